Background: an optimization exercise with open tools, aiming at small area and a short achievable clock period. Do not read the settings as production practice. Where RTL was checked, it was by simulation tests only, not by an equivalence proof against the original. The runs stand in the order in which they began. Some may have run side by side, so a run need not build on the results above it, and the first need not be the original design. Not every run is shown, and edits may drop behaviour that the tests do not exercise. Only the layout flow was run in runs 1 and 14; the RTL was not checked for function there.

<file path="design/flow/design.v">
module r19c_timebase (
    input  wire        clk,
    input  wire        rst,
    input  wire        tmr_en,      
    input  wire        ie_clr,      
    input  wire        ie_set,      
    input  wire        tset,        
    input  wire [63:0] tset_val,
    output wire [63:0] now_us,
    output wire [63:0] now_ms
);
    localparam [7:0] TMR_MAX = 8'd255;
    reg  [7:0]  tcnt;
    reg  [63:0] mono;
    reg         ovf_pend;
    reg         ie;
    wire        ie_next = ie_clr ? 1'b0 : (ie_set ? 1'b1 : ie);
    wire        wrap    = tmr_en && (tcnt == TMR_MAX);
    always @(posedge clk) begin
        if (rst) begin
            tcnt     <= 8'd0;
            mono     <= 64'd0;
            ovf_pend <= 1'b0;
            ie       <= 1'b1;
        end else begin
            ie <= ie_next;
            if (tset) begin
                mono     <= {tset_val[63:8], 8'd0};
                tcnt     <= tset_val[7:0];
                ovf_pend <= 1'b0;
            end else begin
                if (tmr_en)
                    tcnt <= tcnt + 8'd1;
                if (ie_next) begin
                    if (ovf_pend && wrap)
                        mono <= mono + 64'd512;
                    else if (ovf_pend || wrap)
                        mono <= mono + 64'd256;
                    ovf_pend <= 1'b0;
                end else begin
                    ovf_pend <= ovf_pend | wrap;
                end
            end
        end
    end
    wire [63:0] count = mono + {56'd0, tcnt};
    assign now_us = count << 2;
    assign now_ms = now_us / 64'd1000;
endmodule
module r19c_buttons (
    input  wire       clk,
    input  wire       rst,
    input  wire       sample,       
    input  wire [9:0] adc_raw,
    output wire       edge_mode,
    output wire       edge_inc,
    output wire       edge_dec
);
    reg l_mode, l_inc, l_dec;
    wire in_mode = (adc_raw >= 10'd340) && (adc_raw < 10'd450);
    wire in_inc  = (adc_raw >= 10'd210) && (adc_raw < 10'd280);
    wire in_dec  = (adc_raw >= 10'd130) && (adc_raw < 10'd200);
    assign edge_mode = in_mode && !l_mode;
    assign edge_inc  = in_inc  && !l_inc;
    assign edge_dec  = in_dec  && !l_dec;
    always @(posedge clk) begin
        if (rst) begin
            l_mode <= 1'b0;
            l_inc  <= 1'b0;
            l_dec  <= 1'b0;
        end else if (sample) begin
            l_mode <= in_mode;
            l_inc  <= in_inc;
            l_dec  <= in_dec;
        end
    end
endmodule
module r19c_clock (
    input  wire        clk,
    input  wire        rst,
    input  wire        secchk,      
    input  wire [63:0] now_ms,
    input  wire        do_mode,     
    input  wire        do_inc,      
    input  wire        do_dec,      
    output reg  [4:0]  hh,
    output reg  [5:0]  mm,
    output reg  [5:0]  ss,
    output reg  [1:0]  clkmode,
    output wire        sec_event
);
    localparam [1:0] NORMAL = 2'd0, SET_HOURS = 2'd1, SET_MINUTES = 2'd2;
    localparam [7:0] IDLE_THRESHOLD = 8'd5;
    localparam [63:0] SEC_PERIOD_MS = 64'd1000;
    reg [7:0]  idle;
    reg [63:0] sec_mark;
    wire [63:0] ms_elapsed = now_ms - sec_mark;
    assign sec_event = secchk && (ms_elapsed >= SEC_PERIOD_MS);
    wire [7:0] idle_inc = idle + 8'd1;
    always @(posedge clk) begin
        if (rst) begin
            hh       <= 5'd0;
            mm       <= 6'd0;
            ss       <= 6'd0;
            clkmode  <= NORMAL;
            idle     <= 8'd0;
            sec_mark <= 64'd0;
        end else if (sec_event) begin
            sec_mark <= sec_mark + SEC_PERIOD_MS;
            if (clkmode == NORMAL) begin
                if (ss == 6'd59) begin
                    ss <= 6'd0;
                    if (mm == 6'd59) begin
                        mm <= 6'd0;
                        hh <= (hh == 5'd23) ? 5'd0 : hh + 5'd1;
                    end else begin
                        mm <= mm + 6'd1;
                    end
                end else begin
                    ss <= ss + 6'd1;
                end
            end else if (idle_inc > IDLE_THRESHOLD) begin
                clkmode <= NORMAL;
                idle    <= 8'd0;
            end else begin
                idle <= idle_inc;
            end
        end else if (do_mode) begin
            case (clkmode)
                NORMAL:    clkmode <= SET_HOURS;
                SET_HOURS: clkmode <= SET_MINUTES;
                default:   clkmode <= NORMAL;
            endcase
            idle <= 8'd0;
        end else if (do_inc) begin
            if (clkmode == SET_HOURS) begin
                hh   <= (hh == 5'd23) ? 5'd0 : hh + 5'd1;
                idle <= 8'd0;
            end else if (clkmode == SET_MINUTES) begin
                mm   <= (mm == 6'd59) ? 6'd0 : mm + 6'd1;
                idle <= 8'd0;
            end
        end else if (do_dec) begin
            if (clkmode == SET_HOURS) begin
                hh   <= (hh == 5'd0) ? 5'd23 : hh - 5'd1;
                idle <= 8'd0;
            end else if (clkmode == SET_MINUTES) begin
                mm   <= (mm == 6'd0) ? 6'd59 : mm - 6'd1;
                idle <= 8'd0;
            end
        end
    end
endmodule
module r19c_ranging (
    input  wire        clk,
    input  wire        rst,
    input  wire        step,        
    input  wire        echo,
    input  wire [63:0] now_us,
    input  wire        arm,         
    output reg         trig,
    output reg         status,
    output reg  [31:0] distance,
    output reg         dist_valid,
    output reg  [1:0]  rres,
    output wire        idle_state,  
    output wire        sample,      
    output wire        done         
);
    localparam [2:0] R_IDLE = 3'd0, R_TRIG = 3'd1, R_WAITH = 3'd2,
                     R_WAITL = 3'd3, R_RECOV = 3'd4;
    localparam [1:0] RES_NONE = 2'd0, RES_OK = 2'd1, RES_NO_ECHO = 2'd2,
                     RES_ECHO_STUCK = 2'd3;
    localparam [63:0] TRIG_PULSE_US        = 64'd10;
    localparam [63:0] ECHO_HIGH_TIMEOUT_US = 64'd1000000;
    localparam [63:0] ECHO_LOW_TIMEOUT_US  = 64'd1000000;
    localparam [63:0] RECOVERY_US          = 64'd250000;
    reg [2:0]  rstate;
    reg [63:0] t_mark;
    reg [63:0] t_rise;
    wire [63:0] since_mark = now_us - t_mark;
    wire [63:0] width      = now_us - t_rise;
    wire [23:0] width10 = width[23:0] * 24'd10;
    wire [23:0] cm      = width10 / 24'd582;
    assign idle_state = (rstate == R_IDLE);
    assign sample = step && (rstate == R_WAITL) &&
                    (width < ECHO_LOW_TIMEOUT_US) && !echo;
    assign done   = step && (rstate == R_RECOV) && (since_mark >= RECOVERY_US);
    always @(posedge clk) begin
        if (rst) begin
            rstate     <= R_IDLE;
            t_mark     <= 64'd0;
            t_rise     <= 64'd0;
            trig       <= 1'b0;
            status     <= 1'b0;
            distance       <= 32'd0;
            dist_valid <= 1'b0;
            rres       <= RES_NONE;
        end else begin
            if (arm)
                status <= 1'b1;
            if (step) begin
                case (rstate)
                    R_IDLE: begin
                        status <= 1'b0;
                        trig   <= 1'b1;
                        t_mark <= now_us;
                        rstate <= R_TRIG;
                    end
                    R_TRIG: begin
                        if (since_mark >= TRIG_PULSE_US) begin
                            trig   <= 1'b0;
                            t_mark <= now_us;
                            rstate <= R_WAITH;
                        end
                    end
                    R_WAITH: begin
                        if (since_mark >= ECHO_HIGH_TIMEOUT_US) begin
                            rres   <= RES_NO_ECHO;
                            t_mark <= now_us;
                            rstate <= R_RECOV;
                        end else if (echo) begin
                            t_rise <= now_us;
                            rstate <= R_WAITL;
                        end
                    end
                    R_WAITL: begin
                        if (width >= ECHO_LOW_TIMEOUT_US) begin
                            rres   <= RES_ECHO_STUCK;
                            t_mark <= now_us;
                            rstate <= R_RECOV;
                        end else if (!echo) begin
                            distance       <= {8'd0, cm};
                            dist_valid <= 1'b1;
                            rres       <= RES_OK;
                            t_mark     <= now_us;
                            rstate     <= R_RECOV;
                        end
                    end
                    R_RECOV: begin
                        if (since_mark >= RECOVERY_US) begin
                            status <= 1'b1;
                            rstate <= R_IDLE;
                        end
                    end
                    default: rstate <= R_IDLE;
                endcase
            end
        end
    end
endmodule
module r19c_top (
    input  wire        clk,
    input  wire        rst,
    input  wire        tmr_en,
    input  wire        ie_clr,
    input  wire        ie_set,
    input  wire        tset,
    input  wire [63:0] tset_val,
    input  wire [9:0]  adc_raw,
    input  wire        rev,
    input  wire        echo,
    output wire        trig,
    output wire        status,
    output wire [4:0]  hours,
    output wire [5:0]  minutes,
    output wire [5:0]  seconds,
    output wire [1:0]  clkmode,
    output reg         mainmode,
    output wire [31:0] dist_cm,
    output wire        dist_valid,
    output wire [1:0]  rres,
    output wire [63:0] now_us,
    output wire [63:0] now_ms,
    output reg         hb_stb,
    output reg         sample_stb,
    output reg         view_stb
);
    localparam [1:0] P_ARB = 2'd0, P_SEC = 2'd1, P_BTN = 2'd2, P_RNG = 2'd3;
    reg [1:0] ph;
    wire edge_mode, edge_inc, edge_dec;
    wire sec_event;
    wire rg_idle, rg_sample, rg_done;
    wire at_arb = (ph == P_ARB);
    wire at_sec = (ph == P_SEC);
    wire at_btn = (ph == P_BTN);
    wire at_rng = (ph == P_RNG);
    r19c_timebase u_tb (
        .clk(clk), .rst(rst), .tmr_en(tmr_en), .ie_clr(ie_clr), .ie_set(ie_set),
        .tset(tset), .tset_val(tset_val), .now_us(now_us), .now_ms(now_ms)
    );
    r19c_buttons u_bt (
        .clk(clk), .rst(rst), .sample(at_btn), .adc_raw(adc_raw),
        .edge_mode(edge_mode), .edge_inc(edge_inc), .edge_dec(edge_dec)
    );
    r19c_clock u_ck (
        .clk(clk), .rst(rst), .secchk(at_sec), .now_ms(now_ms),
        .do_mode(at_btn && edge_mode), .do_inc(at_btn && edge_inc),
        .do_dec(at_btn && edge_dec),
        .hh(hours), .mm(minutes), .ss(seconds), .clkmode(clkmode),
        .sec_event(sec_event)
    );
    r19c_ranging u_rg (
        .clk(clk), .rst(rst), .step(at_rng), .echo(echo), .now_us(now_us),
        .arm(at_arb && rg_idle && rev),
        .trig(trig), .status(status), .distance(dist_cm), .dist_valid(dist_valid),
        .rres(rres), .idle_state(rg_idle), .sample(rg_sample), .done(rg_done)
    );
    always @(posedge clk) begin
        if (rst) begin
            ph         <= P_ARB;
            mainmode   <= 1'b0;
            hb_stb     <= 1'b0;
            sample_stb <= 1'b0;
            view_stb   <= 1'b0;
        end else begin
            hb_stb     <= sec_event;
            sample_stb <= rg_sample;
            view_stb   <= 1'b0;
            case (ph)
                P_ARB: begin
                    mainmode <= rev;
                    ph       <= P_SEC;
                end
                P_SEC: ph <= P_BTN;
                P_BTN: begin
                    if (mainmode) begin
                        ph <= P_RNG;
                    end else begin
                        ph       <= P_ARB;
                        view_stb <= 1'b1;
                    end
                end
                default: begin
                    if (rg_done) begin
                        ph       <= P_ARB;
                        view_stb <= 1'b1;
                    end
                end
            endcase
        end
    end
endmodule
</file>
<file path="design/flow/run.sh">
#!/bin/bash
# synth_recipe.tcl (not shown) runs the flow's synth.tcl, then flattens the netlist and writes it again
# the make line also repeats each setting of config.mk as NAME=value (left out here)
make -C /OpenROAD-flow-scripts/flow DESIGN_CONFIG=/design/flow/config.mk WORK_HOME=/design/flow/orfs CLKGATE_MAP_FILE= SYNTH_SCRIPT=/design/flow/synth_recipe.tcl finish
</file>
<file path="design/flow/config.mk">
export PLATFORM = sky130hd
export DESIGN_NAME = r19c_top
export DESIGN_NICKNAME = r19c_top
export VERILOG_FILES = /design/flow/design.v
export SDC_FILE = /design/flow/constraint.sdc
export NUM_CORES = 4
export LEC_CHECK = 0
export CAP_MARGIN = 20
export CORE_MARGIN = 2
export CORE_UTILIZATION = 40
export SLEW_MARGIN = 20
</file>
<file path="design/flow/constraint.sdc">
create_clock -name core_clock -period 130.0 [get_ports {clk}]
set_input_delay 26.0000 -clock core_clock [delete_from_list [all_inputs] [get_ports {clk}]]
set_output_delay 26.0000 -clock core_clock [all_outputs]
set_load 0.01 [all_outputs]
</file>
==> results of run 1 <==
synth_stat cells (144+ instances only):
master,n
mux2i_1,213
buf_6,275
nor2_1,1865
nand2_1,1681
nor3_1,712
clkbuf_8,154
nand4_1,449
o21ai_0,510
or3_1,176
and3_2,163
and2_2,197
o211ai_1,165
or3_2,144
a21oi_1,897
a211oi_1,189
a31oi_1,207
a21oi_2,165
buf_12,215
nand3_1,825
o21ai_1,150
xor2_1,681
ha_1,233
dfxtp_1,308
or2_2,167
xnor2_1,1423
xnor2_2,189
inv_1,539
and2_1,144
nor4_1,368
through the flow:
stage | utilization (%) | area [um^2] | setup WS, ps | instances
final | 52.3 | 198000 | 3160 | 29981
after global routing | 52.3 | 198000 | 44.3 | 29965
after CTS | 52.2 | 197000 | 1390 | 29932
after detailed placement | 51.8 | 196000 | 2380 | 29858
after global placement | 51.8 | 196000 | 2740 | 29858
after floorplan | - | 152000 | 16830 | 19389
logic make-up (layout without fill, tap and decap cells):
family                   count (synthesis)  count (layout)  share of synthesized area [%]
other                                    1              47                        0.00247
flip-flops                             308             308                           4.06
XOR/XNOR                              2395            2395                           15.4
multiplexers                           328             328                           2.42
buffers and inverters                 1614            7169                           10.1
AO/OA/AOI/OAI                         5035            5036                           28.1
adder cells (fa/ha/maj)                248             248                           2.05
AND/OR/NAND/NOR                       9433            9434                           37.9
registers in the layout, summed over array words and instances (netlist names), 2 cells and up:
name	cells
u_rg.t_mark	62
u_ck.clkmode	2
u_ck.mm	6
ph	2
u_rg.t_rise	62
u_tb.tcnt	8
u_rg.rstate	3
u_ck.idle	8
u_rg.rres	2
u_ck.hh	5
u_rg.distance	15
u_ck.ss	6
u_tb.mono	54
u_ck.sec_mark	61
timing repair:
action / 4_1_cts / 5_1_grt
gates resized for setup: 0 / 39
endpoints found under the setup margin: 0 / 3
setup buffers: 0 / 28
hold buffers: 0 / 0
metal layers:
| layer | vias to the layer above | global-route usage (%) | wire, um |
|---|---|---|---|
| met5 | - | 0 | 165 |
| met2 | 7767 | 55.9 | 310000 |
| met1 | 86541 | 45.8 | 300000 |
| li1 | 84300 | - | - |
| met3 | 1615 | 5.78 | 60800 |
| met4 | 22 | 17.3 | 42100 |
worst max-delay path, delay by kind of cell (launching register included):
kind / cells / cell delay (ps)
AOI/OAI and AO/OA: 104 / 33420
xor gates and xnor gates: 15 / 3020
adders and majority gates: 1 / 430
DFF: 1 / 390
buffers and inverters: 69 / 14700
and+or+nand+nor: 127 / 46990
muxes: 2 / 830
area by class of cell:
cell class	count	share of cell area [%]
multi-input combinational	17469	66.2
antenna	19	0.0240
inverter	630	1.42
sequential	308	3.13
clock inverter	23	0.156
clock buffer	51	0.582
timing repair buffer	6465	25.3
tap	5016	3.17
path summary, 6_finish.rpt:
kind,startpoint,endpoint,slack (ps),depth (start not counted)
worst min-delay path,u_rg.t_rise[27]$_SDFFE_PP0P_,u_rg.t_rise[27]$_SDFFE_PP0P_,450,2
worst max register to register,u_tb.tcnt[0]$_SDFFE_PP0P_,u_ck.mm[0]$_SDFFE_PP0P_,22390,386
worst max-delay path,u_tb.tcnt[0]$_SDFFE_PP0P_,now_ms[0],3160,318
worst min register to register,u_rg.t_rise[27]$_SDFFE_PP0P_,u_rg.t_rise[27]$_SDFFE_PP0P_,450,2
==> results.txt, run 1 <==
# TYPE chip_impl_metric gauge
chip_impl_info{name="cts_tree",value="done"} 1
chip_impl_metric{name="max_clock_freq",unit="GHz"} 0.00788
chip_impl_metric{name="synth_seq_cells",unit=""} 308
chip_impl_metric{name="antenna_violations_before_repair",unit=""} 47
chip_impl_info{name="timing.critical_path.mode_cell",value="buf_4"} 1
chip_impl_metric{name="final_layout_size_suffix_gt1_share",unit="%"} 41.6
chip_impl_info{name="hold_path_class",value="reg -> reg"} 1
chip_impl_metric{name="grtUsageTotal",unit="%"} 35.1
chip_impl_metric{name="timing.slew.headroom",unit="%"} 7.21
chip_impl_info{name="timing_worst_setup_path_type",value="reg -> out"} 1
chip_impl_metric{name="max_stage_delay",unit="ps"} 880
chip_impl_metric{name="min_period_over_period",unit="%"} 97.6
chip_impl_metric{name="cp.required",unit="ps"} 104000
chip_impl_metric{name="hold-worst-slack",unit="ps"} 451
chip_impl_info{name="synth_top_cells_by_area",value="xnor2_1 (8.2%), nor2_1 (4.6%), nand2_1 (4.2%)"} 1
chip_impl_metric{name="worstPathMaxFanout",unit=""} 31
chip_impl_metric{name="timing.setup.tns",unit="ps"} 0
chip_impl_info{name="synth_top_area_cell",value="xnor2_1"} 1
chip_impl_metric{name="vias",unit=""} 180245
chip_impl_metric{name="clock-skew-final",unit="ps"} 42.7
chip_impl_metric{name="grt_pass1_wl",unit="um"} 1050000
chip_impl_metric{name="area_of_the_multi_input_gates",unit="mm^2"} 0.131
chip_impl_info{name="synth-main-ff-cell",value="dfxtp_1"} 1
chip_impl_metric{name="io-pin-count",unit=""} 270
chip_impl_metric{name="report.final.setup_viol",unit=""} 0
chip_impl_metric{name="first_global_vias",unit=""} 168874
chip_impl_metric{name="drt_drc_violations_left",unit=""} 0
chip_impl_metric{name="nets",unit=""} 25233
chip_impl_metric{name="area.growth.synth_to_final",unit="%"} 30.4
chip_impl_metric{name="globalRouteOverflowTotal",unit=""} 0
chip_impl_metric{name="post-synth-top-area-fraction",unit="%"} 8.21
chip_impl_metric{name="number_of_h_tree_levels",unit=""} 2
chip_impl_metric{name="synth_area_per_cell",unit="um^2"} 7.84
chip_impl_info{name="cpMaxStageDelayCell",value="o41ai_1"} 1
chip_impl_metric{name="die-width",unit="um"} 620
chip_impl_metric{name="number_of_endpoints_with_negative_hold_slack_in_the_final_report",unit=""} 0
chip_impl_metric{name="largest_net_degree_at_the_start_of_global_routing",unit=""} 92
chip_impl_metric{name="gp_routability_congestion",unit=""} 1.07
chip_impl_metric{name="fp-row-count",unit=""} 226
chip_impl_info{name="clock-root-buffer",value="clkbuf_16"} 1
chip_impl_metric{name="postSynth.asyncResetShare",unit="%"} 0
chip_impl_metric{name="netlist_area",unit="mm^2"} 0.152
chip_impl_metric{name="area.sequential",unit="mm^2"} 0.00620
chip_impl_metric{name="synth_enable_flop_cells",unit=""} 0
chip_impl_info{name="cp_startpoint_kind",value="register"} 1
chip_impl_metric{name="post_drt_wl_per_cell",unit="um"} 23.8
chip_impl_info{name="grt_setup_unrepaired",value="no"} 1
chip_impl_metric{name="tightest_slew",unit="ps"} 1380
chip_impl_metric{name="port_buffers",unit=""} 238
chip_impl_metric{name="cts_made_buffers",unit=""} 40
chip_impl_metric{name="drt_first_pass_iters",unit=""} 6
chip_impl_metric{name="clock_sinks",unit=""} 308
chip_impl_metric{name="die_area",unit="mm^2"} 0.384
chip_impl_metric{name="filler_cell_count",unit=""} 37305
chip_impl_metric{name="critPathArrivalTime",unit="ps"} 100840
chip_impl_metric{name="final_antenna_net_count",unit=""} 0
chip_impl_info{name="layout.cells.most_common_list",value="buf_4 (6,149), nor2_1 (1,846), nand2_1 (1,675)"} 1
chip_impl_info{name="most_frequent_standard_cell_in_the_layout_excluding_fill_and_tap_cells",value="buf_4"} 1
chip_impl_info{name="timing.critical_path.to_type",value="output pin"} 1
chip_impl_metric{name="hpwl_dp",unit="um"} 595000
chip_impl_metric{name="syn_inst",unit=""} 19362
chip_impl_info{name="result_of_the_run",value="finished clean"} 1
chip_impl_metric{name="average_vias_per_placed_instance",unit=""} 6.01
chip_impl_metric{name="final.min_clock_period",unit="ps"} 126840
chip_impl_metric{name="synth-warning-count",unit=""} 5
chip_impl_metric{name="number_of_buffers_between_clock_root_and_the_deepest_sink",unit=""} 3
chip_impl_metric{name="cts.clk_slew.worst_paths",unit="ps"} 60
chip_impl_metric{name="drt_iter0_markers",unit=""} 18544
chip_impl_metric{name="wirelength",unit="um"} 712000
chip_impl_metric{name="yosysSeqAreaShare",unit="%"} 4.06
chip_impl_metric{name="max_cap_viol_count",unit=""} 0
chip_impl_metric{name="yosys.cell_types.count",unit=""} 256
chip_impl_metric{name="starting_density_of_the_core",unit="%"} 40.1
chip_impl_metric{name="die_y",unit="um"} 620
chip_impl_metric{name="fp.coreArea",unit="mm^2"} 0.378
chip_impl_metric{name="clock_insertion_delay_worst_skew",unit="ps"} 680
chip_impl_metric{name="maxSlewViolCount",unit=""} 0
Power of run 1 is not shown: default switching activity piles up to over one toggle a cycle in this logic, so the estimate is an artifact.
==> run 2, diff against run 1 <==
--- a/design/flow/design.v
+++ b/design/flow/design.v
@@ -1,4 +1,6 @@
-module r19c_timebase (
+module r19c_timebase #(
+    parameter K = 27
+) (
     input  wire        clk,
     input  wire        rst,
     input  wire        tmr_en,      
@@ -6,46 +8,75 @@
     input  wire        ie_set,      
     input  wire        tset,        
     input  wire [63:0] tset_val,
+    output wire [61:0] cnt,         
     output wire [63:0] now_us,
     output wire [63:0] now_ms
 );
-    localparam [7:0] TMR_MAX = 8'd255;
-    reg  [7:0]  tcnt;
-    reg  [63:0] mono;
-    reg         ovf_pend;
-    reg         ie;
+    localparam NH = 62 - K;         
+    localparam QH = 55 - K;         
+    reg  [7:0]    tcnt;
+    reg  [61:8]   mono_h;
+    reg           ovf_pend;
+    reg           ie;
+    reg  [QH-1:0] q_hi;             
+    reg  [7:0]    r_hi;             
     wire        ie_next = ie_clr ? 1'b0 : (ie_set ? 1'b1 : ie);
-    wire        wrap    = tmr_en && (tcnt == TMR_MAX);
+    wire        wrap    = tmr_en && (tcnt == 8'd255);
+    wire [7:0]  tcnt_n  = tset ? tset_val[7:0] : tcnt + {7'd0, tmr_en};
+    wire [1:0]  add_n   = (ie_next && ovf_pend && wrap) ? 2'd2 :
+                          (ie_next && (ovf_pend || wrap)) ? 2'd1 : 2'd0;
+    wire [61:8] mono_n  = tset ? tset_val[61:8] : mono_h + {52'd0, add_n};
+    wire [61:0] cnt_n   = {mono_n, tcnt_n};
+    wire [7:0]  hr [0:NH];
+    wire [NH-1:0] hq;
+    assign hr[0] = 8'd0;
+    genvar i;
+    generate
+        for (i = 0; i < NH; i = i + 1) begin : g_hi
+            wire [8:0] t = {hr[i], cnt_n[61-i]};
+            wire       q = (t >= 9'd250);
+            wire [8:0] d = t - 9'd250;
+            assign hq[NH-1-i] = q;
+            assign hr[i+1]    = q ? d[7:0] : t[7:0];
+        end
+    endgenerate
     always @(posedge clk) begin
         if (rst) begin
             tcnt     <= 8'd0;
-            mono     <= 64'd0;
+            mono_h   <= 54'd0;
             ovf_pend <= 1'b0;
             ie       <= 1'b1;
+            q_hi     <= {QH{1'b0}};
+            r_hi     <= 8'd0;
         end else begin
-            ie <= ie_next;
-            if (tset) begin
-                mono     <= {tset_val[63:8], 8'd0};
-                tcnt     <= tset_val[7:0];
+            ie       <= ie_next;
+            tcnt     <= tcnt_n;
+            mono_h   <= mono_n;
+            q_hi     <= hq[QH-1:0];
+            r_hi     <= hr[NH];
+            if (tset)
                 ovf_pend <= 1'b0;
-            end else begin
-                if (tmr_en)
-                    tcnt <= tcnt + 8'd1;
-                if (ie_next) begin
-                    if (ovf_pend && wrap)
-                        mono <= mono + 64'd512;
-                    else if (ovf_pend || wrap)
-                        mono <= mono + 64'd256;
-                    ovf_pend <= 1'b0;
-                end else begin
-                    ovf_pend <= ovf_pend | wrap;
-                end
-            end
+            else if (ie_next)
+                ovf_pend <= 1'b0;
+            else
+                ovf_pend <= ovf_pend | wrap;
         end
     end
-    wire [63:0] count = mono + {56'd0, tcnt};
-    assign now_us = count << 2;
-    assign now_ms = now_us / 64'd1000;
+    wire [7:0]  lr [0:K];
+    wire [K-1:0] lq;
+    assign lr[0] = r_hi;
+    generate
+        for (i = 0; i < K; i = i + 1) begin : g_lo
+            wire [8:0] t = {lr[i], cnt[K-1-i]};
+            wire       q = (t >= 9'd250);
+            wire [8:0] d = t - 9'd250;
+            assign lq[K-1-i] = q;
+            assign lr[i+1]   = q ? d[7:0] : t[7:0];
+        end
+    endgenerate
+    assign cnt    = {mono_h, tcnt};
+    assign now_us = {mono_h, tcnt, 2'b00};
+    assign now_ms = {9'd0, q_hi, lq};
 endmodule
 module r19c_buttons (
     input  wire       clk,
@@ -90,23 +121,20 @@
     output wire        sec_event
 );
     localparam [1:0] NORMAL = 2'd0, SET_HOURS = 2'd1, SET_MINUTES = 2'd2;
-    localparam [7:0] IDLE_THRESHOLD = 8'd5;
-    localparam [63:0] SEC_PERIOD_MS = 64'd1000;
-    reg [7:0]  idle;
-    reg [63:0] sec_mark;
-    wire [63:0] ms_elapsed = now_ms - sec_mark;
-    assign sec_event = secchk && (ms_elapsed >= SEC_PERIOD_MS);
-    wire [7:0] idle_inc = idle + 8'd1;
+    reg [2:0]  idle;
+    reg [63:3] sec_mark;
+    wire [63:0] ms_elapsed = now_ms - {sec_mark, 3'd0};
+    assign sec_event = secchk && ((|ms_elapsed[63:10]) || (ms_elapsed[9:0] >= 10'd1000));
     always @(posedge clk) begin
         if (rst) begin
             hh       <= 5'd0;
             mm       <= 6'd0;
             ss       <= 6'd0;
             clkmode  <= NORMAL;
-            idle     <= 8'd0;
-            sec_mark <= 64'd0;
+            idle     <= 3'd0;
+            sec_mark <= 61'd0;
         end else if (sec_event) begin
-            sec_mark <= sec_mark + SEC_PERIOD_MS;
+            sec_mark <= sec_mark + 61'd125;
             if (clkmode == NORMAL) begin
                 if (ss == 6'd59) begin
                     ss <= 6'd0;
@@ -119,11 +147,11 @@
                 end else begin
                     ss <= ss + 6'd1;
                 end
-            end else if (idle_inc > IDLE_THRESHOLD) begin
+            end else if (idle == 3'd5) begin
                 clkmode <= NORMAL;
-                idle    <= 8'd0;
+                idle    <= 3'd0;
             end else begin
-                idle <= idle_inc;
+                idle <= idle + 3'd1;
             end
         end else if (do_mode) begin
             case (clkmode)
@@ -131,22 +159,22 @@
                 SET_HOURS: clkmode <= SET_MINUTES;
                 default:   clkmode <= NORMAL;
             endcase
-            idle <= 8'd0;
+            idle <= 3'd0;
         end else if (do_inc) begin
             if (clkmode == SET_HOURS) begin
                 hh   <= (hh == 5'd23) ? 5'd0 : hh + 5'd1;
-                idle <= 8'd0;
+                idle <= 3'd0;
             end else if (clkmode == SET_MINUTES) begin
                 mm   <= (mm == 6'd59) ? 6'd0 : mm + 6'd1;
-                idle <= 8'd0;
+                idle <= 3'd0;
             end
         end else if (do_dec) begin
             if (clkmode == SET_HOURS) begin
                 hh   <= (hh == 5'd0) ? 5'd23 : hh - 5'd1;
-                idle <= 8'd0;
+                idle <= 3'd0;
             end else if (clkmode == SET_MINUTES) begin
                 mm   <= (mm == 6'd0) ? 6'd59 : mm - 6'd1;
-                idle <= 8'd0;
+                idle <= 3'd0;
             end
         end
     end
@@ -156,11 +184,11 @@
     input  wire        rst,
     input  wire        step,        
     input  wire        echo,
-    input  wire [63:0] now_us,
+    input  wire [61:0] cnt,
     input  wire        arm,         
     output reg         trig,
     output reg         status,
-    output reg  [31:0] distance,
+    output wire [31:0] distance,
     output reg         dist_valid,
     output reg  [1:0]  rres,
     output wire        idle_state,  
@@ -171,29 +199,27 @@
                      R_WAITL = 3'd3, R_RECOV = 3'd4;
     localparam [1:0] RES_NONE = 2'd0, RES_OK = 2'd1, RES_NO_ECHO = 2'd2,
                      RES_ECHO_STUCK = 2'd3;
-    localparam [63:0] TRIG_PULSE_US        = 64'd10;
-    localparam [63:0] ECHO_HIGH_TIMEOUT_US = 64'd1000000;
-    localparam [63:0] ECHO_LOW_TIMEOUT_US  = 64'd1000000;
-    localparam [63:0] RECOVERY_US          = 64'd250000;
     reg [2:0]  rstate;
-    reg [63:0] t_mark;
-    reg [63:0] t_rise;
-    wire [63:0] since_mark = now_us - t_mark;
-    wire [63:0] width      = now_us - t_rise;
-    wire [23:0] width10 = width[23:0] * 24'd10;
-    wire [23:0] cm      = width10 / 24'd582;
+    reg [61:0] t_mark;              
+    reg [14:0] dist_q;                
+    wire [61:0] since   = cnt - t_mark;
+    wire        hi_zero = ~|since[61:18];
+    wire        ge_trig = ~hi_zero || (since[17:0] >= 18'd3);        
+    wire        ge_echo = ~hi_zero || (since[17:0] >= 18'd250000);   
+    wire        ge_rec  = ~hi_zero || (since[17:0] >= 18'd62500);    
+    wire [22:0] w20 = {since[17:0], 4'd0} + {2'd0, since[17:0], 2'd0};
+    wire [14:0] cm  = w20 / 23'd291;
+    assign distance   = {17'd0, dist_q};
     assign idle_state = (rstate == R_IDLE);
-    assign sample = step && (rstate == R_WAITL) &&
-                    (width < ECHO_LOW_TIMEOUT_US) && !echo;
-    assign done   = step && (rstate == R_RECOV) && (since_mark >= RECOVERY_US);
+    assign sample = step && (rstate == R_WAITL) && !ge_echo && !echo;
+    assign done   = step && (rstate == R_RECOV) && ge_rec;
     always @(posedge clk) begin
         if (rst) begin
             rstate     <= R_IDLE;
-            t_mark     <= 64'd0;
-            t_rise     <= 64'd0;
+            t_mark     <= 62'd0;
             trig       <= 1'b0;
             status     <= 1'b0;
-            distance       <= 32'd0;
+            dist_q       <= 15'd0;
             dist_valid <= 1'b0;
             rres       <= RES_NONE;
         end else begin
@@ -204,41 +230,41 @@
                     R_IDLE: begin
                         status <= 1'b0;
                         trig   <= 1'b1;
-                        t_mark <= now_us;
+                        t_mark <= cnt;
                         rstate <= R_TRIG;
                     end
                     R_TRIG: begin
-                        if (since_mark >= TRIG_PULSE_US) begin
+                        if (ge_trig) begin
                             trig   <= 1'b0;
-                            t_mark <= now_us;
+                            t_mark <= cnt;
                             rstate <= R_WAITH;
                         end
                     end
                     R_WAITH: begin
-                        if (since_mark >= ECHO_HIGH_TIMEOUT_US) begin
+                        if (ge_echo) begin
                             rres   <= RES_NO_ECHO;
-                            t_mark <= now_us;
+                            t_mark <= cnt;
                             rstate <= R_RECOV;
                         end else if (echo) begin
-                            t_rise <= now_us;
+                            t_mark <= cnt;
                             rstate <= R_WAITL;
                         end
                     end
                     R_WAITL: begin
-                        if (width >= ECHO_LOW_TIMEOUT_US) begin
+                        if (ge_echo) begin
                             rres   <= RES_ECHO_STUCK;
-                            t_mark <= now_us;
+                            t_mark <= cnt;
                             rstate <= R_RECOV;
                         end else if (!echo) begin
-                            distance       <= {8'd0, cm};
+                            dist_q       <= cm;
                             dist_valid <= 1'b1;
                             rres       <= RES_OK;
-                            t_mark     <= now_us;
+                            t_mark     <= cnt;
                             rstate     <= R_RECOV;
                         end
                     end
                     R_RECOV: begin
-                        if (since_mark >= RECOVERY_US) begin
+                        if (ge_rec) begin
                             status <= 1'b1;
                             rstate <= R_IDLE;
                         end
@@ -278,6 +304,7 @@
 );
     localparam [1:0] P_ARB = 2'd0, P_SEC = 2'd1, P_BTN = 2'd2, P_RNG = 2'd3;
     reg [1:0] ph;
+    wire [61:0] cnt;
     wire edge_mode, edge_inc, edge_dec;
     wire sec_event;
     wire rg_idle, rg_sample, rg_done;
@@ -287,7 +314,7 @@
     wire at_rng = (ph == P_RNG);
     r19c_timebase u_tb (
         .clk(clk), .rst(rst), .tmr_en(tmr_en), .ie_clr(ie_clr), .ie_set(ie_set),
-        .tset(tset), .tset_val(tset_val), .now_us(now_us), .now_ms(now_ms)
+        .tset(tset), .tset_val(tset_val), .cnt(cnt), .now_us(now_us), .now_ms(now_ms)
     );
     r19c_buttons u_bt (
         .clk(clk), .rst(rst), .sample(at_btn), .adc_raw(adc_raw),
@@ -301,7 +328,7 @@
         .sec_event(sec_event)
     );
     r19c_ranging u_rg (
-        .clk(clk), .rst(rst), .step(at_rng), .echo(echo), .now_us(now_us),
+        .clk(clk), .rst(rst), .step(at_rng), .echo(echo), .cnt(cnt),
         .arm(at_arb && rg_idle && rev),
         .trig(trig), .status(status), .distance(dist_cm), .dist_valid(dist_valid),
         .rres(rres), .idle_state(rg_idle), .sample(rg_sample), .done(rg_done)
==> run 2 against run 1 <==
  * Still clean on timing, DRC and antenna
  * Core utilization shrank 7.5 points
  * Register-to-register slack gained 51000 ps
  * Hold slack gained 0.90 ps
  * Non-clock buffer count shrank 6181
  * Global-route usage shrank 11 points
  * Routed wire length shrank 82%
  * Critical endpoint unchanged
==> results.txt, run 2 <==
# TYPE chip_impl_metric gauge
chip_impl_metric{name="grt_use_met3",unit="%"} 3.77
chip_impl_metric{name="cp.required",unit="ps"} 104000
chip_impl_metric{name="globalRouteOverflowTotal",unit=""} 0
chip_impl_metric{name="drt_drc_violations_left",unit=""} 0
chip_impl_metric{name="wirelength",unit="um"} 130000
chip_impl_metric{name="synthSimpleGateAreaFrac",unit="%"} 28.1
chip_impl_metric{name="groute.layer.met2.usage",unit="%"} 39.7
chip_impl_metric{name="whs_path_depth",unit=""} 2
chip_impl_info{name="hold_path_class",value="reg -> reg"} 1
chip_impl_metric{name="synth-warning-count",unit=""} 5
chip_impl_metric{name="die_y",unit="um"} 321
chip_impl_metric{name="cts.clk_slew.worst_paths",unit="ps"} 60
chip_impl_metric{name="postCtsResizedCells",unit=""} 0
chip_impl_metric{name="first_global_vias",unit=""} 39147
chip_impl_metric{name="final_antenna_net_count",unit=""} 0
chip_impl_metric{name="critPathArrivalTime",unit="ps"} 44290
chip_impl_metric{name="clock-skew-final",unit="ps"} 60.4
chip_impl_info{name="result_of_the_run",value="finished clean"} 1
chip_impl_metric{name="number_of_buffers_between_clock_root_and_the_deepest_sink",unit=""} 3
chip_impl_info{name="post-synth-top-count-cell",value="nor2_1"} 1
chip_impl_metric{name="nets",unit=""} 6107
chip_impl_metric{name="timing.setup.tns",unit="ps"} 0
chip_impl_metric{name="yosys.cell_types.count",unit=""} 149
chip_impl_info{name="timing.critical_path.mode_cell",value="ha_1"} 1
chip_impl_metric{name="port_buffers",unit=""} 239
chip_impl_info{name="layout.cells.most_common_list",value="nor2_1 (626), nand2_1 (605), a21oi_1 (389)"} 1
chip_impl_metric{name="syn_inst",unit=""} 5767
chip_impl_metric{name="gr_met1_demand_resource",unit="%"} 32.6
chip_impl_metric{name="drt_iter0_markers",unit=""} 3143
chip_impl_metric{name="fp.coreArea",unit="mm^2"} 0.0999
chip_impl_metric{name="ff_to_ff_path_depth",unit=""} 229
chip_impl_info{name="timing.critical_path.to_type",value="output pin"} 1
chip_impl_info{name="most_frequent_standard_cell_in_the_layout_excluding_fill_and_tap_cells",value="nor2_1"} 1
chip_impl_metric{name="min_period_over_period",unit="%"} 54.1
chip_impl_metric{name="muxShareOfSynthArea",unit="%"} 5.29
chip_impl_metric{name="timing.reg2reg.setup_slack",unit="ps"} 73630
chip_impl_metric{name="clock_sinks",unit=""} 276
chip_impl_metric{name="number_of_h_tree_levels",unit=""} 2
chip_impl_metric{name="report.final.setup_viol",unit=""} 0
chip_impl_metric{name="final_layout_size_suffix_gt1_share",unit="%"} 6.66
chip_impl_metric{name="timing.slew.headroom",unit="%"} 28.8
chip_impl_info{name="register_bank_with_the_most_flops",value="u_rg.t_mark"} 1
chip_impl_info{name="synth_top_area_cell",value="dfxtp_1"} 1
chip_impl_metric{name="drt_first_pass_iters",unit=""} 6
chip_impl_metric{name="largest_net_degree_at_the_start_of_global_routing",unit=""} 119
chip_impl_info{name="synth_top_cells_by_area",value="dfxtp_1 (14%), xnor2_1 (6.9%), nor2_1 (5.9%)"} 1
chip_impl_info{name="timing_worst_setup_path_type",value="reg -> out"} 1
chip_impl_metric{name="io-pin-count",unit=""} 270
chip_impl_metric{name="max_stage_delay",unit="ps"} 730
chip_impl_metric{name="tightest_slew",unit="ps"} 1060
chip_impl_metric{name="synth_seq_cells",unit=""} 276
chip_impl_metric{name="hpwl_dp",unit="um"} 100000
chip_impl_metric{name="yosysSeqAreaShare",unit="%"} 13.7
chip_impl_info{name="synth_top_cells_by_count",value="nor2_1 (628), nand2_1 (605), a21oi_1 (389), inv_1 (340), xnor2_1 (315)"} 1
chip_impl_metric{name="clock_insertion_delay_worst_skew",unit="ps"} 630
chip_impl_metric{name="largest_reg_flops",unit=""} 62
chip_impl_metric{name="area.growth.synth_to_final",unit="%"} 11.2
chip_impl_info{name="cpMaxStageDelayCell",value="a2111oi_0"} 1
chip_impl_metric{name="num_antenna_cells",unit=""} 0
chip_impl_metric{name="hold-worst-slack",unit="ps"} 452
chip_impl_metric{name="synth_enable_flop_cells",unit=""} 0
chip_impl_metric{name="final.min_clock_period",unit="ps"} 70290
chip_impl_info{name="biggestRegsByFlops",value="u_rg.t_mark (62), u_ck.sec_mark (61), u_tb.mono_h (53)"} 1
chip_impl_metric{name="post_drt_wl_per_cell",unit="um"} 18.1
chip_impl_metric{name="postSynth.asyncResetShare",unit="%"} 0
chip_impl_info{name="clock-root-buffer",value="clkbuf_16"} 1
chip_impl_metric{name="worstPathMaxFanout",unit=""} 14
chip_impl_metric{name="post-synth-top-area-fraction",unit="%"} 13.7
chip_impl_metric{name="die-width",unit="um"} 321
chip_impl_metric{name="starting_density_of_the_core",unit="%"} 40.3
chip_impl_metric{name="max_cap_viol_count",unit=""} 0
chip_impl_metric{name="maxSlewViolCount",unit=""} 0
chip_impl_metric{name="synth_area_per_cell",unit="um^2"} 6.97
chip_impl_metric{name="netlist_area",unit="mm^2"} 0.0402
chip_impl_metric{name="synth_xor_area_share",unit="%"} 9.15
chip_impl_info{name="combinational_family_with_the_most_area_after_synthesis",value="compound AO/OA/AOI/OAI gates"} 1
chip_impl_metric{name="average_vias_per_placed_instance",unit=""} 5.95
chip_impl_metric{name="number_of_endpoints_with_negative_hold_slack_in_the_final_report",unit=""} 0
chip_impl_metric{name="post_synth_fa_ha_maj_area_fraction",unit="%"} 5.96
chip_impl_metric{name="cts_made_buffers",unit=""} 40
chip_impl_metric{name="postCtsHoldBufs",unit=""} 0
chip_impl_metric{name="antenna_violations_before_repair",unit=""} 2
chip_impl_info{name="synth-main-ff-cell",value="dfxtp_1"} 1
chip_impl_metric{name="grt_pass1_wl",unit="um"} 207000
chip_impl_metric{name="compound_gate_fraction_of_synth_area",unit="%"} 30.9
chip_impl_info{name="globalRoute.busiestLayer",value="met2"} 1
chip_impl_info{name="cts_tree",value="done"} 1
chip_impl_info{name="cp_startpoint_kind",value="register"} 1
chip_impl_metric{name="max_clock_freq",unit="GHz"} 0.0142
chip_impl_metric{name="post_cts.repair.setup_buffers",unit=""} 0
chip_impl_metric{name="gp_routability_congestion",unit=""} 0.937
chip_impl_metric{name="fp-row-count",unit=""} 116
chip_impl_metric{name="vias",unit=""} 42673
chip_impl_metric{name="grtUsageTotal",unit="%"} 24.1
chip_impl_metric{name="die_area",unit="mm^2"} 0.103
chip_impl_info{name="grt_setup_unrepaired",value="no"} 1
==> run 2: changes by cell type in the layout (fill, tap and decap cells not counted), sizes merged, moves of 308 or more <==
| cell | before | now |
|---|---|---|
| nor3 | 868 | 196 |
| nand2 | 1785 | 608 |
| nor2 | 2047 | 631 |
| buf | 6230 | 47 |
| a21oi | 1119 | 400 |
| nand4 | 514 | 86 |
| xnor2 | 1630 | 322 |
| xor2 | 764 | 87 |
| and2 | 383 | 75 |
| nor4 | 520 | 76 |
| o21ai | 744 | 329 |
| nand3 | 893 | 179 |
==> run 2: metrics by stage <==
stage | area (um^2) | util [%] | setup slack [ps] | instances
3_3_place_gp | 43300 | 43.4 | 61340 | 7103
4_1_cts | 44700 | 44.8 | 60370 | 7172
6_report | 44700 | 44.8 | 59710 | 7172
2_1_floorplan | 40300 | - | 69070 | 5794
5_1_grt | 44700 | 44.8 | 56080 | 7172
3_5_place_dp | 43300 | 43.4 | 61300 | 7103
==> run 2: routing by layer <==
layer	vias to the layer above	share of wire, %
met4	4	2.4
met1	20047	46
met3	151	6.2
li1	21329	-
met2	1142	45
met5	-	0.018
==> run 2: worst max-delay path: cells and delay by family (launching register included) <==
kind / cells / cell delay [ps]
and+or+nand+nor: 28 / 6230
xor gates and xnor gates: 21 / 6120
muxes: 3 / 960
AOI/OAI and AO/OA: 62 / 16970
adders and majority gates: 24 / 8420
buffers and inverters: 24 / 4370
DFF: 1 / 510
==> run 2: logic make-up after synthesis <==
kind of cell             Yosys count
AND/OR/NAND/NOR                 2306
AO/OA/AOI/OAI                   1742
buffers and inverters            638
XOR/XNOR                         410
flip-flops                       276
multiplexers                     202
adder cells (fa/ha/maj)          192
other                              1
==> run 2: final timing paths <==
check                                                   from                              to
worst max-delay path                 u_tb.r_hi[0]$_SDFF_PP0_                       now_ms[0]
worst min-delay path            u_rg.t_mark[29]$_SDFFE_PP0P_    u_rg.t_mark[29]$_SDFFE_PP0P_
worst max register to register       u_tb.r_hi[0]$_SDFF_PP0_  u_ck.sec_mark[63]$_SDFFE_PP0P_
worst min register to register  u_rg.t_mark[29]$_SDFFE_PP0P_    u_rg.t_mark[29]$_SDFFE_PP0P_
==> run 2: layout make-up <==
class	instances	area, um^2
Fill cell	10368	55200
Multi-Input combinational cell	4880	32100
Sequential cell	276	5530
Timing Repair Buffer	284	2740
Tap cell	1298	1620
Inverter	365	1370
Clock buffer	54	1130
Clock inverter	15	213
Power of run 2 is left out for the same reason.
==> run 3, diff against run 2 <==
--- a/design/flow/design.v
+++ b/design/flow/design.v
@@ -1,5 +1,41 @@
+module r19c_d5s (
+    input  wire [2:0] r,
+    input  wire       b,
+    output wire       q,
+    output wire [2:0] rn
+);
+    assign q     = (b & r[1]) | (~r[0] & r[1]);
+    assign rn[0] = (b & ~r[0] & ~r[1]) | (~b & r[0] & ~r[1]) | (r[1] & ~r[2]);
+    assign rn[1] = (r[0] & ~r[1]) | (b & ~r[0] & r[1]) | (~b & r[2]);
+    assign rn[2] = (~b & r[0]) | (b & ~r[0] & r[1]);
+endmodule
+module r19c_d125c #(
+    parameter N = 8
+) (
+    input  wire [8:0]   s_in,       
+    input  wire [N-1:0] x,          
+    output wire [N-1:0] q,          
+    output wire [8:0]   s_out
+);
+    wire [2:0] r1 [0:N];
+    wire [2:0] r2 [0:N];
+    wire [2:0] r3 [0:N];
+    wire [N-1:0] q1, q2;
+    assign r1[0] = s_in[2:0];
+    assign r2[0] = s_in[5:3];
+    assign r3[0] = s_in[8:6];
+    genvar i;
+    generate
+        for (i = 0; i < N; i = i + 1) begin : g_c
+            r19c_d5s s1 (.r(r1[i]), .b(x[N-1-i]),  .q(q1[N-1-i]), .rn(r1[i+1]));
+            r19c_d5s s2 (.r(r2[i]), .b(q1[N-1-i]), .q(q2[N-1-i]), .rn(r2[i+1]));
+            r19c_d5s s3 (.r(r3[i]), .b(q2[N-1-i]), .q(q[N-1-i]),  .rn(r3[i+1]));
+        end
+    endgenerate
+    assign s_out = {r3[N], r2[N], r1[N]};
+endmodule
 module r19c_timebase #(
-    parameter K = 27
+    parameter J = 30
 ) (
     input  wire        clk,
     input  wire        rst,
@@ -12,34 +48,42 @@
     output wire [63:0] now_us,
     output wire [63:0] now_ms
 );
-    localparam NH = 62 - K;         
-    localparam QH = 55 - K;         
+    localparam NH = 61 - J;         
+    localparam QH = 55 - J;         
     reg  [7:0]    tcnt;
     reg  [61:8]   mono_h;
     reg           ovf_pend;
     reg           ie;
     reg  [QH-1:0] q_hi;             
-    reg  [7:0]    r_hi;             
+    reg  [8:0]    s_hi;             
     wire        ie_next = ie_clr ? 1'b0 : (ie_set ? 1'b1 : ie);
-    wire        wrap    = tmr_en && (tcnt == 8'd255);
-    wire [7:0]  tcnt_n  = tset ? tset_val[7:0] : tcnt + {7'd0, tmr_en};
-    wire [1:0]  add_n   = (ie_next && ovf_pend && wrap) ? 2'd2 :
-                          (ie_next && (ovf_pend || wrap)) ? 2'd1 : 2'd0;
-    wire [61:8] mono_n  = tset ? tset_val[61:8] : mono_h + {52'd0, add_n};
-    wire [61:0] cnt_n   = {mono_n, tcnt_n};
-    wire [7:0]  hr [0:NH];
-    wire [NH-1:0] hq;
-    assign hr[0] = 8'd0;
+    wire        wrap    = tmr_en && (&tcnt);
+    wire [8:0]  tc;
+    assign tc[0] = tmr_en;
     genvar i;
     generate
-        for (i = 0; i < NH; i = i + 1) begin : g_hi
-            wire [8:0] t = {hr[i], cnt_n[61-i]};
-            wire       q = (t >= 9'd250);
-            wire [8:0] d = t - 9'd250;
-            assign hq[NH-1-i] = q;
-            assign hr[i+1]    = q ? d[7:0] : t[7:0];
+        for (i = 0; i < 8; i = i + 1) begin : g_tc
+            assign tc[i+1] = tc[i] & tcnt[i];
+        end
+    endgenerate
+    wire [7:0]  tcnt_inc = tcnt ^ tc[7:0];
+    wire        add1 = ie_next & (ovf_pend ^ wrap);
+    wire        add2 = ie_next & ovf_pend & wrap;
+    wire        c9   = (mono_h[8] & add1) | add2;
+    wire [62:9] p9;
+    assign p9[9] = 1'b1;
+    generate
+        for (i = 9; i < 62; i = i + 1) begin : g_p9
+            assign p9[i+1] = p9[i] & mono_h[i];
         end
     endgenerate
+    wire [61:8] mono_inc = {mono_h[61:9] ^ ({53{c9}} & p9[61:9]), mono_h[8] ^ add1};
+    wire [7:0]  tcnt_n = tset ? tset_val[7:0]  : tcnt_inc;
+    wire [61:8] mono_n = tset ? tset_val[61:8] : mono_inc;
+    wire [61:0] cnt_n  = {mono_n, tcnt_n};
+    wire [NH-1:0] hq;
+    wire [8:0]    hs;
+    r19c_d125c #(.N(NH)) u_hi (.s_in(9'd0), .x(cnt_n[61:J+1]), .q(hq), .s_out(hs));
     always @(posedge clk) begin
         if (rst) begin
             tcnt     <= 8'd0;
@@ -47,33 +91,19 @@
             ovf_pend <= 1'b0;
             ie       <= 1'b1;
             q_hi     <= {QH{1'b0}};
-            r_hi     <= 8'd0;
+            s_hi     <= 9'd0;
         end else begin
             ie       <= ie_next;
             tcnt     <= tcnt_n;
             mono_h   <= mono_n;
             q_hi     <= hq[QH-1:0];
-            r_hi     <= hr[NH];
-            if (tset)
-                ovf_pend <= 1'b0;
-            else if (ie_next)
-                ovf_pend <= 1'b0;
-            else
-                ovf_pend <= ovf_pend | wrap;
+            s_hi     <= hs;
+            ovf_pend <= ~tset & ~ie_next & (ovf_pend | wrap);
         end
     end
-    wire [7:0]  lr [0:K];
-    wire [K-1:0] lq;
-    assign lr[0] = r_hi;
-    generate
-        for (i = 0; i < K; i = i + 1) begin : g_lo
-            wire [8:0] t = {lr[i], cnt[K-1-i]};
-            wire       q = (t >= 9'd250);
-            wire [8:0] d = t - 9'd250;
-            assign lq[K-1-i] = q;
-            assign lr[i+1]   = q ? d[7:0] : t[7:0];
-        end
-    endgenerate
+    wire [J-1:0] lq;
+    wire [8:0]   ls_unused;
+    r19c_d125c #(.N(J)) u_lo (.s_in(s_hi), .x(cnt[J:1]), .q(lq), .s_out(ls_unused));
     assign cnt    = {mono_h, tcnt};
     assign now_us = {mono_h, tcnt, 2'b00};
     assign now_ms = {9'd0, q_hi, lq};
@@ -106,6 +136,25 @@
         end
     end
 endmodule
+module r19c_eqinc #(
+    parameter N = 8
+) (
+    input  wire [N-1:0] a,
+    input  wire [N-1:0] b,
+    input  wire         ci,
+    output wire         eq
+);
+    wire [N-1:0] z = a ^ b;
+    wire [N-1:0] inc_ok;
+    assign inc_ok[0] = z[0];
+    genvar i;
+    generate
+        for (i = 1; i < N; i = i + 1) begin : g_b
+            assign inc_ok[i] = ~(z[i] ^ (z[i-1] & b[i-1]));
+        end
+    endgenerate
+    assign eq = ci ? (&inc_ok) : ~(|z);
+endmodule
 module r19c_clock (
     input  wire        clk,
     input  wire        rst,
@@ -122,19 +171,48 @@
 );
     localparam [1:0] NORMAL = 2'd0, SET_HOURS = 2'd1, SET_MINUTES = 2'd2;
     reg [2:0]  idle;
-    reg [63:3] sec_mark;
-    wire [63:0] ms_elapsed = now_ms - {sec_mark, 3'd0};
-    assign sec_event = secchk && ((|ms_elapsed[63:10]) || (ms_elapsed[9:0] >= 10'd1000));
+    reg [60:0] sm;
+    wire [60:0] n = now_ms[63:3];
+    wire [7:0] bo;
+    wire [6:0] e_lo;
+    assign bo[0] = 1'b0;
+    genvar i;
+    generate
+        for (i = 0; i < 7; i = i + 1) begin : g_lo
+            assign e_lo[i]  = n[i] ^ sm[i] ^ bo[i];
+            assign bo[i+1]  = (~n[i] & sm[i]) | (~(n[i] ^ sm[i]) & bo[i]);
+        end
+    endgenerate
+    wire hi_zero;
+    r19c_eqinc #(.N(54)) u_eq (.a(n[60:7]), .b(sm[60:7]), .ci(bo[7]), .eq(hi_zero));
+    wire lo_ge = (&e_lo[6:2]) & (e_lo[1] | e_lo[0]);
+    assign sec_event = secchk & (~hi_zero | lo_ge);
+    wire [61:0] sc;
+    assign sc[0] = 1'b0;
+    generate
+        for (i = 0; i < 61; i = i + 1) begin : g_sm
+            if (i < 7) begin : g_add
+                if (i == 1) begin : g_0
+                    assign sc[i+1] = sm[i] & sc[i];
+                end else begin : g_1
+                    assign sc[i+1] = sm[i] | sc[i];
+                end
+            end else begin : g_inc
+                assign sc[i+1] = sm[i] & sc[i];
+            end
+        end
+    endgenerate
+    wire [60:0] sm_add = sm ^ sc[60:0] ^ 61'd125;
     always @(posedge clk) begin
         if (rst) begin
-            hh       <= 5'd0;
-            mm       <= 6'd0;
-            ss       <= 6'd0;
-            clkmode  <= NORMAL;
-            idle     <= 3'd0;
-            sec_mark <= 61'd0;
+            hh      <= 5'd0;
+            mm      <= 6'd0;
+            ss      <= 6'd0;
+            clkmode <= NORMAL;
+            idle    <= 3'd0;
+            sm      <= 61'd0;
         end else if (sec_event) begin
-            sec_mark <= sec_mark + 61'd125;
+            sm <= sm_add;
             if (clkmode == NORMAL) begin
                 if (ss == 6'd59) begin
                     ss <= 6'd0;
@@ -179,6 +257,37 @@
         end
     end
 endmodule
+module r19c_d3s (
+    input  wire [1:0] r,
+    input  wire       b,
+    output wire       q,
+    output wire [1:0] rn
+);
+    assign q     = r[1] | (r[0] & b);
+    assign rn[1] = (r[0] & ~b) | (r[1] & b);
+    assign rn[0] = (~r[1] & ~r[0] & b) | (r[1] & ~b);
+endmodule
+module r19c_d97s (
+    input  wire [6:0] r,
+    input  wire       b,
+    output wire       q,
+    output wire [6:0] rn
+);
+    localparam [7:0] D = 8'd97;
+    wire [7:0] t = {r, b};
+    wire [8:0] bw;
+    wire [7:0] d;
+    assign bw[0] = 1'b0;
+    genvar i;
+    generate
+        for (i = 0; i < 8; i = i + 1) begin : g_s
+            assign d[i]    = t[i] ^ D[i] ^ bw[i];
+            assign bw[i+1] = (~t[i] & D[i]) | (~(t[i] ^ D[i]) & bw[i]);
+        end
+    endgenerate
+    assign q  = ~bw[8];
+    assign rn = q ? d[6:0] : t[6:0];
+endmodule
 module r19c_ranging (
     input  wire        clk,
     input  wire        rst,
@@ -201,14 +310,49 @@
                      RES_ECHO_STUCK = 2'd3;
     reg [2:0]  rstate;
     reg [61:0] t_mark;              
-    reg [14:0] dist_q;                
-    wire [61:0] since   = cnt - t_mark;
-    wire        hi_zero = ~|since[61:18];
-    wire        ge_trig = ~hi_zero || (since[17:0] >= 18'd3);        
-    wire        ge_echo = ~hi_zero || (since[17:0] >= 18'd250000);   
-    wire        ge_rec  = ~hi_zero || (since[17:0] >= 18'd62500);    
-    wire [22:0] w20 = {since[17:0], 4'd0} + {2'd0, since[17:0], 2'd0};
-    wire [14:0] cm  = w20 / 23'd291;
+    reg [14:0] dist_q;              
+    wire [18:0] bw;
+    wire [17:0] since;
+    assign bw[0] = 1'b0;
+    genvar i;
+    generate
+        for (i = 0; i < 18; i = i + 1) begin : g_s
+            assign since[i] = cnt[i] ^ t_mark[i] ^ bw[i];
+            assign bw[i+1]  = (~cnt[i] & t_mark[i]) | (~(cnt[i] ^ t_mark[i]) & bw[i]);
+        end
+    endgenerate
+    wire hi_zero;
+    r19c_eqinc #(.N(44)) u_eq (.a(cnt[61:18]), .b(t_mark[61:18]), .ci(bw[18]), .eq(hi_zero));
+    wire ge_trig = ~hi_zero | (|since[17:2]) | (&since[1:0]);       
+    wire ge_echo = ~hi_zero | (since >= 18'd250000);                 
+    wire ge_rec  = ~hi_zero | (since >= 18'd62500);                  
+    wire [20:0] f5;
+    wire [19:0] fc;
+    assign fc[0] = 1'b0;
+    assign f5[1:0] = since[1:0];
+    generate
+        for (i = 2; i < 20; i = i + 1) begin : g_f5
+            wire a = (i < 18) ? since[i] : 1'b0;
+            wire b = since[i-2];
+            assign f5[i]   = a ^ b ^ fc[i-1];
+            assign fc[i]   = (a & b) | ((a ^ b) & fc[i-1]);
+        end
+    endgenerate
+    assign fc[1] = 1'b0;
+    assign f5[20] = fc[19];
+    wire [22:0] w20 = {f5[20:0], 2'b00};
+    wire [1:0]  r3 [0:23];
+    wire [6:0]  r97 [0:23];
+    wire [22:0] q3, dq;
+    assign r3[0]  = 2'd0;
+    assign r97[0] = 7'd0;
+    generate
+        for (i = 0; i < 23; i = i + 1) begin : g_d
+            r19c_d3s  s3  (.r(r3[i]),  .b(w20[22-i]), .q(q3[22-i]), .rn(r3[i+1]));
+            r19c_d97s s97 (.r(r97[i]), .b(q3[22-i]),  .q(dq[22-i]), .rn(r97[i+1]));
+        end
+    endgenerate
+    wire [14:0] cm = dq[14:0];
     assign distance   = {17'd0, dist_q};
     assign idle_state = (rstate == R_IDLE);
     assign sample = step && (rstate == R_WAITL) && !ge_echo && !echo;
@@ -219,7 +363,7 @@
             t_mark     <= 62'd0;
             trig       <= 1'b0;
             status     <= 1'b0;
-            dist_q       <= 15'd0;
+            dist_q     <= 15'd0;
             dist_valid <= 1'b0;
             rres       <= RES_NONE;
         end else begin
@@ -256,7 +400,7 @@
                             t_mark <= cnt;
                             rstate <= R_RECOV;
                         end else if (!echo) begin
-                            dist_q       <= cm;
+                            dist_q     <= cm;
                             dist_valid <= 1'b1;
                             rres       <= RES_OK;
                             t_mark     <= cnt;
--- a/design/flow/config.mk
+++ b/design/flow/config.mk
@@ -5,6 +5,7 @@
 export SDC_FILE = /design/flow/constraint.sdc
 export NUM_CORES = 4
 export LEC_CHECK = 0
+export ABC_AREA = 1
 export CAP_MARGIN = 20
 export CORE_MARGIN = 2
 export CORE_UTILIZATION = 40
==> run 3 against run 2 <==
  * Still clean on timing, DRC and antenna
  * Die area decreased by 21%
  * Cell area decreased by 20%
  * Global-route usage decreased by 2.1 points
  * Routed wire length decreased by 30%
  * Count of clock-buffer cells in the layout increased by 1
  * Non-clock buffer count decreased by 35
  * Synthesized cell count decreased by 6.9%
  * First-iteration DRC count decreased by 38%
  * Synthesized area decreased by 22%
  * Sequential share of layout area increased by 3.0 points
  * Critical endpoint is now u_tb.s_hi[7]$_SDFF_PP0_
==> results.txt, run 3 <==
# TYPE chip_impl_metric gauge
chip_impl_metric{name="area_of_the_multi_input_gates",unit="mm^2"} 0.0217
chip_impl_metric{name="starting_density_of_the_core",unit="%"} 40.6
chip_impl_metric{name="largest_reg_flops",unit=""} 62
chip_impl_info{name="register_bank_with_the_most_flops",value="u_rg.t_mark"} 1
chip_impl_metric{name="timing.setup.tns",unit="ps"} 0
chip_impl_metric{name="postCtsResizedCells",unit=""} 0
chip_impl_metric{name="die-width",unit="um"} 285
chip_impl_metric{name="max_stage_delay",unit="ps"} 660
chip_impl_metric{name="drt_drc_violations_left",unit=""} 0
chip_impl_metric{name="worstPathMaxFanout",unit=""} 7
chip_impl_metric{name="synth-warning-count",unit=""} 7
chip_impl_metric{name="synth_seq_cells",unit=""} 275
chip_impl_metric{name="post_drt_wl_per_cell",unit="um"} 13.7
chip_impl_metric{name="hpwl_dp",unit="um"} 73700
chip_impl_metric{name="port_buffers",unit=""} 238
chip_impl_info{name="biggestRegsByFlops",value="u_rg.t_mark (62), u_ck.sm (61), u_tb.mono_h (54)"} 1
chip_impl_metric{name="post_cts.repair.setup_buffers",unit=""} 0
chip_impl_metric{name="number_of_buffers_between_clock_root_and_the_deepest_sink",unit=""} 3
chip_impl_info{name="synth-main-ff-cell",value="dfxtp_1"} 1
chip_impl_metric{name="tightest_slew",unit="ps"} 1160
chip_impl_metric{name="gr_met1_demand_resource",unit="%"} 28.5
chip_impl_metric{name="number_of_endpoints_with_negative_hold_slack_in_the_final_report",unit=""} 0
chip_impl_info{name="cp_startpoint_kind",value="primary input"} 1
chip_impl_metric{name="clock_insertion_delay_worst_skew",unit="ps"} 570
chip_impl_metric{name="clock_sinks",unit=""} 275
chip_impl_info{name="synth_top_cells_by_area",value="nand2_1 (18%), dfxtp_1 (17%), nand3_1 (11%)"} 1
chip_impl_metric{name="groute.layer.met2.usage",unit="%"} 38.6
chip_impl_metric{name="average_vias_per_placed_instance",unit=""} 4.95
chip_impl_info{name="synth_top_cells_by_count",value="nand2_1 (1,485), inv_1 (857), nand3_1 (676), nor2_1 (519), dfxtp_1 (275)"} 1
chip_impl_metric{name="post-synth-top-area-fraction",unit="%"} 17.7
chip_impl_metric{name="grt_pass1_wl",unit="um"} 149000
chip_impl_metric{name="synth_area_per_cell",unit="um^2"} 5.88
chip_impl_metric{name="filler_cell_count",unit=""} 8284
chip_impl_metric{name="syn_inst",unit=""} 5368
chip_impl_metric{name="cts_made_buffers",unit=""} 39
chip_impl_info{name="timing.critical_path.to_type",value="register"} 1
chip_impl_metric{name="vias",unit=""} 32614
chip_impl_info{name="result_of_the_run",value="finished clean"} 1
chip_impl_metric{name="final_core_utilization",unit="%"} 46.0
chip_impl_metric{name="final_antenna_net_count",unit=""} 0
chip_impl_metric{name="gp_routability_congestion",unit=""} 0.947
chip_impl_metric{name="max_clock_freq",unit="GHz"} 0.0264
chip_impl_metric{name="final.min_clock_period",unit="ps"} 37940
chip_impl_metric{name="max_cap_viol_count",unit=""} 0
chip_impl_info{name="post-synth-top-count-cell",value="nand2_1"} 1
chip_impl_metric{name="wirelength",unit="um"} 90600
chip_impl_metric{name="io-pin-count",unit=""} 270
chip_impl_metric{name="drt_iter0_markers",unit=""} 1935
chip_impl_metric{name="synth_enable_flop_cells",unit=""} 0
chip_impl_metric{name="die_y",unit="um"} 285
chip_impl_info{name="cpMaxStageDelayCell",value="nor2_1"} 1
chip_impl_metric{name="timing.slew.headroom",unit="%"} 21.5
chip_impl_metric{name="maxSlewViolCount",unit=""} 0
chip_impl_metric{name="area.growth.synth_to_final",unit="%"} 13.3
chip_impl_metric{name="min_period_over_period",unit="%"} 29.2
chip_impl_info{name="cts_tree",value="done"} 1
chip_impl_metric{name="report.final.setup_viol",unit=""} 0
chip_impl_info{name="hold_path_class",value="reg -> reg"} 1
chip_impl_metric{name="cp.required",unit="ps"} 130430
chip_impl_metric{name="grtUsageTotal",unit="%"} 22.0
chip_impl_info{name="most_frequent_standard_cell_in_the_layout_excluding_fill_and_tap_cells",value="nand2_1"} 1
chip_impl_metric{name="number_of_h_tree_levels",unit=""} 2
chip_impl_info{name="timing.critical_path.mode_cell",value="nand2_1"} 1
chip_impl_metric{name="critPathArrivalTime",unit="ps"} 38360
chip_impl_metric{name="globalRouteOverflowTotal",unit=""} 0
chip_impl_metric{name="netlist_area",unit="mm^2"} 0.0315
chip_impl_info{name="timing_worst_setup_path_type",value="in -> reg"} 1
chip_impl_info{name="clock-root-buffer",value="clkbuf_16"} 1
chip_impl_metric{name="fp-row-count",unit=""} 102
chip_impl_info{name="synth_top_area_cell",value="nand2_1"} 1
chip_impl_metric{name="largest_net_degree_at_the_start_of_global_routing",unit=""} 91
chip_impl_info{name="globalRoute.busiestLayer",value="met2"} 1
chip_impl_metric{name="drt_first_pass_iters",unit=""} 5
chip_impl_metric{name="postSynth.asyncResetShare",unit="%"} 0
chip_impl_metric{name="grt_use_met3",unit="%"} 3.27
chip_impl_metric{name="clock-skew-final",unit="ps"} 26.0
chip_impl_metric{name="yosysSeqAreaShare",unit="%"} 17.5
chip_impl_metric{name="postCtsHoldBufs",unit=""} 0
chip_impl_info{name="layout.cells.most_common_list",value="nand2_1 (1,483), inv_1 (854), nand3_1 (676)"} 1
chip_impl_metric{name="nets",unit=""} 5905
chip_impl_metric{name="antenna_violations_before_repair",unit=""} 3
chip_impl_metric{name="fp.coreArea",unit="mm^2"} 0.0777
chip_impl_metric{name="area.sequential",unit="mm^2"} 0.00551
chip_impl_info{name="grt_setup_unrepaired",value="no"} 1
chip_impl_metric{name="final_layout_size_suffix_gt1_share",unit="%"} 6.96
chip_impl_metric{name="yosys.cell_types.count",unit=""} 56
chip_impl_metric{name="first_global_vias",unit=""} 30436
chip_impl_metric{name="cts.clk_slew.worst_paths",unit="ps"} 60
chip_impl_metric{name="die_area",unit="mm^2"} 0.0811
run 3: worst max-delay path: cells and delay by family:
| kind | cells | cell delay (ps) |
|---|---|---|
| buf+inv | 8 | 930 |
| simple gates | 92 | 9950 |
| fa+ha+maj | 5 | 1430 |
run 3: path summary, 6_finish.rpt:
path,slack [ps],cells after the start,endpoint,from
worst max-delay path,92060,105,u_tb.s_hi[7]$_SDFF_PP0_,tmr_en
worst max register to register,93310,187,u_rg.dist_q[0]$_SDFFE_PP0P_,u_tb.tcnt[0]$_SDFF_PP0_
worst min-delay path,470,2,u_bt.l_inc$_SDFFE_PP0N_,u_bt.l_inc$_SDFFE_PP0N_
worst min register to register,470,2,u_bt.l_inc$_SDFFE_PP0N_,u_bt.l_inc$_SDFFE_PP0N_
run 3: kinds of logic (layout without fill, tap and decap cells):
kind of cell	after synthesis	count (layout)	share of synthesized area, %
simple gates	3091	3091	44.1
buf+inv	1090	1240	14.1
compound gates	545	545	9.68
fa+ha+maj	308	308	13.1
flops	275	275	17.5
xor+xnor	56	56	1.55
mux	2	2	0.0635
other cells	1	30	0.0119
run 3: metrics by stage:
stage                     hold WS [ps]  instances  worst slack (ps)  area, um^2
after detailed placement           456       6514             91580       34400
after global routing               497       6585             89650       35700
after global placement             453       6514             91750       34400
after CTS                          467       6585             92180       35700
after floorplan                    445       5395             93330       31600
final                              466       6587             92060       35800
run 3: cell type report:
type,instances,share of cell area [%]
Sequential cell,275,15.4
Clock inverter,16,0.486
Multi-Input combinational cell,4030,60.7
Tap cell,1040,3.64
Antenna cell,2,0.0140
Inverter,920,9.68
Clock buffer,55,3.15
Timing Repair Buffer,249,6.89
run 3: metal layers:
metal	wire length (um)	share of wire (%)
met4	1890	2.1
met3	4660	5.1
met5	34	0.038
met1	42100	47
met2	41800	46
Power of run 3 is left out for the same reason.
==> run 4, diff against run 3 <==
--- a/design/flow/design.v
+++ b/design/flow/design.v
@@ -1,13 +1,8 @@
-module r19c_d5s (
-    input  wire [2:0] r,
-    input  wire       b,
-    output wire       q,
-    output wire [2:0] rn
-);
-    assign q     = (b & r[1]) | (~r[0] & r[1]);
-    assign rn[0] = (b & ~r[0] & ~r[1]) | (~b & r[0] & ~r[1]) | (r[1] & ~r[2]);
-    assign rn[1] = (r[0] & ~r[1]) | (b & ~r[0] & r[1]) | (~b & r[2]);
-    assign rn[2] = (~b & r[0]) | (b & ~r[0] & r[1]);
+module r19c_d5s (input wire [2:0] r, input wire b, output wire q, output wire [2:0] rn);
+    assign q = r[2] | (r[1] & (r[0] | b));
+    assign rn[2] = b ? r[2] : (r[1] & ~r[0]);
+    assign rn[1] = b ? r[0] : (r[2] | (r[0] & ~r[1]));
+    assign rn[0] = b ? ~(r[1] | r[2]) : (r[2] | (r[1] & r[0]));
 endmodule
 module r19c_d125c #(
     parameter N = 8
@@ -273,20 +268,20 @@
     output wire       q,
     output wire [6:0] rn
 );
-    localparam [7:0] D = 8'd97;
     wire [7:0] t = {r, b};
-    wire [8:0] bw;
-    wire [7:0] d;
-    assign bw[0] = 1'b0;
-    genvar i;
-    generate
-        for (i = 0; i < 8; i = i + 1) begin : g_s
-            assign d[i]    = t[i] ^ D[i] ^ bw[i];
-            assign bw[i+1] = (~t[i] & D[i]) | (~(t[i] ^ D[i]) & bw[i]);
-        end
-    endgenerate
-    assign q  = ~bw[8];
-    assign rn = q ? d[6:0] : t[6:0];
+    wire nz1 = t[0];
+    wire nz2 = t[0] | t[1];
+    wire nz3 = t[0] | t[1] | t[2];
+    wire nz4 = t[0] | t[1] | t[2] | t[3];
+    wire nz5 = t[0] | t[1] | t[2] | t[3] | t[4];
+    assign q = t[7] | (t[6] & t[5] & nz5);
+    assign rn[0] = t[0] ^ q;
+    assign rn[1] = t[1] ^ (q & ~nz1);
+    assign rn[2] = t[2] ^ (q & ~nz2);
+    assign rn[3] = t[3] ^ (q & ~nz3);
+    assign rn[4] = t[4] ^ (q & ~nz4);
+    assign rn[5] = t[5] ^ (q & nz5);
+    assign rn[6] = t[6] ^ (q & t[5] & nz5);
 endmodule
 module r19c_ranging (
     input  wire        clk,
==> run 4 against run 3 <==
  * Global-route usage is essentially flat
  * Non-clock buffer count fell by 1
  * Core utilization rose by 0.12 points
  * Worst setup slack worse by 480 ps
  * First-iteration DRC count shrank 8.7%
  * Cell area fell by 1.7%
  * Maximum frequency shrank 1.3%
==> results.txt, run 4 <==
# TYPE chip_impl_metric gauge
chip_impl_metric{name="worstPathBufferInverterCount",unit=""} 18
chip_impl_metric{name="first_global_vias",unit=""} 29709
chip_impl_info{name="cts_tree",value="done"} 1
chip_impl_metric{name="drt_iter0_markers",unit=""} 1766
chip_impl_metric{name="maxSlewViolCount",unit=""} 0
chip_impl_metric{name="fp.coreArea",unit="mm^2"} 0.0762
chip_impl_metric{name="critPathArrivalTime",unit="ps"} 12420
chip_impl_metric{name="number_of_endpoints_with_negative_hold_slack_in_the_final_report",unit=""} 0
chip_impl_metric{name="min_period_over_period",unit="%"} 29.6
chip_impl_info{name="timing.critical_path.to_type",value="output pin"} 1
chip_impl_metric{name="timing.slew.headroom",unit="%"} 29.3
chip_impl_metric{name="tightest_slew",unit="ps"} 1050
chip_impl_metric{name="synth_area_per_cell",unit="um^2"} 5.73
chip_impl_metric{name="synth_enable_flop_cells",unit=""} 0
chip_impl_metric{name="number_of_h_tree_levels",unit=""} 2
chip_impl_metric{name="clock_sinks",unit=""} 275
chip_impl_metric{name="postCtsResizedCells",unit=""} 0
chip_impl_metric{name="cp.required",unit="ps"} 104000
chip_impl_metric{name="syn_inst",unit=""} 5388
chip_impl_metric{name="num_antenna_cells",unit=""} 0
chip_impl_metric{name="grt_pass1_wl",unit="um"} 144000
chip_impl_metric{name="fp-row-count",unit=""} 101
chip_impl_metric{name="final_antenna_net_count",unit=""} 0
chip_impl_info{name="register_bank_with_the_most_flops",value="u_rg.t_mark"} 1
chip_impl_metric{name="synth_seq_cells",unit=""} 275
chip_impl_metric{name="final_layout_size_suffix_gt1_share",unit="%"} 6.27
chip_impl_metric{name="netlist_area",unit="mm^2"} 0.0309
chip_impl_info{name="layout.cells.most_common_list",value="nand2_1 (1,592), inv_1 (813), nor2_1 (547)"} 1
chip_impl_metric{name="die_area",unit="mm^2"} 0.0794
chip_impl_metric{name="hpwl_dp",unit="um"} 72300
chip_impl_info{name="synth_top_cells_by_area",value="nand2_1 (19%), dfxtp_1 (18%), inv_1 (9.9%)"} 1
chip_impl_info{name="grt_setup_unrepaired",value="no"} 1
chip_impl_info{name="timing_worst_setup_path_type",value="reg -> out"} 1
chip_impl_metric{name="largest_net_degree_at_the_start_of_global_routing",unit=""} 138
chip_impl_metric{name="final.min_clock_period",unit="ps"} 38420
chip_impl_metric{name="report.final.setup_viol",unit=""} 0
chip_impl_metric{name="yosysSeqAreaShare",unit="%"} 17.8
chip_impl_metric{name="clock-skew-final",unit="ps"} 25.9
chip_impl_metric{name="drt_first_pass_iters",unit=""} 6
chip_impl_info{name="most_frequent_standard_cell_in_the_layout_excluding_fill_and_tap_cells",value="nand2_1"} 1
chip_impl_metric{name="cts.clk_slew.worst_paths",unit="ps"} 50
chip_impl_metric{name="worstPathMaxFanout",unit=""} 10
chip_impl_metric{name="max_clock_freq",unit="GHz"} 0.0260
chip_impl_metric{name="filler_cell_count",unit=""} 8134
chip_impl_info{name="post-synth-top-count-cell",value="nand2_1"} 1
chip_impl_metric{name="timing.setup.tns",unit="ps"} 0
chip_impl_metric{name="number_of_buffers_between_clock_root_and_the_deepest_sink",unit=""} 3
chip_impl_info{name="cpMaxStageDelayCell",value="clkdlybuf4s50_1"} 1
chip_impl_metric{name="yosys.cell_types.count",unit=""} 74
chip_impl_info{name="cpLargestDelayFamily",value="compound AO/OA/AOI/OAI gates"} 1
chip_impl_metric{name="largest_reg_flops",unit=""} 62
chip_impl_metric{name="grtUsageTotal",unit="%"} 22.1
chip_impl_metric{name="wirelength",unit="um"} 89200
chip_impl_metric{name="nets",unit=""} 5850
chip_impl_metric{name="postCtsHoldBufs",unit=""} 0
chip_impl_info{name="synth_top_area_cell",value="nand2_1"} 1
chip_impl_metric{name="vias",unit=""} 32739
chip_impl_metric{name="cts_made_buffers",unit=""} 39
chip_impl_metric{name="die-width",unit="um"} 282
chip_impl_metric{name="drt_drc_violations_left",unit=""} 0
chip_impl_metric{name="antenna_violations_before_repair",unit=""} 3
chip_impl_info{name="biggestRegsByFlops",value="u_rg.t_mark (62), u_ck.sm (61), u_tb.mono_h (54)"} 1
chip_impl_metric{name="starting_density_of_the_core",unit="%"} 40.5
chip_impl_metric{name="postSynth.asyncResetShare",unit="%"} 0
chip_impl_metric{name="max_cap_viol_count",unit=""} 0
chip_impl_metric{name="post_cts.repair.setup_buffers",unit=""} 0
chip_impl_metric{name="io-pin-count",unit=""} 270
chip_impl_info{name="timing.critical_path.mode_cell",value="nand2_1"} 1
chip_impl_info{name="cp_startpoint_kind",value="register"} 1
chip_impl_info{name="synth_top_cells_by_count",value="nand2_1 (1,593), inv_1 (816), nor2_1 (547), o21ai_0 (318), nand3_1 (309)"} 1
chip_impl_metric{name="max_stage_delay",unit="ps"} 530
chip_impl_info{name="result_of_the_run",value="finished clean"} 1
chip_impl_info{name="synth-main-ff-cell",value="dfxtp_1"} 1
chip_impl_metric{name="synth-warning-count",unit=""} 7
chip_impl_metric{name="post_drt_wl_per_cell",unit="um"} 13.5
chip_impl_info{name="clock-root-buffer",value="clkbuf_16"} 1
chip_impl_metric{name="port_buffers",unit=""} 239
chip_impl_metric{name="die_y",unit="um"} 282
chip_impl_info{name="hold_path_class",value="reg -> reg"} 1
chip_impl_metric{name="gp_routability_congestion",unit=""} 0.948
chip_impl_metric{name="area.growth.synth_to_final",unit="%"} 13.8
chip_impl_metric{name="post-synth-top-area-fraction",unit="%"} 19.4
chip_impl_metric{name="globalRouteOverflowTotal",unit=""} 0
chip_impl_metric{name="average_vias_per_placed_instance",unit=""} 4.96
chip_impl_metric{name="clock_insertion_delay_worst_skew",unit="ps"} 570
-- run 4: final timing paths --
kind	start	end	slack [ps]	depth (start not counted)
worst max-delay path	u_tb.mono_h[30]$_SDFF_PP0_	now_ms[0]	91580	78
worst min-delay path	u_bt.l_mode$_SDFFE_PP0N_	u_bt.l_mode$_SDFFE_PP0N_	470	2
worst max register to register	u_tb.tcnt[0]$_SDFF_PP0_	u_rg.dist_q[0]$_SDFFE_PP0P_	103380	148
worst min register to register	u_bt.l_mode$_SDFFE_PP0N_	u_bt.l_mode$_SDFFE_PP0N_	470	2
-- run 4: per-layer routing --
| layer | vias to the layer above | global-route usage, % | wire length (um) | share of wire (%) |
|---|---|---|---|---|
| met5 | - | 0 | 27 | 0.030 |
| li1 | 17540 | - | - | - |
| met3 | 87 | 3.78 | 4920 | 5.5 |
| met2 | 606 | 38.7 | 41300 | 46 |
| met4 | 4 | 5.06 | 1730 | 1.9 |
| met1 | 14502 | 28.0 | 41100 | 46 |
-- run 4: logic make-up (layout without fill, tap and decap cells) --
group | after synthesis | count (layout) | synth area share [%]
AOI/OAI and AO/OA | 895 | 895 | 16.2
xor gates and xnor gates | 59 | 59 | 1.67
adders and majority gates | 232 | 232 | 10.3
buffers and inverters | 1045 | 1196 | 13.9
DFF | 275 | 275 | 17.8
other | 1 | 28 | 0.0121
and+or+nand+nor | 2881 | 2881 | 40.0
-- run 4: cell type report --
class / instances / area (um^2) / area share (%)
Inverter: 877 / 3300 / 9.38
Sequential cell: 275 / 5510 / 15.7
Clock buffer: 50 / 1080 / 3.07
Tap cell: 1030 / 1290 / 3.67
Clock inverter: 21 / 324 / 0.922
Timing Repair Buffer: 248 / 2460 / 7.01
Multi-Input combinational cell: 4095 / 21200 / 60.3
-- run 4: worst min-delay path, stage by stage (launching register included) --
cell and delay [ps]:
dfxtp_1 300, nand2_1 60, a21oi_1 50
-- run 4: per-stage QoR --
stage | cells | setup WS, ps | area (um^2) | hold slack, ps | util, %
floorplan | 5415 | 94420 | 31000 | 441 | -
global placement | 6525 | 91560 | 33700 | 451 | 44.3
detailed placement | 6525 | 91500 | 33700 | 453 | 44.3
CTS | 6596 | 91650 | 35100 | 468 | 46.1
global route | 6596 | 89850 | 35100 | 488 | 46.1
finish | 6596 | 91580 | 35100 | 467 | 46.1
Power of run 4 is left out for the same reason.
==> run 5, diff against run 4 <==
--- a/design/flow/design.v
+++ b/design/flow/design.v
@@ -1,8 +1,8 @@
 module r19c_d5s (input wire [2:0] r, input wire b, output wire q, output wire [2:0] rn);
-    assign q = r[2] | (r[1] & (r[0] | b));
-    assign rn[2] = b ? r[2] : (r[1] & ~r[0]);
-    assign rn[1] = b ? r[0] : (r[2] | (r[0] & ~r[1]));
-    assign rn[0] = b ? ~(r[1] | r[2]) : (r[2] | (r[1] & r[0]));
+    assign q = (b & r[2]) | (r[1] & r[2]);
+    assign rn[0] = (~b & r[1]) | (r[0] & r[1]) | (b & ~r[2]);
+    assign rn[1] = (b & ~r[0]) | (b & ~r[2]) | (~b & r[2]);
+    assign rn[2] = (b & r[1]) | (~r[0] & r[1]) | (~b & r[0] & ~r[1]) | (r[0] & ~r[2]);
 endmodule
 module r19c_d125c #(
     parameter N = 8
==> run 5 against run 4 <==
  * Still clean on timing, DRC and antenna
  * Final cell count shrank 6.7%
  * Count of clock-buffer cells in the layout shrank 1
  * First-iteration DRC count shrank 7.5%
  * Die area shrank 1.7%
  * Maximum frequency shrank 3.9%
  * Critical path depth grew 8
  * Routed wire length shrank 5.4%
  * Critical path type unchanged
  * Highest routed layer is now met4
==> results.txt, run 5 <==
# TYPE chip_impl_metric gauge
chip_impl_info{name="result_of_the_run",value="finished clean"} 1
chip_impl_metric{name="synth_seq_cells",unit=""} 275
chip_impl_info{name="clock-root-buffer",value="clkbuf_16"} 1
chip_impl_metric{name="finish.cell_count_without_fillers",unit=""} 6155
chip_impl_metric{name="post_drt_wl_per_cell",unit="um"} 13.7
chip_impl_info{name="most_frequent_standard_cell_in_the_layout_excluding_fill_and_tap_cells",value="nand2_1"} 1
chip_impl_metric{name="largest_reg_flops",unit=""} 62
chip_impl_metric{name="cts_made_buffers",unit=""} 38
chip_impl_metric{name="place.detailed.instances",unit=""} 6086
chip_impl_metric{name="syn_inst",unit=""} 5001
chip_impl_metric{name="first_global_vias",unit=""} 28706
chip_impl_metric{name="vias",unit=""} 30751
chip_impl_info{name="synth_top_area_cell",value="dfxtp_1"} 1
chip_impl_info{name="timing.critical_path.mode_cell",value="nand2_1"} 1
chip_impl_info{name="synth_top_cells_by_count",value="nand2_1 (1,233), inv_1 (709), nor2_1 (506), o21ai_0 (369), nand3_1 (302)"} 1
chip_impl_metric{name="average_vias_per_placed_instance",unit=""} 5.00
chip_impl_metric{name="timing.slew.headroom",unit="%"} 25.6
chip_impl_metric{name="io-pin-count",unit=""} 270
chip_impl_info{name="synth-main-ff-cell",value="dfxtp_1"} 1
chip_impl_metric{name="gp_routability_congestion",unit=""} 0.934
chip_impl_metric{name="grtUsageTotal",unit="%"} 21.3
chip_impl_metric{name="grt_pass1_wl",unit="um"} 138000
chip_impl_metric{name="die-width",unit="um"} 279
chip_impl_metric{name="report.final.setup_viol",unit=""} 0
chip_impl_metric{name="final_antenna_net_count",unit=""} 0
chip_impl_metric{name="nets",unit=""} 5463
chip_impl_metric{name="yosysSeqAreaShare",unit="%"} 18.1
chip_impl_metric{name="yosys.cell_types.count",unit=""} 70
chip_impl_metric{name="drt_drc_violations_left",unit=""} 0
chip_impl_metric{name="drt_first_pass_iters",unit=""} 5
chip_impl_info{name="cpMaxStageDelayCell",value="clkdlybuf4s50_1"} 1
chip_impl_metric{name="synth_enable_flop_cells",unit=""} 0
chip_impl_metric{name="area.growth.synth_to_final",unit="%"} 13.2
chip_impl_info{name="hold_path_class",value="reg -> reg"} 1
chip_impl_metric{name="number_of_endpoints_with_negative_hold_slack_in_the_final_report",unit=""} 0
chip_impl_metric{name="fp.coreArea",unit="mm^2"} 0.0756
chip_impl_metric{name="starting_density_of_the_core",unit="%"} 40.2
chip_impl_metric{name="final.min_clock_period",unit="ps"} 39990
chip_impl_metric{name="netlist_area",unit="mm^2"} 0.0304
chip_impl_metric{name="timing.reg2reg.setup_slack",unit="ps"} 103060
chip_impl_metric{name="timing.setup.tns",unit="ps"} 0
chip_impl_info{name="biggestRegsByFlops",value="u_rg.t_mark (62), u_ck.sm (61), u_tb.mono_h (54)"} 1
chip_impl_info{name="post-synth-top-count-cell",value="nand2_1"} 1
chip_impl_metric{name="maxSlewViolCount",unit=""} 0
chip_impl_info{name="grt_setup_unrepaired",value="no"} 1
chip_impl_info{name="register_bank_with_the_most_flops",value="u_rg.t_mark"} 1
chip_impl_metric{name="max_cap_viol_count",unit=""} 0
chip_impl_metric{name="critPathArrivalTime",unit="ps"} 13990
chip_impl_info{name="timing_worst_setup_path_type",value="reg -> out"} 1
chip_impl_metric{name="port_buffers",unit=""} 238
chip_impl_metric{name="postCtsHoldBufs",unit=""} 0
chip_impl_metric{name="final_layout_size_suffix_gt1_share",unit="%"} 11.2
chip_impl_metric{name="clock_insertion_delay_worst_skew",unit="ps"} 570
chip_impl_metric{name="antenna_violations_before_repair",unit=""} 0
chip_impl_metric{name="postSynth.asyncResetShare",unit="%"} 0
chip_impl_info{name="cp_startpoint_kind",value="register"} 1
chip_impl_info{name="timing.critical_path.to_type",value="output pin"} 1
chip_impl_info{name="synth_top_cells_by_area",value="dfxtp_1 (18%), nand2_1 (15%), inv_1 (8.8%)"} 1
chip_impl_metric{name="clock-skew-final",unit="ps"} 26.0
chip_impl_metric{name="post-synth-top-area-fraction",unit="%"} 18.1
chip_impl_metric{name="tightest_slew",unit="ps"} 1100
chip_impl_metric{name="wirelength",unit="um"} 84300
chip_impl_metric{name="hpwl_dp",unit="um"} 67700
chip_impl_metric{name="drt_iter0_markers",unit=""} 1633
chip_impl_metric{name="number_of_h_tree_levels",unit=""} 2
chip_impl_metric{name="max_stage_delay",unit="ps"} 540
chip_impl_metric{name="min_period_over_period",unit="%"} 30.8
chip_impl_info{name="cts_tree",value="done"} 1
chip_impl_metric{name="number_of_buffers_between_clock_root_and_the_deepest_sink",unit=""} 3
chip_impl_metric{name="die_area",unit="mm^2"} 0.0781
chip_impl_metric{name="post_cts.repair.setup_buffers",unit=""} 0
chip_impl_metric{name="max_clock_freq",unit="GHz"} 0.0250
chip_impl_metric{name="filler_cell_count",unit=""} 7997
chip_impl_metric{name="die_y",unit="um"} 279
chip_impl_metric{name="postCtsResizedCells",unit=""} 0
chip_impl_metric{name="cts.clk_slew.worst_paths",unit="ps"} 60
chip_impl_metric{name="synth-warning-count",unit=""} 7
chip_impl_info{name="layout.cells.most_common_list",value="nand2_1 (1,232), inv_1 (707), nor2_1 (505)"} 1
chip_impl_metric{name="worstPathMaxFanout",unit=""} 5
chip_impl_metric{name="largest_net_degree_at_the_start_of_global_routing",unit=""} 100
chip_impl_metric{name="num_antenna_cells",unit=""} 0
chip_impl_metric{name="synth_area_per_cell",unit="um^2"} 6.07
chip_impl_metric{name="cp.required",unit="ps"} 104000
chip_impl_metric{name="clock_sinks",unit=""} 275
chip_impl_metric{name="globalRouteOverflowTotal",unit=""} 0
chip_impl_metric{name="fp-row-count",unit=""} 101
[run 5: through the flow]
step / setup WS [ps] / util [%] / hold WS (ps) / area, um^2
2_1_floorplan: 93820 / - / 442 / 30500
6_report: 90010 / 45.5 / 459 / 34400
3_3_place_gp: 90510 / 43.8 / 446 / 33100
5_1_grt: 88000 / 45.5 / 489 / 34400
3_5_place_dp: 90310 / 43.8 / 450 / 33100
4_1_cts: 89650 / 45.5 / 462 / 34300
[run 5: cells by family after synthesis]
kind of cell,share of synthesized area [%]
muxes,0.0330
and+or+nand+nor,40.3
xor gates and xnor gates,2.02
other,0.0124
adders and majority gates,10.5
buffers and inverters,12.9
AOI/OAI and AO/OA,16.0
DFF,18.1
[run 5: final timing paths]
kind | from | endpoint | cells after the start
setup / recovery | u_tb.mono_h[30]$_SDFF_PP0_ | now_ms[0] | 86
hold / removal | u_rg.dist_valid$_SDFFE_PP0P_ | u_rg.dist_valid$_SDFFE_PP0P_ | 2
setup reg to reg | u_tb.tcnt[0]$_SDFF_PP0_ | u_rg.dist_q[0]$_SDFFE_PP0P_ | 160
hold reg to reg | u_rg.dist_valid$_SDFFE_PP0P_ | u_rg.dist_valid$_SDFFE_PP0P_ | 2
[run 5: worst max-delay path: cells and delay by family, from the launching register on]
kind / cells / cell delay, ps
compound gates: 40 / 8020
simple gates: 33 / 3430
buf+inv: 13 / 1580
flops: 1 / 420
[run 5: area by class of cell]
type                       count  area, um^2  share of cell area, %
clock inverter                20         211                  0.616
tap                          978        1220                   3.56
timing repair buffer         247        2440                   7.11
clock buffer                  49        1050                   3.06
inverter                     766        2880                   8.38
multi-input combinational   3820       21000                   61.2
sequential                   275        5510                   16.0
[run 5: per-layer routing]
layer	track usage [%]	part of all wire (%)	vias to the layer above	wire, um
met4	5.92	2.6	0	2200
met3	3.34	5.0	91	4240
met5	0	0	-	0
met2	37.1	46	541	38900
li1	-	-	16422	-
met1	27.0	46	13697	39000
Power of run 5 is left out for the same reason.
==> run 6, diff against run 5 <==
--- a/design/flow/design.v
+++ b/design/flow/design.v
@@ -1,8 +1,8 @@
 module r19c_d5s (input wire [2:0] r, input wire b, output wire q, output wire [2:0] rn);
-    assign q = (b & r[2]) | (r[1] & r[2]);
-    assign rn[0] = (~b & r[1]) | (r[0] & r[1]) | (b & ~r[2]);
-    assign rn[1] = (b & ~r[0]) | (b & ~r[2]) | (~b & r[2]);
-    assign rn[2] = (b & r[1]) | (~r[0] & r[1]) | (~b & r[0] & ~r[1]) | (r[0] & ~r[2]);
+    assign q = r[2] | (r[1] & (r[0] | b));
+    assign rn[2] = b ? r[2] : (r[1] & ~r[0]);
+    assign rn[1] = b ? r[0] : (r[2] | (r[0] & ~r[1]));
+    assign rn[0] = b ? ~(r[1] | r[2]) : (r[2] | (r[1] & r[0]));
 endmodule
 module r19c_d125c #(
     parameter N = 8
--- a/design/flow/config.mk
+++ b/design/flow/config.mk
@@ -8,5 +8,6 @@
 export ABC_AREA = 1
 export CAP_MARGIN = 20
 export CORE_MARGIN = 2
-export CORE_UTILIZATION = 40
+export CORE_UTILIZATION = 70
+export PLACE_DENSITY = 0.8
 export SLEW_MARGIN = 20
==> run 6 against run 5 <==
  * Highest routed layer is now met5
  * Hold slack better by 7.9 ps
  * Non-clock buffer count is 2 higher
  * Die area is 41% lower
  * Still clean
==> results.txt, run 6 <==
# TYPE chip_impl_metric gauge
chip_impl_metric{name="globalRouteOverflowTotal",unit=""} 0
chip_impl_metric{name="final_antenna_net_count",unit=""} 0
chip_impl_info{name="startpoint_of_the_worst_setup_timing_path",value="u_tb.mono_h[30]$_SDFF_PP0_"} 1
chip_impl_info{name="synth-main-ff-cell",value="dfxtp_1"} 1
chip_impl_metric{name="timing.setup.tns",unit="ps"} 0
chip_impl_metric{name="netlist_area",unit="mm^2"} 0.0309
chip_impl_info{name="biggestRegsByFlops",value="u_rg.t_mark (62), u_ck.sm (61), u_tb.mono_h (54)"} 1
chip_impl_info{name="cp_startpoint_kind",value="register"} 1
chip_impl_metric{name="clock_insertion_delay_worst_skew",unit="ps"} 560
chip_impl_metric{name="max_clock_freq",unit="GHz"} 0.0261
chip_impl_metric{name="largest_reg_flops",unit=""} 62
chip_impl_info{name="clock-root-buffer",value="clkbuf_16"} 1
chip_impl_metric{name="final.min_clock_period",unit="ps"} 38310
chip_impl_metric{name="cts.clk_slew.worst_paths",unit="ps"} 60
chip_impl_metric{name="hpwl_dp",unit="um"} 67100
chip_impl_metric{name="synth_enable_flop_cells",unit=""} 0
chip_impl_metric{name="tightest_slew",unit="ps"} 1160
chip_impl_info{name="timing_worst_setup_path_type",value="reg -> out"} 1
chip_impl_metric{name="yosysSeqAreaShare",unit="%"} 17.8
chip_impl_metric{name="average_vias_per_placed_instance",unit=""} 5.56
chip_impl_info{name="timing.critical_path.mode_cell",value="nand2_1"} 1
chip_impl_metric{name="gr_met1_demand_resource",unit="%"} 44.1
chip_impl_metric{name="timing.critical_path.depth",unit=""} 77
chip_impl_metric{name="largest_net_degree_at_the_start_of_global_routing",unit=""} 95
chip_impl_info{name="cpLargestDelayFamily",value="compound AO/OA/AOI/OAI gates"} 1
chip_impl_metric{name="filler_cell_count",unit=""} 3492
chip_impl_info{name="layout.cells.most_common_list",value="nand2_1 (1,592), inv_1 (813), nor2_1 (547)"} 1
chip_impl_metric{name="port_buffers",unit=""} 239
chip_impl_metric{name="report.final.setup_viol",unit=""} 0
chip_impl_metric{name="antenna_violations_before_repair",unit=""} 5
chip_impl_info{name="globalRoute.busiestLayer",value="met2"} 1
chip_impl_info{name="grt_setup_unrepaired",value="no"} 1
chip_impl_metric{name="post_cts.repair.setup_buffers",unit=""} 0
chip_impl_metric{name="nets",unit=""} 5847
chip_impl_metric{name="postCtsHoldBufs",unit=""} 0
chip_impl_metric{name="cts_made_buffers",unit=""} 35
chip_impl_metric{name="groute.layer.met2.usage",unit="%"} 63.1
chip_impl_metric{name="die_y",unit="um"} 214
chip_impl_metric{name="drt_first_pass_iters",unit=""} 6
chip_impl_metric{name="cp.required",unit="ps"} 104000
chip_impl_info{name="register_bank_with_the_most_flops",value="u_rg.t_mark"} 1
chip_impl_metric{name="maxSlewViolCount",unit=""} 0
chip_impl_metric{name="io-pin-count",unit=""} 270
chip_impl_metric{name="die_area",unit="mm^2"} 0.0458
chip_impl_metric{name="yosys.cell_types.count",unit=""} 74
chip_impl_info{name="timing.critical_path.to_type",value="output pin"} 1
chip_impl_info{name="synth_top_cells_by_area",value="nand2_1 (19%), dfxtp_1 (18%), inv_1 (9.9%)"} 1
chip_impl_metric{name="timing.slew.headroom",unit="%"} 21.5
chip_impl_metric{name="synth-warning-count",unit=""} 7
chip_impl_metric{name="synth_area_per_cell",unit="um^2"} 5.73
chip_impl_metric{name="drt_iter0_markers",unit=""} 2520
chip_impl_metric{name="vias",unit=""} 34173
chip_impl_metric{name="fp-row-count",unit=""} 76
chip_impl_info{name="r2r_start",value="u_tb.tcnt[0]$_SDFF_PP0_"} 1
chip_impl_metric{name="ff_to_ff_path_depth",unit=""} 147
chip_impl_info{name="synth_top_area_cell",value="nand2_1"} 1
chip_impl_metric{name="max_stage_delay",unit="ps"} 520
chip_impl_metric{name="first_global_vias",unit=""} 31194
chip_impl_info{name="post-synth-top-count-cell",value="nand2_1"} 1
chip_impl_metric{name="fp.coreArea",unit="mm^2"} 0.0433
chip_impl_metric{name="number_of_buffers_between_clock_root_and_the_deepest_sink",unit=""} 3
chip_impl_info{name="most_frequent_standard_cell_in_the_layout_excluding_fill_and_tap_cells",value="nand2_1"} 1
chip_impl_info{name="result_of_the_run",value="finished clean"} 1
chip_impl_info{name="worstReg2RegEnd",value="u_rg.dist_q[0]$_SDFFE_PP0P_"} 1
chip_impl_metric{name="postSynth.asyncResetShare",unit="%"} 0
chip_impl_metric{name="grt_use_met3",unit="%"} 7.01
chip_impl_metric{name="worstPathMaxFanout",unit=""} 10
chip_impl_metric{name="post-synth-top-area-fraction",unit="%"} 19.4
chip_impl_metric{name="drt_drc_violations_left",unit=""} 0
chip_impl_metric{name="gp_routability_congestion",unit=""} 1.03
chip_impl_metric{name="worstPathBufferInverterCount",unit=""} 18
chip_impl_info{name="hold_path_class",value="reg -> reg"} 1
chip_impl_metric{name="wirelength",unit="um"} 86300
chip_impl_metric{name="critPathArrivalTime",unit="ps"} 12310
chip_impl_metric{name="min_period_over_period",unit="%"} 29.5
chip_impl_metric{name="area.growth.synth_to_final",unit="%"} 11.3
chip_impl_info{name="cts_tree",value="done"} 1
chip_impl_metric{name="final_layout_size_suffix_gt1_share",unit="%"} 6.17
chip_impl_metric{name="clock_sinks",unit=""} 275
chip_impl_metric{name="max_cap_viol_count",unit=""} 0
chip_impl_metric{name="number_of_endpoints_with_negative_hold_slack_in_the_final_report",unit=""} 0
chip_impl_info{name="synth_top_cells_by_count",value="nand2_1 (1,593), inv_1 (816), nor2_1 (547), o21ai_0 (318), nand3_1 (309)"} 1
chip_impl_metric{name="die-width",unit="um"} 214
chip_impl_metric{name="timing.reg2reg.setup_slack",unit="ps"} 103130
chip_impl_metric{name="synth_seq_cells",unit=""} 275
chip_impl_metric{name="number_of_h_tree_levels",unit=""} 2
chip_impl_metric{name="grt_pass1_wl",unit="um"} 142000
chip_impl_metric{name="postCtsResizedCells",unit=""} 0
chip_impl_metric{name="grtUsageTotal",unit="%"} 36.5
chip_impl_info{name="crit_path_end",value="now_ms[0]"} 1
chip_impl_metric{name="syn_inst",unit=""} 5388
chip_impl_metric{name="starting_density_of_the_core",unit="%"} 71.4
chip_impl_metric{name="clock-skew-final",unit="ps"} 24.6
chip_impl_info{name="cpMaxStageDelayCell",value="clkdlybuf4s50_1"} 1
chip_impl_metric{name="post_drt_wl_per_cell",unit="um"} 14.1
[run 6: worst min-delay path by stage]
| stage | from | to | depth (start not counted) |
|---|---|---|---|
| final | u_rg.dist_q[0]$_SDFFE_PP0P_ | u_rg.dist_q[0]$_SDFFE_PP0P_ | 2 |
| after global routing | u_rg.t_mark[16]$_SDFFE_PP0P_ | u_rg.t_mark[16]$_SDFFE_PP0P_ | 2 |
| after CTS | u_rg.dist_q[0]$_SDFFE_PP0P_ | u_rg.dist_q[0]$_SDFFE_PP0P_ | 2 |
| after detailed placement | u_bt.l_mode$_SDFFE_PP0N_ | u_bt.l_mode$_SDFFE_PP0N_ | 2 |
| after global placement | u_rg.dist_valid$_SDFFE_PP0P_ | u_rg.dist_valid$_SDFFE_PP0P_ | 2 |
| after floorplan | u_bt.l_mode$_SDFFE_PP0N_ | u_bt.l_mode$_SDFFE_PP0N_ | 2 |
[run 6: worst min-delay path, stage by stage (launching register included)]
cell	delay, ps
dfxtp_1	300
nand2_1	60
a21oi_1	60
[run 6: layout make-up]
| class | instances | area (um^2) | share of cell area, % |
|---|---|---|---|
| clock buffers | 41 | 950 | 2.76 |
| multi-input cells | 4095 | 21200 | 61.7 |
| well taps | 585 | 732 | 2.13 |
| inverters | 877 | 3290 | 9.59 |
| repair buffers | 249 | 2460 | 7.18 |
| clock inverters | 21 | 221 | 0.645 |
| diodes | 2 | 5.00 | 0.0146 |
| flip-flops and latches | 275 | 5510 | 16.0 |
[run 6: layer usage]
| layer | routed length, um | up-vias |
|---|---|---|
| li1 | - | 17546 |
| met1 | 35800 | 15296 |
| met2 | 39900 | 1096 |
| met3 | 6700 | 227 |
| met4 | 3800 | 8 |
| met5 | 49 | - |
[run 6: stage by stage]
stage               hold slack [ps]  setup slack, ps  util (%)  instances  instance area (um^2)
floorplan                       441            94420         -       5415                 31000
global placement                441            92070      76.7       6081                 33200
detailed placement              456            91700      76.7       6081                 33200
CTS                             471            91830      79.4       6143                 34300
global route                    497            90050      79.4       6144                 34300
finish                          467            91690      79.4       6145                 34300
[run 6: kinds of logic (layout without fill, tap and decap cells)]
family / Yosys count / count (layout) / synth area share, %
DFF: 275 / 275 / 17.8
other: 1 / 30 / 0.0121
buffers and inverters: 1045 / 1188 / 13.9
and+or+nand+nor: 2881 / 2881 / 40.0
adders and majority gates: 232 / 232 / 10.3
xor gates and xnor gates: 59 / 59 / 1.67
AOI/OAI and AO/OA: 895 / 895 / 16.2
Power of run 6 is left out for the same reason.
==> run 7, diff against run 6 <==
--- a/design/flow/config.mk
+++ b/design/flow/config.mk
@@ -8,6 +8,5 @@
 export ABC_AREA = 1
 export CAP_MARGIN = 20
 export CORE_MARGIN = 2
-export CORE_UTILIZATION = 70
-export PLACE_DENSITY = 0.8
+export CORE_UTILIZATION = 55
 export SLEW_MARGIN = 20
==> run 7 against run 6 <==
  * Register-to-register slack gained 370 ps
  * Critical path type unchanged
  * Sequential cell count did not move
  * Still clean
  * Routed wire length shrank 2.4%
  * Non-clock buffer count decreased by 3
  * Die area is 27% higher
  * Worst setup slack got worse by 73 ps
  * Sequential share of layout area decreased by 0.14 points
  * Hold slack worse by 13 ps
  * Core utilization fell by 17 points
  * Global-route usage is 8.0 points lower
==> results.txt, run 7 <==
# TYPE chip_impl_metric gauge
chip_impl_metric{name="maxSlewViolCount",unit=""} 0
chip_impl_metric{name="die_y",unit="um"} 241
chip_impl_metric{name="synth-warning-count",unit=""} 7
chip_impl_metric{name="io-pin-count",unit=""} 270
chip_impl_info{name="holdCritStartpoint",value="u_rg.dist_valid$_SDFFE_PP0P_"} 1
chip_impl_info{name="timing.critical_path.to_type",value="output pin"} 1
chip_impl_metric{name="num_antenna_cells",unit=""} 0
chip_impl_metric{name="finish.instance_area",unit="mm^2"} 0.0346
chip_impl_info{name="post-synth-top-count-cell",value="nand2_1"} 1
chip_impl_info{name="combinational_family_with_the_most_area_after_synthesis",value="simple AND/OR/NAND/NOR gates"} 1
chip_impl_metric{name="worstPathMaxFanout",unit=""} 10
chip_impl_metric{name="number_of_endpoints_with_negative_hold_slack_in_the_final_report",unit=""} 0
chip_impl_metric{name="drt_iter0_markers",unit=""} 1619
chip_impl_metric{name="min_period_over_period",unit="%"} 29.5
chip_impl_info{name="synth_top_cells_by_count",value="nand2_1 (1,593), inv_1 (816), nor2_1 (547), o21ai_0 (318), nand3_1 (309)"} 1
chip_impl_metric{name="clock_sinks",unit=""} 275
chip_impl_metric{name="syn_inst",unit=""} 5388
chip_impl_metric{name="synth_enable_flop_cells",unit=""} 0
chip_impl_metric{name="timing.slew.headroom",unit="%"} 29.9
chip_impl_metric{name="grt_pass1_wl",unit="um"} 137000
chip_impl_metric{name="yosys.cell_types.count",unit=""} 74
chip_impl_info{name="worstReg2RegEnd",value="u_rg.dist_q[0]$_SDFFE_PP0P_"} 1
chip_impl_metric{name="postCtsResizedCells",unit=""} 0
chip_impl_info{name="synth_top_area_cell",value="nand2_1"} 1
chip_impl_metric{name="synth_xor_area_share",unit="%"} 1.67
chip_impl_metric{name="first_global_vias",unit=""} 29199
chip_impl_metric{name="number_of_h_tree_levels",unit=""} 2
chip_impl_metric{name="largest_reg_flops",unit=""} 62
chip_impl_metric{name="max_stage_delay",unit="ps"} 520
chip_impl_metric{name="timing.reg2reg.setup_slack",unit="ps"} 103500
chip_impl_metric{name="compound_gate_fraction_of_synth_area",unit="%"} 16.2
chip_impl_metric{name="cts.clk_slew.worst_paths",unit="ps"} 60
chip_impl_metric{name="fp-row-count",unit=""} 86
chip_impl_metric{name="ff_to_ff_path_depth",unit=""} 148
chip_impl_metric{name="fp.coreArea",unit="mm^2"} 0.0553
chip_impl_metric{name="yosysSeqAreaShare",unit="%"} 17.8
chip_impl_metric{name="cp.required",unit="ps"} 104000
chip_impl_metric{name="wirelength",unit="um"} 84300
chip_impl_metric{name="globalRouteOverflowTotal",unit=""} 0
chip_impl_info{name="grt_setup_unrepaired",value="no"} 1
chip_impl_metric{name="max_cap_viol_count",unit=""} 0
chip_impl_metric{name="muxShareOfSynthArea",unit="%"} 0
chip_impl_info{name="synth-main-ff-cell",value="dfxtp_1"} 1
chip_impl_metric{name="synth_seq_cells",unit=""} 275
chip_impl_metric{name="number_of_buffers_between_clock_root_and_the_deepest_sink",unit=""} 3
chip_impl_metric{name="final_antenna_net_count",unit=""} 0
chip_impl_metric{name="whs_path_depth",unit=""} 2
chip_impl_metric{name="area.growth.synth_to_final",unit="%"} 12.2
chip_impl_metric{name="final_core_utilization",unit="%"} 62.6
chip_impl_info{name="top_layer_used",value="met5"} 1
chip_impl_metric{name="port_buffers",unit=""} 239
chip_impl_info{name="cp_startpoint_kind",value="register"} 1
chip_impl_metric{name="post_synth_fa_ha_maj_area_fraction",unit="%"} 10.3
chip_impl_metric{name="hpwl_dp",unit="um"} 67800
chip_impl_metric{name="largest_net_degree_at_the_start_of_global_routing",unit=""} 95
chip_impl_metric{name="synth_area_per_cell",unit="um^2"} 5.73
chip_impl_metric{name="netlist_area",unit="mm^2"} 0.0309
chip_impl_metric{name="die_area",unit="mm^2"} 0.0580
chip_impl_metric{name="average_vias_per_placed_instance",unit=""} 5.17
chip_impl_metric{name="final.min_clock_period",unit="ps"} 38390
chip_impl_metric{name="drt_drc_violations_left",unit=""} 0
chip_impl_info{name="result_of_the_run",value="finished clean"} 1
chip_impl_metric{name="postSynth.asyncResetShare",unit="%"} 0
chip_impl_metric{name="postCtsHoldBufs",unit=""} 0
chip_impl_metric{name="max_clock_freq",unit="GHz"} 0.0261
chip_impl_metric{name="clock_insertion_delay_worst_skew",unit="ps"} 560
chip_impl_metric{name="critPathArrivalTime",unit="ps"} 12390
chip_impl_metric{name="tightest_slew",unit="ps"} 1040
chip_impl_metric{name="post-synth-top-area-fraction",unit="%"} 19.4
chip_impl_info{name="layout.cells.most_common_list",value="nand2_1 (1,592), inv_1 (813), nor2_1 (547)"} 1
chip_impl_metric{name="post_drt_wl_per_cell",unit="um"} 13.4
chip_impl_info{name="whs_endpoint",value="u_rg.dist_valid$_SDFFE_PP0P_"} 1
chip_impl_metric{name="routedLengthMet1",unit="um"} 38500
chip_impl_metric{name="starting_density_of_the_core",unit="%"} 55.8
chip_impl_metric{name="drt_first_pass_iters",unit=""} 6
chip_impl_metric{name="worstPathBufferInverterCount",unit=""} 19
chip_impl_metric{name="cts_made_buffers",unit=""} 37
chip_impl_metric{name="post_cts.repair.setup_buffers",unit=""} 0
chip_impl_info{name="biggestRegsByFlops",value="u_rg.t_mark (62), u_ck.sm (61), u_tb.mono_h (54)"} 1
chip_impl_metric{name="clock-skew-final",unit="ps"} 20.4
chip_impl_info{name="timing.critical_path.mode_cell",value="nand2_1"} 1
chip_impl_metric{name="nets",unit=""} 5846
chip_impl_metric{name="postPlaceCellArea",unit="mm^2"} 0.0333
chip_impl_info{name="cpLargestDelayFamily",value="simple AND/OR/NAND/NOR gates"} 1
chip_impl_metric{name="antenna_violations_before_repair",unit=""} 6
chip_impl_info{name="timing_worst_setup_path_type",value="reg -> out"} 1
chip_impl_info{name="hold_path_class",value="reg -> reg"} 1
chip_impl_metric{name="gp_routability_congestion",unit=""} 0.978
chip_impl_metric{name="final_layout_size_suffix_gt1_share",unit="%"} 6.17
chip_impl_info{name="register_bank_with_the_most_flops",value="u_rg.t_mark"} 1
chip_impl_info{name="cpMaxStageDelayCell",value="clkdlybuf4s50_1"} 1
chip_impl_metric{name="grtUsageTotal",unit="%"} 28.5
chip_impl_metric{name="vias",unit=""} 32616
chip_impl_metric{name="synthSimpleGateAreaFrac",unit="%"} 40.0
chip_impl_metric{name="die-width",unit="um"} 241
chip_impl_info{name="synth_top_cells_by_area",value="nand2_1 (19%), dfxtp_1 (18%), inv_1 (9.9%)"} 1
chip_impl_info{name="most_frequent_standard_cell_in_the_layout_excluding_fill_and_tap_cells",value="nand2_1"} 1
chip_impl_info{name="clock-root-buffer",value="clkbuf_16"} 1
chip_impl_metric{name="met3_length",unit="um"} 5360
chip_impl_metric{name="timing.setup.tns",unit="ps"} 0
chip_impl_info{name="r2r_start",value="u_tb.tcnt[0]$_SDFF_PP0_"} 1
chip_impl_info{name="cts_tree",value="done"} 1
chip_impl_metric{name="report.final.setup_viol",unit=""} 0
chip_impl_metric{name="met2WireLength",unit="um"} 37500
==> run 7: cell counts after synthesis <==
No cell type changed its count.
==> run 7: layer usage <==
metal / track usage (%) / vias to the layer above
met5: 0 / -
met4: 9.37 / 12
met3: 5.95 / 131
met2: 48.2 / 624
met1: 36.1 / 14305
li1: - / 17544
==> run 7: metrics by stage <==
step	setup WS [ps]	std cells	hold slack, ps
3_5_place_dp	91740	6241	444
6_report	91610	6307	454
2_1_floorplan	94420	5415	441
3_3_place_gp	91860	6241	437
4_1_cts	91760	6307	457
5_1_grt	89930	6307	485
==> run 7: area by class of cell <==
type | count | area, um^2
multi-input combinational | 4095 | 21200
fill | 5488 | 20700
sequential | 275 | 5510
inverter | 877 | 3290
timing repair buffer | 246 | 2440
clock buffer | 48 | 1030
tap | 748 | 936
clock inverter | 18 | 267
==> run 7: cell families (layout without fill, tap and decap cells) <==
logic type      after synthesis  in the layout
simple gates               2881           2881
buf+inv                    1045           1189
compound gates              895            895
flops                       275            275
fa+ha+maj                   232            232
xor+xnor                     59             59
other cells                   1             28
==> run 7: worst max-delay path by stage <==
stage                                           from                       to  cells past startpoint
after floorplan                               tmr_en  u_tb.q_hi[0]$_SDFF_PP0_                     91
after global placement                        tmr_en  u_tb.q_hi[0]$_SDFF_PP0_                    104
after detailed placement                      tmr_en  u_tb.q_hi[0]$_SDFF_PP0_                    102
after CTS                 u_tb.mono_h[30]$_SDFF_PP0_                now_ms[0]                     82
after global routing      u_tb.mono_h[30]$_SDFF_PP0_                now_ms[0]                     83
final                     u_tb.mono_h[30]$_SDFF_PP0_                now_ms[0]                     82
==> run 7: tightest hold or removal path, cell delays in order (launching register included) <==
cell and delay (ps):
dfxtp_1 320, nand2_1 50, o21ai_0 50
Power of run 7 is left out for the same reason.
==> run 8, diff against run 7 <==
--- a/design/flow/design.v
+++ b/design/flow/design.v
@@ -29,8 +29,19 @@
     endgenerate
     assign s_out = {r3[N], r2[N], r1[N]};
 endmodule
+module r19c_d5inc (
+    input  wire [2:0] r,
+    input  wire       ci,
+    output wire [2:0] rn,
+    output wire       co
+);
+    assign co    = ci & r[2];
+    assign rn[0] = ci ? ~r[0] & ~r[2] : r[0];
+    assign rn[1] = ci ? r[1] ^ r[0]   : r[1];
+    assign rn[2] = ci ? r[1] & r[0]   : r[2];
+endmodule
 module r19c_timebase #(
-    parameter J = 30
+    parameter J = 26
 ) (
     input  wire        clk,
     input  wire        rst,
@@ -73,12 +84,26 @@
         end
     endgenerate
     wire [61:8] mono_inc = {mono_h[61:9] ^ ({53{c9}} & p9[61:9]), mono_h[8] ^ add1};
-    wire [7:0]  tcnt_n = tset ? tset_val[7:0]  : tcnt_inc;
-    wire [61:8] mono_n = tset ? tset_val[61:8] : mono_inc;
-    wire [61:0] cnt_n  = {mono_n, tcnt_n};
+    wire        cx     = c9 & p9[J+1];
+    wire        hi_all = &mono_h[61:J+1];
+    wire [2:0]  r1i, r2i, r3i;
+    wire        k1, k2, k3;
+    r19c_d5inc u_i1 (.r(s_hi[2:0]), .ci(cx), .rn(r1i), .co(k1));
+    r19c_d5inc u_i2 (.r(s_hi[5:3]), .ci(k1), .rn(r2i), .co(k2));
+    r19c_d5inc u_i3 (.r(s_hi[8:6]), .ci(k2), .rn(r3i), .co(k3));
+    wire [QH:0] qc;
+    assign qc[0] = k3;
+    generate
+        for (i = 0; i < QH; i = i + 1) begin : g_qc
+            assign qc[i+1] = qc[i] & q_hi[i];
+        end
+    endgenerate
+    wire          hwrap = cx & hi_all;
+    wire [QH-1:0] q_inc = hwrap ? {QH{1'b0}} : (q_hi ^ qc[QH-1:0]);
+    wire [8:0]    s_inc = hwrap ? 9'd0 : {r3i, r2i, r1i};
     wire [NH-1:0] hq;
     wire [8:0]    hs;
-    r19c_d125c #(.N(NH)) u_hi (.s_in(9'd0), .x(cnt_n[61:J+1]), .q(hq), .s_out(hs));
+    r19c_d125c #(.N(NH)) u_hi (.s_in(9'd0), .x(tset_val[61:J+1]), .q(hq), .s_out(hs));
     always @(posedge clk) begin
         if (rst) begin
             tcnt     <= 8'd0;
@@ -89,10 +114,17 @@
             s_hi     <= 9'd0;
         end else begin
             ie       <= ie_next;
-            tcnt     <= tcnt_n;
-            mono_h   <= mono_n;
-            q_hi     <= hq[QH-1:0];
-            s_hi     <= hs;
+            if (tset) begin
+                tcnt   <= tset_val[7:0];
+                mono_h <= tset_val[61:8];
+                q_hi   <= hq[QH-1:0];
+                s_hi   <= hs;
+            end else begin
+                tcnt   <= tcnt_inc;
+                mono_h <= mono_inc;
+                q_hi   <= q_inc;
+                s_hi   <= s_inc;
+            end
             ovf_pend <= ~tset & ~ie_next & (ovf_pend | wrap);
         end
     end
--- a/design/flow/config.mk
+++ b/design/flow/config.mk
@@ -8,5 +8,5 @@
 export ABC_AREA = 1
 export CAP_MARGIN = 20
 export CORE_MARGIN = 2
-export CORE_UTILIZATION = 55
+export CORE_UTILIZATION = 40
 export SLEW_MARGIN = 20
==> run 8 against run 7 <==
  * Hold slack better by 8.4 ps
  * Routed wire length up 6.4%
  * Global-route usage fell by 7.3 points
  * First-iteration DRC count rose by 4.6%
  * Count of clock-buffer cells in the layout grew 4
  * Highest routed layer unchanged
  * Core utilization is 17 points lower
  * Maximum frequency up 3.5%
  * Still clean on timing, DRC and antenna
  * Final cell count up 7.9%
  * Synthesized cell count increased by 3.1%
==> results.txt, run 8 <==
# TYPE chip_impl_metric gauge
chip_impl_info{name="timing.critical_path.mode_cell",value="nand2_1"} 1
chip_impl_metric{name="vias",unit=""} 33602
chip_impl_metric{name="fp.coreArea",unit="mm^2"} 0.0802
chip_impl_metric{name="clock_sinks",unit=""} 279
chip_impl_info{name="hold_path_class",value="reg -> reg"} 1
chip_impl_info{name="biggestRegsByFlops",value="u_rg.t_mark (62), u_ck.sm (61), u_tb.mono_h (54)"} 1
chip_impl_metric{name="worstPathMaxFanout",unit=""} 6
chip_impl_metric{name="yosysSeqAreaShare",unit="%"} 17.3
chip_impl_metric{name="area.sequential",unit="mm^2"} 0.00559
chip_impl_metric{name="postCtsHoldBufs",unit=""} 0
chip_impl_info{name="register_bank_with_the_most_flops",value="u_rg.t_mark"} 1
chip_impl_metric{name="yosys.cell_types.count",unit=""} 70
chip_impl_info{name="timing_worst_setup_path_type",value="reg -> out"} 1
chip_impl_info{name="clock-root-buffer",value="clkbuf_16"} 1
chip_impl_info{name="cpMaxStageDelayCell",value="clkdlybuf4s50_1"} 1
chip_impl_metric{name="clock_insertion_delay_worst_skew",unit="ps"} 570
chip_impl_info{name="synth_top_area_cell",value="nand2_1"} 1
chip_impl_metric{name="final_layout_size_suffix_gt1_share",unit="%"} 7.23
chip_impl_info{name="result_of_the_run",value="finished clean"} 1
chip_impl_metric{name="ff_to_ff_path_depth",unit=""} 138
chip_impl_metric{name="drt_iter0_markers",unit=""} 1694
chip_impl_metric{name="io-pin-count",unit=""} 270
chip_impl_metric{name="first_global_vias",unit=""} 30286
chip_impl_metric{name="critPathArrivalTime",unit="ps"} 11090
chip_impl_info{name="timing.critical_path.to_type",value="output pin"} 1
chip_impl_metric{name="die_area",unit="mm^2"} 0.0829
chip_impl_metric{name="filler_cell_count",unit=""} 8685
chip_impl_metric{name="number_of_endpoints_with_negative_hold_slack_in_the_final_report",unit=""} 0
chip_impl_metric{name="final_antenna_net_count",unit=""} 0
chip_impl_metric{name="synth_enable_flop_cells",unit=""} 0
chip_impl_metric{name="cp.required",unit="ps"} 104000
chip_impl_metric{name="die-width",unit="um"} 288
chip_impl_info{name="synth_top_cells_by_area",value="nand2_1 (18%), dfxtp_1 (17%), inv_1 (9.4%)"} 1
chip_impl_info{name="cts_tree",value="done"} 1
chip_impl_info{name="most_frequent_standard_cell_in_the_layout_excluding_fill_and_tap_cells",value="nand2_1"} 1
chip_impl_info{name="whs_endpoint",value="u_rg.dist_q[0]$_SDFFE_PP0P_"} 1
chip_impl_info{name="layout.cells.most_common_list",value="nand2_1 (1,577), inv_1 (802), nor2_1 (609)"} 1
chip_impl_metric{name="globalRouteOverflowTotal",unit=""} 0
chip_impl_metric{name="whs_path_depth",unit=""} 2
chip_impl_metric{name="number_of_h_tree_levels",unit=""} 2
chip_impl_metric{name="maxSlewViolCount",unit=""} 0
chip_impl_metric{name="clock-skew-final",unit="ps"} 24.0
chip_impl_metric{name="drt_first_pass_iters",unit=""} 5
chip_impl_info{name="synth-main-ff-cell",value="dfxtp_1"} 1
chip_impl_metric{name="starting_density_of_the_core",unit="%"} 40.2
chip_impl_metric{name="grt_pass1_wl",unit="um"} 146000
chip_impl_metric{name="report.final.setup_viol",unit=""} 0
chip_impl_metric{name="post-synth-top-area-fraction",unit="%"} 18.4
chip_impl_info{name="r2r_start",value="u_tb.tcnt[0]$_SDFF_PP0_"} 1
chip_impl_metric{name="timing.reg2reg.setup_slack",unit="ps"} 104540
chip_impl_metric{name="wirelength",unit="um"} 89700
chip_impl_metric{name="area_of_the_multi_input_gates",unit="mm^2"} 0.0224
chip_impl_metric{name="final.min_clock_period",unit="ps"} 37090
chip_impl_metric{name="max_clock_freq",unit="GHz"} 0.0270
chip_impl_metric{name="timing.slew.headroom",unit="%"} 32.4
chip_impl_metric{name="min_period_over_period",unit="%"} 28.5
chip_impl_metric{name="tightest_slew",unit="ps"} 1000
chip_impl_metric{name="grtUsageTotal",unit="%"} 21.2
chip_impl_metric{name="number_of_buffers_between_clock_root_and_the_deepest_sink",unit=""} 3
chip_impl_metric{name="area.growth.synth_to_final",unit="%"} 13.3
chip_impl_metric{name="netlist_area",unit="mm^2"} 0.0322
chip_impl_metric{name="post_drt_wl_per_cell",unit="um"} 13.2
chip_impl_metric{name="postSynth.asyncResetShare",unit="%"} 0
chip_impl_metric{name="drt_drc_violations_left",unit=""} 0
chip_impl_info{name="post-synth-top-count-cell",value="nand2_1"} 1
chip_impl_metric{name="gp_routability_congestion",unit=""} 0.931
chip_impl_metric{name="hpwl_dp",unit="um"} 72600
chip_impl_metric{name="largest_net_degree_at_the_start_of_global_routing",unit=""} 92
chip_impl_metric{name="die_y",unit="um"} 288
chip_impl_metric{name="fp-row-count",unit=""} 104
chip_impl_metric{name="cts_made_buffers",unit=""} 37
chip_impl_metric{name="antenna_violations_before_repair",unit=""} 5
chip_impl_metric{name="synth_seq_cells",unit=""} 279
chip_impl_metric{name="synth-warning-count",unit=""} 7
chip_impl_metric{name="largest_reg_flops",unit=""} 62
chip_impl_metric{name="synth_area_per_cell",unit="um^2"} 5.80
chip_impl_metric{name="postCtsResizedCells",unit=""} 0
chip_impl_info{name="grt_setup_unrepaired",value="no"} 1
chip_impl_metric{name="timing.setup.tns",unit="ps"} 0
chip_impl_info{name="holdCritStartpoint",value="u_rg.dist_q[0]$_SDFFE_PP0P_"} 1
chip_impl_metric{name="max_cap_viol_count",unit=""} 0
chip_impl_info{name="synth_top_cells_by_count",value="nand2_1 (1,578), inv_1 (805), nor2_1 (609), a21oi_1 (328), o21ai_0 (308)"} 1
chip_impl_metric{name="average_vias_per_placed_instance",unit=""} 4.94
chip_impl_info{name="worstReg2RegEnd",value="u_rg.dist_q[0]$_SDFFE_PP0P_"} 1
chip_impl_metric{name="max_stage_delay",unit="ps"} 530
chip_impl_info{name="cp_startpoint_kind",value="register"} 1
chip_impl_metric{name="post_cts.repair.setup_buffers",unit=""} 0
chip_impl_metric{name="hold-worst-slack",unit="ps"} 462
chip_impl_metric{name="port_buffers",unit=""} 238
chip_impl_metric{name="syn_inst",unit=""} 5556
chip_impl_metric{name="nets",unit=""} 6065
chip_impl_metric{name="cts.clk_slew.worst_paths",unit="ps"} 60
-- run 8: changes by cell type after synthesis, moves of 15 or more --
cell	delta
inv_2	+21
nand2_1	-15
o22ai_1	-15
nand2_2	+20
a21oi_2	+19
a21oi_1	+27
nand3_2	+22
ha_1	+38
a211oi_1	+35
nand3b_1	-16
nor2_1	+62
-- run 8: cell type report --
class	count	share of cell area, %
multi-input cells	4254	61.4
flip-flops and latches	279	15.3
inverters	888	9.14
repair buffers	253	6.82
well taps	1060	3.63
clock buffers	52	2.91
clock inverters	15	0.778
diodes	4	0.0274
-- run 8: per-stage QoR --
stage / cell area, um^2 / worst slack (ps) / util [%] / std cells
floorplan: 32300 / 95500 / - / 5583
finish: 36500 / 92910 / 45.6 / 6805
detailed placement: 35200 / 93580 / 43.9 / 6734
global placement: 35200 / 93730 / 43.9 / 6734
global route: 36500 / 91470 / 45.6 / 6801
CTS: 36500 / 92910 / 45.6 / 6801
-- run 8: worst max-delay path by stage --
stage	from	end	depth (start not counted)
after global routing	u_tb.s_hi[0]$_SDFFE_PP0P_	now_ms[0]	66
final	u_tb.s_hi[0]$_SDFFE_PP0P_	now_ms[0]	65
after CTS	u_tb.s_hi[0]$_SDFFE_PP0P_	now_ms[0]	69
after detailed placement	u_tb.s_hi[0]$_SDFFE_PP0P_	now_ms[0]	69
after floorplan	u_tb.s_hi[0]$_SDFFE_PP0P_	now_ms[0]	69
after global placement	u_tb.s_hi[0]$_SDFFE_PP0P_	now_ms[0]	66
-- run 8: per-layer routing --
layer / vias to the layer above / share of wire [%] / global-route usage, %
li1: 18173 / - / -
met1: 14836 / 46 / 26.7
met2: 498 / 47 / 37.5
met3: 91 / 4.5 / 2.82
met4: 4 / 2.6 / 5.91
met5: - / 0.026 / 0
-- run 8: critical path, delay by kind of cell, from the launching register on --
kind	cells	cell delay, ps
flops	1	400
compound gates	26	6010
fa+ha+maj	1	200
buf+inv	12	1370
simple gates	26	2530
-- run 8: cell families after synthesis --
logic type | share of synthesized area [%]
buffers and inverters | 13.4
DFF | 17.3
xor gates and xnor gates | 1.90
muxes | 0.0311
adders and majority gates | 11.4
AOI/OAI and AO/OA | 17.2
other | 0.0116
and+or+nand+nor | 38.8
Power of run 8 is left out for the same reason.
==> run 9, diff against run 8 <==
--- a/design/flow/design.v
+++ b/design/flow/design.v
@@ -172,15 +172,17 @@
     output wire         eq
 );
     wire [N-1:0] z = a ^ b;
-    wire [N-1:0] inc_ok;
-    assign inc_ok[0] = z[0];
+    wire [N:0]   p;                 
+    assign p[0] = 1'b1;
     genvar i;
     generate
-        for (i = 1; i < N; i = i + 1) begin : g_b
-            assign inc_ok[i] = ~(z[i] ^ (z[i-1] & b[i-1]));
+        for (i = 0; i < N; i = i + 1) begin : g_p
+            assign p[i+1] = p[i] & b[i];
         end
     endgenerate
-    assign eq = ci ? (&inc_ok) : ~(|z);
+    wire eq0 = ~(|z);
+    wire eq1 = &(z ~^ p[N-1:0]);
+    assign eq = ci ? eq1 : eq0;
 endmodule
 module r19c_clock (
     input  wire        clk,
--- a/design/flow/config.mk
+++ b/design/flow/config.mk
@@ -8,5 +8,6 @@
 export ABC_AREA = 1
 export CAP_MARGIN = 20
 export CORE_MARGIN = 2
-export CORE_UTILIZATION = 40
+export CORE_UTILIZATION = 70
+export PLACE_DENSITY = 0.8
 export SLEW_MARGIN = 20
==> run 9 against run 8 <==
  * Still clean on timing, DRC and antenna
  * Worst setup slack improved by 23 ps
  * Core utilization increased by 33 points
  * Cell area decreased by 2.1%
  * Synthesized cell count increased by 1.6%
  * Clock skew decreased by 2.2 ps
  * Maximum frequency about the same
  * Count of clock-buffer cells in the layout decreased by 9
  * Hold slack improved by 5.8 ps
  * Critical path type unchanged
  * Critical endpoint is now now_ms[1]
==> results.txt, run 9 <==
# TYPE chip_impl_metric gauge
chip_impl_info{name="post-synth-top-count-cell",value="nand2_1"} 1
chip_impl_metric{name="cts.clk_slew.worst_paths",unit="ps"} 60
chip_impl_metric{name="placement.setup.worst_slack",unit="ps"} 93800
chip_impl_metric{name="clock_sinks",unit=""} 279
chip_impl_metric{name="cts_made_buffers",unit=""} 35
chip_impl_info{name="result_of_the_run",value="finished clean"} 1
chip_impl_metric{name="largest_net_degree_at_the_start_of_global_routing",unit=""} 105
chip_impl_metric{name="wirelength",unit="um"} 86700
chip_impl_info{name="layout.cells.most_common_list",value="nand2_1 (1,704), inv_1 (856), nor2_1 (569)"} 1
chip_impl_metric{name="clock_insertion_delay_worst_skew",unit="ps"} 570
chip_impl_info{name="timing.critical_path.mode_cell",value="nand2_1"} 1
chip_impl_metric{name="post-synth-top-area-fraction",unit="%"} 20.0
chip_impl_metric{name="clock-skew-final",unit="ps"} 21.8
chip_impl_metric{name="average_vias_per_placed_instance",unit=""} 5.52
chip_impl_info{name="clock-root-buffer",value="clkbuf_16"} 1
chip_impl_metric{name="max_clock_freq",unit="GHz"} 0.0270
chip_impl_metric{name="largest_reg_flops",unit=""} 62
chip_impl_metric{name="drt_iter0_markers",unit=""} 2571
chip_impl_info{name="worstReg2RegEnd",value="u_rg.dist_q[0]$_SDFFE_PP0P_"} 1
chip_impl_metric{name="tightest_slew",unit="ps"} 1430
chip_impl_metric{name="timing.setup.tns",unit="ps"} 0
chip_impl_metric{name="synth_enable_flop_cells",unit=""} 0
chip_impl_metric{name="io-pin-count",unit=""} 270
chip_impl_info{name="timing.critical_path.to_type",value="output pin"} 1
chip_impl_metric{name="report.final.setup_viol",unit=""} 0
chip_impl_metric{name="number_of_buffers_between_clock_root_and_the_deepest_sink",unit=""} 3
chip_impl_metric{name="synth-warning-count",unit=""} 7
chip_impl_metric{name="min_period_over_period",unit="%"} 28.5
chip_impl_metric{name="drt_first_pass_iters",unit=""} 6
chip_impl_metric{name="filler_cell_count",unit=""} 3634
chip_impl_metric{name="syn_inst",unit=""} 5644
chip_impl_metric{name="die_y",unit="um"} 218
chip_impl_metric{name="area.growth.synth_to_final",unit="%"} 11.6
chip_impl_metric{name="cp.required",unit="ps"} 104000
chip_impl_metric{name="gp_routability_congestion",unit=""} 0.975
chip_impl_metric{name="port_buffers",unit=""} 239
chip_impl_metric{name="postSynth.asyncResetShare",unit="%"} 0
chip_impl_metric{name="netlist_area",unit="mm^2"} 0.0320
chip_impl_metric{name="grtUsageTotal",unit="%"} 35.6
chip_impl_metric{name="vias",unit=""} 35499
chip_impl_metric{name="max_stage_delay",unit="ps"} 570
chip_impl_info{name="hold_path_class",value="reg -> reg"} 1
chip_impl_info{name="biggestRegsByFlops",value="u_rg.t_mark (62), u_ck.sm (61), u_tb.mono_h (54)"} 1
chip_impl_info{name="synth_top_cells_by_area",value="nand2_1 (20%), dfxtp_1 (17%), inv_1 (10%)"} 1
chip_impl_metric{name="postCtsResizedCells",unit=""} 0
chip_impl_info{name="most_frequent_standard_cell_in_the_layout_excluding_fill_and_tap_cells",value="nand2_1"} 1
chip_impl_info{name="register_bank_with_the_most_flops",value="u_rg.t_mark"} 1
chip_impl_metric{name="yosysSeqAreaShare",unit="%"} 17.4
chip_impl_metric{name="postPlaceCellArea",unit="mm^2"} 0.0345
chip_impl_metric{name="post_drt_wl_per_cell",unit="um"} 13.5
chip_impl_metric{name="die_area",unit="mm^2"} 0.0475
chip_impl_metric{name="antenna_violations_before_repair",unit=""} 2
chip_impl_metric{name="synth_seq_cells",unit=""} 279
chip_impl_info{name="holdCritStartpoint",value="u_rg.dist_valid$_SDFFE_PP0P_"} 1
chip_impl_metric{name="final.min_clock_period",unit="ps"} 37060
chip_impl_metric{name="globalRouteOverflowTotal",unit=""} 0
chip_impl_metric{name="postCtsHoldBufs",unit=""} 0
chip_impl_metric{name="timing.reg2reg.setup_slack",unit="ps"} 104190
chip_impl_metric{name="die-width",unit="um"} 218
chip_impl_info{name="grt_setup_unrepaired",value="no"} 1
chip_impl_info{name="synth-main-ff-cell",value="dfxtp_1"} 1
chip_impl_info{name="whs_endpoint",value="u_rg.dist_valid$_SDFFE_PP0P_"} 1
chip_impl_info{name="cpMaxStageDelayCell",value="clkdlybuf4s50_1"} 1
chip_impl_metric{name="whs_path_depth",unit=""} 1
chip_impl_metric{name="max_cap_viol_count",unit=""} 0
chip_impl_metric{name="timing.slew.headroom",unit="%"} 3.22
chip_impl_metric{name="drt_drc_violations_left",unit=""} 0
chip_impl_metric{name="maxSlewViolCount",unit=""} 0
chip_impl_metric{name="first_global_vias",unit=""} 31965
chip_impl_metric{name="nets",unit=""} 6066
chip_impl_info{name="timing_worst_setup_path_type",value="reg -> out"} 1
chip_impl_metric{name="worstPathMaxFanout",unit=""} 9
chip_impl_metric{name="final_antenna_net_count",unit=""} 0
chip_impl_metric{name="number_of_h_tree_levels",unit=""} 2
chip_impl_metric{name="yosys.cell_types.count",unit=""} 71
chip_impl_metric{name="grt_pass1_wl",unit="um"} 143000
chip_impl_metric{name="ff_to_ff_path_depth",unit=""} 135
chip_impl_metric{name="num_antenna_cells",unit=""} 0
chip_impl_metric{name="number_of_endpoints_with_negative_hold_slack_in_the_final_report",unit=""} 0
chip_impl_metric{name="fp.coreArea",unit="mm^2"} 0.0453
chip_impl_metric{name="starting_density_of_the_core",unit="%"} 70.7
chip_impl_info{name="r2r_start",value="u_tb.tcnt[0]$_SDFF_PP0_"} 1
chip_impl_info{name="synth_top_area_cell",value="nand2_1"} 1
chip_impl_metric{name="hpwl_dp",unit="um"} 66700
chip_impl_metric{name="synth_area_per_cell",unit="um^2"} 5.68
chip_impl_metric{name="post_cts.repair.setup_buffers",unit=""} 0
chip_impl_info{name="synth_top_cells_by_count",value="nand2_1 (1,705), inv_1 (858), nor2_1 (569), a21oi_1 (328), o21ai_0 (328)"} 1
chip_impl_metric{name="finish.instance_area",unit="mm^2"} 0.0358
chip_impl_metric{name="fin_ws",unit="ps"} 92940
chip_impl_metric{name="critPathArrivalTime",unit="ps"} 11060
chip_impl_metric{name="fp-row-count",unit=""} 78
chip_impl_info{name="cp_startpoint_kind",value="register"} 1
chip_impl_metric{name="final_layout_size_suffix_gt1_share",unit="%"} 5.77
chip_impl_info{name="cts_tree",value="done"} 1
==> run 9: cell types whose count changed in the layout (fill, tap and decap cells not counted), sizes merged, moves of 9 or more <==
cell / previous run / this run
nand2: 1725 / 1828
ha: 232 / 147
xor2: 33 / 117
nor2: 636 / 580
inv: 875 / 909
o21ai: 412 / 430
a21oi: 353 / 337
nand3: 326 / 310
nor4: 33 / 48
a211oi: 42 / 30
nand3b: 3 / 14
xnor2: 37 / 26
clkbuf: 52 / 43
==> run 9: final cells by class <==
class                      instances  area (um^2)  share of cell area [%]
multi-input combinational       4314        22200                    62.0
sequential                       279         5590                    15.6
inverter                         913         3430                    9.59
timing repair buffer             256         2530                    7.07
clock buffer                      43          966                    2.70
tap                              600          751                    2.10
clock inverter                    21          312                   0.871
==> run 9: kinds of logic (layout without fill, tap and decap cells) <==
logic type	after synthesis	after routing	synth area share, %
mux	1	1	0.0312
flops	279	279	17.4
other cells	1	28	0.0117
fa+ha+maj	185	185	8.12
compound gates	981	981	17.5
xor+xnor	143	143	3.91
buf+inv	1078	1233	13.7
simple gates	2976	2976	39.4
==> run 9: layer usage <==
metal	vias up	share of wire [%]	GRT usage, %
li1	18401	-	-
met1	15775	42	42.7
met2	1067	46	61.8
met3	252	7.0	5.76
met4	4	4.8	17.0
met5	-	0.036	0
==> run 9: worst max path at each step <==
stage | start | end | slack [ps]
finish | u_tb.mono_h[26]$_SDFF_PP0_ | now_ms[1] | 92940
global route | u_tb.mono_h[26]$_SDFF_PP0_ | now_ms[1] | 91320
CTS | u_tb.mono_h[26]$_SDFF_PP0_ | now_ms[1] | 93070
detailed placement | u_tb.mono_h[26]$_SDFF_PP0_ | now_ms[1] | 93800
global placement | u_tb.mono_h[26]$_SDFF_PP0_ | now_ms[1] | 94010
floorplan | u_tb.s_hi[0]$_SDFFE_PP0P_ | now_ms[0] | 95630
==> run 9: critical path, delay by kind of cell, from the launching register on <==
kind	cells	cell delay [ps]
AO/OA/AOI/OAI	22	4970
AND/OR/NAND/NOR	29	2910
buffers and inverters	19	2050
flip-flops	1	530
==> run 9: metrics by stage <==
| step | utilization [%] | std cells | hold WS, ps |
|---|---|---|---|
| final | 79.0 | 6426 | 468 |
| after global routing | 79.0 | 6426 | 488 |
| after CTS | 79.0 | 6426 | 468 |
| after detailed placement | 76.1 | 6362 | 456 |
| after global placement | 76.1 | 6361 | 447 |
| after floorplan | - | 5671 | 441 |
Power of run 9 is left out for the same reason.
==> run 10, diff against run 9 <==
==> design/flow/flow/run.sh (new file) <==
#!/bin/bash
# Layout flow: the standard synthesis, then an area-oriented re-mapping of the
# combinational logic that is off the time-critical paths, then the standard layout.
#
# The cells kept as synthesis mapped them are the flip-flops and the fan-in cones of the
# divider's cut registers (u_tb.q_hi*, u_tb.s_hi*) and of the now_ms outputs; those cones
# hold the paths from the inputs and to the outputs that set the period. Everything else
# is re-mapped by ABC (remap.abc) for area. Each tool writes its own log here.
set -euo pipefail
W=$(pwd)
R=$W/orfs/results/${FLOW_PLATFORM}/r19c_top/base
LIB=${FLOW_HOME}/platforms/${FLOW_PLATFORM}/lib/sky130_fd_sc_hd__tt_025C_1v80.lib
YOSYS=${FLOW_HOME}/../tools/install/yosys/bin/yosys
[[ -x $YOSYS ]] || YOSYS=yosys

bash standard.sh synth > synth.log 2>&1
cp "$R/1_2_yosys.v" netlist_std.v

remap_ok=0
if python3 flow/crit.py netlist_std.v keep.v stubs.v "$LIB" 'u_tb.q_hi,u_tb.s_hi' 'now_ms' > crit.log 2>&1; then
  cat > remap.ys <<EOT
read_liberty -ignore_miss_func $LIB
read_verilog stubs.v
read_verilog keep.v
hierarchy -top ${FLOW_TOP}
flatten
rename -hide w:*.*
opt_clean -purge
abc -script $W/flow/remap.abc -liberty $LIB -dont_use *lpflow* -dont_use *probe* -dont_use *clkdly* -dont_use *dlygate* -dont_use *clkbuf* -dont_use *clkinv*
opt_clean -purge
splitnets
opt_clean -purge
hilomap -singleton -hicell sky130_fd_sc_hd__conb_1 HI -locell sky130_fd_sc_hd__conb_1 LO
insbuf -buf sky130_fd_sc_hd__buf_4 A X
opt_clean -purge
stat
write_verilog -noattr -nohex -nodec remapped_keep.v
EOT
  if "$YOSYS" -s remap.ys > remap.log 2>&1; then
    sed 's/KEEP_sky130/sky130/g' remapped_keep.v > remapped.v
    if python3 flow/ffcheck.py netlist_std.v remapped.v > ffcheck.log 2>&1; then
      remap_ok=1
    fi
  fi
fi
echo "remap_ok=$remap_ok" > remap_status.log
if [[ $remap_ok == 1 ]]; then
  cp remapped.v "$R/1_2_yosys.v"
  touch "$R/1_2_yosys.v"
fi

bash standard.sh > layout.log 2>&1
==> design/flow/flow/crit.py (new file) <==
#!/usr/bin/env python3
"""Mark the cells of the netlist that must keep their mapping: flip-flops, and the
combinational fan-in cones of the given flip-flop name prefixes and output ports.
Writes the netlist with those cells renamed to KEEP_<type>, and blackbox stubs."""
import re, sys
src, dst, stubs, lib = sys.argv[1:5]
ff_prefixes = sys.argv[5].split(',') if len(sys.argv) > 5 and sys.argv[5] else []
out_prefixes = sys.argv[6].split(',') if len(sys.argv) > 6 and sys.argv[6] else []
t = open(src).read()
# pin directions from the liberty
libt = open(lib).read()
dirs = {}
for m in re.finditer(r'cell\s*\(\s*"?(\w+)"?\s*\)\s*\{', libt):
    name = m.group(1)
    end = libt.find('cell (', m.end())
    body = libt[m.end(): end if end > 0 else len(libt)]
    pins = {}
    for pm in re.finditer(r'pin\s*\(\s*"?(\w+)"?\s*\)\s*\{[^{}]*?direction\s*:\s*"?(\w+)"?', body, re.S):
        pins[pm.group(1)] = pm.group(2)
    dirs[name] = pins
inst_re = re.compile(r'^(\s*)(sky130_fd_sc_hd__\w+)\s+(\S+)\s*\((.*?)\);', re.M | re.S)
insts = []
for m in inst_re.finditer(t):
    typ, name, body = m.group(2), m.group(3), m.group(4)
    conns = dict((p, n.strip()) for p, n in re.findall(r'\.(\w+)\(([^()]*)\)', body))
    insts.append((m.start(), m.end(), typ, name, conns))
driver = {}
for i, (_, _, typ, name, conns) in enumerate(insts):
    for p, n in conns.items():
        if dirs.get(typ, {}).get(p) == 'output':
            driver[n] = i
keep = set()
def is_ff(typ):
    base = typ.split('__')[1]
    return base.startswith(('df', 'dl', 'sdf', 'ed', 'conb'))
stack = []
for i, (_, _, typ, name, conns) in enumerate(insts):
    if is_ff(typ):
        keep.add(i)
        nm = name.lstrip('\\')
        if any(nm.startswith(p) for p in ff_prefixes):
            for p, n in conns.items():
                if dirs[typ].get(p) == 'input' and p not in ('CLK',):
                    stack.append(n)
# output ports: nets named like the port
for op in out_prefixes:
    for n in list(driver):
        if n == op or n.startswith(op + '['):
            stack.append(n)
seen = set()
while stack:
    n = stack.pop()
    if n in seen: continue
    seen.add(n)
    i = driver.get(n)
    if i is None or i in keep: continue
    _, _, typ, name, conns = insts[i]
    keep.add(i)
    for p, m2 in conns.items():
        if dirs[typ].get(p) == 'input':
            stack.append(m2)
# rewrite
out = []; pos = 0; types = set()
for i, (s, e, typ, name, conns) in enumerate(insts):
    if i in keep:
        seg = t[s:e]
        seg = seg.replace(typ, 'KEEP_' + typ, 1)
        out.append(t[pos:s]); out.append(seg); pos = e
        types.add(typ)
out.append(t[pos:])
open(dst, 'w').write(''.join(out))
with open(stubs, 'w') as f:
    for typ in sorted(types):
        ports = ', '.join(f"{d} {p}" for p, d in dirs[typ].items() if d in ('input', 'output'))
        f.write(f"(* blackbox *) module KEEP_{typ}({ports}); endmodule\n")
print(f"kept {len(keep)} of {len(insts)} cells", file=sys.stderr)
==> design/flow/flow/ffcheck.py (new file) <==
#!/usr/bin/env python3
"""Exit 0 if two netlists hold the same flip-flop instances (name and cell type)."""
import re, sys
def ffs(path):
    t = open(path).read()
    return sorted((m.group(1), m.group(2)) for m in
                  re.finditer(r'^\s*(sky130_fd_sc_hd__d\w+)\s+(\S+)\s*\(', t, re.M))
a, b = ffs(sys.argv[1]), ffs(sys.argv[2])
print(f"{len(a)} flip-flops in {sys.argv[1]}, {len(b)} in {sys.argv[2]}")
sys.exit(0 if a == b and a else 1)
==> design/flow/flow/remap.abc (new file) <==
strash
&get -n
&fraig -x
&put
scorr
dc2
strash
&get -n
&dch -f
&nf -R 1000
&put
==> design/flow/standard.sh (new file) <==
#!/bin/bash
# synth_recipe.tcl (not shown) runs the flow's synth.tcl, then flattens the netlist and writes it again
# the make line also repeats each setting of config.mk as NAME=value (left out here)
make -C /OpenROAD-flow-scripts/flow DESIGN_CONFIG=/design/flow/config.mk WORK_HOME=/design/flow/orfs CLKGATE_MAP_FILE= SYNTH_SCRIPT=/design/flow/synth_recipe.tcl "${@:-finish}"
removed: design/flow/run.sh
==> run 10 against run 9 <==
  * Worst setup slack worse by 73 ps
  * Non-clock buffer count is 3 lower
  * Synthesized area is 9.3% lower
  * Maximum frequency is 0.20% lower
  * Final cell count is 10% lower
  * Synthesized cell count is 12% lower
  * Core utilization is 1.5 points higher
  * Sequential cell count stayed put
  * Die area is 9.2% lower
  * Count of clock-buffer cells in the layout is 5 higher
  * Register-to-register slack worse by 1800 ps
  * Clock skew is 4.0 ps lower
==> results.txt, run 10 <==
# TYPE chip_impl_metric gauge
chip_impl_metric{name="met2WireLength",unit="um"} 36900
chip_impl_info{name="top_layer_used",value="met5"} 1
chip_impl_metric{name="fp.coreArea",unit="mm^2"} 0.0409
chip_impl_metric{name="globalRouteOverflowTotal",unit=""} 0
chip_impl_metric{name="post_drt_wl_per_cell",unit="um"} 13.9
chip_impl_metric{name="largest_reg_flops",unit=""} 62
chip_impl_metric{name="clock_insertion_delay_worst_skew",unit="ps"} 580
chip_impl_metric{name="timing.slew.headroom",unit="%"} 27.5
chip_impl_metric{name="postCtsResizedCells",unit=""} 0
chip_impl_metric{name="die_y",unit="um"} 208
chip_impl_info{name="timing.critical_path.mode_cell",value="nand2_1"} 1
chip_impl_metric{name="nets",unit=""} 5331
chip_impl_metric{name="tightest_slew",unit="ps"} 1070
chip_impl_metric{name="hpwl_dp",unit="um"} 60500
chip_impl_metric{name="die-width",unit="um"} 208
chip_impl_info{name="cpMaxStageDelayCell",value="clkdlybuf4s50_1"} 1
chip_impl_metric{name="wirelength",unit="um"} 80000
chip_impl_metric{name="max_stage_delay",unit="ps"} 580
chip_impl_info{name="clock-root-buffer",value="clkbuf_16"} 1
chip_impl_metric{name="cts_made_buffers",unit=""} 31
chip_impl_metric{name="drt_iter0_markers",unit=""} 2476
chip_impl_metric{name="clock_sinks",unit=""} 279
chip_impl_metric{name="average_vias_per_placed_instance",unit=""} 5.75
chip_impl_metric{name="worstPathMaxFanout",unit=""} 5
chip_impl_info{name="most_frequent_standard_cell_in_the_layout_excluding_fill_and_tap_cells",value="nand2_1"} 1
chip_impl_info{name="biggestRegsByFlops",value="u_rg.t_mark (62), u_ck.sm (61), u_tb.mono_h (54)"} 1
chip_impl_metric{name="post_cts.repair.setup_buffers",unit=""} 0
chip_impl_metric{name="netlist_area",unit="mm^2"} 0.0290
chip_impl_metric{name="synth_area_per_cell",unit="um^2"} 5.84
chip_impl_metric{name="gp_routability_congestion",unit=""} 0.958
chip_impl_metric{name="first_global_vias",unit=""} 29589
chip_impl_info{name="grt_setup_unrepaired",value="no"} 1
chip_impl_metric{name="fp-row-count",unit=""} 74
chip_impl_metric{name="postCtsHoldBufs",unit=""} 0
chip_impl_metric{name="number_of_buffers_between_clock_root_and_the_deepest_sink",unit=""} 3
chip_impl_metric{name="antenna_violations_before_repair",unit=""} 3
chip_impl_info{name="cp_startpoint_kind",value="register"} 1
chip_impl_info{name="timing.critical_path.to_type",value="output pin"} 1
chip_impl_info{name="result_of_the_run",value="finished clean"} 1
chip_impl_metric{name="critPathArrivalTime",unit="ps"} 11140
chip_impl_metric{name="max_clock_freq",unit="GHz"} 0.0269
chip_impl_metric{name="maxSlewViolCount",unit=""} 0
chip_impl_info{name="cts_tree",value="done"} 1
chip_impl_info{name="layout.cells.most_common_list",value="nand2_1 (1,420), inv_1 (520), nor2_1 (520)"} 1
chip_impl_metric{name="report.final.setup_viol",unit=""} 0
chip_impl_info{name="timing_worst_setup_path_type",value="reg -> out"} 1
chip_impl_info{name="hold_path_class",value="reg -> reg"} 1
chip_impl_metric{name="cp.required",unit="ps"} 104000
chip_impl_metric{name="largest_net_degree_at_the_start_of_global_routing",unit=""} 109
chip_impl_metric{name="routedLengthMet1",unit="um"} 33100
chip_impl_metric{name="grt_pass1_wl",unit="um"} 133000
chip_impl_metric{name="vias",unit=""} 33155
chip_impl_metric{name="min_period_over_period",unit="%"} 28.6
chip_impl_metric{name="clock-skew-final",unit="ps"} 17.9
chip_impl_metric{name="area.growth.synth_to_final",unit="%"} 13.3
chip_impl_metric{name="max_cap_viol_count",unit=""} 0
chip_impl_metric{name="starting_density_of_the_core",unit="%"} 71.0
chip_impl_metric{name="final_layout_size_suffix_gt1_share",unit="%"} 5.10
chip_impl_metric{name="cts.clk_slew.worst_paths",unit="ps"} 60
chip_impl_metric{name="num_antenna_cells",unit=""} 0
chip_impl_metric{name="final.min_clock_period",unit="ps"} 37140
chip_impl_metric{name="hold-worst-slack",unit="ps"} 474
chip_impl_metric{name="final_antenna_net_count",unit=""} 0
chip_impl_metric{name="drt_drc_violations_left",unit=""} 0
chip_impl_metric{name="port_buffers",unit=""} 239
chip_impl_info{name="register_bank_with_the_most_flops",value="u_rg.t_mark"} 1
chip_impl_metric{name="postPlaceCellArea",unit="mm^2"} 0.0318
chip_impl_metric{name="number_of_h_tree_levels",unit=""} 1
chip_impl_metric{name="number_of_endpoints_with_negative_hold_slack_in_the_final_report",unit=""} 0
chip_impl_metric{name="timing.setup.tns",unit="ps"} 0
chip_impl_metric{name="grtUsageTotal",unit="%"} 35.3
chip_impl_metric{name="drt_first_pass_iters",unit=""} 6
chip_impl_metric{name="met3_length",unit="um"} 6120
chip_impl_metric{name="die_area",unit="mm^2"} 0.0431
chip_impl_metric{name="finish.instance_area",unit="mm^2"} 0.0329
chip_impl_metric{name="synth-warning-count",unit=""} 7
chip_impl_metric{name="io-pin-count",unit=""} 270
chip_impl_metric{name="syn_inst",unit=""} 4975
## run 10: layout make-up
type	instances	area (um^2)
clock inverters	8	165
flip-flops and latches	279	5590
well taps	532	666
inverters	574	2160
multi-input cells	4071	20900
repair buffers	253	2490
fillers	3254	8000
clock buffers	48	950
## run 10: stage by stage
step / setup slack (ps) / instances / util, %
after floorplan: 95600 / 5002 / -
after global placement: 94020 / 5709 / 77.7
after detailed placement: 93690 / 5709 / 77.7
after CTS: 93020 / 5765 / 80.4
after global routing: 91330 / 5765 / 80.4
final: 92860 / 5765 / 80.4
## run 10: routing by layer
metal  vias up  GRT usage (%)
li1      16959              -
met1     14831           42.9
met2      1108           61.6
met4         6           16.5
met3       251           5.13
met5         -              0
## run 10: worst paths after layout
kind	slack, ps	startpoint	cells past startpoint	end
min	470	u_rg.dist_valid$_SDFFE_PP0P_	1	u_rg.dist_valid$_SDFFE_PP0P_
max	92860	u_tb.s_hi[0]$_SDFFE_PP0P_	78	now_ms[1]
max reg2reg	102420	u_tb.tcnt[0]$_SDFF_PP0_	121	u_rg.dist_q[0]$_SDFFE_PP0P_
min reg2reg	470	u_rg.dist_valid$_SDFFE_PP0P_	1	u_rg.dist_valid$_SDFFE_PP0P_
## run 10: critical path: cells and delay by family (launching register included)
kind | cells | cell delay, ps
flip-flops | 1 | 390
buffers and inverters | 20 | 2080
AO/OA/AOI/OAI | 19 | 4080
AND/OR/NAND/NOR | 38 | 3800
adder cells (fa/ha/maj) | 1 | 200
Power of run 10 is left out for the same reason.
==> run 11, diff against run 10 <==
--- a/design/flow/design.v
+++ b/design/flow/design.v
@@ -1,8 +1,13 @@
-module r19c_d5s (input wire [2:0] r, input wire b, output wire q, output wire [2:0] rn);
-    assign q = r[2] | (r[1] & (r[0] | b));
-    assign rn[2] = b ? r[2] : (r[1] & ~r[0]);
-    assign rn[1] = b ? r[0] : (r[2] | (r[0] & ~r[1]));
-    assign rn[0] = b ? ~(r[1] | r[2]) : (r[2] | (r[1] & r[0]));
+module r19c_d5s (
+    input  wire [2:0] r,
+    input  wire       b,
+    output wire       q,
+    output wire [2:0] rn
+);
+    assign q     = (b & r[1]) | (~r[0] & r[1]);
+    assign rn[0] = (b & ~r[0] & ~r[1]) | (~b & r[0] & ~r[1]) | (r[1] & ~r[2]);
+    assign rn[1] = (r[0] & ~r[1]) | (b & ~r[0] & r[1]) | (~b & r[2]);
+    assign rn[2] = (~b & r[0]) | (b & ~r[0] & r[1]);
 endmodule
 module r19c_d125c #(
     parameter N = 8
@@ -35,10 +40,10 @@
     output wire [2:0] rn,
     output wire       co
 );
-    assign co    = ci & r[2];
-    assign rn[0] = ci ? ~r[0] & ~r[2] : r[0];
-    assign rn[1] = ci ? r[1] ^ r[0]   : r[1];
-    assign rn[2] = ci ? r[1] & r[0]   : r[2];
+    assign co    = ci & r[2] & ~r[0];
+    assign rn[0] = ci ? ~r[1] : r[0];
+    assign rn[1] = ci ? r[0] | (r[1] & ~r[2]) : r[1];
+    assign rn[2] = ci ? (r[0] & ~r[1]) | (r[1] & ~r[2] & ~r[0]) : r[2];
 endmodule
 module r19c_timebase #(
     parameter J = 26
==> run 11 against run 10 <==
  * Still clean on timing, DRC and antenna
  * Cell area down 1.2%
  * Core utilization down 0.45 points
  * Global-route usage up 0.14 points
  * Count of clock-buffer cells in the layout up 1
  * Non-clock buffer count down 4
  * Hold slack worse by 14 ps
  * Maximum frequency down 0.12%
  * Largest cell class unchanged
==> results.txt, run 11 <==
# TYPE chip_impl_metric gauge
chip_impl_metric{name="gp_routability_congestion",unit=""} 1.01
chip_impl_info{name="worstReg2RegEnd",value="u_rg.dist_q[0]$_SDFFE_PP0P_"} 1
chip_impl_metric{name="worstPathMaxFanout",unit=""} 5
chip_impl_metric{name="average_vias_per_placed_instance",unit=""} 5.61
chip_impl_metric{name="clock_sinks",unit=""} 279
chip_impl_metric{name="final.min_clock_period",unit="ps"} 37180
chip_impl_metric{name="maxSlewViolCount",unit=""} 0
chip_impl_info{name="r2r_start",value="u_tb.tcnt[0]$_SDFF_PP0_"} 1
chip_impl_metric{name="final_layout_size_suffix_gt1_share",unit="%"} 3.79
chip_impl_metric{name="postCtsResizedCells",unit=""} 0
chip_impl_metric{name="final_antenna_net_count",unit=""} 0
chip_impl_metric{name="io-pin-count",unit=""} 270
chip_impl_metric{name="whs_path_depth",unit=""} 2
chip_impl_info{name="whs_endpoint",value="u_bt.l_inc$_SDFFE_PP0N_"} 1
chip_impl_metric{name="cts.clk_slew.worst_paths",unit="ps"} 60
chip_impl_metric{name="drt_first_pass_iters",unit=""} 6
chip_impl_metric{name="postCtsHoldBufs",unit=""} 0
chip_impl_info{name="globalRoute.busiestLayer",value="met2"} 1
chip_impl_info{name="cp_startpoint_kind",value="register"} 1
chip_impl_metric{name="report.final.setup_viol",unit=""} 0
chip_impl_metric{name="die_y",unit="um"} 206
chip_impl_metric{name="max_stage_delay",unit="ps"} 550
chip_impl_metric{name="grt_pass1_wl",unit="um"} 127000
chip_impl_info{name="timing_worst_setup_path_type",value="reg -> out"} 1
chip_impl_metric{name="gr_met1_demand_resource",unit="%"} 41.9
chip_impl_metric{name="clock_insertion_delay_worst_skew",unit="ps"} 560
chip_impl_info{name="most_frequent_standard_cell_in_the_layout_excluding_fill_and_tap_cells",value="nand2_1"} 1
chip_impl_metric{name="port_buffers",unit=""} 239
chip_impl_metric{name="number_of_h_tree_levels",unit=""} 2
chip_impl_metric{name="post_cts.repair.setup_buffers",unit=""} 0
chip_impl_metric{name="number_of_endpoints_with_negative_hold_slack_in_the_final_report",unit=""} 0
chip_impl_metric{name="starting_density_of_the_core",unit="%"} 70.4
chip_impl_metric{name="globalRouteOverflowTotal",unit=""} 0
chip_impl_metric{name="drt_drc_violations_left",unit=""} 0
chip_impl_info{name="biggestRegsByFlops",value="u_rg.t_mark (62), u_ck.sm (61), u_tb.mono_h (54)"} 1
chip_impl_metric{name="syn_inst",unit=""} 4935
chip_impl_metric{name="fp.coreArea",unit="mm^2"} 0.0406
chip_impl_metric{name="ff_to_ff_path_depth",unit=""} 130
chip_impl_info{name="clock-root-buffer",value="clkbuf_16"} 1
chip_impl_info{name="timing.critical_path.to_type",value="output pin"} 1
chip_impl_metric{name="die_area",unit="mm^2"} 0.0425
chip_impl_metric{name="cts_made_buffers",unit=""} 34
chip_impl_info{name="timing.critical_path.mode_cell",value="nand2_1"} 1
chip_impl_metric{name="first_global_vias",unit=""} 28572
chip_impl_metric{name="area.growth.synth_to_final",unit="%"} 13.5
chip_impl_metric{name="largest_net_degree_at_the_start_of_global_routing",unit=""} 101
chip_impl_metric{name="max_clock_freq",unit="GHz"} 0.0269
chip_impl_metric{name="cp.required",unit="ps"} 104000
chip_impl_metric{name="critPathArrivalTime",unit="ps"} 11180
chip_impl_metric{name="largest_reg_flops",unit=""} 62
chip_impl_metric{name="netlist_area",unit="mm^2"} 0.0286
chip_impl_info{name="layout.cells.most_common_list",value="nand2_1 (1,250), inv_1 (660), nor2_1 (580)"} 1
chip_impl_metric{name="vias",unit=""} 32143
chip_impl_metric{name="die-width",unit="um"} 206
chip_impl_metric{name="tightest_slew",unit="ps"} 1080
chip_impl_info{name="register_bank_with_the_most_flops",value="u_rg.t_mark"} 1
chip_impl_metric{name="timing.reg2reg.setup_slack",unit="ps"} 103470
chip_impl_info{name="cts_tree",value="done"} 1
chip_impl_metric{name="wirelength",unit="um"} 78100
chip_impl_metric{name="groute.layer.met2.usage",unit="%"} 62.2
chip_impl_info{name="result_of_the_run",value="finished clean"} 1
chip_impl_info{name="grt_setup_unrepaired",value="no"} 1
chip_impl_metric{name="grtUsageTotal",unit="%"} 35.5
chip_impl_metric{name="drt_iter0_markers",unit=""} 2375
chip_impl_metric{name="timing.slew.headroom",unit="%"} 27.9
chip_impl_info{name="cpMaxStageDelayCell",value="clkdlybuf4s50_1"} 1
chip_impl_metric{name="min_period_over_period",unit="%"} 28.6
chip_impl_info{name="holdCritStartpoint",value="u_bt.l_inc$_SDFFE_PP0N_"} 1
chip_impl_metric{name="hpwl_dp",unit="um"} 59500
chip_impl_metric{name="nets",unit=""} 5287
chip_impl_metric{name="fp-row-count",unit=""} 74
chip_impl_metric{name="max_cap_viol_count",unit=""} 0
chip_impl_metric{name="synth-warning-count",unit=""} 7
chip_impl_info{name="hold_path_class",value="reg -> reg"} 1
chip_impl_metric{name="post_drt_wl_per_cell",unit="um"} 13.6
chip_impl_metric{name="antenna_violations_before_repair",unit=""} 4
chip_impl_metric{name="number_of_buffers_between_clock_root_and_the_deepest_sink",unit=""} 3
chip_impl_metric{name="grt_use_met3",unit="%"} 6.18
chip_impl_metric{name="timing.setup.tns",unit="ps"} 0
chip_impl_metric{name="clock-skew-final",unit="ps"} 34.9
chip_impl_metric{name="synth_area_per_cell",unit="um^2"} 5.80
[run 11: cell count changes in the layout (fill, tap and decap cells not counted), sizes merged, moves of 19 or more]
cell    delta
o21ai    -151
a21oi    -134
nand2b    +21
nor2      +88
a21o      +19
nand4     -21
nand2    -246
o22ai     -35
inv      +124
nand3    +335
[run 11: critical path, delay by kind of cell, from the launching register on]
family	cells	cell delay (ps)
simple gates	64	6420
buf+inv	26	2430
compound gates	8	1440
flops	1	360
[run 11: worst max-delay path by stage]
stage                                     startpoint                         to  cells past startpoint
final                     u_tb.mono_h[26]$_SDFF_PP0_                  now_ms[0]                     98
after global routing      u_tb.mono_h[26]$_SDFF_PP0_                  now_ms[0]                    104
after CTS                 u_tb.mono_h[26]$_SDFF_PP0_                  now_ms[0]                     98
after detailed placement                tset_val[60]  u_tb.s_hi[7]$_SDFFE_PP0P_                     96
after global placement                  tset_val[60]  u_tb.s_hi[7]$_SDFFE_PP0P_                     96
after floorplan                         tset_val[60]  u_tb.s_hi[7]$_SDFFE_PP0P_                     96
[run 11: area by class of cell]
cell class / count / area [um^2]
diodes: 3 / 7.51
clock buffers: 49 / 998
clock inverters: 12 / 145
fillers: 3292 / 8130
inverters: 695 / 2610
multi-input cells: 3910 / 20000
flip-flops and latches: 279 / 5590
well taps: 532 / 666
repair buffers: 249 / 2460
[run 11: layer usage]
layer  vias to the layer above  routed length [um]  share of wire, %
li1                      16580                   -                 -
met1                     14326               32400                41
met2                      1017               36000                46
met3                       214                5880               7.5
met4                         6                3810               4.9
met5                         -                  33             0.042
[run 11: metrics by stage]
step	utilization [%]	setup slack (ps)	cells	hold WS, ps	area [um^2]
2_1_floorplan	-	94800	4962	437	28700
3_3_place_gp	77.2	93000	5665	443	31400
3_5_place_dp	77.2	92700	5665	452	31400
4_1_cts	80.0	92840	5726	459	32500
5_1_grt	80.0	91040	5726	479	32500
6_report	80.0	92820	5729	460	32500
Power of run 11 is left out for the same reason.
==> run 12, diff against run 11 <==
--- a/design/flow/flow/run.sh
+++ b/design/flow/flow/run.sh
@@ -49,4 +49,5 @@
   touch "$R/1_2_yosys.v"
 fi
 
-bash standard.sh > layout.log 2>&1
+# Port buffers: a plain buffer in place of the delay buffer the tool picks by itself.
+bash standard.sh "BUFFER_PORTS_ARGS=-buffer_cell sky130_fd_sc_hd__buf_2" finish > layout.log 2>&1
==> run 12 against run 11 <==
  * Register-to-register slack got worse by 420 ps
  * Core utilization is 2.9 points lower
  * Hold slack lost 0.79 ps
  * Sequential share of layout area rose by 0.64 points
  * Cell area fell by 3.6%
  * Largest cell class unchanged
  * Critical path depth unchanged
  * Worst setup slack better by 440 ps
  * Clock skew shrank 17 ps
  * Synthesized area unchanged
  * Highest routed layer unchanged
==> results.txt, run 12 <==
# TYPE chip_impl_metric gauge
chip_impl_metric{name="worstPathMaxFanout",unit=""} 5
chip_impl_info{name="cpMaxStageDelayCell",value="dfxtp_1"} 1
chip_impl_metric{name="die_y",unit="um"} 206
chip_impl_info{name="grt_setup_unrepaired",value="no"} 1
chip_impl_metric{name="fin_ws",unit="ps"} 93260
chip_impl_info{name="top_layer_used",value="met5"} 1
chip_impl_metric{name="post_drt_wl_per_cell",unit="um"} 13.5
chip_impl_metric{name="placement.setup.worst_slack",unit="ps"} 93190
chip_impl_metric{name="max_clock_freq",unit="GHz"} 0.0272
chip_impl_metric{name="maxSlewViolCount",unit=""} 0
chip_impl_metric{name="tightest_slew",unit="ps"} 1100
chip_impl_metric{name="final_layout_size_suffix_gt1_share",unit="%"} 8.43
chip_impl_metric{name="min_period_over_period",unit="%"} 28.3
chip_impl_info{name="startpoint_of_the_worst_setup_timing_path",value="u_tb.mono_h[26]$_SDFF_PP0_"} 1
chip_impl_metric{name="clock_sinks",unit=""} 279
chip_impl_metric{name="drt_drc_violations_left",unit=""} 0
chip_impl_metric{name="postCtsHoldBufs",unit=""} 0
chip_impl_info{name="hold_path_class",value="reg -> reg"} 1
chip_impl_metric{name="clock_insertion_delay_worst_skew",unit="ps"} 570
chip_impl_metric{name="timing.reg2reg.setup_slack",unit="ps"} 103050
chip_impl_info{name="cts_tree",value="done"} 1
chip_impl_info{name="r2r_start",value="u_tb.tcnt[0]$_SDFF_PP0_"} 1
chip_impl_info{name="biggestRegsByFlops",value="u_rg.t_mark (62), u_ck.sm (61), u_tb.mono_h (54)"} 1
chip_impl_metric{name="largest_net_degree_at_the_start_of_global_routing",unit=""} 83
chip_impl_metric{name="fp.coreArea",unit="mm^2"} 0.0406
chip_impl_metric{name="nets",unit=""} 5289
chip_impl_info{name="most_frequent_standard_cell_in_the_layout_excluding_fill_and_tap_cells",value="nand2_1"} 1
chip_impl_metric{name="vias",unit=""} 32073
chip_impl_info{name="cpLargestDelayFamily",value="simple AND/OR/NAND/NOR gates"} 1
chip_impl_metric{name="met2WireLength",unit="um"} 36500
chip_impl_metric{name="report.final.setup_viol",unit=""} 0
chip_impl_metric{name="port_buffers",unit=""} 239
chip_impl_metric{name="number_of_h_tree_levels",unit=""} 2
chip_impl_info{name="layout.cells.most_common_list",value="nand2_1 (1,250), inv_1 (660), nor2_1 (580)"} 1
chip_impl_info{name="clock-root-buffer",value="clkbuf_16"} 1
chip_impl_metric{name="syn_inst",unit=""} 4935
chip_impl_metric{name="grt_pass1_wl",unit="um"} 126000
chip_impl_metric{name="synth-warning-count",unit=""} 7
chip_impl_metric{name="gp_routability_congestion",unit=""} 0.986
chip_impl_metric{name="max_stage_delay",unit="ps"} 350
chip_impl_info{name="timing_worst_setup_path_type",value="reg -> out"} 1
chip_impl_info{name="holdCritStartpoint",value="u_rg.dist_valid$_SDFFE_PP0P_"} 1
chip_impl_metric{name="drt_first_pass_iters",unit=""} 5
chip_impl_info{name="result_of_the_run",value="finished clean"} 1
chip_impl_info{name="crit_path_end",value="now_ms[0]"} 1
chip_impl_metric{name="met3_length",unit="um"} 6110
chip_impl_metric{name="max_cap_viol_count",unit=""} 0
chip_impl_metric{name="grtUsageTotal",unit="%"} 35.3
chip_impl_metric{name="critPathArrivalTime",unit="ps"} 10740
chip_impl_metric{name="timing.critical_path.depth",unit=""} 98
chip_impl_info{name="timing.critical_path.to_type",value="output pin"} 1
chip_impl_metric{name="die_area",unit="mm^2"} 0.0425
chip_impl_metric{name="number_of_endpoints_with_negative_hold_slack_in_the_final_report",unit=""} 0
chip_impl_metric{name="worstPathBufferInverterCount",unit=""} 30
chip_impl_info{name="worstReg2RegEnd",value="u_rg.dist_q[0]$_SDFFE_PP0P_"} 1
chip_impl_metric{name="area.growth.synth_to_final",unit="%"} 9.44
chip_impl_metric{name="starting_density_of_the_core",unit="%"} 70.4
chip_impl_metric{name="routedLengthMet1",unit="um"} 31900
chip_impl_metric{name="synth_area_per_cell",unit="um^2"} 5.80
chip_impl_metric{name="first_global_vias",unit=""} 28502
chip_impl_metric{name="cts.clk_slew.worst_paths",unit="ps"} 50
chip_impl_metric{name="timing.slew.headroom",unit="%"} 26.8
chip_impl_metric{name="hpwl_dp",unit="um"} 59500
chip_impl_metric{name="ff_to_ff_path_depth",unit=""} 129
chip_impl_metric{name="globalRouteOverflowTotal",unit=""} 0
chip_impl_metric{name="final.min_clock_period",unit="ps"} 36740
chip_impl_metric{name="netlist_area",unit="mm^2"} 0.0286
chip_impl_metric{name="cts_made_buffers",unit=""} 34
chip_impl_metric{name="drt_iter0_markers",unit=""} 2210
chip_impl_metric{name="io-pin-count",unit=""} 270
chip_impl_metric{name="die-width",unit="um"} 206
chip_impl_info{name="cp_startpoint_kind",value="register"} 1
chip_impl_metric{name="average_vias_per_placed_instance",unit=""} 5.60
chip_impl_metric{name="final_antenna_net_count",unit=""} 0
chip_impl_metric{name="postCtsResizedCells",unit=""} 0
chip_impl_metric{name="wirelength",unit="um"} 77200
chip_impl_metric{name="number_of_buffers_between_clock_root_and_the_deepest_sink",unit=""} 3
chip_impl_metric{name="filler_cell_count",unit=""} 3574
chip_impl_metric{name="antenna_violations_before_repair",unit=""} 7
chip_impl_metric{name="largest_reg_flops",unit=""} 62
chip_impl_metric{name="cp.required",unit="ps"} 104000
chip_impl_info{name="timing.critical_path.mode_cell",value="nor2_1"} 1
chip_impl_info{name="register_bank_with_the_most_flops",value="u_rg.t_mark"} 1
chip_impl_metric{name="fp-row-count",unit=""} 74
chip_impl_metric{name="timing.setup.tns",unit="ps"} 0
chip_impl_metric{name="clock-skew-final",unit="ps"} 18.1
chip_impl_metric{name="post_cts.repair.setup_buffers",unit=""} 0
[run 12: how the worst min path moves through the flow]
stage	endpoint	slack, ps	depth (start not counted)
detailed placement	u_rg.dist_valid$_SDFFE_PP0P_	450	1
finish	u_rg.dist_valid$_SDFFE_PP0P_	460	1
global route	u_bt.l_inc$_SDFFE_PP0N_	500	2
floorplan	u_bt.l_inc$_SDFFE_PP0N_	440	2
CTS	u_rg.dist_valid$_SDFFE_PP0P_	460	1
global placement	u_bt.l_inc$_SDFFE_PP0N_	440	2
[run 12: area by class of cell]
cell class,instances,area [um^2],area share [%]
Sequential cell,279,5590,17.8
Inverter,695,2610,8.34
Tap cell,532,666,2.12
Multi-Input combinational cell,3910,20000,63.9
Timing Repair Buffer,251,1290,4.12
Clock buffer,45,973,3.11
Clock inverter,15,163,0.519
Antenna cell,4,10.0,0.0319
[run 12: metrics by stage]
step / cell area, um^2 / hold WS [ps] / utilization [%] / std cells
after floorplan: 28700 / 437 / - / 4962
after global routing: 31300 / 496 / 77.1 / 5727
after CTS: 31300 / 461 / 77.1 / 5727
final: 31300 / 459 / 77.1 / 5731
after global placement: 30200 / 442 / 74.3 / 5667
after detailed placement: 30200 / 451 / 74.3 / 5667
[run 12: routing by layer]
layer  vias up  GRT usage (%)
li1      16571              -
met1     14358           41.7
met2       965           63.1
met3       175           6.65
met4         4           13.7
met5         -              0
Power of run 12 is left out for the same reason.
==> run 13, diff against run 12 <==
--- a/design/flow/flow/run.sh
+++ b/design/flow/flow/run.sh
@@ -50,4 +50,4 @@
 fi
 
 # Port buffers: a plain buffer in place of the delay buffer the tool picks by itself.
-bash standard.sh "BUFFER_PORTS_ARGS=-buffer_cell sky130_fd_sc_hd__buf_2" finish > layout.log 2>&1
+bash standard.sh "BUFFER_PORTS_ARGS=-buffer_cell sky130_fd_sc_hd__buf_1" finish > layout.log 2>&1
==> run 13 against run 12 <==
  * Global-route usage decreased by 0.50 points
  * Sequential cell count unchanged
  * First-iteration DRC count decreased by 5.7%
  * Routed wire length decreased by 1.4%
  * Count of clock-buffer cells in the layout decreased by 2
  * Critical path type unchanged
  * Critical path depth unchanged
  * Clock skew increased by 10 ps
  * Maximum frequency decreased by 0.11%
  * Highest routed layer unchanged
  * Still clean on timing, DRC and antenna
  * Cell area decreased by 0.95%
  * Hold slack improved by 5.5 ps
  * Synthesized area unchanged
  * Critical endpoint unchanged
  * Sequential share of layout area increased by 0.17 points
==> results.txt, run 13 <==
# TYPE chip_impl_metric gauge
chip_impl_metric{name="clock_sinks",unit=""} 279
chip_impl_metric{name="antenna_violations_before_repair",unit=""} 4
chip_impl_metric{name="starting_density_of_the_core",unit="%"} 70.4
chip_impl_metric{name="cts.clk_slew.worst_paths",unit="ps"} 60
chip_impl_info{name="register_bank_with_the_most_flops",value="u_rg.t_mark"} 1
chip_impl_metric{name="postCtsHoldBufs",unit=""} 0
chip_impl_metric{name="die_y",unit="um"} 206
chip_impl_metric{name="whs_path_depth",unit=""} 2
chip_impl_metric{name="max_cap_viol_count",unit=""} 0
chip_impl_metric{name="io-pin-count",unit=""} 270
chip_impl_metric{name="fp.coreArea",unit="mm^2"} 0.0406
chip_impl_info{name="cts_tree",value="done"} 1
chip_impl_metric{name="final.min_clock_period",unit="ps"} 36780
chip_impl_metric{name="maxSlewViolCount",unit=""} 0
chip_impl_metric{name="wirelength",unit="um"} 76200
chip_impl_metric{name="worstPathMaxFanout",unit=""} 5
chip_impl_metric{name="synth_area_per_cell",unit="um^2"} 5.80
chip_impl_metric{name="clock_insertion_delay_worst_skew",unit="ps"} 570
chip_impl_metric{name="final_antenna_net_count",unit=""} 0
chip_impl_metric{name="hold-worst-slack",unit="ps"} 464
chip_impl_metric{name="cts_made_buffers",unit=""} 34
chip_impl_metric{name="synth-warning-count",unit=""} 7
chip_impl_info{name="holdCritStartpoint",value="u_bt.l_mode$_SDFFE_PP0N_"} 1
chip_impl_metric{name="critPathArrivalTime",unit="ps"} 10780
chip_impl_metric{name="fp-row-count",unit=""} 74
chip_impl_metric{name="netlist_area",unit="mm^2"} 0.0286
chip_impl_metric{name="number_of_buffers_between_clock_root_and_the_deepest_sink",unit=""} 3
chip_impl_metric{name="min_period_over_period",unit="%"} 28.3
chip_impl_metric{name="final_layout_size_suffix_gt1_share",unit="%"} 3.89
chip_impl_metric{name="die_area",unit="mm^2"} 0.0425
chip_impl_metric{name="tightest_slew",unit="ps"} 1160
chip_impl_metric{name="die-width",unit="um"} 206
chip_impl_metric{name="filler_cell_count",unit=""} 3576
chip_impl_metric{name="drt_first_pass_iters",unit=""} 7
chip_impl_metric{name="number_of_h_tree_levels",unit=""} 2
chip_impl_metric{name="drt_drc_violations_left",unit=""} 0
chip_impl_metric{name="first_global_vias",unit=""} 28063
chip_impl_metric{name="worstPathBufferInverterCount",unit=""} 30
chip_impl_metric{name="largest_reg_flops",unit=""} 62
chip_impl_info{name="timing.critical_path.mode_cell",value="inv_1"} 1
chip_impl_info{name="timing.critical_path.to_type",value="output pin"} 1
chip_impl_metric{name="hpwl_dp",unit="um"} 58700
chip_impl_metric{name="cp.required",unit="ps"} 104000
chip_impl_info{name="timing_worst_setup_path_type",value="reg -> out"} 1
chip_impl_metric{name="area_of_the_multi_input_gates",unit="mm^2"} 0.0200
chip_impl_metric{name="nets",unit=""} 5289
chip_impl_info{name="clock-root-buffer",value="clkbuf_16"} 1
chip_impl_info{name="biggestRegsByFlops",value="u_rg.t_mark (62), u_ck.sm (61), u_tb.mono_h (54)"} 1
chip_impl_metric{name="grt_pass1_wl",unit="um"} 125000
chip_impl_info{name="result_of_the_run",value="finished clean"} 1
chip_impl_info{name="cpLargestDelayFamily",value="simple AND/OR/NAND/NOR gates"} 1
chip_impl_metric{name="timing.slew.headroom",unit="%"} 22.5
chip_impl_metric{name="max_clock_freq",unit="GHz"} 0.0272
chip_impl_metric{name="port_buffers",unit=""} 239
chip_impl_info{name="whs_endpoint",value="u_bt.l_mode$_SDFFE_PP0N_"} 1
chip_impl_info{name="cp_startpoint_kind",value="register"} 1
chip_impl_metric{name="globalRouteOverflowTotal",unit=""} 0
chip_impl_metric{name="drt_iter0_markers",unit=""} 2085
chip_impl_metric{name="syn_inst",unit=""} 4935
chip_impl_metric{name="clock-skew-final",unit="ps"} 28.3
chip_impl_metric{name="ff_to_ff_path_depth",unit=""} 131
chip_impl_metric{name="largest_net_degree_at_the_start_of_global_routing",unit=""} 105
chip_impl_metric{name="vias",unit=""} 31600
chip_impl_info{name="r2r_start",value="u_tb.tcnt[0]$_SDFF_PP0_"} 1
chip_impl_metric{name="timing.setup.tns",unit="ps"} 0
chip_impl_info{name="hold_path_class",value="reg -> reg"} 1
chip_impl_info{name="worstReg2RegEnd",value="u_rg.dist_q[0]$_SDFFE_PP0P_"} 1
chip_impl_info{name="cpMaxStageDelayCell",value="dfxtp_1"} 1
chip_impl_info{name="grt_setup_unrepaired",value="no"} 1
chip_impl_metric{name="grtUsageTotal",unit="%"} 34.8
chip_impl_metric{name="post_drt_wl_per_cell",unit="um"} 13.3
chip_impl_metric{name="timing.reg2reg.setup_slack",unit="ps"} 103770
chip_impl_metric{name="postCtsResizedCells",unit=""} 0
chip_impl_metric{name="report.final.setup_viol",unit=""} 0
chip_impl_metric{name="gp_routability_congestion",unit=""} 0.986
chip_impl_metric{name="post_cts.repair.setup_buffers",unit=""} 0
chip_impl_metric{name="average_vias_per_placed_instance",unit=""} 5.51
chip_impl_info{name="most_frequent_standard_cell_in_the_layout_excluding_fill_and_tap_cells",value="nand2_1"} 1
chip_impl_metric{name="max_stage_delay",unit="ps"} 410
chip_impl_metric{name="number_of_endpoints_with_negative_hold_slack_in_the_final_report",unit=""} 0
chip_impl_info{name="layout.cells.most_common_list",value="nand2_1 (1,250), inv_1 (660), nor2_1 (580)"} 1
chip_impl_metric{name="area.sequential",unit="mm^2"} 0.00559
chip_impl_metric{name="area.growth.synth_to_final",unit="%"} 8.40
run 13: how the worst max path moves through the flow:
stage                               startpoint                         to  depth (start not counted)
global placement                  tset_val[61]  u_tb.s_hi[7]$_SDFFE_PP0P_                         92
finish              u_tb.mono_h[26]$_SDFF_PP0_                  now_ms[0]                         98
floorplan                         tset_val[60]  u_tb.s_hi[7]$_SDFFE_PP0P_                         96
global route        u_tb.mono_h[26]$_SDFF_PP0_                  now_ms[0]                        103
CTS                 u_tb.mono_h[26]$_SDFF_PP0_                  now_ms[0]                         98
detailed placement                tset_val[61]  u_tb.s_hi[8]$_SDFFE_PP0P_                         95
run 13: routing by layer:
layer,up-vias,global-route usage (%),part of all wire (%)
met5,-,0,0.033
met4,4,12.5,3.3
met3,162,6.20,7.1
met2,823,62.2,47
met1,14054,41.7,43
li1,16557,-,-
run 13: worst register-to-register path, delay by kind of cell, from the launching register on:
kind / cells / cell delay [ps]
AO/OA/AOI/OAI: 27 / 6180
XOR/XNOR: 14 / 3560
adder cells (fa/ha/maj): 5 / 2050
buffers and inverters: 4 / 580
flip-flops: 1 / 410
multiplexers: 1 / 290
AND/OR/NAND/NOR: 80 / 13040
run 13: final cells by class:
type                    count  share of cell area (%)
multi-input cells        3910                    64.6
flip-flops and latches    279                    18.0
inverters                 695                    8.42
repair buffers            251                    3.20
clock buffers              43                    2.98
well taps                 532                    2.14
clock inverters            19                   0.677
diodes                      4                  0.0322
run 13: per-stage QoR:
step                std cells  setup WS [ps]  utilization [%]  area (um^2)
global placement         5667          93300             73.6        29900
finish                   5733          93220             76.4        31000
detailed placement       5667          93030             73.6        29900
CTS                      5729          93240             76.3        31000
global route             5729          91510             76.3        31000
floorplan                4962          94800                -        28700
Power of run 13 is left out for the same reason.
==> run 14, diff against run 13 <==
--- a/design/flow/design.v
+++ b/design/flow/design.v
@@ -46,7 +46,7 @@
     assign rn[2] = ci ? (r[0] & ~r[1]) | (r[1] & ~r[2] & ~r[0]) : r[2];
 endmodule
 module r19c_timebase #(
-    parameter J = 26
+    parameter J = 28
 ) (
     input  wire        clk,
     input  wire        rst,
==> run 14 against run 13 <==
  * Still clean on timing, DRC and antenna
  * Worst setup slack better by 420 ps
  * Die area up 3.6%
  * Count of clock-buffer cells in the layout unchanged
  * First-iteration DRC count up 11%
  * Non-clock buffer count down 2
  * Highest routed layer unchanged
  * Sequential cell count down 2
  * Largest cell class unchanged
  * Sequential share of layout area down 0.70 points
==> results.txt, run 14 <==
# TYPE chip_impl_metric gauge
chip_impl_info{name="result_of_the_run",value="finished clean"} 1
chip_impl_info{name="biggestRegsByFlops",value="u_rg.t_mark (62), u_ck.sm (61), u_tb.mono_h (54)"} 1
chip_impl_metric{name="average_vias_per_placed_instance",unit=""} 5.66
chip_impl_info{name="timing.critical_path.mode_cell",value="nand2_1"} 1
chip_impl_metric{name="place.detailed.instances",unit=""} 5658
chip_impl_metric{name="postCtsHoldBufs",unit=""} 0
chip_impl_metric{name="tightest_slew",unit="ps"} 1050
chip_impl_metric{name="critPathArrivalTime",unit="ps"} 10360
chip_impl_info{name="hold_path_class",value="reg -> reg"} 1
chip_impl_metric{name="fp-row-count",unit=""} 75
chip_impl_metric{name="syn_inst",unit=""} 4926
chip_impl_info{name="grt_setup_unrepaired",value="no"} 1
chip_impl_metric{name="finish.cell_count_without_fillers",unit=""} 5719
chip_impl_info{name="cpMaxStageDelayCell",value="dfxtp_1"} 1
chip_impl_metric{name="max_clock_freq",unit="GHz"} 0.0275
chip_impl_metric{name="timing.setup.tns",unit="ps"} 0
chip_impl_info{name="timing_worst_setup_path_type",value="reg -> out"} 1
chip_impl_metric{name="die-width",unit="um"} 210
chip_impl_metric{name="fp.coreArea",unit="mm^2"} 0.0419
chip_impl_metric{name="synth_area_per_cell",unit="um^2"} 6.03
chip_impl_metric{name="cts.clk_slew.worst_paths",unit="ps"} 50
chip_impl_metric{name="post_drt_wl_per_cell",unit="um"} 13.8
chip_impl_metric{name="number_of_buffers_between_clock_root_and_the_deepest_sink",unit=""} 3
chip_impl_info{name="startpoint_of_the_worst_setup_timing_path",value="u_tb.mono_h[28]$_SDFF_PP0_"} 1
chip_impl_metric{name="clock-skew-final",unit="ps"} 28.3
chip_impl_info{name="layout.cells.most_common_list",value="nand2_1 (1,226), inv_1 (561), nand3_1 (511)"} 1
chip_impl_metric{name="hpwl_dp",unit="um"} 61000
chip_impl_metric{name="cts_made_buffers",unit=""} 35
chip_impl_metric{name="postCtsResizedCells",unit=""} 0
chip_impl_metric{name="grt_pass1_wl",unit="um"} 131000
chip_impl_info{name="most_frequent_standard_cell_in_the_layout_excluding_fill_and_tap_cells",value="nand2_1"} 1
chip_impl_metric{name="io-pin-count",unit=""} 270
chip_impl_metric{name="area.growth.synth_to_final",unit="%"} 8.06
chip_impl_info{name="register_bank_with_the_most_flops",value="u_rg.t_mark"} 1
chip_impl_metric{name="antenna_violations_before_repair",unit=""} 3
chip_impl_info{name="timing.critical_path.to_type",value="output pin"} 1
chip_impl_metric{name="drt_iter0_markers",unit=""} 2313
chip_impl_metric{name="placement.setup.worst_slack",unit="ps"} 94050
chip_impl_metric{name="max_cap_viol_count",unit=""} 0
chip_impl_metric{name="report.final.setup_viol",unit=""} 0
chip_impl_metric{name="die_y",unit="um"} 210
chip_impl_metric{name="post_cts.repair.setup_buffers",unit=""} 0
chip_impl_metric{name="synth-warning-count",unit=""} 7
chip_impl_metric{name="gp_routability_congestion",unit=""} 1.01
chip_impl_metric{name="largest_net_degree_at_the_start_of_global_routing",unit=""} 101
chip_impl_metric{name="die_area",unit="mm^2"} 0.0441
chip_impl_metric{name="clock_sinks",unit=""} 277
chip_impl_metric{name="starting_density_of_the_core",unit="%"} 70.9
chip_impl_metric{name="maxSlewViolCount",unit=""} 0
chip_impl_metric{name="grtUsageTotal",unit="%"} 35.0
chip_impl_metric{name="first_global_vias",unit=""} 29228
chip_impl_metric{name="final_layout_size_suffix_gt1_share",unit="%"} 8.81
chip_impl_info{name="cp_startpoint_kind",value="register"} 1
chip_impl_info{name="cts_tree",value="done"} 1
chip_impl_metric{name="worstPathMaxFanout",unit=""} 7
chip_impl_metric{name="drt_drc_violations_left",unit=""} 0
chip_impl_metric{name="final.min_clock_period",unit="ps"} 36360
chip_impl_metric{name="wirelength",unit="um"} 79200
chip_impl_metric{name="vias",unit=""} 32348
chip_impl_metric{name="fin_ws",unit="ps"} 93640
chip_impl_metric{name="final_antenna_net_count",unit=""} 0
chip_impl_metric{name="cp.required",unit="ps"} 104000
chip_impl_metric{name="largest_reg_flops",unit=""} 62
chip_impl_metric{name="number_of_h_tree_levels",unit=""} 2
chip_impl_metric{name="min_period_over_period",unit="%"} 28.0
chip_impl_info{name="holdCritStartpoint",value="u_bt.l_inc$_SDFFE_PP0N_"} 1
chip_impl_metric{name="timing.slew.headroom",unit="%"} 29.5
chip_impl_metric{name="number_of_endpoints_with_negative_hold_slack_in_the_final_report",unit=""} 0
chip_impl_info{name="clock-root-buffer",value="clkbuf_16"} 1
chip_impl_metric{name="clock_insertion_delay_worst_skew",unit="ps"} 560
chip_impl_metric{name="max_stage_delay",unit="ps"} 490
chip_impl_metric{name="netlist_area",unit="mm^2"} 0.0297
chip_impl_metric{name="port_buffers",unit=""} 238
chip_impl_info{name="r2r_start",value="u_tb.tcnt[0]$_SDFF_PP0_"} 1
chip_impl_metric{name="nets",unit=""} 5273
chip_impl_metric{name="drt_first_pass_iters",unit=""} 6
chip_impl_metric{name="globalRouteOverflowTotal",unit=""} 0
==> run 14: worst max-delay path: cells and delay by family (launching register included) <==
family / cells / cell delay (ps)
simple gates: 78 / 7750
compound gates: 5 / 810
buf+inv: 10 / 750
flops: 1 / 490
==> run 14: path summary, 6_finish.rpt <==
path | slack [ps] | endpoint | cells after the start
worst min register to register | 460 | u_bt.l_inc$_SDFFE_PP0N_ | 2
worst max register to register | 102090 | u_rg.dist_q[0]$_SDFFE_PP0P_ | 127
worst min-delay path | 460 | u_bt.l_inc$_SDFFE_PP0N_ | 2
worst max-delay path | 93640 | now_ms[0] | 93
==> run 14: metrics by stage <==
| stage | utilization, % | instance area [um^2] | hold WS [ps] |
|---|---|---|---|
| after detailed placement | 73.8 | 30900 | 449 |
| final | 76.6 | 32100 | 457 |
| after global placement | 73.8 | 30900 | 442 |
| after floorplan | - | 29800 | 434 |
| after CTS | 76.6 | 32100 | 456 |
| after global routing | 76.6 | 32100 | 479 |
==> run 14: area by class of cell <==
cell class,count,area [um^2]
multi-input combinational,3970,21300
fill,3588,9780
sequential,277,5550
inverter,624,2350
timing repair buffer,249,991
clock buffer,43,986
tap,539,674
clock inverter,15,194
antenna,2,5.00
==> run 14: per-layer routing <==
layer	share of wire (%)	vias to the layer above	GRT usage, %
met5	0.019	-	0
met4	3.1	2	11.6
met3	8.0	165	7.44
met2	47	978	62.2
met1	42	14541	41.8
li1	-	16662	-
Power of run 14 is left out for the same reason.
==> run 15, diff against run 14 <==
--- a/design/flow/design.v
+++ b/design/flow/design.v
@@ -46,7 +46,7 @@
     assign rn[2] = ci ? (r[0] & ~r[1]) | (r[1] & ~r[2] & ~r[0]) : r[2];
 endmodule
 module r19c_timebase #(
-    parameter J = 28
+    parameter J = 26
 ) (
     input  wire        clk,
     input  wire        rst,
--- a/design/flow/config.mk
+++ b/design/flow/config.mk
@@ -9,5 +9,7 @@
 export CAP_MARGIN = 20
 export CORE_MARGIN = 2
 export CORE_UTILIZATION = 70
+export CTS_CLUSTER_DIAMETER = 60
+export CTS_CLUSTER_SIZE = 24
 export PLACE_DENSITY = 0.8
 export SLEW_MARGIN = 20
==> run 15 against run 14 <==
  * Synthesized cell count grew 0.18%
  * Non-clock buffer count grew 2
  * Core utilization shrank 0.33 points
  * Routed wire length shrank 4.2%
  * Critical path depth grew 4
  * Sequential cell count grew 2
  * Hold slack gained 9.8 ps
  * Worst setup slack lost 470 ps
  * Global-route usage shrank 0.49 points
==> results.txt, run 15 <==
# TYPE chip_impl_metric gauge
chip_impl_info{name="result_of_the_run",value="finished clean"} 1
chip_impl_metric{name="fp.coreArea",unit="mm^2"} 0.0406
chip_impl_metric{name="port_buffers",unit=""} 239
chip_impl_metric{name="cts_made_buffers",unit=""} 29
chip_impl_metric{name="place.detailed.instances",unit=""} 5667
chip_impl_metric{name="critPathArrivalTime",unit="ps"} 10830
chip_impl_info{name="grt_setup_unrepaired",value="no"} 1
chip_impl_metric{name="drt_drc_violations_left",unit=""} 0
chip_impl_info{name="clock-root-buffer",value="clkbuf_16"} 1
chip_impl_metric{name="timing.setup.tns",unit="ps"} 0
chip_impl_metric{name="netlist_area",unit="mm^2"} 0.0286
chip_impl_metric{name="drt_iter0_markers",unit=""} 2128
chip_impl_info{name="biggestRegsByFlops",value="u_rg.t_mark (62), u_ck.sm (61), u_tb.mono_h (54)"} 1
chip_impl_metric{name="wirelength",unit="um"} 75800
chip_impl_info{name="layout.cells.most_common_list",value="nand2_1 (1,250), inv_1 (660), nor2_1 (580)"} 1
chip_impl_metric{name="postCtsHoldBufs",unit=""} 0
chip_impl_metric{name="filler_cell_count",unit=""} 3588
chip_impl_metric{name="placement.setup.worst_slack",unit="ps"} 93030
chip_impl_info{name="register_bank_with_the_most_flops",value="u_rg.t_mark"} 1
chip_impl_metric{name="die_y",unit="um"} 206
chip_impl_metric{name="antenna_violations_before_repair",unit=""} 5
chip_impl_metric{name="io-pin-count",unit=""} 270
chip_impl_metric{name="largest_net_degree_at_the_start_of_global_routing",unit=""} 105
chip_impl_metric{name="syn_inst",unit=""} 4935
chip_impl_info{name="hold_path_class",value="reg -> reg"} 1
chip_impl_metric{name="average_vias_per_placed_instance",unit=""} 5.51
chip_impl_info{name="cts_tree",value="done"} 1
chip_impl_metric{name="min_period_over_period",unit="%"} 28.3
chip_impl_metric{name="fp-row-count",unit=""} 74
chip_impl_metric{name="nets",unit=""} 5284
chip_impl_metric{name="die_area",unit="mm^2"} 0.0425
chip_impl_metric{name="max_clock_freq",unit="GHz"} 0.0272
chip_impl_metric{name="hpwl_dp",unit="um"} 58700
chip_impl_metric{name="tightest_slew",unit="ps"} 1110
chip_impl_metric{name="worstPathMaxFanout",unit=""} 5
chip_impl_info{name="timing.critical_path.mode_cell",value="nand2_1"} 1
chip_impl_info{name="cpMaxStageDelayCell",value="nor3_1"} 1
chip_impl_info{name="most_frequent_standard_cell_in_the_layout_excluding_fill_and_tap_cells",value="nand2_1"} 1
chip_impl_metric{name="first_global_vias",unit=""} 27877
chip_impl_metric{name="clock_sinks",unit=""} 279
chip_impl_metric{name="number_of_buffers_between_clock_root_and_the_deepest_sink",unit=""} 3
chip_impl_metric{name="number_of_h_tree_levels",unit=""} 1
chip_impl_info{name="timing_worst_setup_path_type",value="reg -> out"} 1
chip_impl_metric{name="postCtsResizedCells",unit=""} 0
chip_impl_metric{name="cp.required",unit="ps"} 104000
chip_impl_metric{name="max_stage_delay",unit="ps"} 370
chip_impl_metric{name="grtUsageTotal",unit="%"} 34.5
chip_impl_metric{name="globalRouteOverflowTotal",unit=""} 0
chip_impl_metric{name="synth-warning-count",unit=""} 7
chip_impl_metric{name="final_layout_size_suffix_gt1_share",unit="%"} 3.84
chip_impl_metric{name="max_cap_viol_count",unit=""} 0
chip_impl_metric{name="maxSlewViolCount",unit=""} 0
chip_impl_metric{name="final_antenna_net_count",unit=""} 0
chip_impl_metric{name="starting_density_of_the_core",unit="%"} 70.4
chip_impl_metric{name="cts.clk_slew.worst_paths",unit="ps"} 80
chip_impl_metric{name="synth_area_per_cell",unit="um^2"} 5.80
chip_impl_metric{name="post_cts.repair.setup_buffers",unit=""} 0
chip_impl_metric{name="final.min_clock_period",unit="ps"} 36830
chip_impl_metric{name="die-width",unit="um"} 206
chip_impl_metric{name="timing.slew.headroom",unit="%"} 25.7
chip_impl_metric{name="finish.cell_count_without_fillers",unit=""} 5725
chip_impl_info{name="timing.critical_path.to_type",value="output pin"} 1
chip_impl_metric{name="gp_routability_congestion",unit=""} 0.986
chip_impl_info{name="cp_startpoint_kind",value="register"} 1
chip_impl_metric{name="largest_reg_flops",unit=""} 62
chip_impl_metric{name="vias",unit=""} 31541
chip_impl_metric{name="clock-skew-final",unit="ps"} 43.1
chip_impl_metric{name="clock_insertion_delay_worst_skew",unit="ps"} 620
chip_impl_metric{name="grt_pass1_wl",unit="um"} 124000
chip_impl_metric{name="number_of_endpoints_with_negative_hold_slack_in_the_final_report",unit=""} 0
chip_impl_metric{name="report.final.setup_viol",unit=""} 0
chip_impl_metric{name="post_drt_wl_per_cell",unit="um"} 13.2
chip_impl_metric{name="fin_ws",unit="ps"} 93170
chip_impl_metric{name="drt_first_pass_iters",unit=""} 6
chip_impl_metric{name="area.growth.synth_to_final",unit="%"} 8.31
[run 15: worst max-delay path, delay by kind of cell, from the launching register on]
family	cells	cell delay [ps]
flops	1	360
buf+inv	26	2050
simple gates	64	6510
compound gates	7	1300
[run 15: final cells by class]
type,count,area [um^2],area share [%]
Clock buffer,30,739,2.38
Timing Repair Buffer,251,995,3.21
Multi-Input combinational cell,3910,20000,64.6
Inverter,695,2610,8.42
Clock inverter,24,368,1.19
Antenna cell,4,10.0,0.0323
Tap cell,532,666,2.15
Sequential cell,279,5590,18.0
[run 15: worst paths after layout]
check	endpoint	slack, ps	from	cells after the start
max	now_ms[0]	93170	u_tb.mono_h[26]$_SDFF_PP0_	97
min	u_bt.l_mode$_SDFFE_PP0N_	470	u_bt.l_mode$_SDFFE_PP0N_	2
max reg2reg	u_rg.dist_q[0]$_SDFFE_PP0P_	103720	u_tb.tcnt[0]$_SDFF_PP0_	131
min reg2reg	u_bt.l_mode$_SDFFE_PP0N_	470	u_bt.l_mode$_SDFFE_PP0N_	2
[run 15: routing by layer]
layer	wire length, um	track usage (%)
met1	32500	42.0
met2	35300	61.7
met3	5420	4.60
met4	2590	12.9
met5	25	0
[run 15: per-stage QoR]
step | hold slack, ps | cell area [um^2] | util (%)
2_1_floorplan | 437 | 28700 | -
3_3_place_gp | 442 | 29900 | 73.6
3_5_place_dp | 454 | 29900 | 73.6
4_1_cts | 466 | 31000 | 76.3
5_1_grt | 482 | 31000 | 76.3
6_report | 466 | 31000 | 76.3
Power of run 15 is left out for the same reason.

[what the ideal ports hide]
The flow's constraints put no driver on any port. The routed layouts listed below were extracted and timed again, unchanged, in two steps. Step 1 sets driving cells, clkbuf_16 on the clock port and buf_2 on the other inputs (assumed; they add their load-dependent delay and slew). Step 2 moves the port delays by t, midway between the first and last clock arrival at a register: inputs arrive t later, outputs are due t later. That takes back most of the time a late clock gives input paths. a / b / c = no drivers / after step 1 / after step 2; a / b = the first two.
run	shift t [ns]	setup slack, ns	slew at the worst register clock pin (ns)	pins driven straight from the clock port
run 1	0.739	3.156 / 3.071 / 3.810	0.07 / 0.07	1
run 2	0.673	59.707 / 59.638 / 60.312	0.07 / 0.07	1
run 3	0.629	92.065 / 92.089 / 91.460	0.06 / 0.06	1
run 4	0.628	91.580 / 91.512 / 91.399	0.06 / 0.06	1
run 5	0.628	90.014 / 89.946 / 90.566	0.07 / 0.07	1
run 6	0.603	91.687 / 91.632 / 91.189	0.07 / 0.07	1
run 7	0.611	91.613 / 91.549 / 91.555	0.06 / 0.06	1
run 8	0.623	92.913 / 92.849 / 93.472	0.06 / 0.06	1
run 9	0.620	92.937 / 92.880 / 93.500	0.07 / 0.07	1
run 10	0.634	92.864 / 92.805 / 93.439	0.07 / 0.07	1
run 11	0.608	92.820 / 92.757 / 92.531	0.06 / 0.06	1
run 12	0.616	93.256 / 93.197 / 93.021	0.07 / 0.07	1
run 13	0.609	93.215 / 93.160 / 92.954	0.06 / 0.06	1
run 14	0.608	93.640 / 93.579 / 93.889	0.06 / 0.06	1
run 15	0.663	93.174 / 93.112 / 92.950	0.09 / 0.09	1
After both steps every run listed still meets setup and hold. The setup slack of run 3, which loses most, moves by +0.024 ns with the drivers and by -0.605 ns with both steps.
